This is an optimization exercise on Yosys and OpenROAD, whose aim is small area, a short achievable clock period and few clock cycles, not a production implementation.
At most, simulation tests tie the RTL to the original design; equivalence was not proved.
Order is by start time. A run may have started before the one above it ended, and the first run may already hold edits.
Some runs may be left out. An edit can pass the tests and still lose a function that they never use.
No functional check of the RTL was part of runs 4 to 6, 8, 11, 12, 14 and 15.

===== config.mk =====
export PLATFORM = sky130hd
export DESIGN_NAME = awx_draw
export DESIGN_NICKNAME = awx_draw
export VERILOG_FILES = /design/flow/design.v
export SDC_FILE = /design/flow/constraint.sdc
export NUM_CORES = 4
export LEC_CHECK = 0
export CAP_MARGIN = 20
export CORE_MARGIN = 2
export CORE_UTILIZATION = 40
export PLACE_DENSITY = 0.6
export SLEW_MARGIN = 20

===== constraint.sdc =====
create_clock -name core_clock -period 12.0 [get_ports {clk}]
set_input_delay 2.4000 -clock core_clock [delete_from_list [all_inputs] [get_ports {clk}]]
set_output_delay 2.4000 -clock core_clock [all_outputs]
set_load 0.01 [all_outputs]

===== design.v =====
module awx_draw (
    input  wire        clk,
    input  wire        rst,
    input  wire        cmd_valid,
    output wire        cmd_ready,
    input  wire [63:0] cmd_desc,
    input  wire [1:0]  cfg_orient,
    input  wire [2:0]  flag_clr,
    output reg         tx_valid,
    input  wire        tx_ready,
    output reg         tx_cmd,
    output reg  [15:0] tx_data,
    input  wire        tx_idle,
    output reg  [13:0] win_remain,
    output reg  [2:0]  flags         
);
    localparam PANEL_W = 160;
    localparam PANEL_H = 80;
    localparam [3:0] OP_SETWIN = 4'h1,
                     OP_PIXEL  = 4'h2,
                     OP_POINT  = 4'h3,
                     OP_FILL   = 4'h4,
                     OP_LINE   = 4'h5,
                     OP_RECT   = 4'h6,
                     OP_CIRCLE = 4'h7;
    localparam [3:0] S_IDLE      = 4'd0,
                     S_DECODE    = 4'd1,
                     S_LINE_INIT = 4'd2,
                     S_PT_CHECK  = 4'd3,
                     S_WIN_WAIT  = 4'd4,
                     S_WIN_EMIT  = 4'd5,
                     S_DATA      = 4'd6,
                     S_PT_NEXT   = 4'd7,
                     S_PIXEL     = 4'd8,
                     S_PT_CALC   = 4'd9,
                     S_LINE_PT   = 4'd10,
                     S_RECT_EDGE = 4'd11;
    reg [3:0]  state;
    reg [63:0] desc;
    reg [1:0]  orient;
    wire [3:0]  op    = desc[63:60];
    wire [3:0]  sub   = desc[59:56];
    wire [8:0]  f_x1  = desc[55:47];
    wire [8:0]  f_y1  = desc[46:38];
    wire [8:0]  f_x2  = desc[37:29];
    wire [8:0]  f_y2  = desc[28:20];
    wire [8:0]  f_r   = desc[37:29];
    wire [15:0] color = desc[15:0];
    reg [7:0] col_off, row_off;
    always @(*) begin
        case (orient)
            2'd0: begin col_off = 8'd26; row_off = 8'd1;  end
            2'd1: begin col_off = 8'd26; row_off = 8'd1;  end
            2'd2: begin col_off = 8'd1;  row_off = 8'd26; end
            default: begin col_off = 8'd1; row_off = 8'd26; end
        endcase
    end
    wire is_nop    = (desc == 64'd0);
    wire is_setwin = (op == OP_SETWIN) && (sub == 4'd0) && (desc[19:0] == 20'd0);
    wire is_pixel  = (op == OP_PIXEL)  && (desc[59:16] == 44'd0);
    wire is_point  = (op == OP_POINT)  && (sub == 4'd0) && (desc[37:16] == 22'd0);
    wire is_fill   = (op == OP_FILL)   && (sub == 4'd0) && (desc[19:16] == 4'd0);
    wire is_line   = (op == OP_LINE)   && (sub == 4'd0) && (desc[19:16] == 4'd0);
    wire is_rect   = (op == OP_RECT)   && (sub == 4'd0) && (desc[19:16] == 4'd0);
    wire is_circle = (op == OP_CIRCLE) && (sub == 4'd0) && (desc[28:16] == 13'd0);
    wire win_ok = (f_x1 <= f_x2) && (f_x2 < PANEL_W) &&
                  (f_y1 <= f_y2) && (f_y2 < PANEL_H);
    reg [8:0]  wx1, wy1, wx2, wy2;
    reg [13:0] pix_count;      
    reg [13:0] win_size;       
    reg [2:0]  seq;            
    reg signed [11:0] px, py;
    reg [8:0]  lx1, ly1, lx2, ly2;    
    reg signed [11:0] lx, ly;         
    reg [9:0]  adx, ady, span;
    reg [9:0]  xerr, yerr;
    reg        sx, sy;                
    reg        mx, my;                
    reg [9:0]  lcount;                
    reg [1:0]  edge_n;                
    reg [9:0]  ca, cb;
    reg [2:0]  ck;
    wire signed [11:0] cx0 = {3'b000, f_x1};
    wire signed [11:0] cy0 = {3'b000, f_y1};
    wire signed [11:0] sa  = {2'b00, ca};
    wire signed [11:0] sb  = {2'b00, cb};
    reg  signed [11:0] cpx, cpy;
    always @(*) begin
        case (ck)
            3'd0: begin cpx = cx0 - sb; cpy = cy0 - sa; end
            3'd1: begin cpx = cx0 + sb; cpy = cy0 - sa; end
            3'd2: begin cpx = cx0 - sa; cpy = cy0 + sb; end
            3'd3: begin cpx = cx0 - sa; cpy = cy0 - sb; end
            3'd4: begin cpx = cx0 + sb; cpy = cy0 + sa; end
            3'd5: begin cpx = cx0 + sa; cpy = cy0 - sb; end
            3'd6: begin cpx = cx0 + sa; cpy = cy0 + sb; end
            default: begin cpx = cx0 - sb; cpy = cy0 + sa; end
        endcase
    end
    wire [9:0]  ca_next = ca + 10'd1;
    wire [20:0] sum_sq  = ca_next * ca_next + cb * cb;
    wire [20:0] r_sq    = f_r * f_r;
    wire        cb_dec  = (sum_sq > r_sq);
    wire [9:0]  cb_next = cb_dec ? cb - 10'd1 : cb;
    wire        circ_done = cb_dec ? (ca_next >= cb) : (ca_next > cb);
    wire pt_on = (px >= 0) && (px < PANEL_W) && (py >= 0) && (py < PANEL_H);
    reg [8:0] ex1, ey1, ex2, ey2;
    always @(*) begin
        case (edge_n)
            2'd0: begin ex1 = f_x1; ey1 = f_y1; ex2 = f_x2; ey2 = f_y1; end
            2'd1: begin ex1 = f_x1; ey1 = f_y1; ex2 = f_x1; ey2 = f_y2; end
            2'd2: begin ex1 = f_x1; ey1 = f_y2; ex2 = f_x2; ey2 = f_y2; end
            default: begin ex1 = f_x2; ey1 = f_y1; ex2 = f_x2; ey2 = f_y2; end
        endcase
    end
    wire [9:0] ldx = (lx2 >= lx1) ? ({1'b0, lx2} - {1'b0, lx1}) : ({1'b0, lx1} - {1'b0, lx2});
    wire [9:0] ldy = (ly2 >= ly1) ? ({1'b0, ly2} - {1'b0, ly1}) : ({1'b0, ly1} - {1'b0, ly2});
    wire [10:0] xerr_sum = {1'b0, xerr} + {1'b0, adx};
    wire [10:0] yerr_sum = {1'b0, yerr} + {1'b0, ady};
    wire        xstep    = (xerr_sum >= {1'b0, span});
    wire        ystep    = (yerr_sum >= {1'b0, span});
    wire [15:0] c1 = {7'd0, wx1} + {8'd0, col_off};
    wire [15:0] c2 = {7'd0, wx2} + {8'd0, col_off};
    wire [15:0] r1 = {7'd0, wy1} + {8'd0, row_off};
    wire [15:0] r2 = {7'd0, wy2} + {8'd0, row_off};
    always @(*) begin
        tx_valid = 1'b0;
        tx_cmd   = 1'b0;
        tx_data  = 16'd0;
        case (state)
            S_WIN_EMIT: begin
                tx_valid = 1'b1;
                case (seq)
                    3'd0: begin tx_cmd = 1'b1; tx_data = 16'h002A; end
                    3'd1: tx_data = c1;
                    3'd2: tx_data = c2;
                    3'd3: begin tx_cmd = 1'b1; tx_data = 16'h002B; end
                    3'd4: tx_data = r1;
                    3'd5: tx_data = r2;
                    default: begin tx_cmd = 1'b1; tx_data = 16'h002C; end
                endcase
            end
            S_DATA, S_PIXEL: begin
                tx_valid = 1'b1;
                tx_data  = color;
            end
            default: ;
        endcase
    end
    wire tx_fire = tx_valid && tx_ready;
    assign cmd_ready = (state == S_IDLE);
    always @(posedge clk) begin
        if (rst) begin
            state      <= S_IDLE;
            desc       <= 64'd0;
            orient     <= 2'd0;
            win_remain <= 14'd0;
            flags      <= 3'd0;
            wx1 <= 9'd0; wy1 <= 9'd0; wx2 <= 9'd0; wy2 <= 9'd0;
            pix_count  <= 14'd0;
            win_size   <= 14'd0;
            seq        <= 3'd0;
            px <= 12'sd0; py <= 12'sd0;
            lx1 <= 9'd0; ly1 <= 9'd0; lx2 <= 9'd0; ly2 <= 9'd0;
            lx <= 12'sd0; ly <= 12'sd0;
            adx <= 10'd0; ady <= 10'd0; span <= 10'd0;
            xerr <= 10'd0; yerr <= 10'd0;
            sx <= 1'b0; sy <= 1'b0; mx <= 1'b0; my <= 1'b0;
            lcount <= 10'd0;
            edge_n <= 2'd0;
            ca <= 10'd0; cb <= 10'd0; ck <= 3'd0;
        end else begin
            if (state == S_IDLE)
                flags <= flags & ~flag_clr;
            case (state)
                S_IDLE: begin
                    if (cmd_valid) begin
                        desc   <= cmd_desc;
                        orient <= cfg_orient;
                        state  <= S_DECODE;
                    end
                end
                S_DECODE: begin
                    if (is_nop) begin
                        state <= S_IDLE;
                    end else if (is_setwin || is_fill) begin
                        if (!win_ok) begin
                            flags[0] <= 1'b1;
                            state    <= S_IDLE;
                        end else begin
                            wx1 <= f_x1; wy1 <= f_y1; wx2 <= f_x2; wy2 <= f_y2;
                            win_size <= ({5'd0, f_x2} - {5'd0, f_x1} + 14'd1) *
                                        ({5'd0, f_y2} - {5'd0, f_y1} + 14'd1);
                            state <= S_WIN_WAIT;
                        end
                    end else if (is_pixel) begin
                        state <= S_PIXEL;
                    end else if (is_point) begin
                        px <= {3'b000, f_x1};
                        py <= {3'b000, f_y1};
                        state <= S_PT_CHECK;
                    end else if (is_line) begin
                        lx1 <= f_x1; ly1 <= f_y1; lx2 <= f_x2; ly2 <= f_y2;
                        state <= S_LINE_INIT;
                    end else if (is_rect) begin
                        edge_n <= 2'd0;
                        lx1 <= f_x1; ly1 <= f_y1; lx2 <= f_x2; ly2 <= f_y1;
                        state <= S_LINE_INIT;
                    end else if (is_circle) begin
                        ca <= 10'd0;
                        cb <= {1'b0, f_r};
                        ck <= 3'd0;
                        px <= cx0 - {3'b000, f_r};
                        py <= cy0;
                        state <= S_PT_CHECK;
                    end else begin
                        flags[2] <= 1'b1;
                        state    <= S_IDLE;
                    end
                end
                S_LINE_INIT: begin
                    adx  <= ldx;
                    ady  <= ldy;
                    span <= (ldx > ldy) ? ldx : ldy;
                    lcount <= (ldx > ldy) ? ldx : ldy;
                    xerr <= 10'd0;
                    yerr <= 10'd0;
                    sx   <= (lx2 < lx1);
                    sy   <= (ly2 < ly1);
                    mx   <= (lx2 != lx1);
                    my   <= (ly2 != ly1);
                    lx   <= {3'b000, lx1};
                    ly   <= {3'b000, ly1};
                    px   <= {3'b000, lx1};
                    py   <= {3'b000, ly1};
                    state <= S_PT_CHECK;
                end
                S_PT_CHECK: begin
                    if (pt_on) begin
                        wx1 <= px[8:0]; wx2 <= px[8:0];
                        wy1 <= py[8:0]; wy2 <= py[8:0];
                        state <= S_WIN_WAIT;
                    end else begin
                        flags[0] <= 1'b1;
                        state    <= S_PT_NEXT;
                    end
                end
                S_WIN_WAIT: begin
                    if (tx_idle) begin
                        if (win_remain != 14'd0)
                            flags[1] <= 1'b1;
                        win_remain <= 14'd0;
                        seq   <= 3'd0;
                        state <= S_WIN_EMIT;
                    end
                end
                S_WIN_EMIT: begin
                    if (tx_fire) begin
                        if (seq == 3'd6) begin
                            if (is_setwin) begin
                                win_remain <= win_size;
                                state <= S_IDLE;
                            end else begin
                                pix_count <= is_fill ? win_size : 14'd1;
                                state <= S_DATA;
                            end
                        end else begin
                            seq <= seq + 3'd1;
                        end
                    end
                end
                S_DATA: begin
                    if (tx_fire) begin
                        pix_count <= pix_count - 14'd1;
                        if (pix_count == 14'd1)
                            state <= is_fill ? S_IDLE : S_PT_NEXT;
                    end
                end
                S_PIXEL: begin
                    if (tx_fire) begin
                        if (win_remain == 14'd0)
                            flags[1] <= 1'b1;
                        else
                            win_remain <= win_remain - 14'd1;
                        state <= S_IDLE;
                    end
                end
                S_PT_NEXT: begin
                    if (is_point) begin
                        state <= S_IDLE;
                    end else if (is_circle) begin
                        if (ck == 3'd7) begin
                            ca <= ca_next;
                            cb <= cb_next;
                            ck <= 3'd0;
                            if (circ_done) begin
                                state <= S_IDLE;
                            end else begin
                                px <= cx0 - $signed({2'b00, cb_next});
                                py <= cy0 - $signed({2'b00, ca_next});
                                state <= S_PT_CHECK;
                            end
                        end else begin
                            ck <= ck + 3'd1;
                            state <= S_PT_CALC;
                        end
                    end else begin
                        if (lcount == 10'd0) begin
                            if (is_rect && edge_n != 2'd3) begin
                                edge_n <= edge_n + 2'd1;
                                state  <= S_RECT_EDGE;
                            end else begin
                                state <= S_IDLE;
                            end
                        end else begin
                            lcount <= lcount - 10'd1;
                            if (xstep) begin
                                xerr <= xerr_sum[9:0] - span;
                                if (mx) lx <= sx ? lx - 12'sd1 : lx + 12'sd1;
                            end else begin
                                xerr <= xerr_sum[9:0];
                            end
                            if (ystep) begin
                                yerr <= yerr_sum[9:0] - span;
                                if (my) ly <= sy ? ly - 12'sd1 : ly + 12'sd1;
                            end else begin
                                yerr <= yerr_sum[9:0];
                            end
                            state <= S_LINE_PT;
                        end
                    end
                end
                S_PT_CALC: begin
                    px <= cpx;
                    py <= cpy;
                    state <= S_PT_CHECK;
                end
                S_LINE_PT: begin
                    px <= lx;
                    py <= ly;
                    state <= S_PT_CHECK;
                end
                S_RECT_EDGE: begin
                    lx1 <= ex1; ly1 <= ey1; lx2 <= ex2; ly2 <= ey2;
                    state <= S_LINE_INIT;
                end
                default: state <= S_IDLE;
            endcase
        end
    end
endmodule

===== run.sh =====
#!/bin/bash
# synth_recipe.tcl (not shown) runs the flow's synth.tcl, then flattens the netlist and writes it again
# the make line also repeats each setting of config.mk as NAME=value (left out here)
make -C /OpenROAD-flow-scripts/flow DESIGN_CONFIG=/design/flow/config.mk WORK_HOME=/design/flow/orfs CLKGATE_MAP_FILE= SYNTH_SCRIPT=/design/flow/synth_recipe.tcl finish

==> results of run 1 <==
## worst max-delay path, delay by kind of cell, from the launching register on
kind,cells,cell delay (ps)
compound gates,17,3090
xor+xnor,2,230
fa+ha+maj,12,5300
buf+inv,7,510
flops,1,480
simple gates,9,1500
## cell usage in the layout (no fill, tap or decap), types with 73 or more instances in the layout
master,instances
sky130_fd_sc_hd__inv_1,527
sky130_fd_sc_hd__nand2_1,517
sky130_fd_sc_hd__nor2_1,506
sky130_fd_sc_hd__ha_1,416
sky130_fd_sc_hd__a21oi_1,389
sky130_fd_sc_hd__dfxtp_1,325
sky130_fd_sc_hd__fa_1,244
sky130_fd_sc_hd__o21ai_0,183
sky130_fd_sc_hd__xnor2_1,174
sky130_fd_sc_hd__clkdlybuf4s50_1,107
sky130_fd_sc_hd__a211oi_1,102
sky130_fd_sc_hd__buf_4,90
sky130_fd_sc_hd__nand3_1,80
sky130_fd_sc_hd__nor3_1,73
## cells by family after synthesis
group,count (synthesis),share of synthesized area (%)
DFF,326,18.2
and+or+nand+nor,1463,18.0
adders and majority gates,662,28.2
buffers and inverters,741,7.77
xor gates and xnor gates,238,5.89
AOI/OAI and AO/OA,1103,19.7
muxes,75,2.19
## metrics by stage
step	utilization, %	setup slack [ps]	cells
floorplan	-	1010	4608
global placement	43.3	585	5772
detailed placement	43.3	483	5772
CTS	44.9	425	5846
global route	44.9	-29.7	5847
finish	44.9	757	5849
## per-layer routing
metal	track usage, %	part of all wire, %	up-vias
li1	-	-	15800
met1	33.0	44	15500
met2	40.8	46	997
met3	3.28	6.3	207
met4	8.88	4.1	0
met5	0	0	-
## worst paths after layout
| check | startpoint | to | slack, ps | cells past startpoint |
|---|---|---|---|---|
| max | ca[0]$_SDFFE_PP0P_ | px[6]$_SDFFE_PP0P_ | 760 | 47 |
| min | span[4]$_SDFFE_PP0P_ | span[4]$_SDFFE_PP0P_ | 460 | 2 |
| max reg2reg | ca[0]$_SDFFE_PP0P_ | px[6]$_SDFFE_PP0P_ | 760 | 47 |
| min reg2reg | span[4]$_SDFFE_PP0P_ | span[4]$_SDFFE_PP0P_ | 460 | 2 |
## state kept, by name (all words and copies together), names as in the netlist, 12 cells and up
| register | count |
|---|---|
| py | 12 |
| pix_count | 14 |
| win_size | 14 |
| desc | 64 |
| px | 12 |
| lx | 12 |
| ly | 12 |
| win_remain | 14 |
## area by class of cell
cell class,count,area (µm²),area share (%)
tap,1165,1460,3.66
clock buffer,50,1110,2.79
multi-input combinational,3541,26600,66.9
antenna,2,5.00,0.0126
clock inverter,24,297,0.744
inverter,542,2030,5.11
sequential,326,6530,16.4
timing repair buffer,199,1770,4.45
==> results_tabular.tex, run 1 <==
\begin{tabular}{lr}
\hline
Metric & Value \\
\hline
\multicolumn{2}{l}{\textbf{Die}} \\
Chip width & 303 µm \\
I/O pin count & 110 \\
Num rows & 109 \\
Core area & 0.0886 mm² \\
Effective utilization at floorplan & 40.4\% \\
Y dimension of the die & 303 µm \\
Die area & 0.0920 mm² \\
\multicolumn{2}{l}{\textbf{Final layout}} \\
Final non-filler cell area & 0.0398 mm² \\
Number of filler cells placed in the layout & 9,028 \\
Ratio of cells with drive above 1 in the final layout & 5.19\% \\
Area Overhead vs Synth & 11.1\% \\
Nets & 5,386 \\
\multicolumn{2}{l}{\textbf{Timing}} \\
Final count of pins violating max slew & 0 \\
Hold slack & 456 ps \\
Crit path time final & 11,240 ps \\
Final Hold Fails & 0 \\
Final Setup Violations & 0 \\
Final worst-path cycle share & 93.7\% \\
Clock Skews & 18.3 ps \\
Pin slew with the least headroom to its limit & 1070 ps \\
Slew margin rel. & 28.8\% \\
Peak clock frequency supported by timing & 88.9 MHz \\
Setup TNS Final & 0 ps \\
\multicolumn{2}{l}{\textbf{Yosys}} \\
Count of cell types in the netlist & 97 \\
Synth Net Count & 5,343 \\
Area of the mapped netlist & 0.0358 mm² \\
Post-synth ARST share & 0\% \\
Sequential-to-total area share from yosys stat & 18.2\% \\
Mean post-synth cell area & 7.78 µm² \\
Flip-flop and latch count after synthesis & 326 \\
Number of synthesized flops with an enable pin & 0 \\
Synthesized instance count & 4,608 \\
Ys flop type & sky130\_fd\_sc\_hd\_\_dfxtp\_1 \\
Top cell type's share of synthesized area & 18.2\% \\
Largest area contributor in the netlist & sky130\_fd\_sc\_hd\_\_dfxtp\_1 \\
Count leader, synth & sky130\_fd\_sc\_hd\_\_inv\_1 \\
Syn. warnings & 1 \\
Cells taking the most area after synthesis & sky130\_fd\_sc\_hd\_\_dfxtp\_1 (18\%), sky130\_fd\_sc\_hd\_\_ha\_1 (15\%), sky130\_fd\_sc\_hd\_\_fa\_1 (14\%) \\
Most instantiated cells after synthesis & sky130\_fd\_sc\_hd\_\_inv\_1 (527), sky130\_fd\_sc\_hd\_\_nand2\_1 (518), sky130\_fd\_sc\_hd\_\_nor2\_1 (510) \\
\multicolumn{2}{l}{\textbf{Drt}} \\
Pre-antenna DRT Iters & 6 \\
DRC viols & 0 \\
Remaining number of nets flagged by the antenna check after routing & 0 \\
Via/cell ratio & 5.55 \\
Initial detailed-routing violation count & 2,398 \\
Total wirelength of the detailed-routed design & 114 mm \\
Mean routed wirelength per cell & 19.5 µm \\
Total vias in the final route & 32,400 \\
\multicolumn{2}{l}{\textbf{Placed design}} \\
IO buf count & 108 \\
Cell area after placement & 0.0384 mm² \\
Placed wire-length estimate & 87.6 mm \\
Gp weighted congestion & 0.937 \\
\multicolumn{2}{l}{\textbf{Global routing}} \\
Initial antenna violation count & 1 \\
Largest net degree at the start of global routing & 97 \\
Via count of the first global-routing pass & 30,700 \\
Sum of overflow across all layers after global routing & 0 \\
Global-route total usage across every layer & 24.7\% \\
Global-route wire length before repair & 178 mm \\
\multicolumn{2}{l}{\textbf{Clocking}} \\
Root buffer cell & sky130\_fd\_sc\_hd\_\_clkbuf\_16 \\
Cts repair resizes & 0 \\
Clock insertion delay at the later pin of the skew report & 600 ps \\
Maximum clock path buffer count & 3 \\
CTS Buf Count & 41 \\
Post-CTS Hold Buffers & 0 \\
Clock slew at the register clock pins of the worst setup and hold paths & 60 ps \\
CTS tree & built \\
\# clock sinks & 326 \\
Maximum level of the CTS H-tree & 2 \\
Post CTS Setup Buffer Count & 0 \\
\multicolumn{2}{l}{\textbf{Setup path}} \\
Data arrival time of the critical path & 11,750 ps \\
Sort of element at the start of the critical path & flip-flop \\
Class of the most critical setup path & flip-flop to flip-flop \\
Type of element capturing the critical path & flip-flop \\
Data required time of the worst path & 12,500 ps \\
Crit Path Max Fanout & 12 \\
Slowest cell delay on critical path & 600 ps \\
Slowest cell on the critical path & sky130\_fd\_sc\_hd\_\_fa\_1 \\
\multicolumn{2}{l}{\textbf{Run}} \\
Number of maximum-capacitance constraint violations & 0 \\
\multicolumn{2}{l}{\textbf{Run status}} \\
Run status & timing/DRC/antenna clean \\
\multicolumn{2}{l}{\textbf{Min path}} \\
Type of the most critical hold path & flip-flop to flip-flop \\
\hline
\end{tabular}
Testbench counts, summed over its fixed seeds: cycles 475,121.
Power of run 1 is not shown: the default activity estimate is doubtful for this run.
==> run 2, diff against run 1 <==
==> design.v (replaced) <==
module awx_draw (
    input  wire        clk,
    input  wire        rst,
    input  wire        cmd_valid,
    output wire        cmd_ready,
    input  wire [63:0] cmd_desc,
    input  wire [1:0]  cfg_orient,
    input  wire [2:0]  flag_clr,
    output wire        tx_valid,
    input  wire        tx_ready,
    output wire        tx_cmd,
    output wire [15:0] tx_data,
    input  wire        tx_idle,
    output reg  [13:0] win_remain,
    output reg  [2:0]  flags         
);
    parameter COMB_IDLE = 1;
    localparam [3:0] OP_NOP    = 4'h0,
                     OP_SETWIN = 4'h1,
                     OP_PIXEL  = 4'h2,
                     OP_POINT  = 4'h3,
                     OP_FILL   = 4'h4,
                     OP_LINE   = 4'h5,
                     OP_RECT   = 4'h6,
                     OP_CIRCLE = 4'h7;
    localparam [1:0] T_IDLE = 2'd0, T_DEC = 2'd1, T_RUN = 2'd2;
    reg [1:0] tstate;
    assign cmd_ready = (tstate == T_IDLE);
    reg [3:0]  op;
    reg        zok;                  
    reg [8:0]  fx1, fy1, fx2, fy2;   
    reg [15:0] color;
    reg        o;                    
    always @(posedge clk) begin
        if (tstate == T_IDLE) begin
            op    <= cmd_desc[63:60];
            zok   <= (cmd_desc[59:56] == 4'd0) && (cmd_desc[19:16] == 4'd0);
            fx1   <= cmd_desc[55:47];
            fy1   <= cmd_desc[46:38];
            fx2   <= cmd_desc[37:29];
            fy2   <= cmd_desc[28:20];
            color <= cmd_desc[15:0];
            o     <= cfg_orient[1];
        end
    end
    wire zx1 = (fx1 == 9'd0);
    wire zy1 = (fy1 == 9'd0);
    wire zx2 = (fx2 == 9'd0);
    wire zy2 = (fy2 == 9'd0);
    wire zc  = (color == 16'd0);
    wire d_nop    = (op == OP_NOP)    && zok && zx1 && zy1 && zx2 && zy2 && zc;
    wire d_setwin = (op == OP_SETWIN) && zok && zc;
    wire d_pixel  = (op == OP_PIXEL)  && zok && zx1 && zy1 && zx2 && zy2;
    wire d_point  = (op == OP_POINT)  && zok && zx2 && zy2;
    wire d_fill   = (op == OP_FILL)   && zok;
    wire d_line   = (op == OP_LINE)   && zok;
    wire d_rect   = (op == OP_RECT)   && zok;
    wire d_circle = (op == OP_CIRCLE) && zok && zy2;
    wire win_ok = (fx1 <= fx2) && (fx2 < 9'd160) && (fy1 <= fy2) && (fy2 < 9'd80);
    wire ptw     = (op == OP_POINT) || (op == OP_LINE) || (op == OP_RECT) || (op == OP_CIRCLE);
    wire is_fill = (op == OP_FILL);
    wire is_rect = (op == OP_RECT);
    wire is_pt   = (op == OP_POINT);
    reg [8:0]  r0, r1;           
    reg signed [11:0] e;         
    reg [9:0]  md;               
    reg signed [10:0] nd;        
    reg        sx, sy, xmaj;
    reg [1:0]  linit;
    reg        lpend;            
    reg [1:0]  edge_n;
    reg [2:0]  k;
    reg        cdec;
    reg        gen_act, gcirc;
    reg        gvalid;
    reg [7:0]  gx;
    reg [6:0]  gy;
    reg        wreq, preq, cnt_act;
    reg        txv, tx_cmd_r, tx_col, is2a;
    reg [7:0]  tx_lo;
    reg [2:0]  eseq;
    reg [7:0]  ex;
    reg [6:0]  ey;
    assign tx_valid = COMB_IDLE ? (txv && (tx_idle || !is2a)) : txv;
    assign tx_cmd   = tx_cmd_r;
    assign tx_data  = {tx_col ? color[15:8] : 8'd0, tx_lo};
    wire fire = tx_valid && tx_ready;
    wire fx_end    = (r0 == fx2);
    wire fy_end    = (r1 == fy2);
    wire fill_last = fx_end && fy_end;
    wire win_data  = (op != OP_SETWIN);
    wire tx_last   = (eseq == 3'd7) ? (!is_fill || fill_last)
                                    : ((eseq == 3'd6) && !win_data);
    wire start_src = ptw ? gvalid : wreq;
    wire start_ok  = COMB_IDLE ? 1'b1 : tx_idle;
    wire start_win = (tstate == T_RUN) && start_ok && start_src &&
                     (!txv || (COMB_IDLE && fire && tx_last && eseq == 3'd7));
    wire start_pix = (tstate == T_RUN) && !txv && preq;
    wire [2:0] nseq   = eseq + 3'd1;
    reg  [7:0] csel;
    always @(*) begin
        case (nseq)
            3'd1:    csel = ptw ? ex : fx1[7:0];
            3'd2:    csel = ptw ? ex : fx2[7:0];
            3'd4:    csel = ptw ? {1'b0, ey} : fy1[7:0];
            default: csel = ptw ? {1'b0, ey} : fy2[7:0];
        endcase
    end
    wire       x_part = (nseq == 3'd1) || (nseq == 3'd2);
    wire [7:0] cval   = csel + ((x_part ^ o) ? 8'd26 : 8'd1);
    always @(posedge clk) begin
        if (rst) begin
            txv  <= 1'b0;
            is2a <= 1'b0;
        end else if (start_win) begin
            txv      <= 1'b1;
            tx_cmd_r <= 1'b1;
            tx_lo    <= 8'h2A;
            tx_col   <= 1'b0;
            eseq     <= 3'd0;
            is2a     <= 1'b1;
            if (ptw) begin
                ex <= gx;
                ey <= gy;
            end
        end else if (start_pix) begin
            txv      <= 1'b1;
            tx_cmd_r <= 1'b0;
            tx_lo    <= color[7:0];
            tx_col   <= 1'b1;
            eseq     <= 3'd7;
            is2a     <= 1'b0;
        end else if (fire) begin
            is2a <= 1'b0;
            case (eseq)
                3'd2: begin
                    tx_cmd_r <= 1'b1;
                    tx_lo    <= 8'h2B;
                    eseq     <= nseq;
                end
                3'd5: begin
                    tx_cmd_r <= 1'b1;
                    tx_lo    <= 8'h2C;
                    eseq     <= nseq;
                end
                3'd6: begin
                    if (win_data) begin
                        tx_cmd_r <= 1'b0;
                        tx_lo    <= color[7:0];
                        tx_col   <= 1'b1;
                        eseq     <= 3'd7;
                    end else begin
                        txv <= 1'b0;
                    end
                end
                3'd7: begin
                    if (tx_last) txv <= 1'b0;
                end
                default: begin
                    tx_cmd_r <= 1'b0;
                    tx_lo    <= cval;
                    eseq     <= nseq;
                end
            endcase
        end
    end
    wire [8:0] xs = (is_rect && edge_n == 2'd3) ? fx2 : fx1;
    wire [8:0] ys = (is_rect && edge_n == 2'd2) ? fy2 : fy1;
    wire [8:0] xe = (is_pt || (is_rect && edge_n == 2'd1)) ? fx1 : fx2;
    wire [8:0] ye = (is_pt || (is_rect && edge_n == 2'd0)) ? fy1 : fy2;
    wire [9:0] dxp = {1'b0, xe} - {1'b0, xs};
    wire [9:0] dxn = {1'b0, xs} - {1'b0, xe};
    wire [9:0] dyp = {1'b0, ye} - {1'b0, ys};
    wire [9:0] dyn = {1'b0, ys} - {1'b0, ye};
    wire [9:0] adx = dxp[9] ? dxn : dxp;
    wire [9:0] ady = dyp[9] ? dyn : dyp;
    wire [10:0] dd1 = {1'b0, md} - nd;           
    wire [10:0] dd2 = nd - {1'b0, md};           
    wire        xm  = !dd1[10];
    wire signed [11:0] e_md = e + $signed({2'b00, md});
    wire signed [11:0] e_nd = e + nd;
    wire        lstep = !e_nd[11];
    wire lon    = (r0 < 9'd160) && (r1 < 9'd80);
    wire at_end = xmaj ? (r0 == xe) : (r1 == ye);
    wire sel_b = (k == 3'd0) || (k == 3'd1) || (k == 3'd4) || (k == 3'd7);
    wire xneg  = (k == 3'd0) || (k == 3'd2) || (k == 3'd3) || (k == 3'd7);
    wire yneg  = (k == 3'd0) || (k == 3'd1) || (k == 3'd3) || (k == 3'd5);
    wire [8:0]  xv = sel_b ? r1 : r0;
    wire [8:0]  yv = sel_b ? r0 : r1;
    wire [10:0] cx = xneg ? ({2'b00, fx1} - {2'b00, xv}) : ({2'b00, fx1} + {2'b00, xv});
    wire [10:0] cy = yneg ? ({2'b00, fy1} - {2'b00, yv}) : ({2'b00, fy1} + {2'b00, yv});
    wire        con = !cx[10] && (cx < 11'd160) && !cy[10] && (cy < 11'd80);
    wire        dpos = !e[11] && (e != 12'sd0);
    wire [10:0] cgap = {2'b00, r1} - {2'b00, r0} - 11'd1 - {10'd0, dpos};
    wire        cont = !cgap[10];
    wire signed [11:0] e_circ = (k == 3'd0) ? e + $signed({2'b00, r0, 1'b1})
                                            : e - $signed({2'b00, r1, 1'b1});
    wire it_en = is_fill ? (fire && eseq == 3'd7) : cnt_act;
    reg oob_set;
    always @(*) begin
        oob_set = 1'b0;
        if (tstate == T_DEC && (d_setwin || d_fill) && !win_ok) oob_set = 1'b1;
        if (gen_act && !gcirc && lpend && !lon) oob_set = 1'b1;
        if (gen_act && gcirc && !con) oob_set = 1'b1;
    end
    wire done_now = !gen_act && !gvalid && !wreq && !preq && !cnt_act &&
                    (!txv || (fire && tx_last));
    always @(posedge clk) begin
        if (rst) begin
            tstate     <= T_IDLE;
            gen_act    <= 1'b0;
            gvalid     <= 1'b0;
            wreq       <= 1'b0;
            preq       <= 1'b0;
            cnt_act    <= 1'b0;
            win_remain <= 14'd0;
            flags      <= 3'd0;
        end else begin
            if (tstate == T_IDLE)
                flags <= flags & ~flag_clr;
            if (oob_set)
                flags[0] <= 1'b1;
            if (start_win && ptw)
                gvalid <= 1'b0;
            if (start_win && !ptw)
                wreq <= 1'b0;
            if (start_pix)
                preq <= 1'b0;
            if (start_win) begin
                if (win_remain != 14'd0) flags[1] <= 1'b1;
                win_remain <= 14'd0;
                if (op == OP_SETWIN) cnt_act <= 1'b1;
            end else if (cnt_act) begin
                win_remain <= win_remain + 14'd1;
            end else if (fire && eseq == 3'd7 && op == OP_PIXEL) begin
                if (win_remain == 14'd0) flags[1] <= 1'b1;
                else win_remain <= win_remain - 14'd1;
            end
            if (it_en) begin
                if (fx_end) begin
                    r0 <= fx1;
                    r1 <= r1 + 9'd1;
                end else begin
                    r0 <= r0 + 9'd1;
                end
                if (fill_last) cnt_act <= 1'b0;
            end
            case (tstate)
                T_IDLE: if (cmd_valid) tstate <= T_DEC;
                T_DEC: begin
                    tstate <= T_IDLE;
                    if (d_nop) begin
                    end else if (d_setwin || d_fill) begin
                        if (win_ok) begin
                            r0     <= fx1;
                            r1     <= fy1;
                            wreq   <= 1'b1;
                            tstate <= T_RUN;
                        end
                    end else if (d_pixel) begin
                        preq   <= 1'b1;
                        tstate <= T_RUN;
                    end else if (d_point || d_line || d_rect) begin
                        r0      <= fx1;
                        r1      <= fy1;
                        edge_n  <= 2'd0;
                        lpend   <= 1'b1;
                        linit   <= 2'd2;
                        gen_act <= 1'b1;
                        gcirc   <= 1'b0;
                        tstate  <= T_RUN;
                    end else if (d_circle) begin
                        r0      <= 9'd0;
                        r1      <= fx2;
                        e       <= 12'sd0;
                        k       <= 3'd0;
                        cdec    <= 1'b0;
                        gen_act <= 1'b1;
                        gcirc   <= 1'b1;
                        tstate  <= T_RUN;
                    end else begin
                        flags[2] <= 1'b1;
                    end
                end
                T_RUN: if (done_now) tstate <= T_IDLE;
                default: tstate <= T_IDLE;
            endcase
            if (gen_act && !gcirc) begin
                if (lpend) begin
                    if (!lon) begin
                        lpend <= 1'b0;
                    end else if (!gvalid) begin
                        gvalid <= 1'b1;
                        gx     <= r0[7:0];
                        gy     <= r1[6:0];
                        lpend  <= 1'b0;
                    end
                end
                case (linit)
                    2'd3: begin
                        r0    <= xs;
                        r1    <= ys;
                        lpend <= 1'b1;
                        linit <= 2'd2;
                    end
                    2'd2: begin
                        md    <= adx;
                        nd    <= {1'b0, ady};
                        sx    <= dxp[9];
                        sy    <= dyp[9];
                        linit <= 2'd1;
                    end
                    2'd1: begin
                        xmaj  <= xm;
                        md    <= xm ? nd[9:0] : md;
                        nd    <= xm ? dd2 : dd1;
                        e     <= 12'sd0;
                        linit <= 2'd0;
                    end
                    default: begin
                        if (!lpend) begin
                            if (at_end) begin
                                if (is_rect && edge_n != 2'd3) begin
                                    edge_n <= edge_n + 2'd1;
                                    linit  <= 2'd3;
                                end else begin
                                    gen_act <= 1'b0;
                                end
                            end else begin
                                lpend <= 1'b1;
                                if (lstep) e <= e_nd;
                                else       e <= e_md;
                                if (xmaj) begin
                                    r0 <= sx ? r0 - 9'd1 : r0 + 9'd1;
                                    if (lstep) r1 <= sy ? r1 - 9'd1 : r1 + 9'd1;
                                end else begin
                                    r1 <= sy ? r1 - 9'd1 : r1 + 9'd1;
                                    if (lstep) r0 <= sx ? r0 - 9'd1 : r0 + 9'd1;
                                end
                            end
                        end
                    end
                endcase
            end
            if (gen_act && gcirc) begin
                if (!(con && gvalid)) begin
                    if (con) begin
                        gvalid <= 1'b1;
                        gx     <= cx[7:0];
                        gy     <= cy[6:0];
                    end
                    k <= k + 3'd1;
                    if (k == 3'd0 || (k == 3'd1 && cdec))
                        e <= e_circ;
                    if (k == 3'd7) begin
                        cdec <= dpos;
                        r0   <= r0 + 9'd1;
                        if (dpos) r1 <= r1 - 9'd1;
                        if (!cont) gen_act <= 1'b0;
                    end
                end
            end
        end
    end
endmodule
==> results_tabular.tex, run 2 <==
\begin{tabular}{lr}
\hline
Metric & Value \\
\hline
\multicolumn{2}{l}{\textbf{Run status}} \\
Run status & timing/DRC/antenna clean \\
\multicolumn{2}{l}{\textbf{Setup path}} \\
Slowest cell on the critical path & sky130\_fd\_sc\_hd\_\_or3\_1 \\
Type of element capturing the critical path & flip-flop \\
Startpoint of the most critical register-to-register path & k[0]\$\_DFFE\_PN\_ \\
Delay-heaviest family, CP & compound AO/OA/AOI/OAI gates \\
Data required time of the worst path & 12,280 ps (-220 ps) \\
List of cells traversed by the critical path & ha\_1, ha\_1, a211oi\_2, buf\_4, o21ai\_0, ha\_1, fa\_1, o21ba\_1, or4\_4, a311oi\_2, nor3\_1, or4\_1, o21ai\_1, o2111ai\_1, o21bai\_1, or3\_1, mux2\_2 \\
Sort of element at the start of the critical path & flip-flop \\
Path depth of the worst reg2reg path & 17 (-64\%) \\
Worst path bufs/invs & 1 (-6) \\
Data arrival time of the critical path & 6710 ps (-5040 ps) \\
Capture point of the worst reg-to-reg path & e[1]\$\_DFFE\_PN\_ \\
Most frequent CP cell & sky130\_fd\_sc\_hd\_\_ha\_1 \\
Class of the most critical setup path & flip-flop to flip-flop \\
Slowest cell delay on critical path & 690 ps (+90 ps) \\
Crit Path Max Fanout & 29 (+17) \\
Reg-to-reg setup timing slack & 5570 ps (+4810 ps) \\
\multicolumn{2}{l}{\textbf{Drt}} \\
Pre-antenna DRT Iters & 5 (-1) \\
Remaining number of nets flagged by the antenna check after routing & 0 (unchanged) \\
Mean routed wirelength per cell & 21.8 µm (+11\%) \\
Total wirelength of the detailed-routed design & 62.6 mm (-45\%) \\
Via/cell ratio & 5.90 (+6.3\%) \\
DRC viols & 0 (unchanged) \\
Total vias in the final route & 17,000 (-48\%) \\
Initial detailed-routing violation count & 1,648 (-31\%) \\
\multicolumn{2}{l}{\textbf{Final layout}} \\
Leading registers by flop count & color: 16 flops, win\_remain: 14 flops, e: 12 flops \\
Ratio of cells with drive above 1 in the final layout & 5.55\% (+0.36 points) \\
Register with the most flip-flops & color \\
Area Overhead vs Synth & 12.3\% \\
Total area of multi-input combinational cells & 0.0122 mm² (-54\%) \\
Number of flip-flops in the largest register & 16 (-75\%) \\
Highest-count cells in the layout ignoring fill and taps & sky130\_fd\_sc\_hd\_\_nor2\_1 (198), sky130\_fd\_sc\_hd\_\_ha\_1 (192), sky130\_fd\_sc\_hd\_\_inv\_1 (186) \\
Footprint of the flip-flops and latches & 0.00548 mm² (-16\%) \\
Number of filler cells placed in the layout & 4,597 (-49\%) \\
Nets & 2,539 (-53\%) \\
Most common cell after layout, fill and taps aside & sky130\_fd\_sc\_hd\_\_nor2\_1 \\
\multicolumn{2}{l}{\textbf{Clocking}} \\
Root buffer cell & sky130\_fd\_sc\_hd\_\_clkbuf\_16 \\
Clock insertion delay at the later pin of the skew report & 530 ps (-70 ps) \\
Cts repair resizes & 0 (unchanged) \\
Maximum clock path buffer count & 2 (-1) \\
CTS Buf Count & 17 (-59\%) \\
Post-CTS Hold Buffers & 0 (unchanged) \\
Clock slew at the register clock pins of the worst setup and hold paths & 90 ps (+30 ps) \\
CTS tree & built \\
Maximum level of the CTS H-tree & 4 (+2) \\
Post CTS Setup Buffer Count & 0 (unchanged) \\
\# clock sinks & 191 (-41\%) \\
\multicolumn{2}{l}{\textbf{Die}} \\
Die area & 0.0487 mm² (-47\%) \\
Num rows & 79 (-28\%) \\
Core area & 0.0465 mm² (-48\%) \\
Y dimension of the die & 221 µm (-27\%) \\
I/O pin count & 110 (unchanged) \\
Chip width & 221 µm (-27\%) \\
Effective utilization at floorplan & 40.4\% (about the same) \\
\multicolumn{2}{l}{\textbf{Yosys}} \\
Mean post-synth cell area & 8.56 µm² (+10\%) \\
Sequential-to-total area share from yosys stat & 29.1\% (+11 points) \\
Largest area contributor in the netlist & sky130\_fd\_sc\_hd\_\_edfxtp\_1 \\
Ys flop type & sky130\_fd\_sc\_hd\_\_edfxtp\_1 \\
Number of synthesized flops with an enable pin & 165 (+165) \\
Cells taking the most area after synthesis & sky130\_fd\_sc\_hd\_\_edfxtp\_1 (26\%), sky130\_fd\_sc\_hd\_\_ha\_1 (13\%), sky130\_fd\_sc\_hd\_\_a21oi\_1 (4.6\%) \\
Flip-flop and latch count after synthesis & 191 (-41\%) \\
Syn. warnings & 1 (unchanged) \\
Synth Net Count & 2,476 (-54\%) \\
Area of the mapped netlist & 0.0188 mm² (-48\%) \\
Synthesized instance count & 2,194 (-52\%) \\
Most instantiated cells after synthesis & sky130\_fd\_sc\_hd\_\_nor2\_1 (199), sky130\_fd\_sc\_hd\_\_ha\_1 (192), sky130\_fd\_sc\_hd\_\_inv\_1 (187) \\
Post-synth ARST share & 0\% (unchanged) \\
Count of cell types in the netlist & 88 (-9.3\%) \\
Top cell type's share of synthesized area & 26.4\% (+8.2 points) \\
Count leader, synth & sky130\_fd\_sc\_hd\_\_nor2\_1 \\
\multicolumn{2}{l}{\textbf{Timing}} \\
Peak clock frequency supported by timing & 155 MHz (+75\%) \\
Crit path time final & 6430 ps (-4810 ps) \\
Setup repair after global routing missed its margin & no \\
Final worst-path cycle share & 53.6\% (-40 points) \\
Final Hold Fails & 0 (unchanged) \\
Final count of pins violating max slew & 0 (unchanged) \\
Slew margin rel. & 26.5\% (-2.3 points) \\
Clock Skews & 23.5 ps (+5.22 ps) \\
Final Setup Violations & 0 (unchanged) \\
Setup TNS Final & 0 ps (unchanged) \\
Pin slew with the least headroom to its limit & 1100 ps (+34.1 ps) \\
\multicolumn{2}{l}{\textbf{Run}} \\
Number of maximum-capacitance constraint violations & 0 (unchanged) \\
\multicolumn{2}{l}{\textbf{Global routing}} \\
Largest net degree at the start of global routing & 58 (-40\%) \\
Sum of overflow across all layers after global routing & 0 (unchanged) \\
Global routing usage on met2 & 42.3\% (+1.5 points) \\
Via count of the first global-routing pass & 16,500 (-46\%) \\
Grt met1 use & 35.3\% (+2.4 points) \\
Routing usage on met3 & 4.04\% (+0.76 points) \\
Global-route wire length before repair & 96.1 mm (-46\%) \\
Global-route total usage across every layer & 26.3\% (+1.6 points) \\
Busiest layer in global routing & met2 \\
Initial antenna violation count & 0 (-1) \\
\multicolumn{2}{l}{\textbf{Placed design}} \\
Gp weighted congestion & 0.952 (+1.6\%) \\
Placed wire-length estimate & 47.7 mm (-46\%) \\
IO buf count & 108 (unchanged) \\
\multicolumn{2}{l}{\textbf{Min path}} \\
Type of the most critical hold path & flip-flop to flip-flop \\
Worst Min Path Start & gy[5]\$\_DFFE\_PN\_ \\
Worst Hold Path Cells & 0 (-2) \\
Min-Delay Endpoint & ey[5]\$\_DFFE\_PP\_ \\
\hline
\end{tabular}
run 2: changes by cell type after synthesis, moves of 79 or more:
| cell | previous run | this run |
|---|---|---|
| sky130_fd_sc_hd__xnor2_1 | 175 | 96 |
| sky130_fd_sc_hd__ha_1 | 416 | 192 |
| sky130_fd_sc_hd__clkbuf_1 | 181 | 83 |
| sky130_fd_sc_hd__dfxtp_1 | 326 | 26 |
| sky130_fd_sc_hd__nor2_1 | 510 | 199 |
| sky130_fd_sc_hd__edfxtp_1 | 0 | 165 |
| sky130_fd_sc_hd__fa_1 | 245 | 16 |
| sky130_fd_sc_hd__a21oi_1 | 389 | 173 |
| sky130_fd_sc_hd__inv_1 | 527 | 187 |
| sky130_fd_sc_hd__nand2_1 | 518 | 150 |
| sky130_fd_sc_hd__a211oi_1 | 103 | 24 |
run 2: worst max path at each step:
| stage | slack [ps] | from | to | cells after the start |
|---|---|---|---|---|
| 2_1_floorplan | 6490 | k[0]$_DFFE_PN_ | gx[6]$_DFFE_PN_ | 18 |
| 3_3_place_gp | 5670 | k[0]$_DFFE_PN_ | e[1]$_DFFE_PN_ | 17 |
| 3_5_place_dp | 5640 | k[0]$_DFFE_PN_ | e[1]$_DFFE_PN_ | 17 |
| 4_1_cts | 5610 | k[0]$_DFFE_PN_ | e[1]$_DFFE_PN_ | 17 |
| 5_1_grt | 5350 | k[0]$_DFFE_PN_ | e[1]$_DFFE_PN_ | 17 |
| 6_report | 5570 | k[0]$_DFFE_PN_ | e[1]$_DFFE_PN_ | 17 |
run 2: area by class of cell:
class	instances	area share [%]
tap	607	3.60
clock inverter	15	0.682
inverter	188	3.34
clock buffer	17	2.02
multi-input combinational	1716	58.0
timing repair buffer	143	6.37
sequential	191	25.9
antenna	1	0.0119
run 2: cell families (layout without fill, tap and decap cells):
| logic type | count (synthesis) | count (layout) | synth area share, % |
|---|---|---|---|
| other | 0 | 1 | 0 |
| adder cells (fa/ha/maj) | 209 | 209 | 14.5 |
| buffers and inverters | 287 | 363 | 5.83 |
| flip-flops | 191 | 191 | 29.1 |
| XOR/XNOR | 149 | 149 | 6.95 |
| AO/OA/AOI/OAI | 617 | 617 | 21.5 |
| AND/OR/NAND/NOR | 635 | 635 | 16.2 |
| multiplexers | 106 | 106 | 5.83 |
run 2: per-stage QoR:
stage,cells,area (µm²),worst slack (ps),util [%],hold slack (ps)
final,2878,21100,5570,45.4,450
after floorplan,2194,18800,6490,-,420
after global routing,2877,21100,5350,45.4,471
after CTS,2877,21100,5610,45.4,451
after detailed placement,2845,20500,5640,44.2,432
after global placement,2844,20500,5670,44.2,429
run 2: layer usage:
metal	vias to the layer above	part of all wire, %
met1	8157	44
met2	603	45
met5	-	0
li1	8094	-
met4	0	3.4
met3	120	6.9
Testbench counts for the RTL of run 2, summed over its fixed seeds: cycles 310,389.
Power of run 2 is not shown: the default activity estimate is doubtful for this run.
==> run 3, diff against run 2 <==
--- a/design.v
+++ b/design.v
@@ -16,3 +16,3 @@
 );
-    parameter COMB_IDLE = 1;
+    parameter COMB_IDLE = 0;
     localparam [3:0] OP_NOP    = 4'h0,
==> results_tabular.tex, run 3 <==
\begin{tabular}{lr}
\hline
Metric & Value \\
\hline
\multicolumn{2}{l}{\textbf{Drt}} \\
Via/cell ratio & 5.96 (+0.98\%) \\
Pre-antenna DRT Iters & 6 (+1) \\
Remaining number of nets flagged by the antenna check after routing & 0 (unchanged) \\
Initial detailed-routing violation count & 1,561 (-5.3\%) \\
Total wirelength of the detailed-routed design & 64.7 mm (+3.3\%) \\
Mean routed wirelength per cell & 21.8 µm (+0.11\%) \\
DRC viols & 0 (unchanged) \\
Total vias in the final route & 17,700 (+4.2\%) \\
\multicolumn{2}{l}{\textbf{Die}} \\
Core area & 0.0474 mm² (+2.1\%) \\
Effective utilization at floorplan & 40.3\% (-0.13 points) \\
Num rows & 80 (+1.3\%) \\
I/O pin count & 110 (unchanged) \\
Chip width & 223 µm (+0.88\%) \\
Y dimension of the die & 223 µm (+0.88\%) \\
Die area & 0.0496 mm² (+1.8\%) \\
\multicolumn{2}{l}{\textbf{Yosys}} \\
Post-synth ARST share & 0\% (unchanged) \\
Cells taking the most area after synthesis & sky130\_fd\_sc\_hd\_\_edfxtp\_1 (26\%), sky130\_fd\_sc\_hd\_\_ha\_1 (13\%), sky130\_fd\_sc\_hd\_\_a21oi\_1 (4.9\%) \\
Synth Net Count & 2,584 (+4.4\%) \\
Most instantiated cells after synthesis & sky130\_fd\_sc\_hd\_\_nor2\_1 (210), sky130\_fd\_sc\_hd\_\_nand2\_1 (205), sky130\_fd\_sc\_hd\_\_ha\_1 (192) \\
Sequential-to-total area share from yosys stat & 28.5\% (-0.62 points) \\
Top cell type's share of synthesized area & 25.9\% (-0.47 points) \\
Synthesized instance count & 2,302 (+4.9\%) \\
Mean post-synth cell area & 8.31 µm² (-3.0\%) \\
Ys flop type & sky130\_fd\_sc\_hd\_\_edfxtp\_1 \\
Count leader, synth & sky130\_fd\_sc\_hd\_\_nor2\_1 \\
Count of cell types in the netlist & 103 (+17\%) \\
Area of the mapped netlist & 0.0191 mm² (+1.8\%) \\
Largest area contributor in the netlist & sky130\_fd\_sc\_hd\_\_edfxtp\_1 \\
Number of synthesized flops with an enable pin & 165 (unchanged) \\
Syn. warnings & 1 (unchanged) \\
Flip-flop and latch count after synthesis & 190 (-0.52\%) \\
\multicolumn{2}{l}{\textbf{Clocking}} \\
Post CTS Setup Buffer Count & 0 (unchanged) \\
Clock insertion delay at the later pin of the skew report & 500 ps (-30 ps) \\
Cts repair resizes & 0 (unchanged) \\
Clock slew at the register clock pins of the worst setup and hold paths & 80 ps (about the same) \\
\# clock sinks & 190 (-0.52\%) \\
Maximum clock path buffer count & 2 (unchanged) \\
Post-CTS Hold Buffers & 0 (unchanged) \\
Root buffer cell & sky130\_fd\_sc\_hd\_\_clkbuf\_16 \\
Maximum level of the CTS H-tree & 4 (unchanged) \\
CTS tree & built \\
CTS Buf Count & 17 (unchanged) \\
\multicolumn{2}{l}{\textbf{Min path}} \\
Min-Delay Endpoint & ey[0]\$\_DFFE\_PP\_ \\
Worst Hold Path Cells & 0 (unchanged) \\
Type of the most critical hold path & flip-flop to flip-flop \\
Worst Min Path Start & gy[0]\$\_DFFE\_PN\_ \\
\multicolumn{2}{l}{\textbf{Global routing}} \\
Global-route total usage across every layer & 26.2\% (-0.11 points) \\
Initial antenna violation count & 0 (unchanged) \\
Sum of overflow across all layers after global routing & 0 (unchanged) \\
Largest net degree at the start of global routing & 63 (+8.6\%) \\
Via count of the first global-routing pass & 17,000 (+2.9\%) \\
Global-route wire length before repair & 99.4 mm (+3.5\%) \\
\multicolumn{2}{l}{\textbf{Timing}} \\
Final count of pins violating max slew & 0 (unchanged) \\
Peak clock frequency supported by timing & 170 MHz (+9.5\%) \\
Final worst-path cycle share & 49.0\% (-4.6 points) \\
Setup TNS Final & 0 ps (unchanged) \\
Final Setup Violations & 0 (unchanged) \\
Setup repair after global routing missed its margin & no \\
Final Hold Fails & 0 (unchanged) \\
Pin slew with the least headroom to its limit & 1060 ps (-45.2 ps) \\
Crit path time final & 5880 ps (-556 ps) \\
Slew margin rel. & 29.5\% (+3.0 points) \\
Clock Skews & 14.5 ps (-9.00 ps) \\
\multicolumn{2}{l}{\textbf{Final layout}} \\
Ratio of cells with drive above 1 in the final layout & 4.93\% (-0.62 points) \\
Leading registers by flop count & color: 16 flops, win\_remain: 14 flops, e: 12 flops \\
Final non-filler cell total & 2,969 (+3.2\%) \\
Highest-count cells in the layout ignoring fill and taps & sky130\_fd\_sc\_hd\_\_nor2\_1 (209), sky130\_fd\_sc\_hd\_\_nand2\_1 (205), sky130\_fd\_sc\_hd\_\_ha\_1 (192) \\
Number of flip-flops in the largest register & 16 (unchanged) \\
Number of antenna cells inserted & 0 (-1) \\
Nets & 2,623 (+3.3\%) \\
Final non-filler cell area & 0.0213 mm² (+0.80\%) \\
Register with the most flip-flops & color \\
Area Overhead vs Synth & 11.2\% \\
Most common cell after layout, fill and taps aside & sky130\_fd\_sc\_hd\_\_nor2\_1 \\
\multicolumn{2}{l}{\textbf{Setup path}} \\
Sort of element at the start of the critical path & flip-flop \\
Data arrival time of the critical path & 6100 ps (-610 ps) \\
Startpoint of the most critical register-to-register path & op[1]\$\_DFFE\_PP\_ \\
Reg-to-reg setup timing slack & 6120 ps (+560 ps) \\
Type of element capturing the critical path & flip-flop \\
Data required time of the worst path & 12,220 ps (-60 ps) \\
Path depth of the worst reg2reg path & 15 (-2) \\
Crit Path Max Fanout & 17 (-41\%) \\
Class of the most critical setup path & flip-flop to flip-flop \\
Capture point of the worst reg-to-reg path & md[8]\$\_DFFE\_PP\_ \\
\multicolumn{2}{l}{\textbf{Placed design}} \\
Placed wire-length estimate & 48.9 mm (+2.6\%) \\
IO buf count & 108 (unchanged) \\
Count of placed standard cells including taps & 2,937 (+3.2\%) \\
Cell area after placement & 0.0207 mm² (+0.86\%) \\
Gp weighted congestion & 0.973 (+2.2\%) \\
\multicolumn{2}{l}{\textbf{Run status}} \\
Run status & timing/DRC/antenna clean \\
\multicolumn{2}{l}{\textbf{Run}} \\
Number of maximum-capacitance constraint violations & 0 (unchanged) \\
\hline
\end{tabular}
==> run 3: worst max-delay path by stage <==
stage	from	end	slack, ps	cells past startpoint
floorplan	tstate[1]$_SDFFE_PP0P_	cmd_ready	6650	1
global placement	k[0]$_DFFE_PN_	gy[6]$_DFFE_PN_	6230	18
detailed placement	k[0]$_DFFE_PN_	gy[6]$_DFFE_PN_	6240	18
CTS	k[0]$_DFFE_PN_	gy[6]$_DFFE_PN_	6220	18
global route	op[1]$_DFFE_PP_	md[8]$_DFFE_PP_	5790	15
finish	op[1]$_DFFE_PP_	md[8]$_DFFE_PP_	6120	15
==> run 3: kinds of logic (layout without fill, tap and decap cells) <==
family          after synthesis  after routing  share of synthesized area [%]
compound gates              675            675                           22.6
xor+xnor                    128            128                           5.86
fa+ha+maj                   209            209                           14.3
buf+inv                     296            348                           6.24
flops                       190            190                           28.5
mux                          72             72                           3.90
simple gates                732            732                           18.5
==> run 3: routing by layer <==
metal	share of wire (%)	GRT usage (%)	wire, µm
met5	0	0	0
met4	5.4	13.9	3490
met3	6.7	4.81	4330
met2	46	42.9	29900
met1	42	32.6	26900
==> run 3: final cells by class <==
cell class	count	area (µm²)
flip-flops and latches	190	5460
inverters	179	672
clock buffers	22	464
multi-input cells	1816	12500
fillers	4706	26200
repair buffers	137	1300
clock inverters	10	105
well taps	615	769
==> run 3: worst max-delay path: stages (launching register included) <==
cell	delay, ps
sky130_fd_sc_hd__edfxtp_1	690
sky130_fd_sc_hd__nand2b_1	570
sky130_fd_sc_hd__nor2_1	430
sky130_fd_sc_hd__nand2_1	430
sky130_fd_sc_hd__o21ai_0	580
sky130_fd_sc_hd__inv_1	160
sky130_fd_sc_hd__ha_1	370
sky130_fd_sc_hd__o21ai_0	110
sky130_fd_sc_hd__nand2_1	130
sky130_fd_sc_hd__a21oi_1	360
sky130_fd_sc_hd__nand2_1	410
sky130_fd_sc_hd__mux2_2	400
sky130_fd_sc_hd__a221o_1	370
sky130_fd_sc_hd__o21a_1	200
sky130_fd_sc_hd__xnor2_1	230
sky130_fd_sc_hd__o21ai_0	130
==> run 3: metrics by stage <==
stage / setup WS (ps) / util, % / hold slack, ps
3_3_place_gp: 6230 / 43.6 / 434
3_5_place_dp: 6240 / 43.6 / 438
4_1_cts: 6220 / 44.8 / 446
2_1_floorplan: 6650 / - / 426
5_1_grt: 5790 / 44.8 / 451
6_report: 6120 / 44.8 / 448
Testbench counts for the RTL of run 3, summed over its fixed seeds: cycles 347,677.
Power of run 3 is not shown: the default activity estimate is doubtful for this run.
==> run 4, diff against run 3 <==
==> design.v (replaced) <==
module awx_draw (
    input  wire        clk,
    input  wire        rst,
    input  wire        cmd_valid,
    output wire        cmd_ready,
    input  wire [63:0] cmd_desc,
    input  wire [1:0]  cfg_orient,
    input  wire [2:0]  flag_clr,
    output wire        tx_valid,
    input  wire        tx_ready,
    output wire        tx_cmd,
    output wire [15:0] tx_data,
    input  wire        tx_idle,
    output reg  [13:0] win_remain,
    output reg  [2:0]  flags         
);
    localparam [3:0] OP_NOP    = 4'h0,
                     OP_SETWIN = 4'h1,
                     OP_PIXEL  = 4'h2,
                     OP_POINT  = 4'h3,
                     OP_FILL   = 4'h4,
                     OP_LINE   = 4'h5,
                     OP_RECT   = 4'h6,
                     OP_CIRCLE = 4'h7;
    localparam [1:0] T_IDLE = 2'd0, T_DEC = 2'd1, T_RUN = 2'd2;
    localparam [3:0] G_IDLE = 4'd0,
                     G_LOUT = 4'd1,    
                     G_LI1  = 4'd2,    
                     G_LI2  = 4'd3,    
                     G_LI3  = 4'd4,    
                     G_LI4  = 4'd5,    
                     G_LCHK = 4'd6,    
                     G_LS1  = 4'd7,    
                     G_LS2  = 4'd8,    
                     G_LS3  = 4'd9,    
                     G_CIRC = 4'd10;
    reg [1:0] tstate;
    reg       rdy;
    assign cmd_ready = rdy;
    reg [3:0]  op;
    reg        zok;                  
    reg [8:0]  fx1, fy1, fx2, fy2;   
    reg [15:0] color;
    reg        o;                    
    always @(posedge clk) begin
        if (rdy) begin
            op    <= cmd_desc[63:60];
            zok   <= (cmd_desc[59:56] == 4'd0) && (cmd_desc[19:16] == 4'd0);
            fx1   <= cmd_desc[55:47];
            fy1   <= cmd_desc[46:38];
            fx2   <= cmd_desc[37:29];
            fy2   <= cmd_desc[28:20];
            color <= cmd_desc[15:0];
            o     <= cfg_orient[1];
        end
    end
    wire zx1 = (fx1 == 9'd0);
    wire zy1 = (fy1 == 9'd0);
    wire zx2 = (fx2 == 9'd0);
    wire zy2 = (fy2 == 9'd0);
    wire zc  = (color == 16'd0);
    wire d_nop    = (op == OP_NOP)    && zok && zx1 && zy1 && zx2 && zy2 && zc;
    wire d_setwin = (op == OP_SETWIN) && zok && zc;
    wire d_pixel  = (op == OP_PIXEL)  && zok && zx1 && zy1 && zx2 && zy2;
    wire d_point  = (op == OP_POINT)  && zok && zx2 && zy2;
    wire d_fill   = (op == OP_FILL)   && zok;
    wire d_line   = (op == OP_LINE)   && zok;
    wire d_rect   = (op == OP_RECT)   && zok;
    wire d_circle = (op == OP_CIRCLE) && zok && zy2;
    wire win_ok = (fx1 <= fx2) && (fx2 < 9'd160) && (fy1 <= fy2) && (fy2 < 9'd80);
    wire ptw     = (op == OP_POINT) || (op == OP_LINE) || (op == OP_RECT) || (op == OP_CIRCLE);
    wire is_fill = (op == OP_FILL);
    wire is_rect = (op == OP_RECT);
    wire is_pt   = (op == OP_POINT);
    reg [3:0]  gst;
    reg [8:0]  r0, r1;           
    reg signed [11:0] e;         
    reg [9:0]  md, nd;           
    reg        sx, sy, xmaj, stepm;
    reg        lfirst;
    reg [1:0]  edge_n;
    reg [2:0]  k;
    reg        cdec;
    reg        gvalid, gon;
    reg [7:0]  gx;
    reg [6:0]  gy;
    wire       gfree = !gvalid || !gon;
    wire       gpt   = gvalid && gon;
    reg        wreq, preq, cnt_act;
    reg        txv, tx_cmd_r, tx_col;
    reg [7:0]  tx_lo;
    reg [2:0]  eseq;
    reg [7:0]  ex;
    reg [6:0]  ey;
    assign tx_valid = txv;
    assign tx_cmd   = tx_cmd_r;
    assign tx_data  = {tx_col ? color[15:8] : 8'd0, tx_lo};
    wire fire = txv && tx_ready;
    wire sel_b = (k == 3'd0) || (k == 3'd1) || (k == 3'd4) || (k == 3'd7);
    wire xneg  = (k == 3'd0) || (k == 3'd2) || (k == 3'd3) || (k == 3'd7);
    wire yneg  = (k == 3'd0) || (k == 3'd1) || (k == 3'd3) || (k == 3'd5);
    reg [10:0] ax, bx, ay, by;
    reg        ix, iy;
    always @(*) begin
        ax = 11'd0; bx = {2'b00, r0}; ix = 1'b0;
        ay = 11'd0; by = {2'b00, r1}; iy = 1'b0;
        case (gst)
            G_LI1: begin
                ax = {2'b00, fx2}; ix = 1'b1;
                ay = {2'b00, fy2}; iy = 1'b1;
            end
            G_LI2: begin
                bx = {md[9], md}; ix = sx;
                by = {nd[9], nd}; iy = sy;
            end
            G_LI3: begin
                ax = {md[9], md}; bx = {nd[9], nd}; ix = 1'b1;
            end
            G_CIRC: begin
                ax = {2'b00, fx1}; bx = {2'b00, sel_b ? r1 : r0}; ix = xneg;
                ay = {2'b00, fy1}; by = {2'b00, sel_b ? r0 : r1}; iy = yneg;
            end
            default: ;
        endcase
    end
    wire [10:0] sx_sum = ax + (bx ^ {11{ix}}) + {10'd0, ix};
    wire [10:0] sy_sum = ay + (by ^ {11{iy}}) + {10'd0, iy};
    wire        c_on   = !sx_sum[10] && (sx_sum < 11'd160) && !sy_sum[10] && (sy_sum < 11'd80);
    reg [11:0] be;
    reg        ie;
    always @(*) begin
        be = {2'b00, md}; ie = 1'b0;
        if (gst == G_LS2) begin
            be = {2'b00, nd}; ie = 1'b1;
        end else if (gst == G_CIRC) begin
            if (k == 3'd0) begin be = {2'b00, r0, 1'b1}; ie = 1'b0; end
            else           begin be = {2'b00, r1, 1'b1}; ie = 1'b1; end
        end
    end
    wire signed [11:0] se = e + $signed(be ^ {12{ie}}) + $signed({11'd0, ie});
    wire dpos = !e[11] && (e != 12'sd0);
    wire cont = (r1 > r0 + {8'd0, dpos});    
    wire fx_end    = (r0 == fx2);
    wire fy_end    = (r1 == fy2);
    wire fill_last = fx_end && fy_end;
    wire lmaj   = is_rect ? !edge_n[0] : xmaj;
    wire at_end = is_pt || (lmaj ? fx_end : fy_end);
    wire last_edge = !is_rect || (edge_n == 2'd3);
    wire win_data  = (op != OP_SETWIN);
    wire tx_last   = (eseq == 3'd7) ? (!is_fill || fill_last)
                                    : ((eseq == 3'd6) && !win_data);
    wire start_src = ptw ? gpt : wreq;
    wire start_win = (tstate == T_RUN) && !txv && tx_idle && start_src;
    wire start_pix = (tstate == T_RUN) && !txv && preq;
    wire [2:0] nseq   = eseq + 3'd1;
    reg  [7:0] csel;
    always @(*) begin
        case (nseq)
            3'd1:    csel = ptw ? ex : fx1[7:0];
            3'd2:    csel = ptw ? ex : fx2[7:0];
            3'd4:    csel = ptw ? {1'b0, ey} : fy1[7:0];
            default: csel = ptw ? {1'b0, ey} : fy2[7:0];
        endcase
    end
    wire       x_part = (nseq == 3'd1) || (nseq == 3'd2);
    wire [7:0] cval   = csel + ((x_part ^ o) ? 8'd26 : 8'd1);
    always @(posedge clk) begin
        if (rst) begin
            txv <= 1'b0;
        end else if (start_win) begin
            txv      <= 1'b1;
            tx_cmd_r <= 1'b1;
            tx_lo    <= 8'h2A;
            tx_col   <= 1'b0;
            eseq     <= 3'd0;
            if (ptw) begin
                ex <= gx;
                ey <= gy;
            end
        end else if (start_pix) begin
            txv      <= 1'b1;
            tx_cmd_r <= 1'b0;
            tx_lo    <= color[7:0];
            tx_col   <= 1'b1;
            eseq     <= 3'd7;
        end else if (fire) begin
            case (eseq)
                3'd2: begin
                    tx_cmd_r <= 1'b1;
                    tx_lo    <= 8'h2B;
                    eseq     <= nseq;
                end
                3'd5: begin
                    tx_cmd_r <= 1'b1;
                    tx_lo    <= 8'h2C;
                    eseq     <= nseq;
                end
                3'd6: begin
                    if (win_data) begin
                        tx_cmd_r <= 1'b0;
                        tx_lo    <= color[7:0];
                        tx_col   <= 1'b1;
                        eseq     <= 3'd7;
                    end else begin
                        txv <= 1'b0;
                    end
                end
                3'd7: begin
                    if (tx_last) txv <= 1'b0;
                end
                default: begin
                    tx_cmd_r <= 1'b0;
                    tx_lo    <= cval;
                    eseq     <= nseq;
                end
            endcase
        end
    end
    wire it_en = is_fill ? (fire && eseq == 3'd7) : cnt_act;
    wire gwrite = gfree && ((gst == G_LOUT) || (gst == G_CIRC));
    wire done_now = (gst == G_IDLE) && !gpt && !wreq && !preq && !cnt_act &&
                    (!txv || (fire && tx_last));
    always @(posedge clk) begin
        if (rst) begin
            tstate     <= T_IDLE;
            rdy        <= 1'b1;
            gst        <= G_IDLE;
            gvalid     <= 1'b0;
            wreq       <= 1'b0;
            preq       <= 1'b0;
            cnt_act    <= 1'b0;
            win_remain <= 14'd0;
            flags      <= 3'd0;
        end else begin
            if (rdy)
                flags <= flags & ~flag_clr;
            if (gvalid && !gon)
                flags[0] <= 1'b1;
            if (gwrite) begin
                gvalid <= 1'b1;
                gon    <= c_on;
                gx     <= sx_sum[7:0];
                gy     <= sy_sum[6:0];
            end else if ((start_win && ptw) || !gon) begin
                gvalid <= 1'b0;
            end
            if (start_win && !ptw)
                wreq <= 1'b0;
            if (start_pix)
                preq <= 1'b0;
            if (start_win) begin
                if (win_remain != 14'd0) flags[1] <= 1'b1;
                win_remain <= 14'd0;
                if (op == OP_SETWIN) cnt_act <= 1'b1;
            end else if (cnt_act) begin
                win_remain <= win_remain + 14'd1;
            end else if (fire && eseq == 3'd7 && op == OP_PIXEL) begin
                if (win_remain == 14'd0) flags[1] <= 1'b1;
                else win_remain <= win_remain - 14'd1;
            end
            if (it_en) begin
                if (fx_end) begin
                    r0 <= fx1;
                    r1 <= r1 + 9'd1;
                end else begin
                    r0 <= r0 + 9'd1;
                end
                if (fill_last) cnt_act <= 1'b0;
            end
            case (tstate)
                T_IDLE: if (cmd_valid) begin
                    tstate <= T_DEC;
                    rdy    <= 1'b0;
                end
                T_DEC: begin
                    tstate <= T_IDLE;
                    rdy    <= 1'b1;
                    if (d_nop) begin
                    end else if (d_setwin || d_fill) begin
                        if (win_ok) begin
                            r0     <= fx1;
                            r1     <= fy1;
                            wreq   <= 1'b1;
                            tstate <= T_RUN;
                            rdy    <= 1'b0;
                        end else begin
                            flags[0] <= 1'b1;
                        end
                    end else if (d_pixel) begin
                        preq   <= 1'b1;
                        tstate <= T_RUN;
                        rdy    <= 1'b0;
                    end else if (d_point || d_line || d_rect) begin
                        r0     <= fx1;
                        r1     <= fy1;
                        edge_n <= 2'd0;
                        lfirst <= 1'b1;
                        gst    <= G_LOUT;
                        tstate <= T_RUN;
                        rdy    <= 1'b0;
                    end else if (d_circle) begin
                        r0     <= 9'd0;
                        r1     <= fx2;
                        e      <= 12'sd0;
                        k      <= 3'd0;
                        cdec   <= 1'b0;
                        gst    <= G_CIRC;
                        tstate <= T_RUN;
                        rdy    <= 1'b0;
                    end else begin
                        flags[2] <= 1'b1;
                    end
                end
                T_RUN: if (done_now) begin
                    tstate <= T_IDLE;
                    rdy    <= 1'b1;
                end
                default: begin
                    tstate <= T_IDLE;
                    rdy    <= 1'b1;
                end
            endcase
            case (gst)
                G_LOUT: if (gfree) begin
                    lfirst <= 1'b0;
                    if (is_pt)       gst <= G_IDLE;
                    else if (lfirst) gst <= G_LI1;
                    else             gst <= G_LCHK;
                end
                G_LI1: begin
                    md  <= sx_sum[9:0];
                    nd  <= sy_sum[9:0];
                    sx  <= sx_sum[10];
                    sy  <= sy_sum[10];
                    gst <= G_LI2;
                end
                G_LI2: begin
                    md  <= sx_sum[9:0];
                    nd  <= sy_sum[9:0];
                    gst <= is_rect ? G_LCHK : G_LI3;
                end
                G_LI3: begin
                    xmaj <= !sx_sum[10];
                    gst  <= G_LI4;
                end
                G_LI4: begin
                    if (xmaj) begin
                        md <= nd;
                        nd <= md;
                    end
                    e   <= 12'sd0;
                    gst <= G_LCHK;
                end
                G_LCHK: begin
                    if (at_end) begin
                        if (last_edge) begin
                            gst <= G_IDLE;
                        end else begin
                            edge_n <= edge_n + 2'd1;
                            r0     <= (edge_n == 2'd2) ? fx2 : fx1;
                            r1     <= (edge_n == 2'd1) ? fy2 : fy1;
                            gst    <= G_LOUT;
                        end
                    end else begin
                        stepm <= 1'b0;
                        gst   <= is_rect ? G_LS3 : G_LS1;
                    end
                end
                G_LS1: begin
                    e   <= se;
                    gst <= G_LS2;
                end
                G_LS2: begin
                    stepm <= !se[11];
                    if (!se[11]) e <= se;
                    gst <= G_LS3;
                end
                G_LS3: begin
                    if (lmaj || stepm) r0 <= sx ? r0 - 9'd1 : r0 + 9'd1;
                    if (!lmaj || stepm) r1 <= sy ? r1 - 9'd1 : r1 + 9'd1;
                    gst <= G_LOUT;
                end
                G_CIRC: if (gfree) begin
                    k <= k + 3'd1;
                    if (k == 3'd0 || (k == 3'd1 && cdec))
                        e <= se;
                    if (k == 3'd7) begin
                        cdec <= dpos;
                        r0   <= r0 + 9'd1;
                        if (dpos) r1 <= r1 - 9'd1;
                        if (!cont) gst <= G_IDLE;
                    end
                end
                default: ;
            endcase
        end
    end
endmodule
==> results_tabular.tex, run 4 <==
\begin{tabular}{lr}
\hline
Metric & Value \\
\hline
\multicolumn{2}{l}{\textbf{Final layout}} \\
Ratio of cells with drive above 1 in the final layout & 6.41\% (+1.5 points) \\
Leading registers by flop count & color: 16 flops, win\_remain: 14 flops, e: 12 flops \\
Final non-filler cell total & 2,131 (-28\%) \\
Register with the most flip-flops & color \\
Highest-count cells in the layout ignoring fill and taps & sky130\_fd\_sc\_hd\_\_edfxtp\_1 (163), sky130\_fd\_sc\_hd\_\_nand2\_1 (156), sky130\_fd\_sc\_hd\_\_nor2\_1 (148) \\
Area Overhead vs Synth & 14.9\% \\
Footprint of the flip-flops and latches & 0.00548 mm² (+0.39\%) \\
Number of flip-flops in the largest register & 16 (unchanged) \\
Total area of multi-input combinational cells & 0.00836 mm² (-33\%) \\
Number of filler cells placed in the layout & 3,445 (-27\%) \\
Nets & 1,825 (-30\%) \\
Most common cell after layout, fill and taps aside & sky130\_fd\_sc\_hd\_\_edfxtp\_1 \\
\multicolumn{2}{l}{\textbf{Timing}} \\
Peak clock frequency supported by timing & 187 MHz (+9.9\%) \\
Final worst-path cycle share & 44.6\% (-4.4 points) \\
Final Hold Fails & 0 (unchanged) \\
Setup repair after global routing missed its margin & no \\
Final Setup Violations & 0 (unchanged) \\
Pin slew with the least headroom to its limit & 1130 ps (+71.5 ps) \\
Setup TNS Final & 0 ps (unchanged) \\
Hold slack & 420 ps (-27.4 ps) \\
Slew margin rel. & 23.8\% (-5.8 points) \\
Crit path time final & 5350 ps (-529 ps) \\
Final count of pins violating max slew & 0 (unchanged) \\
Clock Skews & 11.9 ps (-2.60 ps) \\
\multicolumn{2}{l}{\textbf{Drt}} \\
Detailed-routed wire length on met3 & 4.70 mm (+8.6\%) \\
Initial detailed-routing violation count & 1,342 (-14\%) \\
Remaining number of nets flagged by the antenna check after routing & 0 (unchanged) \\
Via/cell ratio & 6.22 (+4.4\%) \\
DRC viols & 0 (unchanged) \\
Wire length on met1 & 20.8 mm (-23\%) \\
Pre-antenna DRT Iters & 9 (+3) \\
Topmost layer with routed signal wires & met4 \\
Total vias in the final route & 13,300 (-25\%) \\
Routed length on met2 & 21.8 mm (-27\%) \\
Mean routed wirelength per cell & 23.0 µm (+5.5\%) \\
Total wirelength of the detailed-routed design & 49.0 mm (-24\%) \\
\multicolumn{2}{l}{\textbf{Yosys}} \\
Ys flop type & sky130\_fd\_sc\_hd\_\_edfxtp\_1 \\
Mean post-synth cell area & 9.04 µm² (+8.9\%) \\
Post-synth ARST share & 0\% (unchanged) \\
Synth Net Count & 1,764 (-32\%) \\
Post-synthesis compound-gate area fraction & 22.8\% (+0.17 points) \\
Synthesized-area fraction occupied by xor and xnor cells & 6.07\% (+0.21 points) \\
Portion of netlist area occupied by mux cells & 2.37\% (-1.5 points) \\
Area of the mapped netlist & 0.0144 mm² (-25\%) \\
Most instantiated cells after synthesis & sky130\_fd\_sc\_hd\_\_edfxtp\_1 (163), sky130\_fd\_sc\_hd\_\_nand2\_1 (156), sky130\_fd\_sc\_hd\_\_nor2\_1 (148) \\
Top cell type's share of synthesized area & 33.9\% (+8.0 points) \\
Syn. warnings & 1 (unchanged) \\
Cells taking the most area after synthesis & sky130\_fd\_sc\_hd\_\_edfxtp\_1 (34\%), sky130\_fd\_sc\_hd\_\_ha\_1 (7.8\%), sky130\_fd\_sc\_hd\_\_nand2\_1 (4.1\%) \\
Post-synthesis simple-gate area fraction & 18.0\% (-0.52 points) \\
Sequential-to-total area share from yosys stat & 38.0\% (+9.4 points) \\
Flip-flop and latch count after synthesis & 192 (+1.1\%) \\
Count leader, synth & sky130\_fd\_sc\_hd\_\_edfxtp\_1 \\
Synthesized instance count & 1,595 (-31\%) \\
Combinational family with the most area after synthesis & compound AO/OA/AOI/OAI gates \\
Number of synthesized flops with an enable pin & 163 (-1.2\%) \\
Count of cell types in the netlist & 82 (-20\%) \\
Fraction of the mapped netlist area in adder cells & 8.50\% (-5.8 points) \\
Largest area contributor in the netlist & sky130\_fd\_sc\_hd\_\_edfxtp\_1 \\
\multicolumn{2}{l}{\textbf{Clocking}} \\
Cts repair resizes & 0 (unchanged) \\
Clock insertion delay at the later pin of the skew report & 460 ps (-40 ps) \\
Maximum clock path buffer count & 2 (unchanged) \\
\# clock sinks & 192 (+1.1\%) \\
Post CTS Setup Buffer Count & 0 (unchanged) \\
Root buffer cell & sky130\_fd\_sc\_hd\_\_clkbuf\_16 \\
Clock slew at the register clock pins of the worst setup and hold paths & 80 ps (about the same) \\
CTS Buf Count & 17 (unchanged) \\
Post-CTS Hold Buffers & 0 (unchanged) \\
Maximum level of the CTS H-tree & 4 (unchanged) \\
CTS tree & built \\
\multicolumn{2}{l}{\textbf{Setup path}} \\
Type of element capturing the critical path & flip-flop \\
Delay-heaviest family, CP & compound AO/OA/AOI/OAI gates \\
Crit Path Max Fanout & 20 (+3) \\
Sort of element at the start of the critical path & flip-flop \\
Data required time of the worst path & 12,220 ps (about the same) \\
Data arrival time of the critical path & 5570 ps (-530 ps) \\
Slowest cell on the critical path & sky130\_fd\_sc\_hd\_\_dfxtp\_1 \\
Class of the most critical setup path & flip-flop to flip-flop \\
Most frequent CP cell & sky130\_fd\_sc\_hd\_\_a21oi\_1 \\
Worst path bufs/invs & 0 (-1) \\
Slowest cell delay on critical path & 760 ps (+70 ps) \\
List of cells traversed by the critical path & nor2b\_1, nand2b\_1, a22oi\_1, and2\_1, a2bb2oi\_1, a21oi\_1, ha\_1, a31o\_2, a31o\_1, a21oi\_1, o2111ai\_1, a21oi\_1, xnor2\_1, a221o\_1, and2\_1, a22o\_1 \\
\multicolumn{2}{l}{\textbf{Min path}} \\
Type of the most critical hold path & flip-flop to flip-flop \\
\multicolumn{2}{l}{\textbf{Global routing}} \\
Global-route total usage across every layer & 25.6\% (-0.54 points) \\
Global-route wire length before repair & 74.4 mm (-25\%) \\
Largest net degree at the start of global routing & 61 (-3.2\%) \\
Initial antenna violation count & 2 (+2) \\
Sum of overflow across all layers after global routing & 0 (unchanged) \\
Via count of the first global-routing pass & 12,300 (-27\%) \\
\multicolumn{2}{l}{\textbf{Placed design}} \\
Count of placed standard cells including taps & 2,097 (-29\%) \\
Gp weighted congestion & 0.948 (-2.5\%) \\
Placed wire-length estimate & 36.3 mm (-26\%) \\
IO buf count & 108 (unchanged) \\
\multicolumn{2}{l}{\textbf{Die}} \\
I/O pin count & 110 (unchanged) \\
Y dimension of the die & 194 µm (-13\%) \\
Die area & 0.0376 mm² (-24\%) \\
Core area & 0.0356 mm² (-25\%) \\
Chip width & 194 µm (-13\%) \\
Num rows & 69 (-14\%) \\
Effective utilization at floorplan & 40.6\% (+0.24 points) \\
\multicolumn{2}{l}{\textbf{Run status}} \\
Run status & timing/DRC/antenna clean \\
\multicolumn{2}{l}{\textbf{Run}} \\
Number of maximum-capacitance constraint violations & 0 (unchanged) \\
\hline
\end{tabular}
run 4: cell types whose count changed in the layout (fill, tap and decap cells not counted), moves of 16 or more:
cell / previous run / this run
sky130_fd_sc_hd__o21ai_0: 168 / 70
sky130_fd_sc_hd__inv_1: 171 / 67
sky130_fd_sc_hd__a211oi_1: 46 / 9
sky130_fd_sc_hd__mux2i_1: 55 / 15
sky130_fd_sc_hd__a21oi_1: 185 / 115
sky130_fd_sc_hd__nand2_1: 205 / 156
sky130_fd_sc_hd__xnor2_1: 81 / 61
sky130_fd_sc_hd__nor2_1: 209 / 148
sky130_fd_sc_hd__nand2b_1: 39 / 18
sky130_fd_sc_hd__o21ai_1: 1 / 18
sky130_fd_sc_hd__a21o_1: 44 / 26
sky130_fd_sc_hd__a222oi_1: 2 / 18
sky130_fd_sc_hd__ha_1: 192 / 90
run 4: final cells by class:
class                      count  share of cell area, %
inverter                      69                   1.56
sequential                   192                   33.1
clock buffer                  17                   2.57
antenna                        1                 0.0151
timing repair buffer         134                   7.70
multi-input combinational   1242                   50.4
tap                          461                   3.48
clock inverter                15                   1.16
run 4: worst paths after layout:
path	slack (ps)	from	to	cells after the start
hold reg to reg	420	gx[3]$_DFFE_PP_	ex[3]$_DFFE_PP_	0
setup reg to reg	6650	gst[2]$_SDFF_PP0_	e[7]$_DFFE_PN_	16
setup / recovery	6650	gst[2]$_SDFF_PP0_	e[7]$_DFFE_PN_	16
hold / removal	420	gx[3]$_DFFE_PP_	ex[3]$_DFFE_PP_	0
run 4: cell families after synthesis:
kind of cell	count (synthesis)
AO/OA/AOI/OAI	472
buffers and inverters	161
XOR/XNOR	100
flip-flops	192
multiplexers	32
AND/OR/NAND/NOR	543
adder cells (fa/ha/maj)	95
run 4: routing by layer:
layer  vias up  track usage, %
li1       6120               -
met1      6302            35.4
met2       717            40.3
met3       111            4.89
met4         0            8.70
met5         -               0
run 4: metrics by stage:
step	area, µm²	worst slack [ps]	utilization [%]
after floorplan	14400	7240	-
after global placement	15900	6820	44.8
after detailed placement	15900	6740	44.8
after CTS	16600	6700	46.5
after global routing	16600	6230	46.6
final	16600	6650	46.6
Power of run 4 is not shown: the default activity estimate is doubtful for this run.
==> run 5, diff against run 4 <==
--- a/design.v
+++ b/design.v
@@ -27,3 +27,2 @@
                      G_LOUT = 4'd1,    
-                     G_LI1  = 4'd2,    
                      G_LI2  = 4'd3,    
@@ -56,2 +55,3 @@
     end
+    reg [8:0]  r0, r1;           
     wire zx1 = (fx1 == 9'd0);
@@ -69,3 +69,2 @@
     wire d_circle = (op == OP_CIRCLE) && zok && zy2;
-    wire win_ok = (fx1 <= fx2) && (fx2 < 9'd160) && (fy1 <= fy2) && (fy2 < 9'd80);
     wire ptw     = (op == OP_POINT) || (op == OP_LINE) || (op == OP_RECT) || (op == OP_CIRCLE);
@@ -75,3 +74,2 @@
     reg [3:0]  gst;
-    reg [8:0]  r0, r1;           
     reg signed [11:0] e;         
@@ -104,10 +102,11 @@
     always @(*) begin
-        ax = 11'd0; bx = {2'b00, r0}; ix = 1'b0;
-        ay = 11'd0; by = {2'b00, r1}; iy = 1'b0;
+        ax = {2'b00, fx2}; bx = {2'b00, r0}; ix = 1'b1;
+        ay = {2'b00, fy2}; by = {2'b00, r1}; iy = 1'b1;
         case (gst)
-            G_LI1: begin
-                ax = {2'b00, fx2}; ix = 1'b1;
-                ay = {2'b00, fy2}; iy = 1'b1;
+            G_LOUT: begin
+                ax = 11'd0; ix = 1'b0;
+                ay = 11'd0; iy = 1'b0;
             end
             G_LI2: begin
+                ax = 11'd0; ay = 11'd0;
                 bx = {md[9], md}; ix = sx;
@@ -128,2 +127,3 @@
     wire        c_on   = !sx_sum[10] && (sx_sum < 11'd160) && !sy_sum[10] && (sy_sum < 11'd80);
+    wire        win_ok = !sx_sum[10] && (fx2 < 9'd160) && !sy_sum[10] && (fy2 < 9'd80);
     reg [11:0] be;
@@ -220,2 +220,3 @@
     wire gwrite = gfree && ((gst == G_LOUT) || (gst == G_CIRC));
+    wire wr_nz = (win_remain != 14'd0);
     wire done_now = (gst == G_IDLE) && !gpt && !wreq && !preq && !cnt_act &&
@@ -234,4 +235,7 @@
         end else begin
-            if (rdy)
+            if (rdy) begin
                 flags <= flags & ~flag_clr;
+                r0    <= cmd_desc[55:47];
+                r1    <= cmd_desc[46:38];
+            end
             if (gvalid && !gon)
@@ -251,10 +255,9 @@
             if (start_win) begin
-                if (win_remain != 14'd0) flags[1] <= 1'b1;
+                if (wr_nz) flags[1] <= 1'b1;
                 win_remain <= 14'd0;
                 if (op == OP_SETWIN) cnt_act <= 1'b1;
-            end else if (cnt_act) begin
-                win_remain <= win_remain + 14'd1;
+            end else if (cnt_act || (fire && eseq == 3'd7 && op == OP_PIXEL && wr_nz)) begin
+                win_remain <= win_remain + {{13{!cnt_act}}, 1'b1};
             end else if (fire && eseq == 3'd7 && op == OP_PIXEL) begin
-                if (win_remain == 14'd0) flags[1] <= 1'b1;
-                else win_remain <= win_remain - 14'd1;
+                flags[1] <= 1'b1;
             end
@@ -280,4 +283,2 @@
                         if (win_ok) begin
-                            r0     <= fx1;
-                            r1     <= fy1;
                             wreq   <= 1'b1;
@@ -293,4 +294,6 @@
                     end else if (d_point || d_line || d_rect) begin
-                        r0     <= fx1;
-                        r1     <= fy1;
+                        md     <= sx_sum[9:0];
+                        nd     <= sy_sum[9:0];
+                        sx     <= sx_sum[10];
+                        sy     <= sy_sum[10];
                         edge_n <= 2'd0;
@@ -326,12 +329,5 @@
                     if (is_pt)       gst <= G_IDLE;
-                    else if (lfirst) gst <= G_LI1;
+                    else if (lfirst) gst <= G_LI2;
                     else             gst <= G_LCHK;
                 end
-                G_LI1: begin
-                    md  <= sx_sum[9:0];
-                    nd  <= sy_sum[9:0];
-                    sx  <= sx_sum[10];
-                    sy  <= sy_sum[10];
-                    gst <= G_LI2;
-                end
                 G_LI2: begin
==> flow/run.sh (new file) <==
#!/bin/bash
set -euo pipefail
bash standard.sh finish SETUP_SLACK_MARGIN=8 > make_flow.log 2>&1
==> standard.sh (new file) <==
#!/bin/bash
# synth_recipe.tcl (not shown) runs the flow's synth.tcl, then flattens the netlist and writes it again
# the make line also repeats each setting of config.mk as NAME=value (left out here)
make -C /OpenROAD-flow-scripts/flow DESIGN_CONFIG=/design/flow/config.mk WORK_HOME=/design/flow/orfs CLKGATE_MAP_FILE= SYNTH_SCRIPT=/design/flow/synth_recipe.tcl "${@:-finish}"
removed: run.sh
==> results_tabular.tex, run 5 <==
\begin{tabular}{lr}
\hline
Metric & Value \\
\hline
\multicolumn{2}{l}{\textbf{Yosys}} \\
Post-synthesis compound-gate area fraction & 22.3\% (-0.50 points) \\
Mean post-synth cell area & 9.00 µm² (-0.52\%) \\
Combinational family with the most area after synthesis & compound AO/OA/AOI/OAI gates \\
Largest area contributor in the netlist & sky130\_fd\_sc\_hd\_\_edfxtp\_1 \\
Synthesized instance count & 1,598 (+0.19\%) \\
Syn. warnings & 1 (unchanged) \\
Count leader, synth & sky130\_fd\_sc\_hd\_\_edfxtp\_1 \\
Cells taking the most area after synthesis & sky130\_fd\_sc\_hd\_\_edfxtp\_1 (34\%), sky130\_fd\_sc\_hd\_\_ha\_1 (6.3\%), sky130\_fd\_sc\_hd\_\_xnor2\_1 (5.1\%) \\
Most instantiated cells after synthesis & sky130\_fd\_sc\_hd\_\_edfxtp\_1 (163), sky130\_fd\_sc\_hd\_\_nor2\_1 (159), sky130\_fd\_sc\_hd\_\_nand2\_1 (130) \\
Post-synthesis simple-gate area fraction & 18.3\% (+0.30 points) \\
Count of cell types in the netlist & 93 (+13\%) \\
Area of the mapped netlist & 0.0144 mm² (-0.33\%) \\
Fraction of the mapped netlist area in adder cells & 6.96\% (-1.5 points) \\
Ys flop type & sky130\_fd\_sc\_hd\_\_edfxtp\_1 \\
Synthesized-area fraction occupied by xor and xnor cells & 7.12\% (+1.0 points) \\
Flip-flop and latch count after synthesis & 192 (unchanged) \\
Number of synthesized flops with an enable pin & 163 (unchanged) \\
Synth Net Count & 1,749 (-0.85\%) \\
Top cell type's share of synthesized area & 34.0\% (+0.11 points) \\
Sequential-to-total area share from yosys stat & 38.1\% (+0.13 points) \\
Post-synth ARST share & 0\% (unchanged) \\
Portion of netlist area occupied by mux cells & 3.29\% (+0.92 points) \\
\multicolumn{2}{l}{\textbf{Timing}} \\
Final Hold Fails & 0 (unchanged) \\
Final count of pins violating max slew & 0 (unchanged) \\
Pin slew with the least headroom to its limit & 1010 ps (-120 ps) \\
Slew margin rel. & 32.7\% (+9.0 points) \\
Final worst-path cycle share & 37.5\% (-7.1 points) \\
Final worst setup slack & 7500 ps (+847 ps) \\
Final Setup Violations & 0 (unchanged) \\
Clock Skews & 10.4 ps (-1.51 ps) \\
Hold slack & 416 ps (-4.29 ps) \\
Setup repair after global routing missed its margin & yes \\
Setup TNS Final & 0 ps (unchanged) \\
Crit path time final & 4500 ps (-847 ps) \\
Peak clock frequency supported by timing & 222 MHz (+19\%) \\
\multicolumn{2}{l}{\textbf{Global routing}} \\
Largest net degree at the start of global routing & 62 (+1.6\%) \\
Via count of the first global-routing pass & 13,000 (+5.6\%) \\
Sum of overflow across all layers after global routing & 0 (unchanged) \\
Global-route wire length before repair & 79.3 mm (+6.6\%) \\
Global-route total usage across every layer & 27.3\% (+1.7 points) \\
Initial antenna violation count & 1 (-1) \\
\multicolumn{2}{l}{\textbf{Setup path}} \\
Type of element capturing the critical path & flip-flop \\
Sort of element at the start of the critical path & flip-flop \\
Class of the most critical setup path & flip-flop to flip-flop \\
Startpoint of the most critical register-to-register path & k[0]\$\_DFFE\_PN\_ \\
Capture point of the worst reg-to-reg path & gon\$\_DFFE\_PP\_ \\
Path depth of the worst reg2reg path & 18 (+2) \\
Crit Path Max Fanout & 7 (-65\%) \\
Data required time of the worst path & 12,340 ps (+120 ps) \\
Data arrival time of the critical path & 4840 ps (-730 ps) \\
Reg-to-reg setup timing slack & 7500 ps (+850 ps) \\
\multicolumn{2}{l}{\textbf{Final layout}} \\
Register with the most flip-flops & color \\
Number of flip-flops in the largest register & 16 (unchanged) \\
Number of antenna cells inserted & 0 (-1) \\
Most common cell after layout, fill and taps aside & sky130\_fd\_sc\_hd\_\_edfxtp\_1 \\
Leading registers by flop count & color: 16 flops, win\_remain: 14 flops, e: 12 flops \\
Number of filler cells placed in the layout & 3,308 (-4.0\%) \\
Footprint of the flip-flops and latches & 0.00549 mm² (+0.23\%) \\
Highest-count cells in the layout ignoring fill and taps & sky130\_fd\_sc\_hd\_\_edfxtp\_1 (163), sky130\_fd\_sc\_hd\_\_nor2\_1 (151), sky130\_fd\_sc\_hd\_\_nand2\_1 (128) \\
Nets & 1,876 (+2.8\%) \\
Ratio of cells with drive above 1 in the final layout & 14.4\% (+8.0 points) \\
Total area of multi-input combinational cells & 0.00894 mm² (+6.9\%) \\
Area Overhead vs Synth & 23.3\% \\
\multicolumn{2}{l}{\textbf{Clocking}} \\
\# clock sinks & 192 (unchanged) \\
Maximum clock path buffer count & 2 (unchanged) \\
CTS tree & built \\
Clock slew at the register clock pins of the worst setup and hold paths & 80 ps (about the same) \\
Maximum level of the CTS H-tree & 4 (unchanged) \\
Post-CTS Hold Buffers & 0 (unchanged) \\
Clock insertion delay at the later pin of the skew report & 470 ps (about the same) \\
CTS Buf Count & 17 (unchanged) \\
Root buffer cell & sky130\_fd\_sc\_hd\_\_clkbuf\_16 \\
\multicolumn{2}{l}{\textbf{Die}} \\
Effective utilization at floorplan & 40.5\% (about the same) \\
I/O pin count & 110 (unchanged) \\
Core area & 0.0355 mm² (-0.24\%) \\
Chip width & 194 µm (-0.16\%) \\
Num rows & 69 (unchanged) \\
Die area & 0.0375 mm² (-0.32\%) \\
Y dimension of the die & 194 µm (-0.16\%) \\
\multicolumn{2}{l}{\textbf{Min path}} \\
Worst Min Path Start & gx[7]\$\_DFFE\_PP\_ \\
Worst Hold Path Cells & 0 (unchanged) \\
Min-Delay Endpoint & ex[7]\$\_DFFE\_PP\_ \\
Type of the most critical hold path & flip-flop to flip-flop \\
\multicolumn{2}{l}{\textbf{Drt}} \\
DRC viols & 0 (unchanged) \\
Mean routed wirelength per cell & 24.0 µm (+4.4\%) \\
Pre-antenna DRT Iters & 6 (-3) \\
Via/cell ratio & 6.30 (+1.4\%) \\
Total vias in the final route & 13,900 (+4.6\%) \\
Initial detailed-routing violation count & 1,263 (-5.9\%) \\
Total wirelength of the detailed-routed design & 52.8 mm (+7.8\%) \\
Remaining number of nets flagged by the antenna check after routing & 0 (unchanged) \\
\multicolumn{2}{l}{\textbf{Placed design}} \\
DP Worst Slack & 6170 ps (-570 ps) \\
IO buf count & 108 (unchanged) \\
Placed wire-length estimate & 35.6 mm (-2.0\%) \\
Gp weighted congestion & 0.934 (-1.5\%) \\
\multicolumn{2}{l}{\textbf{Run}} \\
Number of maximum-capacitance constraint violations & 0 (unchanged) \\
\multicolumn{2}{l}{\textbf{Run status}} \\
Run status & timing/DRC/antenna clean \\
\hline
\end{tabular}
## run 5: cell count changes in the layout (fill, tap and decap cells not counted), sizes merged, moves of 19 or more
cell,before,now
nand2,156,130
buf,26,97
xnor2,61,84
a221oi,23,4
mux2i,15,45
inv,73,50
## run 5: timing repair
item                       in CTS  in global routing
setup endpoints to repair     106                 67
resized for setup              81                 57
pin swaps                      40                 14
setup buffers                  46                 25
cloned                          2                  1
## run 5: how the worst max path moves through the flow
| stage | cells past startpoint | endpoint | start | slack (ps) |
|---|---|---|---|---|
| global placement | 17 | gon$_DFFE_PP_ | gst[3]$_SDFF_PP0_ | 6270 |
| CTS | 17 | gon$_DFFE_PP_ | k[1]$_DFFE_PN_ | 7560 |
| floorplan | 19 | gon$_DFFE_PP_ | k[0]$_DFFE_PN_ | 7600 |
| finish | 18 | gon$_DFFE_PP_ | k[0]$_DFFE_PN_ | 7500 |
| detailed placement | 17 | gon$_DFFE_PP_ | gst[3]$_SDFF_PP0_ | 6170 |
| global route | 19 | gon$_DFFE_PP_ | k[0]$_DFFE_PN_ | 7320 |
## run 5: worst max-delay path, cell delays in order (launching register included)
cell	delay (ps)
sky130_fd_sc_hd__edfxtp_1	440
sky130_fd_sc_hd__inv_2	70
sky130_fd_sc_hd__ha_4	160
sky130_fd_sc_hd__and2_4	160
sky130_fd_sc_hd__o31a_4	400
sky130_fd_sc_hd__or3_1	410
sky130_fd_sc_hd__a21oi_2	230
sky130_fd_sc_hd__nor2_1	100
sky130_fd_sc_hd__fa_2	350
sky130_fd_sc_hd__a21oi_1	180
sky130_fd_sc_hd__o21ai_0	160
sky130_fd_sc_hd__a21oi_2	200
sky130_fd_sc_hd__o21ai_2	110
sky130_fd_sc_hd__xnor2_2	210
sky130_fd_sc_hd__inv_1	90
sky130_fd_sc_hd__or4_4	530
sky130_fd_sc_hd__or3_1	310
sky130_fd_sc_hd__o21ai_1	70
sky130_fd_sc_hd__and4_1	200
## run 5: stage by stage
step                area (µm²)  util, %  cells
floorplan                14500        -   1598
global placement         16000     45.0   2093
detailed placement       16000     45.0   2093
CTS                      17200     48.6   2173
global route             17700     50.0   2199
finish                   17700     50.0   2199
## run 5: cell families after synthesis
| group | count (synthesis) |
|---|---|
| DFF | 192 |
| buffers and inverters | 146 |
| AOI/OAI and AO/OA | 476 |
| muxes | 47 |
| xor gates and xnor gates | 116 |
| and+or+nand+nor | 544 |
| adders and majority gates | 77 |
## run 5: area by class of cell
type | count | area share (%)
well taps | 461 | 3.25
flip-flops and latches | 192 | 31.0
clock inverters | 14 | 0.953
clock buffers | 18 | 2.42
repair buffers | 206 | 11.0
inverters | 46 | 0.995
multi-input cells | 1262 | 50.4
## run 5: routing by layer
metal,vias up,part of all wire [%],track usage [%]
li1,6284,-,-
met1,6685,41,35.5
met2,737,45,42.9
met3,156,8.7,5.86
met4,2,5.2,14.2
met5,-,0.034,0
Power of run 5 is not shown: the default activity estimate is doubtful for this run.
==> run 6, diff against run 5 <==
--- a/design.v
+++ b/design.v
@@ -27,2 +27,3 @@
                      G_LOUT = 4'd1,    
+                     G_LI1  = 4'd2,    
                      G_LI2  = 4'd3,    
@@ -55,3 +56,2 @@
     end
-    reg [8:0]  r0, r1;           
     wire zx1 = (fx1 == 9'd0);
@@ -69,2 +69,3 @@
     wire d_circle = (op == OP_CIRCLE) && zok && zy2;
+    wire win_ok = (fx1 <= fx2) && (fx2 < 9'd160) && (fy1 <= fy2) && (fy2 < 9'd80);
     wire ptw     = (op == OP_POINT) || (op == OP_LINE) || (op == OP_RECT) || (op == OP_CIRCLE);
@@ -74,2 +75,3 @@
     reg [3:0]  gst;
+    reg [8:0]  r0, r1;           
     reg signed [11:0] e;         
@@ -79,7 +81,7 @@
     reg [1:0]  edge_n;
-    reg [2:0]  k;
+    reg [2:0]  k;                
     reg        cdec;
-    reg        gvalid, gon;
-    reg [7:0]  gx;
-    reg [6:0]  gy;
+    reg        gvalid;
+    reg [10:0] gx, gy;
+    wire       gon   = !gx[10] && (gx < 11'd160) && !gy[10] && (gy < 11'd80);
     wire       gfree = !gvalid || !gon;
@@ -90,4 +92,2 @@
     reg [2:0]  eseq;
-    reg [7:0]  ex;
-    reg [6:0]  ey;
     assign tx_valid = txv;
@@ -96,5 +96,21 @@
     wire fire = txv && tx_ready;
-    wire sel_b = (k == 3'd0) || (k == 3'd1) || (k == 3'd4) || (k == 3'd7);
-    wire xneg  = (k == 3'd0) || (k == 3'd2) || (k == 3'd3) || (k == 3'd7);
-    wire yneg  = (k == 3'd0) || (k == 3'd1) || (k == 3'd3) || (k == 3'd5);
+    wire sel_b = k[2];
+    wire xneg  = k[1];
+    wire yneg  = k[0];
+    wire k_first = (k == 3'b111);
+    wire k_second = (k == 3'b101);
+    wire k_last  = (k == 3'b110);
+    reg [2:0] k_next;
+    always @(*) begin
+        case (k)
+            3'b111: k_next = 3'b101;
+            3'b101: k_next = 3'b010;
+            3'b010: k_next = 3'b011;
+            3'b011: k_next = 3'b100;
+            3'b100: k_next = 3'b001;
+            3'b001: k_next = 3'b000;
+            3'b000: k_next = 3'b110;
+            default: k_next = 3'b111;
+        endcase
+    end
     reg [10:0] ax, bx, ay, by;
@@ -102,11 +118,10 @@
     always @(*) begin
-        ax = {2'b00, fx2}; bx = {2'b00, r0}; ix = 1'b1;
-        ay = {2'b00, fy2}; by = {2'b00, r1}; iy = 1'b1;
+        ax = 11'd0; bx = {2'b00, r0}; ix = 1'b0;
+        ay = 11'd0; by = {2'b00, r1}; iy = 1'b0;
         case (gst)
-            G_LOUT: begin
-                ax = 11'd0; ix = 1'b0;
-                ay = 11'd0; iy = 1'b0;
+            G_LI1: begin
+                ax = {2'b00, fx2}; ix = 1'b1;
+                ay = {2'b00, fy2}; iy = 1'b1;
             end
             G_LI2: begin
-                ax = 11'd0; ay = 11'd0;
                 bx = {md[9], md}; ix = sx;
@@ -126,4 +141,2 @@
     wire [10:0] sy_sum = ay + (by ^ {11{iy}}) + {10'd0, iy};
-    wire        c_on   = !sx_sum[10] && (sx_sum < 11'd160) && !sy_sum[10] && (sy_sum < 11'd80);
-    wire        win_ok = !sx_sum[10] && (fx2 < 9'd160) && !sy_sum[10] && (fy2 < 9'd80);
     reg [11:0] be;
@@ -135,3 +148,3 @@
         end else if (gst == G_CIRC) begin
-            if (k == 3'd0) begin be = {2'b00, r0, 1'b1}; ie = 1'b0; end
+            if (k_first) begin be = {2'b00, r0, 1'b1}; ie = 1'b0; end
             else           begin be = {2'b00, r1, 1'b1}; ie = 1'b1; end
@@ -158,6 +171,6 @@
         case (nseq)
-            3'd1:    csel = ptw ? ex : fx1[7:0];
-            3'd2:    csel = ptw ? ex : fx2[7:0];
-            3'd4:    csel = ptw ? {1'b0, ey} : fy1[7:0];
-            default: csel = ptw ? {1'b0, ey} : fy2[7:0];
+            3'd1:    csel = ptw ? gx[7:0] : fx1[7:0];
+            3'd2:    csel = ptw ? gx[7:0] : fx2[7:0];
+            3'd4:    csel = ptw ? gy[7:0] : fy1[7:0];
+            default: csel = ptw ? gy[7:0] : fy2[7:0];
         endcase
@@ -175,6 +188,2 @@
             eseq     <= 3'd0;
-            if (ptw) begin
-                ex <= gx;
-                ey <= gy;
-            end
         end else if (start_pix) begin
@@ -235,7 +244,4 @@
         end else begin
-            if (rdy) begin
+            if (rdy)
                 flags <= flags & ~flag_clr;
-                r0    <= cmd_desc[55:47];
-                r1    <= cmd_desc[46:38];
-            end
             if (gvalid && !gon)
@@ -244,6 +250,5 @@
                 gvalid <= 1'b1;
-                gon    <= c_on;
-                gx     <= sx_sum[7:0];
-                gy     <= sy_sum[6:0];
-            end else if ((start_win && ptw) || !gon) begin
+                gx     <= sx_sum;
+                gy     <= sy_sum;
+            end else if ((fire && eseq == 3'd4 && ptw) || !gon) begin
                 gvalid <= 1'b0;
@@ -283,2 +288,4 @@
                         if (win_ok) begin
+                            r0     <= fx1;
+                            r1     <= fy1;
                             wreq   <= 1'b1;
@@ -294,6 +301,4 @@
                     end else if (d_point || d_line || d_rect) begin
-                        md     <= sx_sum[9:0];
-                        nd     <= sy_sum[9:0];
-                        sx     <= sx_sum[10];
-                        sy     <= sy_sum[10];
+                        r0     <= fx1;
+                        r1     <= fy1;
                         edge_n <= 2'd0;
@@ -307,3 +312,3 @@
                         e      <= 12'sd0;
-                        k      <= 3'd0;
+                        k      <= 3'b111;
                         cdec   <= 1'b0;
@@ -329,5 +334,12 @@
                     if (is_pt)       gst <= G_IDLE;
-                    else if (lfirst) gst <= G_LI2;
+                    else if (lfirst) gst <= G_LI1;
                     else             gst <= G_LCHK;
                 end
+                G_LI1: begin
+                    md  <= sx_sum[9:0];
+                    nd  <= sy_sum[9:0];
+                    sx  <= sx_sum[10];
+                    sy  <= sy_sum[10];
+                    gst <= G_LI2;
+                end
                 G_LI2: begin
@@ -379,6 +391,6 @@
                 G_CIRC: if (gfree) begin
-                    k <= k + 3'd1;
-                    if (k == 3'd0 || (k == 3'd1 && cdec))
+                    k <= k_next;
+                    if (k_first || (k_second && cdec))
                         e <= se;
-                    if (k == 3'd7) begin
+                    if (k_last) begin
                         cdec <= dpos;
==> flow/run.sh (replaced) <==
#!/bin/bash
set -euo pipefail
bash standard.sh finish SETUP_SLACK_MARGIN=8 \
    "BUFFER_PORTS_ARGS=-buffer_cell sky130_fd_sc_hd__buf_4" > make_flow.log 2>&1
==> results_tabular.tex, run 6 <==
\begin{tabular}{lr}
\hline
Metric & Value \\
\hline
\multicolumn{2}{l}{\textbf{Setup path}} \\
Slowest cell delay on critical path & 650 ps (+120 ps) \\
Path depth of the worst reg2reg path & 16 (-2) \\
Most frequent CP cell & sky130\_fd\_sc\_hd\_\_buf\_4 \\
Data required time of the worst path & 12,210 ps (-130 ps) \\
Slowest cell on the critical path & sky130\_fd\_sc\_hd\_\_a222oi\_1 \\
Crit Path Max Fanout & 8 (+1) \\
Class of the most critical setup path & flip-flop to flip-flop \\
Data arrival time of the critical path & 4400 ps (-440 ps) \\
Sort of element at the start of the critical path & flip-flop \\
List of cells traversed by the critical path & nand3\_4, buf\_4, nand2\_1, o21ai\_0, a222oi\_1, xnor2\_1, ha\_1, and3\_1, o221a\_2, o31ai\_4, buf\_4, nor2\_1, nor3\_4, o21a\_1, nor2b\_1, o31a\_1 \\
Type of element capturing the critical path & flip-flop \\
\multicolumn{2}{l}{\textbf{Yosys}} \\
Syn. warnings & 1 (unchanged) \\
Ys flop type & sky130\_fd\_sc\_hd\_\_edfxtp\_1 \\
Number of synthesized flops with an enable pin & 154 (-5.5\%) \\
Synthesized instance count & 1,536 (-3.9\%) \\
Cells taking the most area after synthesis & sky130\_fd\_sc\_hd\_\_edfxtp\_1 (33\%), sky130\_fd\_sc\_hd\_\_ha\_1 (7.5\%), sky130\_fd\_sc\_hd\_\_xnor2\_1 (4.5\%) \\
Count leader, synth & sky130\_fd\_sc\_hd\_\_edfxtp\_1 \\
Post-synth ARST share & 0\% (unchanged) \\
Sequential-to-total area share from yosys stat & 36.6\% (-1.5 points) \\
Count of cell types in the netlist & 93 (unchanged) \\
Area of the mapped netlist & 0.0142 mm² (-1.2\%) \\
Flip-flop and latch count after synthesis & 183 (-4.7\%) \\
Top cell type's share of synthesized area & 32.5\% (-1.5 points) \\
Largest area contributor in the netlist & sky130\_fd\_sc\_hd\_\_edfxtp\_1 \\
Synth Net Count & 1,700 (-2.8\%) \\
Mean post-synth cell area & 9.25 µm² (+2.8\%) \\
Most instantiated cells after synthesis & sky130\_fd\_sc\_hd\_\_edfxtp\_1 (154), sky130\_fd\_sc\_hd\_\_nand2\_1 (146), sky130\_fd\_sc\_hd\_\_nor2\_1 (128) \\
\multicolumn{2}{l}{\textbf{Die}} \\
I/O pin count & 110 (unchanged) \\
Effective utilization at floorplan & 40.2\% (-0.28 points) \\
Y dimension of the die & 192 µm (-0.57\%) \\
Die area & 0.0370 mm² (-1.1\%) \\
Chip width & 192 µm (-0.57\%) \\
Core area & 0.0353 mm² (-0.49\%) \\
Num rows & 69 (unchanged) \\
\multicolumn{2}{l}{\textbf{Final layout}} \\
Register with the most flip-flops & color \\
Most common cell after layout, fill and taps aside & sky130\_fd\_sc\_hd\_\_buf\_4 \\
Highest-count cells in the layout ignoring fill and taps & sky130\_fd\_sc\_hd\_\_buf\_4 (199), sky130\_fd\_sc\_hd\_\_edfxtp\_1 (154), sky130\_fd\_sc\_hd\_\_nand2\_1 (145) \\
Nets & 1,846 (-1.6\%) \\
Number of antenna cells inserted & 0 (unchanged) \\
Ratio of cells with drive above 1 in the final layout & 20.4\% (+6.0 points) \\
Number of flip-flops in the largest register & 16 (unchanged) \\
Leading registers by flop count & color: 16 flops, win\_remain: 14 flops, e: 12 flops \\
Area Overhead vs Synth & 20.4\% \\
\multicolumn{2}{l}{\textbf{Drt}} \\
Total vias in the final route & 13,400 (-3.3\%) \\
DRC viols & 0 (unchanged) \\
Total wirelength of the detailed-routed design & 50.1 mm (-5.2\%) \\
Mean routed wirelength per cell & 23.2 µm (-3.2\%) \\
Pre-antenna DRT Iters & 8 (+2) \\
Remaining number of nets flagged by the antenna check after routing & 0 (unchanged) \\
Initial detailed-routing violation count & 1,587 (+26\%) \\
Via/cell ratio & 6.23 (-1.3\%) \\
\multicolumn{2}{l}{\textbf{Clocking}} \\
CTS Buf Count & 17 (unchanged) \\
\# clock sinks & 183 (-4.7\%) \\
CTS tree & built \\
Clock insertion delay at the later pin of the skew report & 470 ps (about the same) \\
Root buffer cell & sky130\_fd\_sc\_hd\_\_clkbuf\_16 \\
Clock slew at the register clock pins of the worst setup and hold paths & 70 ps (about the same) \\
Maximum clock path buffer count & 2 (unchanged) \\
Maximum level of the CTS H-tree & 4 (unchanged) \\
\multicolumn{2}{l}{\textbf{Global routing}} \\
Global-route total usage across every layer & 26.7\% (-0.66 points) \\
Global-route wire length before repair & 73.9 mm (-6.8\%) \\
Largest net degree at the start of global routing & 65 (+4.8\%) \\
Sum of overflow across all layers after global routing & 0 (unchanged) \\
Initial antenna violation count & 2 (+1) \\
Via count of the first global-routing pass & 12,400 (-5.2\%) \\
\multicolumn{2}{l}{\textbf{Timing}} \\
Setup TNS Final & 0 ps (unchanged) \\
Crit path time final & 4190 ps (-310 ps) \\
Final worst-path cycle share & 34.9\% (-2.6 points) \\
Setup repair after global routing missed its margin & yes \\
Slew margin rel. & 22.1\% (-11 points) \\
Final count of pins violating max slew & 0 (unchanged) \\
Final Hold Fails & 0 (unchanged) \\
Final Setup Violations & 0 (unchanged) \\
Clock Skews & 14.3 ps (+3.98 ps) \\
Peak clock frequency supported by timing & 239 MHz (+7.4\%) \\
Pin slew with the least headroom to its limit & 1160 ps (+153 ps) \\
\multicolumn{2}{l}{\textbf{Min path}} \\
Type of the most critical hold path & flip-flop to flip-flop \\
Worst Hold Path Cells & 2 (+2) \\
\multicolumn{2}{l}{\textbf{Placed design}} \\
Gp weighted congestion & 0.951 (+1.8\%) \\
IO buf count & 108 (unchanged) \\
Placed wire-length estimate & 34.4 mm (-3.4\%) \\
\multicolumn{2}{l}{\textbf{Run status}} \\
Run status & timing/DRC/antenna clean \\
\multicolumn{2}{l}{\textbf{Run}} \\
Number of maximum-capacitance constraint violations & 0 (unchanged) \\
\hline
\end{tabular}
## run 6: cells by family after synthesis
| kind of cell | count (synthesis) | share of synthesized area, % |
|---|---|---|
| buffers and inverters | 161 | 4.44 |
| muxes | 59 | 4.47 |
| adders and majority gates | 92 | 8.33 |
| DFF | 183 | 36.6 |
| AOI/OAI and AO/OA | 427 | 21.7 |
| xor gates and xnor gates | 120 | 7.40 |
| and+or+nand+nor | 494 | 17.1 |
## run 6: metal layers
metal	GRT usage, %	up-vias	wire [µm]
met4	11.9	4	2570
met3	5.69	142	4750
met2	40.5	689	21900
met1	36.4	6478	20800
met5	0	-	27
li1	-	6097	-
## run 6: path summary, 6_finish.rpt
| path | from | endpoint | slack [ps] |
|---|---|---|---|
| setup / recovery | k[1]$_DFFE_PN_ | e[0]$_DFFE_PN_ | 7810 |
| hold / removal | flags[1]$_SDFF_PP0_ | flags[1]$_SDFF_PP0_ | 460 |
| setup reg to reg | k[1]$_DFFE_PN_ | e[0]$_DFFE_PN_ | 7810 |
| hold reg to reg | flags[1]$_SDFF_PP0_ | flags[1]$_SDFF_PP0_ | 460 |
## run 6: stage by stage
| stage | util (%) | setup WS (ps) | hold slack [ps] | instance area (µm²) | cells |
|---|---|---|---|---|---|
| after floorplan | - | 8000 | 466 | 14200 | 1536 |
| after global placement | 43.7 | 6830 | 450 | 15400 | 2037 |
| after detailed placement | 43.7 | 6790 | 447 | 15400 | 2037 |
| after CTS | 46.8 | 7950 | 458 | 16500 | 2099 |
| after global routing | 48.4 | 7690 | 486 | 17100 | 2154 |
| final | 48.4 | 7810 | 456 | 17100 | 2154 |
## run 6: critical path, delay by kind of cell, from the launching register on
kind,cells,cell delay (ps)
AOI/OAI and AO/OA,6,1670
buffers and inverters,2,380
xor gates and xnor gates,1,200
adders and majority gates,1,390
DFF,1,450
and+or+nand+nor,6,870
## run 6: final cells by class
| cell class | count | area (µm²) |
|---|---|---|
| Timing Repair Buffer | 214 | 1720 |
| Fill cell | 3287 | 18200 |
| Sequential cell | 183 | 5220 |
| Inverter | 72 | 270 |
| Clock buffer | 18 | 429 |
| Tap cell | 461 | 577 |
| Clock inverter | 12 | 165 |
| Multi-Input combinational cell | 1194 | 8720 |
## run 6: timing repair
| action | in CTS | in global routing |
|---|---|---|
| pin swaps | 12 | 24 |
| cloned | 4 | 3 |
| gates resized for setup | 51 | 33 |
| endpoints found under the setup margin | 75 | 24 |
| hold buffers | 0 | 0 |
| setup buffers | 28 | 52 |
Power of run 6 is not shown: the default activity estimate is doubtful for this run.
==> run 7, diff against run 6 <==
--- a/design.v
+++ b/design.v
@@ -81,7 +81,7 @@
     reg [1:0]  edge_n;
-    reg [2:0]  k;                
+    reg [2:0]  k;
     reg        cdec;
-    reg        gvalid;
-    reg [10:0] gx, gy;
-    wire       gon   = !gx[10] && (gx < 11'd160) && !gy[10] && (gy < 11'd80);
+    reg        gvalid, gon;
+    reg [7:0]  gx;
+    reg [6:0]  gy;
     wire       gfree = !gvalid || !gon;
@@ -96,21 +96,5 @@
     wire fire = txv && tx_ready;
-    wire sel_b = k[2];
-    wire xneg  = k[1];
-    wire yneg  = k[0];
-    wire k_first = (k == 3'b111);
-    wire k_second = (k == 3'b101);
-    wire k_last  = (k == 3'b110);
-    reg [2:0] k_next;
-    always @(*) begin
-        case (k)
-            3'b111: k_next = 3'b101;
-            3'b101: k_next = 3'b010;
-            3'b010: k_next = 3'b011;
-            3'b011: k_next = 3'b100;
-            3'b100: k_next = 3'b001;
-            3'b001: k_next = 3'b000;
-            3'b000: k_next = 3'b110;
-            default: k_next = 3'b111;
-        endcase
-    end
+    wire sel_b = (k == 3'd0) || (k == 3'd1) || (k == 3'd4) || (k == 3'd7);
+    wire xneg  = (k == 3'd0) || (k == 3'd2) || (k == 3'd3) || (k == 3'd7);
+    wire yneg  = (k == 3'd0) || (k == 3'd1) || (k == 3'd3) || (k == 3'd5);
     reg [10:0] ax, bx, ay, by;
@@ -141,2 +125,3 @@
     wire [10:0] sy_sum = ay + (by ^ {11{iy}}) + {10'd0, iy};
+    wire        c_on   = !sx_sum[10] && (sx_sum < 11'd160) && !sy_sum[10] && (sy_sum < 11'd80);
     reg [11:0] be;
@@ -148,3 +133,3 @@
         end else if (gst == G_CIRC) begin
-            if (k_first) begin be = {2'b00, r0, 1'b1}; ie = 1'b0; end
+            if (k == 3'd0) begin be = {2'b00, r0, 1'b1}; ie = 1'b0; end
             else           begin be = {2'b00, r1, 1'b1}; ie = 1'b1; end
@@ -171,6 +156,6 @@
         case (nseq)
-            3'd1:    csel = ptw ? gx[7:0] : fx1[7:0];
-            3'd2:    csel = ptw ? gx[7:0] : fx2[7:0];
-            3'd4:    csel = ptw ? gy[7:0] : fy1[7:0];
-            default: csel = ptw ? gy[7:0] : fy2[7:0];
+            3'd1:    csel = ptw ? gx : fx1[7:0];
+            3'd2:    csel = ptw ? gx : fx2[7:0];
+            3'd4:    csel = ptw ? {1'b0, gy} : fy1[7:0];
+            default: csel = ptw ? {1'b0, gy} : fy2[7:0];
         endcase
@@ -250,4 +235,5 @@
                 gvalid <= 1'b1;
-                gx     <= sx_sum;
-                gy     <= sy_sum;
+                gon    <= c_on;
+                gx     <= sx_sum[7:0];
+                gy     <= sy_sum[6:0];
             end else if ((fire && eseq == 3'd4 && ptw) || !gon) begin
@@ -312,3 +298,3 @@
                         e      <= 12'sd0;
-                        k      <= 3'b111;
+                        k      <= 3'd0;
                         cdec   <= 1'b0;
@@ -391,6 +377,6 @@
                 G_CIRC: if (gfree) begin
-                    k <= k_next;
-                    if (k_first || (k_second && cdec))
+                    k <= k + 3'd1;
+                    if (k == 3'd0 || (k == 3'd1 && cdec))
                         e <= se;
-                    if (k_last) begin
+                    if (k == 3'd7) begin
                         cdec <= dpos;
==> results_tabular.tex, run 7 <==
\begin{tabular}{lr}
\hline
Metric & Value \\
\hline
\multicolumn{2}{l}{\textbf{Clocking}} \\
Maximum level of the CTS H-tree & 4 (unchanged) \\
Maximum clock path buffer count & 2 (unchanged) \\
Clock insertion delay at the later pin of the skew report & 460 ps (about the same) \\
\# clock sinks & 177 (-3.3\%) \\
Root buffer cell & sky130\_fd\_sc\_hd\_\_clkbuf\_16 \\
Clock slew at the register clock pins of the worst setup and hold paths & 70 ps (about the same) \\
CTS tree & built \\
CTS Buf Count & 17 (unchanged) \\
Post-CTS Hold Buffers & 0 (unchanged) \\
\multicolumn{2}{l}{\textbf{Run status}} \\
Run status & timing/DRC/antenna clean \\
\multicolumn{2}{l}{\textbf{Timing}} \\
Setup TNS Final & 0 ps (unchanged) \\
Clock Skews & 11.5 ps (-2.82 ps) \\
Final Hold Fails & 0 (unchanged) \\
Crit path time final & 4330 ps (+134 ps) \\
Final count of pins violating max slew & 0 (unchanged) \\
Slew margin rel. & 27.3\% (+5.3 points) \\
Final worst-path cycle share & 36.1\% (+1.1 points) \\
Peak clock frequency supported by timing & 231 MHz (-3.1\%) \\
Pin slew with the least headroom to its limit & 1090 ps (-71.9 ps) \\
Final Setup Violations & 0 (unchanged) \\
Setup repair after global routing missed its margin & yes \\
\multicolumn{2}{l}{\textbf{Yosys}} \\
Synthesized-area fraction occupied by xor and xnor cells & 6.90\% (-0.50 points) \\
Largest area contributor in the netlist & sky130\_fd\_sc\_hd\_\_edfxtp\_1 \\
Mean post-synth cell area & 9.08 µm² (-1.8\%) \\
Synthesized instance count & 1,496 (-2.6\%) \\
Syn. warnings & 1 (unchanged) \\
Post-synth ARST share & 0\% (unchanged) \\
Combinational family with the most area after synthesis & compound AO/OA/AOI/OAI gates \\
Most instantiated cells after synthesis & sky130\_fd\_sc\_hd\_\_nand2\_1 (155), sky130\_fd\_sc\_hd\_\_nor2\_1 (150), sky130\_fd\_sc\_hd\_\_edfxtp\_1 (148) \\
Flip-flop and latch count after synthesis & 177 (-3.3\%) \\
Top cell type's share of synthesized area & 32.7\% (+0.17 points) \\
Portion of netlist area occupied by mux cells & 3.57\% (-0.90 points) \\
Post-synthesis simple-gate area fraction & 17.8\% (+0.76 points) \\
Fraction of the mapped netlist area in adder cells & 9.03\% (+0.70 points) \\
Count of cell types in the netlist & 79 (-15\%) \\
Sequential-to-total area share from yosys stat & 37.0\% (+0.36 points) \\
Ys flop type & sky130\_fd\_sc\_hd\_\_edfxtp\_1 \\
Synth Net Count & 1,665 (-2.1\%) \\
Number of synthesized flops with an enable pin & 148 (-3.9\%) \\
Post-synthesis compound-gate area fraction & 21.5\% (-0.19 points) \\
Area of the mapped netlist & 0.0136 mm² (-4.4\%) \\
Cells taking the most area after synthesis & sky130\_fd\_sc\_hd\_\_edfxtp\_1 (33\%), sky130\_fd\_sc\_hd\_\_ha\_1 (8.3\%), sky130\_fd\_sc\_hd\_\_nand2\_1 (4.3\%) \\
Count leader, synth & sky130\_fd\_sc\_hd\_\_nand2\_1 \\
\multicolumn{2}{l}{\textbf{Min path}} \\
Type of the most critical hold path & flip-flop to flip-flop \\
\multicolumn{2}{l}{\textbf{Global routing}} \\
Global-route wire length before repair & 68.7 mm (-7.0\%) \\
Largest net degree at the start of global routing & 63 (-3.1\%) \\
Via count of the first global-routing pass & 11,800 (-4.4\%) \\
Initial antenna violation count & 1 (-1) \\
Sum of overflow across all layers after global routing & 0 (unchanged) \\
Global-route total usage across every layer & 25.4\% (-1.2 points) \\
\multicolumn{2}{l}{\textbf{Setup path}} \\
Slowest cell delay on critical path & 430 ps (-220 ps) \\
Capture point of the worst reg-to-reg path & gon\$\_DFFE\_PP\_ \\
Crit path depth & 17 (+1) \\
Class of the most critical setup path & flip-flop to flip-flop \\
Reg-to-reg setup timing slack & 7670 ps (-130 ps) \\
Path depth of the worst reg2reg path & 17 (+1) \\
Most frequent CP cell & sky130\_fd\_sc\_hd\_\_o21a\_1 \\
CP startpoint & gst[1]\$\_SDFF\_PP0\_ \\
List of cells traversed by the critical path & nor4b\_4, buf\_6, nor4\_1, a211oi\_1, nand2\_1, mux2\_2, fa\_2, nor2b\_1, o21ai\_1, a21oi\_2, o21a\_1, o21a\_1, nor2\_2, o221a\_2, nand3b\_1, nor3\_2, and4\_4 \\
CP Capture Point & gon\$\_DFFE\_PP\_ \\
Worst path bufs/invs & 1 (-1) \\
Crit Path Max Fanout & 24 (+16) \\
Delay-heaviest family, CP & simple AND/OR/NAND/NOR gates \\
Data required time of the worst path & 12,330 ps (+120 ps) \\
Sort of element at the start of the critical path & flip-flop \\
Type of element capturing the critical path & flip-flop \\
Startpoint of the most critical register-to-register path & gst[1]\$\_SDFF\_PP0\_ \\
Data arrival time of the critical path & 4660 ps (+260 ps) \\
Slowest cell on the critical path & sky130\_fd\_sc\_hd\_\_dfxtp\_4 \\
\multicolumn{2}{l}{\textbf{Die}} \\
Chip width & 188 µm (-2.2\%) \\
Die area & 0.0354 mm² (-4.3\%) \\
Num rows & 67 (-2.9\%) \\
I/O pin count & 110 (unchanged) \\
Y dimension of the die & 188 µm (-2.2\%) \\
Effective utilization at floorplan & 40.6\% (+0.37 points) \\
Core area & 0.0334 mm² (-5.3\%) \\
\multicolumn{2}{l}{\textbf{Run}} \\
Number of maximum-capacitance constraint violations & 0 (unchanged) \\
\multicolumn{2}{l}{\textbf{Placed design}} \\
Placed wire-length estimate & 32.7 mm (-4.7\%) \\
Gp weighted congestion & 0.929 (-2.3\%) \\
IO buf count & 108 (unchanged) \\
\multicolumn{2}{l}{\textbf{Final layout}} \\
Area Overhead vs Synth & 18.9\% \\
Number of flip-flops in the largest register & 16 (unchanged) \\
Highest-count cells in the layout ignoring fill and taps & sky130\_fd\_sc\_hd\_\_buf\_4 (154), sky130\_fd\_sc\_hd\_\_nand2\_1 (151), sky130\_fd\_sc\_hd\_\_edfxtp\_1 (148) \\
Number of filler cells placed in the layout & 3,156 (-4.0\%) \\
Nets & 1,764 (-4.4\%) \\
Register with the most flip-flops & color \\
Leading registers by flop count & color: 16 flops, win\_remain: 14 flops, e: 12 flops \\
Most common cell after layout, fill and taps aside & sky130\_fd\_sc\_hd\_\_buf\_4 \\
Ratio of cells with drive above 1 in the final layout & 18.6\% (-1.8 points) \\
Number of antenna cells inserted & 0 (unchanged) \\
\multicolumn{2}{l}{\textbf{Drt}} \\
Via/cell ratio & 6.10 (-1.9\%) \\
Pre-antenna DRT Iters & 8 (unchanged) \\
Total vias in the final route & 12,600 (-6.4\%) \\
DRC viols & 0 (unchanged) \\
Remaining number of nets flagged by the antenna check after routing & 0 (unchanged) \\
Total wirelength of the detailed-routed design & 45.8 mm (-8.6\%) \\
Initial detailed-routing violation count & 1,328 (-16\%) \\
Mean routed wirelength per cell & 22.3 µm (-4.2\%) \\
\hline
\end{tabular}
==> run 7: changes by cell type after synthesis, sizes merged, moves of 11 or more <==
cell,delta
nor2,+21
a22o,+11
a31oi,-12
a221oi,+13
==> run 7: area by class of cell <==
type	count	area, µm²	area share (%)
flip-flops and latches	177	5040	31.2
clock inverters	12	134	0.829
multi-input cells	1171	8450	52.3
repair buffers	159	1240	7.66
inverters	69	263	1.63
well taps	448	561	3.47
clock buffers	20	468	2.90
==> run 7: per-stage QoR <==
stage / instance area, µm² / hold WS [ps] / utilization, % / std cells / setup slack [ps]
3_3_place_gp: 14900 / 474 / 44.4 / 1988 / 6710
6_report: 16200 / 499 / 48.3 / 2056 / 7670
3_5_place_dp: 14900 / 483 / 44.4 / 1988 / 6720
5_1_grt: 16200 / 529 / 48.3 / 2056 / 7500
4_1_cts: 15900 / 499 / 47.5 / 2044 / 7750
2_1_floorplan: 13700 / 453 / - / 1496 / 7980
==> run 7: how the worst min path moves through the flow <==
stage | from | slack [ps] | to | depth (start not counted)
after floorplan | tstate[0]$_SDFFE_PP0P_ | 450 | tstate[0]$_SDFFE_PP0P_ | 1
after global placement | tstate[0]$_SDFFE_PP0P_ | 470 | tstate[0]$_SDFFE_PP0P_ | 1
after detailed placement | tstate[0]$_SDFFE_PP0P_ | 480 | tstate[0]$_SDFFE_PP0P_ | 1
after CTS | tstate[0]$_SDFFE_PP0P_ | 500 | tstate[0]$_SDFFE_PP0P_ | 1
after global routing | flags[2]$_SDFF_PP0_ | 530 | flags[2]$_SDFF_PP0_ | 2
final | flags[2]$_SDFF_PP0_ | 500 | flags[2]$_SDFF_PP0_ | 2
==> run 7: layer usage <==
| layer | track usage [%] | part of all wire [%] |
|---|---|---|
| met5 | 0 | 0 |
| met1 | 33.2 | 42 |
| met2 | 39.4 | 45 |
| met4 | 10.7 | 3.8 |
| met3 | 7.25 | 9.8 |
==> run 7: repair_timing <==
action,in CTS,in global routing
resized for setup,52,37
setup buffers,22,12
endpoints found under the setup margin,80,50
pin swaps,29,11
gates cloned,2,0
==> run 7: cell families after synthesis <==
| kind of cell | after synthesis |
|---|---|
| flip-flops | 177 |
| XOR/XNOR | 107 |
| multiplexers | 45 |
| buffers and inverters | 149 |
| AND/OR/NAND/NOR | 508 |
| adder cells (fa/ha/maj) | 95 |
| AO/OA/AOI/OAI | 415 |
==> run 7: worst register-to-register path: stages (launching register included) <==
cell                       delay (ps)
sky130_fd_sc_hd__dfxtp_4          430
sky130_fd_sc_hd__nor4b_4          410
sky130_fd_sc_hd__buf_6            290
sky130_fd_sc_hd__nor4_1            80
sky130_fd_sc_hd__a211oi_1         390
sky130_fd_sc_hd__nand2_1          170
sky130_fd_sc_hd__mux2_2           330
sky130_fd_sc_hd__fa_2             370
sky130_fd_sc_hd__nor2b_1          130
sky130_fd_sc_hd__o21ai_1          110
sky130_fd_sc_hd__a21oi_2          200
sky130_fd_sc_hd__o21a_1           200
sky130_fd_sc_hd__o21a_1           140
sky130_fd_sc_hd__nor2_2            50
sky130_fd_sc_hd__o221a_2          270
sky130_fd_sc_hd__nand3b_1         170
sky130_fd_sc_hd__nor3_2           180
sky130_fd_sc_hd__and4_4           270
Testbench counts for the RTL of run 7, summed over its fixed seeds: cycles 348,010.
Power of run 7 is not shown: the default activity estimate is doubtful for this run.
==> run 8, diff against run 7 <==
--- a/design.v
+++ b/design.v
@@ -35,3 +35,4 @@
                      G_LS3  = 4'd9,    
-                     G_CIRC = 4'd10;
+                     G_CIRC = 4'd10,
+                     G_WCHK = 4'd11;   
     reg [1:0] tstate;
@@ -69,3 +70,2 @@
     wire d_circle = (op == OP_CIRCLE) && zok && zy2;
-    wire win_ok = (fx1 <= fx2) && (fx2 < 9'd160) && (fy1 <= fy2) && (fy2 < 9'd80);
     wire ptw     = (op == OP_POINT) || (op == OP_LINE) || (op == OP_RECT) || (op == OP_CIRCLE);
@@ -81,7 +81,9 @@
     reg [1:0]  edge_n;
-    reg [2:0]  k;
+    reg [2:0]  k;                
     reg        cdec;
-    reg        gvalid, gon;
-    reg [7:0]  gx;
-    reg [6:0]  gy;
+    reg        gvalid;
+    reg [7:0]  gx, gy;
+    reg        gxh, gyh;         
+    wire       gon   = !gxh && !(gx[7] && (gx[6] || gx[5])) &&
+                       !gyh && !gy[7] && !(gy[6] && (gy[5] || gy[4]));
     wire       gfree = !gvalid || !gon;
@@ -96,5 +98,21 @@
     wire fire = txv && tx_ready;
-    wire sel_b = (k == 3'd0) || (k == 3'd1) || (k == 3'd4) || (k == 3'd7);
-    wire xneg  = (k == 3'd0) || (k == 3'd2) || (k == 3'd3) || (k == 3'd7);
-    wire yneg  = (k == 3'd0) || (k == 3'd1) || (k == 3'd3) || (k == 3'd5);
+    wire sel_b = k[2];
+    wire xneg  = k[1];
+    wire yneg  = k[0];
+    wire k_first = (k == 3'b111);
+    wire k_second = (k == 3'b101);
+    wire k_last  = (k == 3'b110);
+    reg [2:0] k_next;
+    always @(*) begin
+        case (k)
+            3'b111: k_next = 3'b101;
+            3'b101: k_next = 3'b010;
+            3'b010: k_next = 3'b011;
+            3'b011: k_next = 3'b100;
+            3'b100: k_next = 3'b001;
+            3'b001: k_next = 3'b000;
+            3'b000: k_next = 3'b110;
+            default: k_next = 3'b111;
+        endcase
+    end
     reg [10:0] ax, bx, ay, by;
@@ -105,3 +123,3 @@
         case (gst)
-            G_LI1: begin
+            G_LI1, G_WCHK: begin
                 ax = {2'b00, fx2}; ix = 1'b1;
@@ -125,17 +143,13 @@
     wire [10:0] sy_sum = ay + (by ^ {11{iy}}) + {10'd0, iy};
-    wire        c_on   = !sx_sum[10] && (sx_sum < 11'd160) && !sy_sum[10] && (sy_sum < 11'd80);
-    reg [11:0] be;
-    reg        ie;
-    always @(*) begin
-        be = {2'b00, md}; ie = 1'b0;
-        if (gst == G_LS2) begin
-            be = {2'b00, nd}; ie = 1'b1;
-        end else if (gst == G_CIRC) begin
-            if (k == 3'd0) begin be = {2'b00, r0, 1'b1}; ie = 1'b0; end
-            else           begin be = {2'b00, r1, 1'b1}; ie = 1'b1; end
-        end
-    end
+    wire       ie = (gst == G_LS2) || (gst == G_LS3) || ((gst == G_CIRC) && !k_first);
+    wire [11:0] be = {2'b00, ie ? nd : md};
     wire signed [11:0] se = e + $signed(be ^ {12{ie}}) + $signed({11'd0, ie});
+    wire win_ok = !sx_sum[10] && (fx2 < 9'd160) && !sy_sum[10] && (fy2 < 9'd80);
     wire dpos = !e[11] && (e != 12'sd0);
-    wire cont = (r1 > r0 + {8'd0, dpos});    
+    wire [9:0] cgap = {1'b0, r1} - {1'b0, r0};
+    wire cont = !cgap[9] && ((cgap[8:1] != 8'd0) || (cgap[0] && !dpos));    
+    wire       r0_down = (gst == G_LS3) && sx;
+    wire       r1_down = ((gst == G_LS3) && sy) || (gst == G_CIRC);
+    wire [8:0] r0_step = r0 + {{8{r0_down}}, 1'b1};
+    wire [8:0] r1_step = r1 + {{8{r1_down}}, 1'b1};
     wire fx_end    = (r0 == fx2);
@@ -156,6 +170,6 @@
         case (nseq)
-            3'd1:    csel = ptw ? gx : fx1[7:0];
-            3'd2:    csel = ptw ? gx : fx2[7:0];
-            3'd4:    csel = ptw ? {1'b0, gy} : fy1[7:0];
-            default: csel = ptw ? {1'b0, gy} : fy2[7:0];
+            3'd1:    csel = ptw ? gx[7:0] : fx1[7:0];
+            3'd2:    csel = ptw ? gx[7:0] : fx2[7:0];
+            3'd4:    csel = ptw ? gy[7:0] : fy1[7:0];
+            default: csel = ptw ? gy[7:0] : fy2[7:0];
         endcase
@@ -235,5 +249,6 @@
                 gvalid <= 1'b1;
-                gon    <= c_on;
                 gx     <= sx_sum[7:0];
-                gy     <= sy_sum[6:0];
+                gy     <= sy_sum[7:0];
+                gxh    <= (sx_sum[10:8] != 3'd0);
+                gyh    <= (sy_sum[10:8] != 3'd0);
             end else if ((fire && eseq == 3'd4 && ptw) || !gon) begin
@@ -257,5 +272,5 @@
                     r0 <= fx1;
-                    r1 <= r1 + 9'd1;
+                    r1 <= r1_step;
                 end else begin
-                    r0 <= r0 + 9'd1;
+                    r0 <= r0_step;
                 end
@@ -273,11 +288,7 @@
                     end else if (d_setwin || d_fill) begin
-                        if (win_ok) begin
-                            r0     <= fx1;
-                            r1     <= fy1;
-                            wreq   <= 1'b1;
-                            tstate <= T_RUN;
-                            rdy    <= 1'b0;
-                        end else begin
-                            flags[0] <= 1'b1;
-                        end
+                        r0     <= fx1;
+                        r1     <= fy1;
+                        gst    <= G_WCHK;
+                        tstate <= T_RUN;
+                        rdy    <= 1'b0;
                     end else if (d_pixel) begin
@@ -297,4 +308,6 @@
                         r1     <= fx2;
+                        md     <= 10'd1;
+                        nd     <= {fx2, 1'b1};
                         e      <= 12'sd0;
-                        k      <= 3'd0;
+                        k      <= 3'b111;
                         cdec   <= 1'b0;
@@ -362,2 +375,7 @@
                 end
+                G_WCHK: begin
+                    if (win_ok) wreq <= 1'b1;
+                    else flags[0] <= 1'b1;
+                    gst <= G_IDLE;
+                end
                 G_LS1: begin
@@ -368,3 +386,2 @@
                     stepm <= !se[11];
-                    if (!se[11]) e <= se;
                     gst <= G_LS3;
@@ -372,4 +389,5 @@
                 G_LS3: begin
-                    if (lmaj || stepm) r0 <= sx ? r0 - 9'd1 : r0 + 9'd1;
-                    if (!lmaj || stepm) r1 <= sy ? r1 - 9'd1 : r1 + 9'd1;
+                    if (stepm) e <= se;
+                    if (lmaj || stepm) r0 <= r0_step;
+                    if (!lmaj || stepm) r1 <= r1_step;
                     gst <= G_LOUT;
@@ -377,9 +395,13 @@
                 G_CIRC: if (gfree) begin
-                    k <= k + 3'd1;
-                    if (k == 3'd0 || (k == 3'd1 && cdec))
+                    k <= k_next;
+                    if (k_first || (k_second && cdec))
                         e <= se;
-                    if (k == 3'd7) begin
+                    if (k_last) begin
                         cdec <= dpos;
-                        r0   <= r0 + 9'd1;
-                        if (dpos) r1 <= r1 - 9'd1;
+                        r0   <= r0_step;
+                        md   <= {r0_step, 1'b1};
+                        if (dpos) begin
+                            r1 <= r1_step;
+                            nd <= {r1_step, 1'b1};
+                        end
                         if (!cont) gst <= G_IDLE;
==> results_tabular.tex, run 8 <==
\begin{tabular}{lr}
\hline
Metric & Value \\
\hline
\multicolumn{2}{l}{\textbf{Drt}} \\
Total vias in the final route & 12,900 (+3.1\%) \\
Pre-antenna DRT Iters & 9 (+1) \\
Remaining number of nets flagged by the antenna check after routing & 0 (unchanged) \\
Total wirelength of the detailed-routed design & 51.1 mm (+12\%) \\
Via/cell ratio & 6.30 (+3.2\%) \\
Initial detailed-routing violation count & 1,480 (+11\%) \\
Mean routed wirelength per cell & 24.9 µm (+12\%) \\
DRC viols & 0 (unchanged) \\
\multicolumn{2}{l}{\textbf{Min path}} \\
Worst Min Path Start & tstate[0]\$\_SDFFE\_PP0P\_ \\
Worst Hold Path Cells & 1 (-1) \\
Type of the most critical hold path & flip-flop to flip-flop \\
\multicolumn{2}{l}{\textbf{Yosys}} \\
Synthesized instance count & 1,492 (-0.27\%) \\
Sequential-to-total area share from yosys stat & 37.1\% (+0.073 points) \\
Area of the mapped netlist & 0.0137 mm² (+0.99\%) \\
Top cell type's share of synthesized area & 32.8\% (+0.12 points) \\
Largest area contributor in the netlist & sky130\_fd\_sc\_hd\_\_edfxtp\_1 \\
Combinational family with the most area after synthesis & compound AO/OA/AOI/OAI gates \\
Portion of netlist area occupied by mux cells & 3.40\% (-0.17 points) \\
Count leader, synth & sky130\_fd\_sc\_hd\_\_edfxtp\_1 \\
Syn. warnings & 1 (unchanged) \\
Fraction of the mapped netlist area in adder cells & 8.35\% (-0.67 points) \\
Flip-flop and latch count after synthesis & 179 (+1.1\%) \\
Post-synthesis simple-gate area fraction & 17.1\% (-0.67 points) \\
Cells taking the most area after synthesis & sky130\_fd\_sc\_hd\_\_edfxtp\_1 (33\%), sky130\_fd\_sc\_hd\_\_ha\_1 (7.1\%), sky130\_fd\_sc\_hd\_\_xnor2\_1 (4.3\%) \\
Synth Net Count & 1,652 (-0.78\%) \\
Count of cell types in the netlist & 90 (+14\%) \\
Post-synthesis compound-gate area fraction & 23.5\% (+2.0 points) \\
Ys flop type & sky130\_fd\_sc\_hd\_\_edfxtp\_1 \\
Synthesized-area fraction occupied by xor and xnor cells & 6.38\% (-0.51 points) \\
Most instantiated cells after synthesis & sky130\_fd\_sc\_hd\_\_edfxtp\_1 (150), sky130\_fd\_sc\_hd\_\_nand2\_1 (140), sky130\_fd\_sc\_hd\_\_nor2\_1 (116) \\
Post-synth ARST share & 0\% (unchanged) \\
Mean post-synth cell area & 9.19 µm² (+1.3\%) \\
Number of synthesized flops with an enable pin & 150 (+1.4\%) \\
\multicolumn{2}{l}{\textbf{Clocking}} \\
Maximum level of the CTS H-tree & 4 (unchanged) \\
CTS Buf Count & 17 (unchanged) \\
Post-CTS Hold Buffers & 0 (unchanged) \\
\# clock sinks & 179 (+1.1\%) \\
Clock insertion delay at the later pin of the skew report & 470 ps (about the same) \\
Clock slew at the register clock pins of the worst setup and hold paths & 80 ps (about the same) \\
Root buffer cell & sky130\_fd\_sc\_hd\_\_clkbuf\_16 \\
Maximum clock path buffer count & 2 (unchanged) \\
CTS tree & built \\
\multicolumn{2}{l}{\textbf{Setup path}} \\
Path depth of the worst reg2reg path & 9 (-8) \\
Most frequent CP cell & sky130\_fd\_sc\_hd\_\_o21ai\_1 \\
Slowest cell delay on critical path & 910 ps (+480 ps) \\
Data required time of the worst path & 12,330 ps (about the same) \\
Sort of element at the start of the critical path & flip-flop \\
List of cells traversed by the critical path & clkinv\_1, mux2i\_1, nor4\_2, o21ai\_1, buf\_4, a221o\_1, o221ai\_1, o21ai\_1, a21o\_1 \\
Startpoint of the most critical register-to-register path & xmaj\$\_DFFE\_PP\_ \\
Class of the most critical setup path & flip-flop to flip-flop \\
CP startpoint & xmaj\$\_DFFE\_PP\_ \\
Delay-heaviest family, CP & compound AO/OA/AOI/OAI gates \\
Crit Path Max Fanout & 21 (-13\%) \\
Slowest cell on the critical path & sky130\_fd\_sc\_hd\_\_edfxtp\_1 \\
Crit path depth & 9 (-8) \\
Worst path bufs/invs & 2 (+1) \\
Data arrival time of the critical path & 4250 ps (-410 ps) \\
Type of element capturing the critical path & flip-flop \\
\multicolumn{2}{l}{\textbf{Timing}} \\
Final count of pins violating max slew & 0 (unchanged) \\
Final worst-path cycle share & 32.7\% (-3.4 points) \\
Clock Skews & 15.7 ps (+4.18 ps) \\
Crit path time final & 3920 ps (-407 ps) \\
Slew margin rel. & 21.2\% (-6.2 points) \\
Peak clock frequency supported by timing & 255 MHz (+10\%) \\
Setup repair after global routing missed its margin & no \\
Final Hold Fails & 0 (unchanged) \\
Hold slack & 483 ps (-16.1 ps) \\
Setup TNS Final & 0 ps (unchanged) \\
Final Setup Violations & 0 (unchanged) \\
Pin slew with the least headroom to its limit & 1180 ps (+87.3 ps) \\
\multicolumn{2}{l}{\textbf{Placed design}} \\
Placed wire-length estimate & 37.6 mm (+15\%) \\
Gp weighted congestion & 1.00 (+8.1\%) \\
IO buf count & 108 (unchanged) \\
\multicolumn{2}{l}{\textbf{Final layout}} \\
Ratio of cells with drive above 1 in the final layout & 16.5\% (-2.1 points) \\
Number of filler cells placed in the layout & 3,224 (+2.2\%) \\
Number of antenna cells inserted & 0 (unchanged) \\
Area Overhead vs Synth & 17.3\% \\
Leading registers by flop count & color: 16 flops, win\_remain: 14 flops, e: 12 flops \\
Number of flip-flops in the largest register & 16 (unchanged) \\
Highest-count cells in the layout ignoring fill and taps & sky130\_fd\_sc\_hd\_\_buf\_4 (156), sky130\_fd\_sc\_hd\_\_edfxtp\_1 (150), sky130\_fd\_sc\_hd\_\_nand2\_1 (138) \\
Nets & 1,754 (-0.57\%) \\
Register with the most flip-flops & color \\
Most common cell after layout, fill and taps aside & sky130\_fd\_sc\_hd\_\_buf\_4 \\
\multicolumn{2}{l}{\textbf{Run status}} \\
Run status & timing/DRC/antenna clean \\
\multicolumn{2}{l}{\textbf{Die}} \\
Chip width & 189 µm (+0.49\%) \\
Effective utilization at floorplan & 40.8\% (+0.20 points) \\
Num rows & 67 (unchanged) \\
Core area & 0.0336 mm² (+0.50\%) \\
Y dimension of the die & 189 µm (+0.49\%) \\
I/O pin count & 110 (unchanged) \\
Die area & 0.0358 mm² (+0.97\%) \\
\multicolumn{2}{l}{\textbf{Global routing}} \\
Sum of overflow across all layers after global routing & 0 (unchanged) \\
Largest net degree at the start of global routing & 63 (unchanged) \\
Initial antenna violation count & 0 (-1) \\
Global-route wire length before repair & 75.8 mm (+10\%) \\
Via count of the first global-routing pass & 12,100 (+2.6\%) \\
Global-route total usage across every layer & 28.3\% (+2.9 points) \\
\multicolumn{2}{l}{\textbf{Run}} \\
Number of maximum-capacitance constraint violations & 0 (unchanged) \\
\hline
\end{tabular}
[run 8: cell types whose count changed in the layout (fill, tap and decap cells not counted), sizes merged, moves of 11 or more]
cell / previous run / this run
ha: 90 / 78
xor2: 44 / 33
mux2: 18 / 2
mux2i: 26 / 44
nor2: 150 / 117
nand2: 155 / 140
o21ai: 72 / 88
[run 8: worst reg2reg max path: cells and delay by family, from the launching register on]
kind	cells	cell delay [ps]
flip-flops	1	910
AND/OR/NAND/NOR	1	160
AO/OA/AOI/OAI	5	1220
multiplexers	1	530
buffers and inverters	2	990
[run 8: routing by layer]
metal,share of wire [%],up-vias,GRT usage [%]
li1,-,5867,-
met1,43,6247,38.9
met2,44,701,42.5
met3,9.2,125,6.15
met4,4.6,0,13.0
met5,0,-,0
[run 8: what timing repair did]
action / CTS / global route
pin swaps: 5 / 14
resized for setup: 41 / 41
setup endpoints to repair: 54 / 39
setup buffers: 11 / 23
[run 8: kinds of logic (layout without fill, tap and decap cells)]
family	Yosys count	in the layout
simple gates	480	480
compound gates	458	458
flops	179	179
buf+inv	142	256
xor+xnor	100	100
fa+ha+maj	87	87
mux	46	46
[run 8: metrics by stage]
step	setup WS, ps	instances	util [%]	area, µm²
after detailed placement	7020	1989	44.4	14900
after global routing	7950	2054	47.9	16100
after global placement	7020	1989	44.4	14900
after CTS	7840	2031	46.9	15800
after floorplan	8000	1492	-	13800
final	8080	2054	47.9	16100
[run 8: final cells by class]
cell class                      count  area [µm²]  area share (%)
Clock inverter                     14         174            1.08
Timing Repair Buffer              160        1230            7.67
Inverter                           65         251            1.56
Clock buffer                       17         425            2.64
Sequential cell                   179        5100            31.7
Multi-Input combinational cell   1171        8350            51.9
Tap cell                          448         561            3.48
[run 8: worst paths after layout]
kind                            end  slack (ps)
max reg2reg         r1[0]$_DFFE_PN_        8080
min reg2reg  tstate[0]$_SDFFE_PP0P_         480
max                 r1[0]$_DFFE_PN_        8080
min          tstate[0]$_SDFFE_PP0P_         480
Power of run 8 is not shown: the default activity estimate is doubtful for this run.
==> run 9, diff against run 8 <==
--- a/design.v
+++ b/design.v
@@ -35,4 +35,3 @@
                      G_LS3  = 4'd9,    
-                     G_CIRC = 4'd10,
-                     G_WCHK = 4'd11;   
+                     G_CIRC = 4'd10;
     reg [1:0] tstate;
@@ -70,2 +69,3 @@
     wire d_circle = (op == OP_CIRCLE) && zok && zy2;
+    wire win_ok = (fx1 <= fx2) && (fx2 < 9'd160) && (fy1 <= fy2) && (fy2 < 9'd80);
     wire ptw     = (op == OP_POINT) || (op == OP_LINE) || (op == OP_RECT) || (op == OP_CIRCLE);
@@ -123,3 +123,3 @@
         case (gst)
-            G_LI1, G_WCHK: begin
+            G_LI1: begin
                 ax = {2'b00, fx2}; ix = 1'b1;
@@ -143,13 +143,16 @@
     wire [10:0] sy_sum = ay + (by ^ {11{iy}}) + {10'd0, iy};
-    wire       ie = (gst == G_LS2) || (gst == G_LS3) || ((gst == G_CIRC) && !k_first);
-    wire [11:0] be = {2'b00, ie ? nd : md};
+    reg [11:0] be;
+    reg        ie;
+    always @(*) begin
+        be = {2'b00, md}; ie = 1'b0;
+        if (gst == G_LS2 || gst == G_LS3) begin
+            be = {2'b00, nd}; ie = 1'b1;
+        end else if (gst == G_CIRC) begin
+            if (k_first) begin be = {2'b00, r0, 1'b1}; ie = 1'b0; end
+            else           begin be = {2'b00, r1, 1'b1}; ie = 1'b1; end
+        end
+    end
     wire signed [11:0] se = e + $signed(be ^ {12{ie}}) + $signed({11'd0, ie});
-    wire win_ok = !sx_sum[10] && (fx2 < 9'd160) && !sy_sum[10] && (fy2 < 9'd80);
     wire dpos = !e[11] && (e != 12'sd0);
-    wire [9:0] cgap = {1'b0, r1} - {1'b0, r0};
-    wire cont = !cgap[9] && ((cgap[8:1] != 8'd0) || (cgap[0] && !dpos));    
-    wire       r0_down = (gst == G_LS3) && sx;
-    wire       r1_down = ((gst == G_LS3) && sy) || (gst == G_CIRC);
-    wire [8:0] r0_step = r0 + {{8{r0_down}}, 1'b1};
-    wire [8:0] r1_step = r1 + {{8{r1_down}}, 1'b1};
+    wire cont = (r1 > r0 + {8'd0, dpos});    
     wire fx_end    = (r0 == fx2);
@@ -272,5 +275,5 @@
                     r0 <= fx1;
-                    r1 <= r1_step;
+                    r1 <= r1 + 9'd1;
                 end else begin
-                    r0 <= r0_step;
+                    r0 <= r0 + 9'd1;
                 end
@@ -288,7 +291,11 @@
                     end else if (d_setwin || d_fill) begin
-                        r0     <= fx1;
-                        r1     <= fy1;
-                        gst    <= G_WCHK;
-                        tstate <= T_RUN;
-                        rdy    <= 1'b0;
+                        if (win_ok) begin
+                            r0     <= fx1;
+                            r1     <= fy1;
+                            wreq   <= 1'b1;
+                            tstate <= T_RUN;
+                            rdy    <= 1'b0;
+                        end else begin
+                            flags[0] <= 1'b1;
+                        end
                     end else if (d_pixel) begin
@@ -308,4 +315,2 @@
                         r1     <= fx2;
-                        md     <= 10'd1;
-                        nd     <= {fx2, 1'b1};
                         e      <= 12'sd0;
@@ -375,7 +380,2 @@
                 end
-                G_WCHK: begin
-                    if (win_ok) wreq <= 1'b1;
-                    else flags[0] <= 1'b1;
-                    gst <= G_IDLE;
-                end
                 G_LS1: begin
@@ -390,4 +390,4 @@
                     if (stepm) e <= se;
-                    if (lmaj || stepm) r0 <= r0_step;
-                    if (!lmaj || stepm) r1 <= r1_step;
+                    if (lmaj || stepm) r0 <= sx ? r0 - 9'd1 : r0 + 9'd1;
+                    if (!lmaj || stepm) r1 <= sy ? r1 - 9'd1 : r1 + 9'd1;
                     gst <= G_LOUT;
@@ -400,8 +400,4 @@
                         cdec <= dpos;
-                        r0   <= r0_step;
-                        md   <= {r0_step, 1'b1};
-                        if (dpos) begin
-                            r1 <= r1_step;
-                            nd <= {r1_step, 1'b1};
-                        end
+                        r0   <= r0 + 9'd1;
+                        if (dpos) r1 <= r1 - 9'd1;
                         if (!cont) gst <= G_IDLE;
==> results_tabular.tex, run 9 <==
\begin{tabular}{lr}
\hline
Metric & Value \\
\hline
\multicolumn{2}{l}{\textbf{Clocking}} \\
Root buffer cell & sky130\_fd\_sc\_hd\_\_clkbuf\_16 \\
Clock slew at the register clock pins of the worst setup and hold paths & 80 ps (about the same) \\
\# clock sinks & 179 (unchanged) \\
Clock insertion delay at the later pin of the skew report & 450 ps (-20 ps) \\
Maximum clock path buffer count & 2 (unchanged) \\
CTS Buf Count & 17 (unchanged) \\
Maximum level of the CTS H-tree & 4 (unchanged) \\
CTS tree & built \\
Post-CTS Hold Buffers & 0 (unchanged) \\
\multicolumn{2}{l}{\textbf{Final layout}} \\
Nets & 1,818 (+3.6\%) \\
Number of filler cells placed in the layout & 3,304 (+2.5\%) \\
Number of antenna cells inserted & 0 (unchanged) \\
Number of flip-flops in the largest register & 16 (unchanged) \\
Most common cell after layout, fill and taps aside & sky130\_fd\_sc\_hd\_\_nand2\_1 \\
Leading registers by flop count & color: 16 flops, win\_remain: 14 flops, e: 12 flops \\
Area Overhead vs Synth & 16.0\% \\
Register with the most flip-flops & color \\
Highest-count cells in the layout ignoring fill and taps & sky130\_fd\_sc\_hd\_\_nand2\_1 (164), sky130\_fd\_sc\_hd\_\_buf\_4 (154), sky130\_fd\_sc\_hd\_\_edfxtp\_1 (150) \\
Ratio of cells with drive above 1 in the final layout & 16.3\% (-0.24 points) \\
\multicolumn{2}{l}{\textbf{Die}} \\
Chip width & 191 µm (+0.83\%) \\
Num rows & 68 (+1.5\%) \\
I/O pin count & 110 (unchanged) \\
Die area & 0.0364 mm² (+1.7\%) \\
Core area & 0.0345 mm² (+2.5\%) \\
Effective utilization at floorplan & 40.5\% (-0.32 points) \\
Y dimension of the die & 191 µm (+0.83\%) \\
\multicolumn{2}{l}{\textbf{Yosys}} \\
Number of synthesized flops with an enable pin & 150 (unchanged) \\
Syn. warnings & 1 (unchanged) \\
Count leader, synth & sky130\_fd\_sc\_hd\_\_nand2\_1 \\
Post-synth ARST share & 0\% (unchanged) \\
Area of the mapped netlist & 0.0140 mm² (+1.7\%) \\
Largest area contributor in the netlist & sky130\_fd\_sc\_hd\_\_edfxtp\_1 \\
Count of cell types in the netlist & 85 (-5.6\%) \\
Flip-flop and latch count after synthesis & 179 (unchanged) \\
Synthesized instance count & 1,561 (+4.6\%) \\
Sequential-to-total area share from yosys stat & 36.4\% (-0.62 points) \\
Top cell type's share of synthesized area & 32.3\% (-0.55 points) \\
Most instantiated cells after synthesis & sky130\_fd\_sc\_hd\_\_nand2\_1 (166), sky130\_fd\_sc\_hd\_\_edfxtp\_1 (150), sky130\_fd\_sc\_hd\_\_nor2\_1 (136) \\
Ys flop type & sky130\_fd\_sc\_hd\_\_edfxtp\_1 \\
Synth Net Count & 1,725 (+4.4\%) \\
Cells taking the most area after synthesis & sky130\_fd\_sc\_hd\_\_edfxtp\_1 (32\%), sky130\_fd\_sc\_hd\_\_ha\_1 (7.6\%), sky130\_fd\_sc\_hd\_\_a21oi\_1 (4.5\%) \\
Mean post-synth cell area & 8.94 µm² (-2.8\%) \\
\multicolumn{2}{l}{\textbf{Timing}} \\
Final Hold Fails & 0 (unchanged) \\
Setup repair after global routing missed its margin & yes \\
Clock Skews & 14.1 ps (-1.57 ps) \\
Crit path time final & 3810 ps (-109 ps) \\
Final count of pins violating max slew & 0 (unchanged) \\
Pin slew with the least headroom to its limit & 1170 ps (-6.69 ps) \\
Setup TNS Final & 0 ps (unchanged) \\
Slew margin rel. & 20.9\% (-0.29 points) \\
Final worst-path cycle share & 31.8\% (-0.90 points) \\
Final Setup Violations & 0 (unchanged) \\
Peak clock frequency supported by timing & 262 MHz (+2.8\%) \\
\multicolumn{2}{l}{\textbf{Drt}} \\
Pre-antenna DRT Iters & 9 (unchanged) \\
Topmost layer with routed signal wires & met4 \\
Routed length on met2 & 20.3 mm (-8.8\%) \\
Wire length on met1 & 20.0 mm (-8.5\%) \\
Mean routed wirelength per cell & 21.8 µm (-12\%) \\
Detailed-routed wire length on met3 & 4.65 mm (-0.81\%) \\
DRC viols & 0 (unchanged) \\
Remaining number of nets flagged by the antenna check after routing & 0 (unchanged) \\
Total vias in the final route & 12,800 (-1.1\%) \\
Initial detailed-routing violation count & 1,516 (+2.4\%) \\
Via/cell ratio & 6.03 (-4.3\%) \\
Total wirelength of the detailed-routed design & 46.3 mm (-9.3\%) \\
\multicolumn{2}{l}{\textbf{Setup path}} \\
Slowest cell delay on critical path & 440 ps (-470 ps) \\
Slowest cell on the critical path & sky130\_fd\_sc\_hd\_\_clkinv\_1 \\
Class of the most critical setup path & input pin to flip-flop \\
Data arrival time of the critical path & 4140 ps (-110 ps) \\
Reg-to-reg setup timing slack & 8230 ps (+150 ps) \\
Sort of element at the start of the critical path & input pin \\
List of cells traversed by the critical path & buf\_4, nand2\_1, nor2\_2, clkinv\_1, nand2\_2, nor3\_1, mux2i\_1, o21ai\_0 \\
Capture point of the worst reg-to-reg path & r1[2]\$\_DFFE\_PN\_ \\
Type of element capturing the critical path & flip-flop \\
Crit Path Max Fanout & 16 (-24\%) \\
Path depth of the worst reg2reg path & 9 (unchanged) \\
Startpoint of the most critical register-to-register path & op[3]\$\_DFFE\_PP\_ \\
Data required time of the worst path & 12,330 ps (about the same) \\
\multicolumn{2}{l}{\textbf{Placed design}} \\
Gp weighted congestion & 0.903 (-10\%) \\
Placed wire-length estimate & 32.8 mm (-13\%) \\
IO buf count & 108 (unchanged) \\
\multicolumn{2}{l}{\textbf{Min path}} \\
Type of the most critical hold path & flip-flop to flip-flop \\
Min-Delay Endpoint & flags[1]\$\_SDFF\_PP0\_ \\
Worst Hold Path Cells & 2 (+1) \\
Worst Min Path Start & flags[1]\$\_SDFF\_PP0\_ \\
\multicolumn{2}{l}{\textbf{Run}} \\
Number of maximum-capacitance constraint violations & 0 (unchanged) \\
\multicolumn{2}{l}{\textbf{Global routing}} \\
Initial antenna violation count & 0 (unchanged) \\
Global-route total usage across every layer & 25.1\% (-3.2 points) \\
Sum of overflow across all layers after global routing & 0 (unchanged) \\
Global-route wire length before repair & 69.6 mm (-8.2\%) \\
Largest net degree at the start of global routing & 64 (+1.6\%) \\
Via count of the first global-routing pass & 12,000 (-1.4\%) \\
\multicolumn{2}{l}{\textbf{Run status}} \\
Run status & timing/DRC/antenna clean \\
\hline
\end{tabular}
==> run 9: changes by cell type after synthesis, sizes merged, moves of 9 or more <==
cell / delta
clkbuf: +9
mux2i: -10
a221oi: -19
a21o: -10
nor2: +21
nand2: +26
a22o: -14
a222oi: +14
and3: +11
a21oi: +32
o21ai: -11
mux2: +18
==> run 9: layout make-up <==
cell class	count	area, µm²	area share (%)
Multi-Input combinational cell	1229	8490	52.5
Clock inverter	14	121	0.750
Inverter	67	251	1.55
Clock buffer	18	429	2.65
Sequential cell	179	5090	31.5
Tap cell	455	569	3.52
Timing Repair Buffer	160	1220	7.53
==> run 9: worst max-delay path: cells and delay by family <==
kind                   cells  cell delay, ps
AND/OR/NAND/NOR            4             960
buffers and inverters      2             520
multiplexers               1             140
AO/OA/AOI/OAI              1              90
==> run 9: logic make-up (layout without fill, tap and decap cells) <==
logic type,count (synthesis),count (layout),share of synthesized area (%)
and+or+nand+nor,551,552,19.1
AOI/OAI and AO/OA,426,426,20.9
DFF,179,179,36.4
buffers and inverters,154,259,4.33
xor gates and xnor gates,106,106,6.65
adders and majority gates,91,91,8.42
muxes,54,54,4.11
==> run 9: worst max path at each step <==
stage | start | endpoint | cells after the start
floorplan | tx_ready | r1[6]$_DFFE_PN_ | 7
global placement | gst[1]$_SDFF_PP0_ | sy$_DFFE_PP_ | 15
detailed placement | gst[1]$_SDFF_PP0_ | sy$_DFFE_PP_ | 15
CTS | tx_idle | win_remain[12]$_SDFFE_PP0P_ | 8
global route | e[1]$_DFFE_PN_ | gst[1]$_SDFF_PP0_ | 15
finish | tx_idle | win_remain[12]$_SDFFE_PP0P_ | 8
==> run 9: metal layers <==
metal  vias up  global-route usage, %
met5         -                      0
met4         0                   8.80
met3        79                   5.50
met2       634                   38.1
met1      6056                   35.2
li1       6030                      -
==> run 9: timing repair <==
item                       CTS  global route
pin swaps                    1             7
cloned                       2             0
setup buffers                5            28
gates resized for setup     25            29
setup endpoints to repair   63            63
==> run 9: through the flow <==
| step | instance area (µm²) | setup WS (ps) | hold WS (ps) | utilization (%) | instances |
|---|---|---|---|---|---|
| 4_1_cts | 15800 | 7980 | 475 | 45.9 | 2093 |
| 5_1_grt | 16200 | 7970 | 496 | 46.9 | 2122 |
| 6_report | 16200 | 8190 | 466 | 46.9 | 2122 |
| 2_1_floorplan | 14000 | 8040 | 461 | - | 1561 |
| 3_5_place_dp | 15100 | 7060 | 463 | 44.0 | 2054 |
| 3_3_place_gp | 15100 | 7070 | 462 | 44.0 | 2054 |
Testbench counts for the RTL of run 9, summed over its fixed seeds: cycles 348,010.
Power of run 9 is not shown: the default activity estimate is doubtful for this run.
==> run 10, diff against run 9 <==
==> flow/run.sh (replaced) <==
#!/bin/bash
set -euo pipefail
bash standard.sh finish SETUP_SLACK_MARGIN=8.5 CORE_UTILIZATION=55 PLACE_DENSITY=0.7 \
    "BUFFER_PORTS_ARGS=-buffer_cell sky130_fd_sc_hd__buf_1" > make_flow.log 2>&1
==> results_tabular.tex, run 10 <==
\begin{tabular}{lr}
\hline
Metric & Value \\
\hline
\multicolumn{2}{l}{\textbf{Run status}} \\
Run status & timing/DRC/antenna clean \\
\multicolumn{2}{l}{\textbf{Yosys}} \\
Sequential-to-total area share from yosys stat & 36.4\% (unchanged) \\
Ys flop type & sky130\_fd\_sc\_hd\_\_edfxtp\_1 \\
Syn. warnings & 1 (unchanged) \\
Area of the mapped netlist & 0.0140 mm² (unchanged) \\
Number of synthesized flops with an enable pin & 150 (unchanged) \\
Flip-flop and latch count after synthesis & 179 (unchanged) \\
Cells taking the most area after synthesis & sky130\_fd\_sc\_hd\_\_edfxtp\_1 (32\%), sky130\_fd\_sc\_hd\_\_ha\_1 (7.6\%), sky130\_fd\_sc\_hd\_\_a21oi\_1 (4.5\%) \\
Synthesized instance count & 1,561 (unchanged) \\
Most instantiated cells after synthesis & sky130\_fd\_sc\_hd\_\_nand2\_1 (166), sky130\_fd\_sc\_hd\_\_edfxtp\_1 (150), sky130\_fd\_sc\_hd\_\_nor2\_1 (136) \\
Mean post-synth cell area & 8.94 µm² (unchanged) \\
Largest area contributor in the netlist & sky130\_fd\_sc\_hd\_\_edfxtp\_1 \\
Count of cell types in the netlist & 85 (unchanged) \\
Count leader, synth & sky130\_fd\_sc\_hd\_\_nand2\_1 \\
Post-synth ARST share & 0\% (unchanged) \\
Synth Net Count & 1,725 (unchanged) \\
Top cell type's share of synthesized area & 32.3\% (unchanged) \\
\multicolumn{2}{l}{\textbf{Timing}} \\
Final Setup Violations & 0 (unchanged) \\
Pin slew with the least headroom to its limit & 952 ps (-219 ps) \\
Slew margin rel. & 35.6\% (+15 points) \\
Final count of pins violating max slew & 0 (unchanged) \\
Clock Skews & 19.9 ps (+5.81 ps) \\
Peak clock frequency supported by timing & 275 MHz (+4.9\%) \\
Final Hold Fails & 0 (unchanged) \\
Setup repair after global routing missed its margin & yes \\
Crit path time final & 3630 ps (-176 ps) \\
Setup TNS Final & 0 ps (unchanged) \\
Final worst-path cycle share & 30.3\% (-1.5 points) \\
\multicolumn{2}{l}{\textbf{Global routing}} \\
Global-route total usage across every layer & 36.0\% (+11 points) \\
Global routing usage on met2 & 54.6\% (+17 points) \\
Via count of the first global-routing pass & 12,700 (+6.5\%) \\
Grt met1 use & 48.2\% (+13 points) \\
Largest net degree at the start of global routing & 33 (-48\%) \\
Initial antenna violation count & 1 (+1) \\
Global-route wire length before repair & 72.5 mm (+4.3\%) \\
Sum of overflow across all layers after global routing & 0 (unchanged) \\
Busiest layer in global routing & met2 \\
Routing usage on met3 & 8.79\% (+3.3 points) \\
\multicolumn{2}{l}{\textbf{Drt}} \\
Pre-antenna DRT Iters & 8 (-1) \\
Remaining number of nets flagged by the antenna check after routing & 0 (unchanged) \\
Initial detailed-routing violation count & 2,199 (+45\%) \\
DRC viols & 0 (unchanged) \\
Total wirelength of the detailed-routed design & 50.2 mm (+8.3\%) \\
Mean routed wirelength per cell & 24.0 µm (+10\%) \\
Total vias in the final route & 14,100 (+9.9\%) \\
Via/cell ratio & 6.73 (+12\%) \\
\multicolumn{2}{l}{\textbf{Die}} \\
Y dimension of the die & 163 µm (-14\%) \\
Core area & 0.0250 mm² (-27\%) \\
I/O pin count & 110 (unchanged) \\
Effective utilization at floorplan & 55.7\% (+15 points) \\
Num rows & 58 (-15\%) \\
Chip width & 163 µm (-14\%) \\
Die area & 0.0267 mm² (-27\%) \\
\multicolumn{2}{l}{\textbf{Setup path}} \\
Class of the most critical setup path & flip-flop to output port \\
List of cells traversed by the critical path & and2\_1, clkbuf\_2 \\
Data arrival time of the critical path & 1230 ps (-2910 ps) \\
Data required time of the worst path & 9600 ps (-2730 ps) \\
Type of element capturing the critical path & output port \\
Sort of element at the start of the critical path & flip-flop \\
Path depth of the worst reg2reg path & 17 (+8) \\
Slowest cell on the critical path & sky130\_fd\_sc\_hd\_\_edfxtp\_1 \\
CP startpoint & tx\_col\$\_SDFFCE\_PP0P\_ \\
Startpoint of the most critical register-to-register path & gst[3]\$\_SDFF\_PP0\_ \\
Capture point of the worst reg-to-reg path & sx\$\_DFFE\_PP\_ \\
Reg-to-reg setup timing slack & 8370 ps (+140 ps) \\
CP Capture Point & tx\_data[11] \\
Crit Path Max Fanout & 8 (-8) \\
Slowest cell delay on critical path & 480 ps (+40 ps) \\
\multicolumn{2}{l}{\textbf{Clocking}} \\
Maximum clock path buffer count & 2 (unchanged) \\
Maximum level of the CTS H-tree & 4 (unchanged) \\
\# clock sinks & 179 (unchanged) \\
Post-CTS Hold Buffers & 0 (unchanged) \\
Root buffer cell & sky130\_fd\_sc\_hd\_\_clkbuf\_16 \\
CTS tree & built \\
Clock slew at the register clock pins of the worst setup and hold paths & 90 ps (about the same) \\
CTS Buf Count & 17 (unchanged) \\
Clock insertion delay at the later pin of the skew report & 450 ps (about the same) \\
\multicolumn{2}{l}{\textbf{Final layout}} \\
Area Overhead vs Synth & 23.5\% \\
Ratio of cells with drive above 1 in the final layout & 19.9\% (+3.6 points) \\
Most common cell after layout, fill and taps aside & sky130\_fd\_sc\_hd\_\_nand2\_1 \\
Leading registers by flop count & color: 16 flops, win\_remain: 14 flops, e: 12 flops \\
Nets & 1,909 (+5.0\%) \\
Highest-count cells in the layout ignoring fill and taps & sky130\_fd\_sc\_hd\_\_nand2\_1 (157), sky130\_fd\_sc\_hd\_\_edfxtp\_1 (150), sky130\_fd\_sc\_hd\_\_nor2\_1 (128) \\
Register with the most flip-flops & color \\
Number of flip-flops in the largest register & 16 (unchanged) \\
\multicolumn{2}{l}{\textbf{Run}} \\
Number of maximum-capacitance constraint violations & 0 (unchanged) \\
\multicolumn{2}{l}{\textbf{Placed design}} \\
Placed wire-length estimate & 31.4 mm (-4.1\%) \\
Gp weighted congestion & 0.989 (+9.6\%) \\
IO buf count & 108 (unchanged) \\
\multicolumn{2}{l}{\textbf{Min path}} \\
Worst Hold Path Cells & 2 (unchanged) \\
Type of the most critical hold path & flip-flop to flip-flop \\
\hline
\end{tabular}
run 10: cell types whose count changed in the layout (fill, tap and decap cells not counted), moves of 8 or more:
cell,delta
sky130_fd_sc_hd__a21oi_1,-8
sky130_fd_sc_hd__ha_4,+10
sky130_fd_sc_hd__buf_1,+104
sky130_fd_sc_hd__o21ai_0,-12
sky130_fd_sc_hd__buf_4,-40
sky130_fd_sc_hd__ha_1,-11
sky130_fd_sc_hd__buf_6,+8
run 10: metrics by stage:
stage | utilization (%) | setup WS [ps] | std cells | cell area, µm² | hold WS (ps)
6_report | 68.8 | 8370 | 2089 | 17200 | 475
3_3_place_gp | 58.6 | 6870 | 1923 | 14700 | 453
4_1_cts | 65.1 | 8350 | 2026 | 16300 | 475
5_1_grt | 68.8 | 8220 | 2088 | 17200 | 503
2_1_floorplan | - | 8090 | 1561 | 14100 | 461
3_5_place_dp | 58.6 | 6840 | 1924 | 14700 | 462
run 10: how the worst min path moves through the flow:
stage                            from                endpoint
6_report          flags[1]$_SDFF_PP0_     flags[1]$_SDFF_PP0_
4_1_cts           flags[1]$_SDFF_PP0_     flags[1]$_SDFF_PP0_
3_5_place_dp      flags[1]$_SDFF_PP0_     flags[1]$_SDFF_PP0_
3_3_place_gp      flags[1]$_SDFF_PP0_     flags[1]$_SDFF_PP0_
2_1_floorplan  tstate[0]$_SDFFE_PP0P_  tstate[0]$_SDFFE_PP0P_
5_1_grt           flags[1]$_SDFF_PP0_     flags[1]$_SDFF_PP0_
run 10: metal layers:
metal  routed length [µm]  up-vias
met5                    0        -
met4                 3100        0
met3                 6370      289
met2                21500     1018
met1                19200     6546
li1                     -     6212
run 10: cell type report:
class,instances,area (µm²)
multi-input combinational,1231,9110
fill,1982,7810
sequential,179,5110
timing repair buffer,247,1700
clock buffer,17,425
tap,330,413
inverter,67,256
clock inverter,15,199
timing repair inverter,2,15.0
antenna,1,2.50
run 10: repair_timing:
item | 4_1_cts | 5_1_grt
gates resized for setup | 101 | 94
gates cloned | 9 | 2
endpoints found under the hold margin | 0 | 0
endpoints found under the setup margin | 156 | 80
setup buffers | 61 | 60
pin swaps | 39 | 65
run 10: cells by family (layout without fill, tap and decap cells):
| group | Yosys count | in the layout | share of synthesized area (%) |
|---|---|---|---|
| AO/OA/AOI/OAI | 426 | 428 | 20.9 |
| XOR/XNOR | 106 | 106 | 6.65 |
| adder cells (fa/ha/maj) | 91 | 91 | 8.42 |
| buffers and inverters | 154 | 348 | 4.33 |
| flip-flops | 179 | 179 | 36.4 |
| multiplexers | 54 | 54 | 4.11 |
| other | 0 | 1 | 0 |
| AND/OR/NAND/NOR | 551 | 552 | 19.1 |
run 10: worst max-delay path, delay by kind of cell (launching register included):
family	cells	cell delay, ps
simple gates	1	180
flops	1	480
buf+inv	1	120
Power of run 10 is not shown: the default activity estimate is doubtful for this run.
==> run 11, diff against run 10 <==
==> design.v: back to that of run 8 <==
==> flow/run.sh (replaced) <==
#!/bin/bash
set -euo pipefail
bash standard.sh finish SETUP_SLACK_MARGIN=8 \
    "BUFFER_PORTS_ARGS=-buffer_cell sky130_fd_sc_hd__buf_1" > make_flow.log 2>&1
==> results_tabular.tex, run 11 <==
\begin{tabular}{lr}
\hline
Metric & Value \\
\hline
\multicolumn{2}{l}{\textbf{Final layout}} \\
Register with the most flip-flops & color \\
Number of flip-flops in the largest register & 16 (unchanged) \\
Ratio of cells with drive above 1 in the final layout & 12.2\% (-7.7 points) \\
Leading registers by flop count & color: 16 flops, win\_remain: 14 flops, e: 12 flops \\
Nets & 1,779 (-6.8\%) \\
Total area of multi-input combinational cells & 0.00845 mm² (-7.3\%) \\
Number of filler cells placed in the layout & 3,204 (+62\%) \\
Highest-count cells in the layout ignoring fill and taps & sky130\_fd\_sc\_hd\_\_edfxtp\_1 (150), sky130\_fd\_sc\_hd\_\_nand2\_1 (137), sky130\_fd\_sc\_hd\_\_nor2\_1 (115) \\
Footprint of the flip-flops and latches & 0.00509 mm² (-0.27\%) \\
Area Overhead vs Synth & 17.1\% \\
Most common cell after layout, fill and taps aside & sky130\_fd\_sc\_hd\_\_edfxtp\_1 \\
\multicolumn{2}{l}{\textbf{Die}} \\
Die area & 0.0358 mm² (+34\%) \\
Chip width & 189 µm (+16\%) \\
Effective utilization at floorplan & 40.8\% (-15 points) \\
Num rows & 67 (+16\%) \\
I/O pin count & 110 (unchanged) \\
Core area & 0.0336 mm² (+34\%) \\
Y dimension of the die & 189 µm (+16\%) \\
\multicolumn{2}{l}{\textbf{Timing}} \\
Peak clock frequency supported by timing & 251 MHz (-8.8\%) \\
Pin slew with the least headroom to its limit & 1130 ps (+175 ps) \\
Final Setup Violations & 0 (unchanged) \\
Slew margin rel. & 24.5\% (-11 points) \\
Final worst setup slack & 8010 ps (-351 ps) \\
Crit path time final & 3990 ps (+351 ps) \\
Final count of pins violating max slew & 0 (unchanged) \\
Setup TNS Final & 0 ps (unchanged) \\
Final Hold Fails & 0 (unchanged) \\
Final worst-path cycle share & 33.2\% (+2.9 points) \\
Setup repair after global routing missed its margin & yes \\
Clock Skews & 17.1 ps (-2.90 ps) \\
\multicolumn{2}{l}{\textbf{Drt}} \\
Mean routed wirelength per cell & 24.7 µm (+2.7\%) \\
Remaining number of nets flagged by the antenna check after routing & 0 (unchanged) \\
Total vias in the final route & 13,100 (-7.0\%) \\
DRC viols & 0 (unchanged) \\
Via/cell ratio & 6.28 (-6.7\%) \\
Pre-antenna DRT Iters & 8 (unchanged) \\
Initial detailed-routing violation count & 1,585 (-28\%) \\
Total wirelength of the detailed-routed design & 51.4 mm (+2.4\%) \\
\multicolumn{2}{l}{\textbf{Setup path}} \\
Sort of element at the start of the critical path & flip-flop \\
Crit path depth & 9 (+7) \\
Crit Path Max Fanout & 12 (+4) \\
Type of element capturing the critical path & flip-flop \\
Most frequent CP cell & sky130\_fd\_sc\_hd\_\_nor4\_1 \\
Slowest cell on the critical path & sky130\_fd\_sc\_hd\_\_nor4\_1 \\
Slowest cell delay on critical path & 900 ps (+420 ps) \\
Path depth of the worst reg2reg path & 9 (-8) \\
Class of the most critical setup path & flip-flop to flip-flop \\
Delay-heaviest family, CP & simple AND/OR/NAND/NOR gates \\
Data arrival time of the critical path & 4200 ps (+2970 ps) \\
Data required time of the worst path & 12,210 ps (+2610 ps) \\
Worst path bufs/invs & 1 (unchanged) \\
List of cells traversed by the critical path & nor4\_1, nand3\_1, nor4\_1, a21o\_1, inv\_2, nand2\_1, o21ai\_0, a22oi\_1, o21bai\_1 \\
\multicolumn{2}{l}{\textbf{Placed design}} \\
IO buf count & 108 (unchanged) \\
Placed wire-length estimate & 37.1 mm (+18\%) \\
Gp weighted congestion & 1.01 (+2.0\%) \\
DP Worst Slack & 6970 ps (+128 ps) \\
\multicolumn{2}{l}{\textbf{Yosys}} \\
Cells taking the most area after synthesis & sky130\_fd\_sc\_hd\_\_edfxtp\_1 (33\%), sky130\_fd\_sc\_hd\_\_ha\_1 (7.1\%), sky130\_fd\_sc\_hd\_\_xnor2\_1 (4.3\%) \\
Largest area contributor in the netlist & sky130\_fd\_sc\_hd\_\_edfxtp\_1 \\
Ys flop type & sky130\_fd\_sc\_hd\_\_edfxtp\_1 \\
Top cell type's share of synthesized area & 32.8\% (+0.55 points) \\
Syn. warnings & 1 (unchanged) \\
Number of synthesized flops with an enable pin & 150 (unchanged) \\
Mean post-synth cell area & 9.19 µm² (+2.9\%) \\
Flip-flop and latch count after synthesis & 179 (unchanged) \\
Count of cell types in the netlist & 90 (+5.9\%) \\
Area of the mapped netlist & 0.0137 mm² (-1.7\%) \\
Most instantiated cells after synthesis & sky130\_fd\_sc\_hd\_\_edfxtp\_1 (150), sky130\_fd\_sc\_hd\_\_nand2\_1 (140), sky130\_fd\_sc\_hd\_\_nor2\_1 (116) \\
Synthesized instance count & 1,492 (-4.4\%) \\
Count leader, synth & sky130\_fd\_sc\_hd\_\_edfxtp\_1 \\
Post-synth ARST share & 0\% (unchanged) \\
Synth Net Count & 1,652 (-4.2\%) \\
Sequential-to-total area share from yosys stat & 37.1\% (+0.62 points) \\
\multicolumn{2}{l}{\textbf{Clocking}} \\
Clock slew at the register clock pins of the worst setup and hold paths & 80 ps (about the same) \\
CTS Buf Count & 17 (unchanged) \\
\# clock sinks & 179 (unchanged) \\
Maximum clock path buffer count & 2 (unchanged) \\
Root buffer cell & sky130\_fd\_sc\_hd\_\_clkbuf\_16 \\
Maximum level of the CTS H-tree & 4 (unchanged) \\
Clock insertion delay at the later pin of the skew report & 470 ps (+20 ps) \\
CTS tree & built \\
\multicolumn{2}{l}{\textbf{Global routing}} \\
Via count of the first global-routing pass & 12,100 (-4.6\%) \\
Global-route total usage across every layer & 28.0\% (-7.9 points) \\
Global-route wire length before repair & 75.0 mm (+3.4\%) \\
Largest net degree at the start of global routing & 64 (+94\%) \\
Sum of overflow across all layers after global routing & 0 (unchanged) \\
Initial antenna violation count & 3 (+2) \\
\multicolumn{2}{l}{\textbf{Run}} \\
Number of maximum-capacitance constraint violations & 0 (unchanged) \\
\multicolumn{2}{l}{\textbf{Run status}} \\
Run status & timing/DRC/antenna clean \\
\multicolumn{2}{l}{\textbf{Min path}} \\
Worst Hold Path Cells & 1 (-1) \\
Type of the most critical hold path & flip-flop to flip-flop \\
\hline
\end{tabular}
-- run 11: final timing paths --
path                             to  slack, ps                   start
min reg2reg  tstate[0]$_SDFFE_PP0P_        480  tstate[0]$_SDFFE_PP0P_
min          tstate[0]$_SDFFE_PP0P_        480  tstate[0]$_SDFFE_PP0P_
max                 r0[0]$_DFFE_PN_       8010        fx2[7]$_DFFE_PP_
max reg2reg         r0[0]$_DFFE_PN_       8010        fx2[7]$_DFFE_PP_
-- run 11: layout make-up --
type / instances / share of cell area, %
Clock buffer: 17 / 2.65
Clock inverter: 15 / 0.919
Tap cell: 448 / 3.49
Timing Repair Buffer: 184 / 7.01
Sequential cell: 179 / 31.7
Antenna cell: 2 / 0.0312
Inverter: 65 / 1.58
Multi-Input combinational cell: 1172 / 52.6
-- run 11: logic make-up (layout without fill, tap and decap cells) --
group / count (synthesis) / count (layout) / synth area share [%]
xor gates and xnor gates: 100 / 100 / 6.38
AOI/OAI and AO/OA: 458 / 458 / 23.5
buffers and inverters: 142 / 281 / 4.14
muxes: 46 / 46 / 3.40
and+or+nand+nor: 480 / 481 / 17.1
adders and majority gates: 87 / 87 / 8.35
DFF: 179 / 179 / 37.1
other: 0 / 2 / 0
-- run 11: metrics by stage --
step	cells	hold slack, ps	util, %	area [µm²]
after floorplan	1492	444	-	13800
after global placement	1994	469	43.3	14600
after detailed placement	1994	467	43.3	14600
after CTS	2045	479	46.1	15500
after global routing	2080	504	47.8	16100
final	2082	480	47.8	16100
-- run 11: layer usage --
layer	vias to the layer above	track usage [%]	share of wire, %
li1	5920	-	-
met2	769	42.7	44
met3	143	7.01	11
met1	6246	37.0	40
met5	-	0	0
met4	0	13.9	5.0
-- run 11: timing repair --
action / CTS / global route
gates cloned: 0 / 4
hold buffers: 0 / 0
endpoints found under the setup margin: 51 / 38
setup buffers: 19 / 31
pin swaps: 10 / 24
resized for setup: 45 / 65
Power of run 11 is not shown: the default activity estimate is doubtful for this run.
==> run 12, diff against run 11 <==
==> flow/run.sh (replaced) <==
#!/bin/bash
set -euo pipefail
bash standard.sh finish SETUP_SLACK_MARGIN=8 CTS_CLUSTER_SIZE=40 CTS_CLUSTER_DIAMETER=150 \
    "BUFFER_PORTS_ARGS=-buffer_cell sky130_fd_sc_hd__buf_1" > make_flow.log 2>&1
==> results_tabular.tex, run 12 <==
\begin{tabular}{lr}
\hline
Metric & Value \\
\hline
\multicolumn{2}{l}{\textbf{Run status}} \\
Run status & timing/DRC/antenna clean \\
\multicolumn{2}{l}{\textbf{Timing}} \\
Clock Skews & 17.1 ps (unchanged) \\
Slew margin rel. & 24.5\% (unchanged) \\
Final worst-path cycle share & 33.2\% (unchanged) \\
Final Hold Fails & 0 (unchanged) \\
Final worst setup slack & 8010 ps (unchanged) \\
Final count of pins violating max slew & 0 (unchanged) \\
Peak clock frequency supported by timing & 251 MHz (unchanged) \\
Crit path time final & 3990 ps (unchanged) \\
Setup TNS Final & 0 ps (unchanged) \\
Setup repair after global routing missed its margin & yes \\
Hold slack & 480 ps (unchanged) \\
Pin slew with the least headroom to its limit & 1130 ps (unchanged) \\
Final Setup Violations & 0 (unchanged) \\
\multicolumn{2}{l}{\textbf{Die}} \\
Die area & 0.0358 mm² (unchanged) \\
Core area & 0.0336 mm² (unchanged) \\
Effective utilization at floorplan & 40.8\% (unchanged) \\
Chip width & 189 µm (unchanged) \\
Num rows & 67 (unchanged) \\
Y dimension of the die & 189 µm (unchanged) \\
I/O pin count & 110 (unchanged) \\
\multicolumn{2}{l}{\textbf{Yosys}} \\
Count leader, synth & sky130\_fd\_sc\_hd\_\_edfxtp\_1 \\
Post-synth ARST share & 0\% (unchanged) \\
Syn. warnings & 1 (unchanged) \\
Synthesized instance count & 1,492 (unchanged) \\
Most instantiated cells after synthesis & sky130\_fd\_sc\_hd\_\_edfxtp\_1 (150), sky130\_fd\_sc\_hd\_\_nand2\_1 (140), sky130\_fd\_sc\_hd\_\_nor2\_1 (116) \\
Area of the mapped netlist & 0.0137 mm² (unchanged) \\
Cells taking the most area after synthesis & sky130\_fd\_sc\_hd\_\_edfxtp\_1 (33\%), sky130\_fd\_sc\_hd\_\_ha\_1 (7.1\%), sky130\_fd\_sc\_hd\_\_xnor2\_1 (4.3\%) \\
Number of synthesized flops with an enable pin & 150 (unchanged) \\
Ys flop type & sky130\_fd\_sc\_hd\_\_edfxtp\_1 \\
Largest area contributor in the netlist & sky130\_fd\_sc\_hd\_\_edfxtp\_1 \\
Count of cell types in the netlist & 90 (unchanged) \\
Top cell type's share of synthesized area & 32.8\% (unchanged) \\
Mean post-synth cell area & 9.19 µm² (unchanged) \\
Synth Net Count & 1,652 (unchanged) \\
Sequential-to-total area share from yosys stat & 37.1\% (unchanged) \\
Flip-flop and latch count after synthesis & 179 (unchanged) \\
\multicolumn{2}{l}{\textbf{Setup path}} \\
Type of element capturing the critical path & flip-flop \\
Class of the most critical setup path & flip-flop to flip-flop \\
Crit Path Max Fanout & 12 (unchanged) \\
Data arrival time of the critical path & 4200 ps (about the same) \\
Sort of element at the start of the critical path & flip-flop \\
Data required time of the worst path & 12,210 ps (about the same) \\
\multicolumn{2}{l}{\textbf{Final layout}} \\
Nets & 1,779 (unchanged) \\
Leading registers by flop count & color: 16 flops, win\_remain: 14 flops, e: 12 flops \\
Number of flip-flops in the largest register & 16 (unchanged) \\
Most common cell after layout, fill and taps aside & sky130\_fd\_sc\_hd\_\_edfxtp\_1 \\
Register with the most flip-flops & color \\
Ratio of cells with drive above 1 in the final layout & 12.2\% (unchanged) \\
Area Overhead vs Synth & 17.1\% (unchanged) \\
Highest-count cells in the layout ignoring fill and taps & sky130\_fd\_sc\_hd\_\_edfxtp\_1 (150), sky130\_fd\_sc\_hd\_\_nand2\_1 (137), sky130\_fd\_sc\_hd\_\_nor2\_1 (115) \\
\multicolumn{2}{l}{\textbf{Run}} \\
Number of maximum-capacitance constraint violations & 0 (unchanged) \\
\multicolumn{2}{l}{\textbf{Min path}} \\
Type of the most critical hold path & flip-flop to flip-flop \\
\multicolumn{2}{l}{\textbf{Drt}} \\
Total vias in the final route & 13,100 (unchanged) \\
Total wirelength of the detailed-routed design & 51.4 mm (unchanged) \\
DRC viols & 0 (unchanged) \\
Initial detailed-routing violation count & 1,585 (unchanged) \\
Pre-antenna DRT Iters & 8 (unchanged) \\
Via/cell ratio & 6.28 (unchanged) \\
Remaining number of nets flagged by the antenna check after routing & 0 (unchanged) \\
Mean routed wirelength per cell & 24.7 µm (unchanged) \\
\multicolumn{2}{l}{\textbf{Clocking}} \\
CTS tree & built \\
CTS Buf Count & 17 (unchanged) \\
Root buffer cell & sky130\_fd\_sc\_hd\_\_clkbuf\_16 \\
Post-CTS Hold Buffers & 0 (unchanged) \\
Maximum level of the CTS H-tree & 4 (unchanged) \\
\# clock sinks & 179 (unchanged) \\
Maximum clock path buffer count & 2 (unchanged) \\
Clock slew at the register clock pins of the worst setup and hold paths & 80 ps (about the same) \\
Clock insertion delay at the later pin of the skew report & 470 ps (about the same) \\
\multicolumn{2}{l}{\textbf{Placed design}} \\
Placed wire-length estimate & 37.1 mm (unchanged) \\
IO buf count & 108 (unchanged) \\
Gp weighted congestion & 1.01 (unchanged) \\
DP Worst Slack & 6970 ps (unchanged) \\
\multicolumn{2}{l}{\textbf{Global routing}} \\
Sum of overflow across all layers after global routing & 0 (unchanged) \\
Global-route total usage across every layer & 28.0\% (unchanged) \\
Via count of the first global-routing pass & 12,100 (unchanged) \\
Largest net degree at the start of global routing & 64 (unchanged) \\
Global-route wire length before repair & 75.0 mm (unchanged) \\
Initial antenna violation count & 3 (unchanged) \\
\hline
\end{tabular}
run 12: cell counts in the layout (fill, tap and decap cells not counted):
No cell type changed its count.
run 12: routing by layer:
metal	vias up	routed length [µm]	track usage, %
li1	5920	-	-
met1	6246	20500	37.0
met2	769	22700	42.7
met3	143	5610	7.01
met4	0	2590	13.9
met5	-	0	0
run 12: worst paths after layout:
path / slack [ps] / end / cells past startpoint / from
worst max-delay path: 8010 / r0[0]$_DFFE_PN_ / 9 / fx2[7]$_DFFE_PP_
worst min-delay path: 480 / tstate[0]$_SDFFE_PP0P_ / 1 / tstate[0]$_SDFFE_PP0P_
worst max register to register: 8010 / r0[0]$_DFFE_PN_ / 9 / fx2[7]$_DFFE_PP_
worst min register to register: 480 / tstate[0]$_SDFFE_PP0P_ / 1 / tstate[0]$_SDFFE_PP0P_
run 12: cells by family (layout without fill, tap and decap cells):
group	count (synthesis)	in the layout	share of synthesized area (%)
flops	179	179	37.1
mux	46	46	3.40
fa+ha+maj	87	87	8.35
xor+xnor	100	100	6.38
simple gates	480	481	17.1
other cells	0	2	0
buf+inv	142	281	4.14
compound gates	458	458	23.5
run 12: what timing repair did:
| action | 4_1_cts | 5_1_grt |
|---|---|---|
| gates resized for setup | 45 | 65 |
| pin swaps | 10 | 24 |
| setup endpoints to repair | 51 | 38 |
| gates cloned | 0 | 4 |
| setup buffers | 19 | 31 |
run 12: per-stage QoR:
stage,instance area [µm²],utilization [%],cells
finish,16100,47.8,2082
floorplan,13800,-,1492
global placement,14600,43.3,1994
detailed placement,14600,43.3,1994
CTS,15500,46.1,2045
global route,16100,47.8,2080
run 12: worst max-delay path, cell delays in order (launching register included):
cell	delay [ps]
sky130_fd_sc_hd__edfxtp_1	660
sky130_fd_sc_hd__nor4_1	320
sky130_fd_sc_hd__nand3_1	280
sky130_fd_sc_hd__nor4_1	900
sky130_fd_sc_hd__a21o_1	370
sky130_fd_sc_hd__inv_2	80
sky130_fd_sc_hd__nand2_1	520
sky130_fd_sc_hd__o21ai_0	240
sky130_fd_sc_hd__a22oi_1	260
sky130_fd_sc_hd__o21bai_1	80
run 12: cell type report:
class                           count  area [µm²]
Timing Repair Buffer              184        1130
Inverter                           65         254
Fill cell                        3204       17600
Antenna cell                        2        5.00
Clock inverter                     15         148
Multi-Input combinational cell   1172        8450
Sequential cell                   179        5090
Tap cell                          448         561
Clock buffer                       17         425
Power of run 12 is not shown: the default activity estimate is doubtful for this run.
==> run 13, diff against run 12 <==
==> design.v: back to that of run 9 <==
==> flow/run.sh (replaced) <==
#!/bin/bash
set -euo pipefail
bash standard.sh finish SETUP_SLACK_MARGIN=8.25 \
    "BUFFER_PORTS_ARGS=-buffer_cell sky130_fd_sc_hd__buf_4" > make_flow.log 2>&1
==> results_tabular.tex, run 13 <==
\begin{tabular}{lr}
\hline
Metric & Value \\
\hline
\multicolumn{2}{l}{\textbf{Run status}} \\
Run status & timing/DRC/antenna clean \\
\multicolumn{2}{l}{\textbf{Global routing}} \\
Via count of the first global-routing pass & 12,300 (+1.7\%) \\
Largest net degree at the start of global routing & 64 (unchanged) \\
Global-route wire length before repair & 71.4 mm (-4.8\%) \\
Sum of overflow across all layers after global routing & 0 (unchanged) \\
Initial antenna violation count & 0 (-3) \\
Global-route total usage across every layer & 25.9\% (-2.2 points) \\
\multicolumn{2}{l}{\textbf{Clocking}} \\
CTS tree & built \\
Clock insertion delay at the later pin of the skew report & 470 ps (about the same) \\
Root buffer cell & sky130\_fd\_sc\_hd\_\_clkbuf\_16 \\
Clock slew at the register clock pins of the worst setup and hold paths & 80 ps (about the same) \\
\# clock sinks & 179 (unchanged) \\
Maximum level of the CTS H-tree & 4 (unchanged) \\
CTS Buf Count & 17 (unchanged) \\
Maximum clock path buffer count & 2 (unchanged) \\
Post-CTS Hold Buffers & 0 (unchanged) \\
\multicolumn{2}{l}{\textbf{Drt}} \\
Mean routed wirelength per cell & 22.2 µm (-9.9\%) \\
Initial detailed-routing violation count & 1,554 (-2.0\%) \\
DRC viols & 0 (unchanged) \\
Via/cell ratio & 6.13 (-2.4\%) \\
Remaining number of nets flagged by the antenna check after routing & 0 (unchanged) \\
Pre-antenna DRT Iters & 8 (unchanged) \\
Total vias in the final route & 13,200 (+0.90\%) \\
Total wirelength of the detailed-routed design & 47.9 mm (-6.8\%) \\
\multicolumn{2}{l}{\textbf{Final layout}} \\
Leading registers by flop count & color: 16 flops, win\_remain: 14 flops, e: 12 flops \\
Register with the most flip-flops & color \\
Number of flip-flops in the largest register & 16 (unchanged) \\
Nets & 1,849 (+3.9\%) \\
Most common cell after layout, fill and taps aside & sky130\_fd\_sc\_hd\_\_buf\_4 \\
Footprint of the flip-flops and latches & 0.00510 mm² (about the same) \\
Highest-count cells in the layout ignoring fill and taps & sky130\_fd\_sc\_hd\_\_buf\_4 (178), sky130\_fd\_sc\_hd\_\_nand2\_1 (164), sky130\_fd\_sc\_hd\_\_edfxtp\_1 (150) \\
Number of filler cells placed in the layout & 3,287 (+2.6\%) \\
Ratio of cells with drive above 1 in the final layout & 19.7\% (+7.5 points) \\
Number of antenna cells inserted & 0 (-2) \\
Total area of multi-input combinational cells & 0.00867 mm² (+2.7\%) \\
Area Overhead vs Synth & 19.6\% \\
\multicolumn{2}{l}{\textbf{Setup path}} \\
Class of the most critical setup path & flip-flop to output port \\
Data arrival time of the critical path & 1300 ps (-2900 ps) \\
Sort of element at the start of the critical path & flip-flop \\
Data required time of the worst path & 9600 ps (-2610 ps) \\
Type of element capturing the critical path & output port \\
Crit Path Max Fanout & 8 (-4) \\
\multicolumn{2}{l}{\textbf{Yosys}} \\
Top cell type's share of synthesized area & 32.3\% (-0.55 points) \\
Largest area contributor in the netlist & sky130\_fd\_sc\_hd\_\_edfxtp\_1 \\
Synth Net Count & 1,725 (+4.4\%) \\
Number of synthesized flops with an enable pin & 150 (unchanged) \\
Area of the mapped netlist & 0.0140 mm² (+1.7\%) \\
Sequential-to-total area share from yosys stat & 36.4\% (-0.62 points) \\
Post-synth ARST share & 0\% (unchanged) \\
Most instantiated cells after synthesis & sky130\_fd\_sc\_hd\_\_nand2\_1 (166), sky130\_fd\_sc\_hd\_\_edfxtp\_1 (150), sky130\_fd\_sc\_hd\_\_nor2\_1 (136) \\
Count leader, synth & sky130\_fd\_sc\_hd\_\_nand2\_1 \\
Cells taking the most area after synthesis & sky130\_fd\_sc\_hd\_\_edfxtp\_1 (32\%), sky130\_fd\_sc\_hd\_\_ha\_1 (7.6\%), sky130\_fd\_sc\_hd\_\_a21oi\_1 (4.5\%) \\
Syn. warnings & 1 (unchanged) \\
Mean post-synth cell area & 8.94 µm² (-2.8\%) \\
Flip-flop and latch count after synthesis & 179 (unchanged) \\
Count of cell types in the netlist & 85 (-5.6\%) \\
Ys flop type & sky130\_fd\_sc\_hd\_\_edfxtp\_1 \\
Synthesized instance count & 1,561 (+4.6\%) \\
\multicolumn{2}{l}{\textbf{Timing}} \\
Slew margin rel. & 34.3\% (+9.8 points) \\
Final count of pins violating max slew & 0 (unchanged) \\
Final Setup Violations & 0 (unchanged) \\
Pin slew with the least headroom to its limit & 983 ps (-144 ps) \\
Final worst-path cycle share & 30.9\% (-2.3 points) \\
Hold slack & 463 ps (-17.1 ps) \\
Clock Skews & 15.9 ps (-1.20 ps) \\
Setup TNS Final & 0 ps (unchanged) \\
Setup repair after global routing missed its margin & yes \\
Final Hold Fails & 0 (unchanged) \\
Crit path time final & 3700 ps (-281 ps) \\
Peak clock frequency supported by timing & 270 MHz (+7.6\%) \\
\multicolumn{2}{l}{\textbf{Placed design}} \\
IO buf count & 108 (unchanged) \\
Gp weighted congestion & 0.917 (-9.1\%) \\
Placed wire-length estimate & 33.0 mm (-11\%) \\
\multicolumn{2}{l}{\textbf{Die}} \\
Effective utilization at floorplan & 40.5\% (-0.32 points) \\
Num rows & 68 (+1.5\%) \\
Y dimension of the die & 191 µm (+0.83\%) \\
Chip width & 191 µm (+0.83\%) \\
Core area & 0.0345 mm² (+2.5\%) \\
Die area & 0.0364 mm² (+1.7\%) \\
I/O pin count & 110 (unchanged) \\
\multicolumn{2}{l}{\textbf{Run}} \\
Number of maximum-capacitance constraint violations & 0 (unchanged) \\
\multicolumn{2}{l}{\textbf{Min path}} \\
Type of the most critical hold path & flip-flop to flip-flop \\
\hline
\end{tabular}
-- run 13: cell count changes in the layout (fill, tap and decap cells not counted), sizes merged, moves of 10 or more --
| cell | previous run | this run |
|---|---|---|
| a21oi | 93 | 125 |
| and3 | 11 | 22 |
| nor2 | 118 | 138 |
| a222oi | 12 | 26 |
| mux2 | 2 | 20 |
| mux2i | 44 | 34 |
| o21ai | 88 | 77 |
| a22o | 34 | 20 |
| nand2 | 140 | 166 |
| a21o | 25 | 15 |
| a221oi | 20 | 1 |
-- run 13: critical path, cell delays in order, from the launching register on --
cell	delay [ps]
sky130_fd_sc_hd__edfxtp_1	490
sky130_fd_sc_hd__and2_1	210
sky130_fd_sc_hd__buf_4	140
-- run 13: path summary, 6_finish.rpt --
kind	start	to	slack, ps	cells past startpoint
worst max register to register	fx2[1]$_DFFE_PP_	r1[6]$_DFFE_PN_	8310	11
worst max-delay path	tx_col$_SDFFCE_PP0P_	tx_data[8]	8300	2
worst min-delay path	flags[1]$_SDFF_PP0_	flags[1]$_SDFF_PP0_	460	2
worst min register to register	flags[1]$_SDFF_PP0_	flags[1]$_SDFF_PP0_	460	2
-- run 13: repair_timing --
action / in CTS / in global routing
gates cloned: 2 / 2
endpoints found under the hold margin: 0 / 0
pin swaps: 9 / 27
gates resized for setup: 53 / 52
setup buffers: 15 / 49
endpoints found under the setup margin: 67 / 53
-- run 13: kinds of logic after synthesis --
logic type,synth area share (%)
adder cells (fa/ha/maj),8.42
flip-flops,36.4
AND/OR/NAND/NOR,19.1
XOR/XNOR,6.65
buffers and inverters,4.33
AO/OA/AOI/OAI,20.9
multiplexers,4.11
-- run 13: layout make-up --
type | instances | share of cell area (%)
clock buffers | 18 | 2.57
clock inverters | 14 | 0.817
inverters | 67 | 1.54
multi-input cells | 1229 | 52.0
flip-flops and latches | 179 | 30.6
well taps | 455 | 3.41
repair buffers | 191 | 9.15
-- run 13: stage by stage --
| stage | cells | utilization (%) | area (µm²) | setup slack, ps |
|---|---|---|---|---|
| floorplan | 1561 | - | 14000 | 8080 |
| global placement | 2052 | 44.0 | 15200 | 7070 |
| detailed placement | 2053 | 44.0 | 15200 | 7030 |
| CTS | 2102 | 46.6 | 16100 | 8190 |
| global route | 2153 | 48.4 | 16700 | 8230 |
| finish | 2153 | 48.4 | 16700 | 8300 |
-- run 13: routing by layer --
metal	part of all wire, %	track usage [%]	vias to the layer above
met4	3.7	11.0	0
met1	42	35.2	6316
met3	9.9	6.55	111
met5	0	0	-
met2	44	38.8	691
li1	-	-	6078
Testbench counts for the RTL of run 13, summed over its fixed seeds: cycles 348,010.
Power of run 13 is not shown: the default activity estimate is doubtful for this run.
==> run 14, diff against run 13 <==
--- a/design.v
+++ b/design.v
@@ -35,3 +35,4 @@
                      G_LS3  = 4'd9,    
-                     G_CIRC = 4'd10;
+                     G_CIRC = 4'd10,
+                     G_WCHK = 4'd11;   
     reg [1:0] tstate;
@@ -69,3 +70,2 @@
     wire d_circle = (op == OP_CIRCLE) && zok && zy2;
-    wire win_ok = (fx1 <= fx2) && (fx2 < 9'd160) && (fy1 <= fy2) && (fy2 < 9'd80);
     wire ptw     = (op == OP_POINT) || (op == OP_LINE) || (op == OP_RECT) || (op == OP_CIRCLE);
@@ -123,3 +123,3 @@
         case (gst)
-            G_LI1: begin
+            G_LI1, G_WCHK: begin
                 ax = {2'b00, fx2}; ix = 1'b1;
@@ -155,4 +155,10 @@
     wire signed [11:0] se = e + $signed(be ^ {12{ie}}) + $signed({11'd0, ie});
+    wire win_ok = !sx_sum[10] && (fx2 < 9'd160) && !sy_sum[10] && (fy2 < 9'd80);
     wire dpos = !e[11] && (e != 12'sd0);
-    wire cont = (r1 > r0 + {8'd0, dpos});    
+    wire [9:0] cgap = {1'b0, r1} - {1'b0, r0};
+    wire cont = !cgap[9] && ((cgap[8:1] != 8'd0) || (cgap[0] && !dpos));    
+    wire       r0_down = (gst == G_LS3) && sx;
+    wire       r1_down = ((gst == G_LS3) && sy) || (gst == G_CIRC);
+    wire [8:0] r0_step = r0 + {{8{r0_down}}, 1'b1};
+    wire [8:0] r1_step = r1 + {{8{r1_down}}, 1'b1};
     wire fx_end    = (r0 == fx2);
@@ -275,5 +281,5 @@
                     r0 <= fx1;
-                    r1 <= r1 + 9'd1;
+                    r1 <= r1_step;
                 end else begin
-                    r0 <= r0 + 9'd1;
+                    r0 <= r0_step;
                 end
@@ -291,11 +297,7 @@
                     end else if (d_setwin || d_fill) begin
-                        if (win_ok) begin
-                            r0     <= fx1;
-                            r1     <= fy1;
-                            wreq   <= 1'b1;
-                            tstate <= T_RUN;
-                            rdy    <= 1'b0;
-                        end else begin
-                            flags[0] <= 1'b1;
-                        end
+                        r0     <= fx1;
+                        r1     <= fy1;
+                        gst    <= G_WCHK;
+                        tstate <= T_RUN;
+                        rdy    <= 1'b0;
                     end else if (d_pixel) begin
@@ -380,2 +382,7 @@
                 end
+                G_WCHK: begin
+                    if (win_ok) wreq <= 1'b1;
+                    else flags[0] <= 1'b1;
+                    gst <= G_IDLE;
+                end
                 G_LS1: begin
@@ -390,4 +397,4 @@
                     if (stepm) e <= se;
-                    if (lmaj || stepm) r0 <= sx ? r0 - 9'd1 : r0 + 9'd1;
-                    if (!lmaj || stepm) r1 <= sy ? r1 - 9'd1 : r1 + 9'd1;
+                    if (lmaj || stepm) r0 <= r0_step;
+                    if (!lmaj || stepm) r1 <= r1_step;
                     gst <= G_LOUT;
@@ -400,4 +407,4 @@
                         cdec <= dpos;
-                        r0   <= r0 + 9'd1;
-                        if (dpos) r1 <= r1 - 9'd1;
+                        r0   <= r0_step;
+                        if (dpos) r1 <= r1_step;
                         if (!cont) gst <= G_IDLE;
==> flow/run.sh (replaced) <==
#!/bin/bash
set -euo pipefail
bash standard.sh finish SETUP_SLACK_MARGIN=8 \
    "BUFFER_PORTS_ARGS=-buffer_cell sky130_fd_sc_hd__buf_4" > make_flow.log 2>&1
==> results_tabular.tex, run 14 <==
\begin{tabular}{lr}
\hline
Metric & Value \\
\hline
\multicolumn{2}{l}{\textbf{Run status}} \\
Run status & timing/DRC/antenna clean \\
\multicolumn{2}{l}{\textbf{Setup path}} \\
Data arrival time of the critical path & 4320 ps (+3020 ps) \\
Crit Path Max Fanout & 9 (+1) \\
Class of the most critical setup path & flip-flop to flip-flop \\
Type of element capturing the critical path & flip-flop \\
Sort of element at the start of the critical path & flip-flop \\
Data required time of the worst path & 12,390 ps (+2790 ps) \\
\multicolumn{2}{l}{\textbf{Clocking}} \\
Maximum clock path buffer count & 2 (unchanged) \\
CTS tree & built \\
Clock insertion delay at the later pin of the skew report & 460 ps (about the same) \\
Maximum level of the CTS H-tree & 4 (unchanged) \\
\# clock sinks & 179 (unchanged) \\
Post-CTS Hold Buffers & 0 (unchanged) \\
Root buffer cell & sky130\_fd\_sc\_hd\_\_clkbuf\_16 \\
CTS Buf Count & 17 (unchanged) \\
Clock slew at the register clock pins of the worst setup and hold paths & 70 ps (about the same) \\
\multicolumn{2}{l}{\textbf{Global routing}} \\
Initial antenna violation count & 0 (unchanged) \\
Sum of overflow across all layers after global routing & 0 (unchanged) \\
Via count of the first global-routing pass & 11,300 (-8.2\%) \\
Largest net degree at the start of global routing & 63 (-1.6\%) \\
Global-route wire length before repair & 67.2 mm (-5.9\%) \\
Global-route total usage across every layer & 24.9\% (-0.99 points) \\
\multicolumn{2}{l}{\textbf{Placed design}} \\
Gp weighted congestion & 0.914 (-0.29\%) \\
IO buf count & 108 (unchanged) \\
Count of placed standard cells including taps & 1,999 (-2.6\%) \\
Placed wire-length estimate & 32.1 mm (-2.6\%) \\
\multicolumn{2}{l}{\textbf{Die}} \\
Effective utilization at floorplan & 40.4\% (-0.061 points) \\
Chip width & 188 µm (-1.5\%) \\
Y dimension of the die & 188 µm (-1.5\%) \\
Die area & 0.0353 mm² (-3.0\%) \\
Core area & 0.0334 mm² (-2.9\%) \\
I/O pin count & 110 (unchanged) \\
Num rows & 67 (-1.5\%) \\
\multicolumn{2}{l}{\textbf{Final layout}} \\
Number of filler cells placed in the layout & 3,193 (-2.9\%) \\
Ratio of cells with drive above 1 in the final layout & 15.1\% (-4.6 points) \\
Nets & 1,752 (-5.2\%) \\
Leading registers by flop count & color: 16 flops, win\_remain: 14 flops, e: 12 flops \\
Most common cell after layout, fill and taps aside & sky130\_fd\_sc\_hd\_\_nand2\_1 \\
Area Overhead vs Synth & 16.7\% \\
Final non-filler cell total & 2,052 (-4.7\%) \\
Register with the most flip-flops & color \\
Number of flip-flops in the largest register & 16 (unchanged) \\
Number of antenna cells inserted & 0 (unchanged) \\
Highest-count cells in the layout ignoring fill and taps & sky130\_fd\_sc\_hd\_\_nand2\_1 (157), sky130\_fd\_sc\_hd\_\_edfxtp\_1 (150), sky130\_fd\_sc\_hd\_\_buf\_4 (144) \\
\multicolumn{2}{l}{\textbf{Drt}} \\
DRC viols & 0 (unchanged) \\
Total vias in the final route & 12,300 (-6.6\%) \\
Mean routed wirelength per cell & 21.9 µm (-1.4\%) \\
Pre-antenna DRT Iters & 7 (-1) \\
Remaining number of nets flagged by the antenna check after routing & 0 (unchanged) \\
Via/cell ratio & 6.01 (-2.0\%) \\
Initial detailed-routing violation count & 1,371 (-12\%) \\
Total wirelength of the detailed-routed design & 45.0 mm (-6.0\%) \\
\multicolumn{2}{l}{\textbf{Yosys}} \\
Largest area contributor in the netlist & sky130\_fd\_sc\_hd\_\_edfxtp\_1 \\
Top cell type's share of synthesized area & 33.3\% (+1.0 points) \\
Cells taking the most area after synthesis & sky130\_fd\_sc\_hd\_\_edfxtp\_1 (33\%), sky130\_fd\_sc\_hd\_\_ha\_1 (7.3\%), sky130\_fd\_sc\_hd\_\_nand2\_1 (4.4\%) \\
Area of the mapped netlist & 0.0135 mm² (-3.1\%) \\
Syn. warnings & 1 (unchanged) \\
Count leader, synth & sky130\_fd\_sc\_hd\_\_nand2\_1 \\
Sequential-to-total area share from yosys stat & 37.6\% (+1.2 points) \\
Ys flop type & sky130\_fd\_sc\_hd\_\_edfxtp\_1 \\
Count of cell types in the netlist & 89 (+4.7\%) \\
Number of synthesized flops with an enable pin & 150 (unchanged) \\
Synthesized instance count & 1,500 (-3.9\%) \\
Synth Net Count & 1,661 (-3.7\%) \\
Flip-flop and latch count after synthesis & 179 (unchanged) \\
Post-synth ARST share & 0\% (unchanged) \\
Mean post-synth cell area & 9.01 µm² (+0.87\%) \\
Most instantiated cells after synthesis & sky130\_fd\_sc\_hd\_\_nand2\_1 (158), sky130\_fd\_sc\_hd\_\_edfxtp\_1 (150), sky130\_fd\_sc\_hd\_\_nor2\_1 (138) \\
\multicolumn{2}{l}{\textbf{Timing}} \\
Setup repair after global routing missed its margin & yes \\
Final count of pins violating max slew & 0 (unchanged) \\
Crit path time final & 3930 ps (+222 ps) \\
Clock Skews & 11.6 ps (-4.22 ps) \\
Pin slew with the least headroom to its limit & 1000 ps (+21.9 ps) \\
Final Hold Fails & 0 (unchanged) \\
Final Setup Violations & 0 (unchanged) \\
Final worst-path cycle share & 32.7\% (+1.9 points) \\
Peak clock frequency supported by timing & 255 MHz (-5.7\%) \\
Slew margin rel. & 32.9\% (-1.5 points) \\
Setup TNS Final & 0 ps (unchanged) \\
\multicolumn{2}{l}{\textbf{Min path}} \\
Type of the most critical hold path & flip-flop to flip-flop \\
\multicolumn{2}{l}{\textbf{Run}} \\
Number of maximum-capacitance constraint violations & 0 (unchanged) \\
\hline
\end{tabular}
run 14: final timing paths:
kind / from / endpoint / slack [ps] / cells after the start
min: flags[1]$_SDFF_PP0_ / flags[1]$_SDFF_PP0_ / 470 / 2
max reg2reg: gst[3]$_SDFF_PP0_ / wreq$_SDFF_PP0_ / 8070 / 16
min reg2reg: flags[1]$_SDFF_PP0_ / flags[1]$_SDFF_PP0_ / 470 / 2
max: gst[3]$_SDFF_PP0_ / wreq$_SDFF_PP0_ / 8070 / 16
run 14: final cells by class:
cell class / count / area, µm² / area share, %
clock inverter: 14 / 176 / 1.12
sequential: 179 / 5090 / 32.3
multi-input combinational: 1175 / 8110 / 51.4
timing repair buffer: 149 / 1160 / 7.35
clock buffer: 18 / 429 / 2.72
tap: 448 / 561 / 3.55
inverter: 69 / 259 / 1.64
run 14: per-stage QoR:
stage / cell area [µm²] / hold slack (ps) / worst slack (ps) / util (%)
after CTS: 15600 / 481 / 8000 / 46.5
after global routing: 15800 / 495 / 7930 / 47.2
after detailed placement: 14800 / 470 / 6980 / 44.2
after floorplan: 13500 / 461 / 8000 / -
final: 15800 / 472 / 8070 / 47.2
after global placement: 14800 / 470 / 7000 / 44.1
run 14: worst max-delay path, cell delays in order, from the launching register on:
cell	delay (ps)
sky130_fd_sc_hd__dfxtp_2	370
sky130_fd_sc_hd__inv_1	110
sky130_fd_sc_hd__ha_4	220
sky130_fd_sc_hd__and2_1	240
sky130_fd_sc_hd__a211o_1	290
sky130_fd_sc_hd__o211ai_1	170
sky130_fd_sc_hd__mux2_2	420
sky130_fd_sc_hd__fa_1	460
sky130_fd_sc_hd__nor2b_1	130
sky130_fd_sc_hd__o21ai_1	120
sky130_fd_sc_hd__a21boi_2	180
sky130_fd_sc_hd__o21ai_2	90
sky130_fd_sc_hd__a21boi_2	190
sky130_fd_sc_hd__o31a_1	240
sky130_fd_sc_hd__a2bb2oi_4	280
sky130_fd_sc_hd__nand4_1	180
sky130_fd_sc_hd__a21oi_1	170
run 14: repair_timing:
item | 4_1_cts | 5_1_grt
resized for setup | 36 | 23
pin swaps | 5 | 16
setup endpoints to repair | 35 | 43
setup buffers | 7 | 13
gates cloned | 0 | 1
run 14: logic make-up after synthesis:
kind of cell	share of synthesized area [%]
multiplexers	3.41
flip-flops	37.6
adder cells (fa/ha/maj)	8.57
AO/OA/AOI/OAI	22.8
AND/OR/NAND/NOR	17.4
XOR/XNOR	6.09
buffers and inverters	4.11
run 14: layer usage:
layer / wire [µm] / share of wire [%] / GRT usage [%] / vias up
li1: - / - / - / 5797
met1: 19400 / 43 / 34.9 / 5911
met2: 20300 / 45 / 38.9 / 559
met3: 4220 / 9.4 / 4.94 / 64
met4: 1070 / 2.4 / 7.12 / 0
met5: 0 / 0 / 0 / -
Power of run 14 is not shown: the default activity estimate is doubtful for this run.
==> run 15, diff against run 14 <==
==> flow/run.sh (replaced) <==
#!/bin/bash
set -euo pipefail
bash standard.sh finish SETUP_SLACK_MARGIN=8 CORE_UTILIZATION=55 PLACE_DENSITY=0.7 \
    "BUFFER_PORTS_ARGS=-buffer_cell sky130_fd_sc_hd__buf_4" > make_flow.log 2>&1
==> results_tabular.tex, run 15 <==
\begin{tabular}{lr}
\hline
Metric & Value \\
\hline
\multicolumn{2}{l}{\textbf{Yosys}} \\
Most instantiated cells after synthesis & sky130\_fd\_sc\_hd\_\_nand2\_1 (158), sky130\_fd\_sc\_hd\_\_edfxtp\_1 (150), sky130\_fd\_sc\_hd\_\_nor2\_1 (138) \\
Synth Net Count & 1,661 (unchanged) \\
Post-synth ARST share & 0\% (unchanged) \\
Top cell type's share of synthesized area & 33.3\% (unchanged) \\
Sequential-to-total area share from yosys stat & 37.6\% (unchanged) \\
Number of synthesized flops with an enable pin & 150 (unchanged) \\
Count of cell types in the netlist & 89 (unchanged) \\
Cells taking the most area after synthesis & sky130\_fd\_sc\_hd\_\_edfxtp\_1 (33\%), sky130\_fd\_sc\_hd\_\_ha\_1 (7.3\%), sky130\_fd\_sc\_hd\_\_nand2\_1 (4.4\%) \\
Area of the mapped netlist & 0.0135 mm² (unchanged) \\
Syn. warnings & 1 (unchanged) \\
Synthesized instance count & 1,500 (unchanged) \\
Count leader, synth & sky130\_fd\_sc\_hd\_\_nand2\_1 \\
Flip-flop and latch count after synthesis & 179 (unchanged) \\
Ys flop type & sky130\_fd\_sc\_hd\_\_edfxtp\_1 \\
Mean post-synth cell area & 9.01 µm² (unchanged) \\
Largest area contributor in the netlist & sky130\_fd\_sc\_hd\_\_edfxtp\_1 \\
\multicolumn{2}{l}{\textbf{Final layout}} \\
Most common cell after layout, fill and taps aside & sky130\_fd\_sc\_hd\_\_nand2\_1 \\
Nets & 1,748 (-0.23\%) \\
Footprint of the flip-flops and latches & 0.00509 mm² (about the same) \\
Register with the most flip-flops & color \\
Highest-count cells in the layout ignoring fill and taps & sky130\_fd\_sc\_hd\_\_nand2\_1 (156), sky130\_fd\_sc\_hd\_\_edfxtp\_1 (150), sky130\_fd\_sc\_hd\_\_buf\_4 (137) \\
Final non-filler cell area & 0.0157 mm² (-0.71\%) \\
Total area of multi-input combinational cells & 0.00816 mm² (+0.60\%) \\
Number of antenna cells inserted & 0 (unchanged) \\
Ratio of cells with drive above 1 in the final layout & 15.5\% (+0.41 points) \\
Area Overhead vs Synth & 15.9\% \\
Number of flip-flops in the largest register & 16 (unchanged) \\
Number of filler cells placed in the layout & 2,086 (-35\%) \\
Leading registers by flop count & color: 16 flops, win\_remain: 14 flops, e: 12 flops \\
Final core utilization & 64.6\% (+17 points) \\
\multicolumn{2}{l}{\textbf{Setup path}} \\
Reg-to-reg setup timing slack & 8140 ps (+70 ps) \\
Capture point of the worst reg-to-reg path & md[9]\$\_DFFE\_PP\_ \\
Sort of element at the start of the critical path & input pin \\
Delay-heaviest family, CP & simple AND/OR/NAND/NOR gates \\
Slowest cell on the critical path & sky130\_fd\_sc\_hd\_\_mux2\_2 \\
Type of element capturing the critical path & flip-flop \\
Crit Path Max Fanout & 21 (+12) \\
Startpoint of the most critical register-to-register path & gst[3]\$\_SDFF\_PP0\_ \\
Path depth of the worst reg2reg path & 17 (+1) \\
Class of the most critical setup path & input pin to flip-flop \\
Worst path bufs/invs & 1 (unchanged) \\
Data arrival time of the critical path & 4060 ps (-260 ps) \\
Data required time of the worst path & 12,140 ps (-250 ps) \\
Slowest cell delay on critical path & 400 ps (-60 ps) \\
List of cells traversed by the critical path & buf\_4, and3\_1, mux2\_2, nand2\_2, o22ai\_1, nor3\_1, a21oi\_1, o221ai\_1 \\
\multicolumn{2}{l}{\textbf{Global routing}} \\
Global-route total usage across every layer & 32.8\% (+8.0 points) \\
Global-route wire length before repair & 65.7 mm (-2.3\%) \\
Initial antenna violation count & 0 (unchanged) \\
Largest net degree at the start of global routing & 53 (-16\%) \\
Sum of overflow across all layers after global routing & 0 (unchanged) \\
Via count of the first global-routing pass & 11,700 (+3.4\%) \\
\multicolumn{2}{l}{\textbf{Clocking}} \\
Clock insertion delay at the later pin of the skew report & 450 ps (about the same) \\
CTS Buf Count & 17 (unchanged) \\
CTS tree & built \\
\# clock sinks & 179 (unchanged) \\
Maximum level of the CTS H-tree & 4 (unchanged) \\
Root buffer cell & sky130\_fd\_sc\_hd\_\_clkbuf\_16 \\
Clock slew at the register clock pins of the worst setup and hold paths & 80 ps (about the same) \\
Post-CTS Hold Buffers & 0 (unchanged) \\
Maximum clock path buffer count & 2 (unchanged) \\
\multicolumn{2}{l}{\textbf{Timing}} \\
Slew margin rel. & 30.8\% (-2.1 points) \\
Crit path time final & 3920 ps (-6.56 ps) \\
Hold slack & 492 ps (+20.6 ps) \\
Setup repair after global routing missed its margin & yes \\
Final Hold Fails & 0 (unchanged) \\
Clock Skews & 18.1 ps (+6.48 ps) \\
Final Setup Violations & 0 (unchanged) \\
Setup TNS Final & 0 ps (unchanged) \\
Pin slew with the least headroom to its limit & 1040 ps (+30.6 ps) \\
Final count of pins violating max slew & 0 (unchanged) \\
Peak clock frequency supported by timing & 255 MHz (+0.17\%) \\
Final worst-path cycle share & 32.7\% (-0.055 points) \\
\multicolumn{2}{l}{\textbf{Die}} \\
I/O pin count & 110 (unchanged) \\
Effective utilization at floorplan & 55.8\% (+15 points) \\
Core area & 0.0242 mm² (-28\%) \\
Y dimension of the die & 161 µm (-14\%) \\
Chip width & 161 µm (-14\%) \\
Die area & 0.0259 mm² (-27\%) \\
Num rows & 57 (-15\%) \\
\multicolumn{2}{l}{\textbf{Drt}} \\
Initial detailed-routing violation count & 1,918 (+40\%) \\
Pre-antenna DRT Iters & 6 (-1) \\
Total vias in the final route & 12,800 (+3.5\%) \\
Mean routed wirelength per cell & 22.8 µm (+4.1\%) \\
Total wirelength of the detailed-routed design & 43.9 mm (-2.4\%) \\
Remaining number of nets flagged by the antenna check after routing & 0 (unchanged) \\
Via/cell ratio & 6.63 (+10\%) \\
DRC viols & 0 (unchanged) \\
\multicolumn{2}{l}{\textbf{Min path}} \\
Type of the most critical hold path & flip-flop to flip-flop \\
Worst Hold Path Cells & 2 (unchanged) \\
Worst Min Path Start & flags[1]\$\_SDFF\_PP0\_ \\
Min-Delay Endpoint & flags[1]\$\_SDFF\_PP0\_ \\
\multicolumn{2}{l}{\textbf{Placed design}} \\
Placed wire-length estimate & 30.7 mm (-4.4\%) \\
Cell area after placement & 0.0146 mm² (-1.4\%) \\
Gp weighted congestion & 0.939 (+2.8\%) \\
IO buf count & 108 (unchanged) \\
\multicolumn{2}{l}{\textbf{Run}} \\
Number of maximum-capacitance constraint violations & 0 (unchanged) \\
\multicolumn{2}{l}{\textbf{Run status}} \\
Run status & timing/DRC/antenna clean \\
\hline
\end{tabular}
[run 15: cell counts after synthesis]
Identical to the previous run, type by type.
[run 15: cell families (layout without fill, tap and decap cells)]
| group | count (synthesis) | count (layout) | synth area share [%] |
|---|---|---|---|
| flip-flops | 179 | 179 | 37.6 |
| AO/OA/AOI/OAI | 455 | 455 | 22.8 |
| AND/OR/NAND/NOR | 493 | 495 | 17.4 |
| buffers and inverters | 146 | 244 | 4.11 |
| multiplexers | 45 | 45 | 3.41 |
| XOR/XNOR | 94 | 94 | 6.09 |
| adder cells (fa/ha/maj) | 88 | 88 | 8.57 |
[run 15: per-layer routing]
metal	routed length [µm]	global-route usage, %
met1	17300	45.8
met2	19000	48.4
met4	2220	15.5
met3	5450	7.75
met5	0	0
[run 15: area by class of cell]
class,instances,area share (%)
clock buffers,17,2.71
clock inverters,15,1.41
inverters,69,1.65
multi-input cells,1177,52.0
flip-flops and latches,179,32.5
well taps,324,2.59
repair buffers,143,7.12
[run 15: repair_timing]
action                                  CTS  global route
cloned                                    2             2
resized for setup                        35            34
pin swaps                                 6            13
setup buffers                             6            13
endpoints found under the setup margin   56            30
[run 15: worst max-delay path by stage]
stage,start,depth (start not counted),end,slack [ps]
2_1_floorplan,gst[2]$_SDFF_PP0_,20,flags[0]$_SDFF_PP0_,8000
3_3_place_gp,gst[2]$_SDFF_PP0_,16,wreq$_SDFF_PP0_,6720
3_5_place_dp,gst[2]$_SDFF_PP0_,16,wreq$_SDFF_PP0_,6630
4_1_cts,gst[3]$_SDFF_PP0_,17,wreq$_SDFF_PP0_,8010
5_1_grt,gst[2]$_SDFF_PP0_,17,wreq$_SDFF_PP0_,7950
6_report,tx_ready,8,r0[7]$_DFFE_PN_,8080
[run 15: worst register-to-register path: cells and delay by family (launching register included)]
family / cells / cell delay [ps]
adders and majority gates: 2 / 610
AOI/OAI and AO/OA: 5 / 890
xor gates and xnor gates: 2 / 290
DFF: 1 / 350
and+or+nand+nor: 4 / 630
buffers and inverters: 3 / 540
muxes: 1 / 320
[run 15: through the flow]
step | cells | setup WS [ps]
6_report | 1924 | 8080
4_1_cts | 1909 | 8010
3_5_place_dp | 1869 | 6630
3_3_place_gp | 1869 | 6720
2_1_floorplan | 1500 | 8000
5_1_grt | 1924 | 7950
Power of run 15 is not shown: the default activity estimate is doubtful for this run.
==> run 16, diff against run 15 <==
--- a/design.v
+++ b/design.v
@@ -84,6 +84,10 @@
     reg        gvalid;
-    reg [7:0]  gx, gy;
-    reg        gxh, gyh;         
-    wire       gon   = !gxh && !(gx[7] && (gx[6] || gx[5])) &&
-                       !gyh && !gy[7] && !(gy[6] && (gy[5] || gy[4]));
+    wire       is_circ = (op == OP_CIRCLE);
+    wire       gon_c = !md[8] && !(md[7] && (md[6] || md[5])) &&
+                       !nd[8] && !nd[7] && !(nd[6] && (nd[5] || nd[4]));
+    wire       gon_l = !r0[8] && !(r0[7] && (r0[6] || r0[5])) &&
+                       !r1[8] && !r1[7] && !(r1[6] && (r1[5] || r1[4]));
+    wire       gon   = is_circ ? gon_c : gon_l;
+    wire [7:0] gx    = is_circ ? md[7:0] : r0[7:0];
+    wire [7:0] gy    = is_circ ? nd[7:0] : r1[7:0];
     wire       gfree = !gvalid || !gon;
@@ -120,10 +124,7 @@
     always @(*) begin
-        ax = 11'd0; bx = {2'b00, r0}; ix = 1'b0;
-        ay = 11'd0; by = {2'b00, r1}; iy = 1'b0;
+        ax = {2'b00, fx2}; bx = {2'b00, r0}; ix = 1'b1;
+        ay = {2'b00, fy2}; by = {2'b00, r1}; iy = 1'b1;
         case (gst)
-            G_LI1, G_WCHK: begin
-                ax = {2'b00, fx2}; ix = 1'b1;
-                ay = {2'b00, fy2}; iy = 1'b1;
-            end
             G_LI2: begin
+                ax = 11'd0; ay = 11'd0;
                 bx = {md[9], md}; ix = sx;
@@ -237,2 +238,3 @@
     wire gwrite = gfree && ((gst == G_LOUT) || (gst == G_CIRC));
+    wire gheld  = gvalid;        
     wire wr_nz = (win_remain != 14'd0);
@@ -258,6 +260,2 @@
                 gvalid <= 1'b1;
-                gx     <= sx_sum[7:0];
-                gy     <= sy_sum[7:0];
-                gxh    <= (sx_sum[10:8] != 3'd0);
-                gyh    <= (sy_sum[10:8] != 3'd0);
             end else if ((fire && eseq == 3'd4 && ptw) || !gon) begin
@@ -371,3 +369,3 @@
                             gst <= G_IDLE;
-                        end else begin
+                        end else if (!gheld) begin
                             edge_n <= edge_n + 2'd1;
@@ -395,3 +393,3 @@
                 end
-                G_LS3: begin
+                G_LS3: if (!gheld) begin
                     if (stepm) e <= se;
@@ -402,2 +400,4 @@
                 G_CIRC: if (gfree) begin
+                    md <= {1'b0, (sx_sum[10:8] != 3'd0), sx_sum[7:0]};
+                    nd <= {1'b0, (sy_sum[10:8] != 3'd0), sy_sum[7:0]};
                     k <= k_next;
==> results_tabular.tex, run 16 <==
\begin{tabular}{lr}
\hline
Metric & Value \\
\hline
\multicolumn{2}{l}{\textbf{Yosys}} \\
Top cell type's share of synthesized area & 30.8\% (-2.5 points) \\
Flip-flop and latch count after synthesis & 161 (-10\%) \\
Cells taking the most area after synthesis & sky130\_fd\_sc\_hd\_\_edfxtp\_1 (31\%), sky130\_fd\_sc\_hd\_\_ha\_1 (7.7\%), sky130\_fd\_sc\_hd\_\_xnor2\_1 (5.7\%) \\
Largest area contributor in the netlist & sky130\_fd\_sc\_hd\_\_edfxtp\_1 \\
Post-synth ARST share & 0\% (unchanged) \\
Ys flop type & sky130\_fd\_sc\_hd\_\_edfxtp\_1 \\
Mean post-synth cell area & 8.95 µm² (-0.71\%) \\
Syn. warnings & 1 (unchanged) \\
Count leader, synth & sky130\_fd\_sc\_hd\_\_edfxtp\_1 \\
Most instantiated cells after synthesis & sky130\_fd\_sc\_hd\_\_edfxtp\_1 (132), sky130\_fd\_sc\_hd\_\_nand2\_1 (129), sky130\_fd\_sc\_hd\_\_nor2\_1 (125) \\
Area of the mapped netlist & 0.0129 mm² (-4.7\%) \\
Sequential-to-total area share from yosys stat & 35.3\% (-2.3 points) \\
Number of synthesized flops with an enable pin & 132 (-12\%) \\
Synth Net Count & 1,600 (-3.7\%) \\
Count of cell types in the netlist & 81 (-9.0\%) \\
Synthesized instance count & 1,439 (-4.1\%) \\
\multicolumn{2}{l}{\textbf{Clocking}} \\
Root buffer cell & sky130\_fd\_sc\_hd\_\_clkbuf\_16 \\
CTS Buf Count & 17 (unchanged) \\
Maximum level of the CTS H-tree & 4 (unchanged) \\
Maximum clock path buffer count & 2 (unchanged) \\
Post-CTS Hold Buffers & 0 (unchanged) \\
Clock insertion delay at the later pin of the skew report & 460 ps (about the same) \\
\# clock sinks & 161 (-10\%) \\
CTS tree & built \\
Clock slew at the register clock pins of the worst setup and hold paths & 80 ps (about the same) \\
\multicolumn{2}{l}{\textbf{Drt}} \\
Detailed-routed wire length on met3 & 4.90 mm (-10\%) \\
DRC viols & 0 (unchanged) \\
Via/cell ratio & 6.55 (-1.2\%) \\
Topmost layer with routed signal wires & met4 \\
Remaining number of nets flagged by the antenna check after routing & 0 (unchanged) \\
Wire length on met1 & 17.0 mm (-1.5\%) \\
Initial detailed-routing violation count & 1,386 (-28\%) \\
Pre-antenna DRT Iters & 6 (unchanged) \\
Total vias in the final route & 12,500 (-2.3\%) \\
Mean routed wirelength per cell & 23.0 µm (+0.77\%) \\
Total wirelength of the detailed-routed design & 43.7 mm (-0.38\%) \\
Routed length on met2 & 19.6 mm (+3.2\%) \\
\multicolumn{2}{l}{\textbf{Die}} \\
Y dimension of the die & 157 µm (-2.3\%) \\
Die area & 0.0247 mm² (-4.6\%) \\
I/O pin count & 110 (unchanged) \\
Core area & 0.0228 mm² (-5.8\%) \\
Effective utilization at floorplan & 56.4\% (+0.61 points) \\
Chip width & 157 µm (-2.3\%) \\
Num rows & 55 (-3.5\%) \\
\multicolumn{2}{l}{\textbf{Final layout}} \\
Area Overhead vs Synth & 21.1\% \\
Register with the most flip-flops & color \\
Final non-filler cell total & 1,902 (-1.1\%) \\
Highest-count cells in the layout ignoring fill and taps & sky130\_fd\_sc\_hd\_\_buf\_4 (184), sky130\_fd\_sc\_hd\_\_edfxtp\_1 (132), sky130\_fd\_sc\_hd\_\_nand2\_1 (127) \\
Number of antenna cells inserted & 0 (unchanged) \\
Nets & 1,737 (-0.63\%) \\
Most common cell after layout, fill and taps aside & sky130\_fd\_sc\_hd\_\_buf\_4 \\
Number of flip-flops in the largest register & 16 (unchanged) \\
Ratio of cells with drive above 1 in the final layout & 20.3\% (+4.8 points) \\
Leading registers by flop count & color: 16 flops, win\_remain: 14 flops, e: 12 flops \\
\multicolumn{2}{l}{\textbf{Setup path}} \\
Crit Path Max Fanout & 6 (-71\%) \\
Sort of element at the start of the critical path & flip-flop \\
Data arrival time of the critical path & 4200 ps (+140 ps) \\
Capture point of the worst reg-to-reg path & md[8]\$\_DFFE\_PP\_ \\
Reg-to-reg setup timing slack & 8000 ps (-140 ps) \\
Path depth of the worst reg2reg path & 20 (+3) \\
Data required time of the worst path & 12,210 ps (+70 ps) \\
Startpoint of the most critical register-to-register path & gst[2]\$\_SDFF\_PP0\_ \\
Slowest cell delay on critical path & 370 ps (-30 ps) \\
Most frequent CP cell & sky130\_fd\_sc\_hd\_\_a21oi\_2 \\
Type of element capturing the critical path & flip-flop \\
Class of the most critical setup path & flip-flop to flip-flop \\
Slowest cell on the critical path & sky130\_fd\_sc\_hd\_\_dfxtp\_4 \\
List of cells traversed by the critical path & inv\_4, ha\_4, and3b\_2, buf\_12, and2\_4, buf\_6, a22o\_1, a221oi\_2, xnor2\_1, buf\_4, fa\_2, a21o\_1, a21oi\_2, o21bai\_1, a21oi\_2, o21ai\_2, or3\_1, a21oi\_2, a21oi\_1, a211o\_1 \\
\multicolumn{2}{l}{\textbf{Min path}} \\
Min-Delay Endpoint & tstate[0]\$\_SDFFE\_PP0P\_ \\
Worst Min Path Start & tstate[1]\$\_SDFFE\_PP0P\_ \\
Type of the most critical hold path & flip-flop to flip-flop \\
Worst Hold Path Cells & 1 (-1) \\
\multicolumn{2}{l}{\textbf{Global routing}} \\
Via count of the first global-routing pass & 11,800 (+0.76\%) \\
Sum of overflow across all layers after global routing & 0 (unchanged) \\
Global-route total usage across every layer & 34.7\% (+1.9 points) \\
Global-route wire length before repair & 65.4 mm (-0.49\%) \\
Largest net degree at the start of global routing & 63 (+19\%) \\
Initial antenna violation count & 0 (unchanged) \\
\multicolumn{2}{l}{\textbf{Placed design}} \\
IO buf count & 108 (unchanged) \\
Count of placed standard cells including taps & 1,801 (-3.6\%) \\
Gp weighted congestion & 1.02 (+8.5\%) \\
Placed wire-length estimate & 30.2 mm (-1.7\%) \\
\multicolumn{2}{l}{\textbf{Timing}} \\
Setup repair after global routing missed its margin & yes \\
Final Hold Fails & 0 (unchanged) \\
Final count of pins violating max slew & 0 (unchanged) \\
Setup TNS Final & 0 ps (unchanged) \\
Crit path time final & 4000 ps (+76.0 ps) \\
Clock Skews & 19.9 ps (+1.75 ps) \\
Hold slack & 479 ps (-12.9 ps) \\
Final Setup Violations & 0 (unchanged) \\
Peak clock frequency supported by timing & 250 MHz (-1.9\%) \\
Slew margin rel. & 12.6\% (-18 points) \\
Pin slew with the least headroom to its limit & 1300 ps (+268 ps) \\
Final worst-path cycle share & 33.3\% (+0.63 points) \\
\multicolumn{2}{l}{\textbf{Run}} \\
Number of maximum-capacitance constraint violations & 0 (unchanged) \\
\multicolumn{2}{l}{\textbf{Run status}} \\
Run status & timing/DRC/antenna clean \\
\hline
\end{tabular}
[run 16: cell types whose count changed after synthesis, sizes merged, moves of 9 or more]
cell / previous run / this run
nand2: 158 / 129
edfxtp: 150 / 132
xnor2: 67 / 84
a22o: 19 / 33
nor2: 138 / 125
o211ai: 22 / 10
inv: 68 / 57
o31ai: 10 / 1
[run 16: how the worst max path moves through the flow]
| stage | to | slack (ps) | startpoint |
|---|---|---|---|
| 6_report | md[8]$_DFFE_PP_ | 8000 | gst[2]$_SDFF_PP0_ |
| 5_1_grt | e[10]$_DFFE_PN_ | 7800 | gst[2]$_SDFF_PP0_ |
| 4_1_cts | md[8]$_DFFE_PP_ | 7980 | gst[2]$_SDFF_PP0_ |
| 3_5_place_dp | wreq$_SDFF_PP0_ | 6700 | gst[2]$_SDFF_PP0_ |
| 3_3_place_gp | wreq$_SDFF_PP0_ | 6740 | gst[2]$_SDFF_PP0_ |
| 2_1_floorplan | md[8]$_DFFE_PP_ | 7950 | gst[2]$_SDFF_PP0_ |
[run 16: stage by stage]
stage	util, %	area, µm²	setup slack, ps
floorplan	-	12900	7950
global placement	61.1	13900	6740
detailed placement	61.1	13900	6700
CTS	65.6	15000	7980
global route	68.3	15600	7800
finish	68.3	15600	8000
[run 16: metal layers]
metal	vias up	global-route usage, %
li1	5694	-
met1	5788	45.5
met2	826	55.4
met3	158	6.25
met4	0	17.4
met5	-	0
[run 16: timing repair]
action                     CTS  global route
cloned                       2             3
setup buffers               27            37
pin swaps                   22            39
gates resized for setup     50            53
setup endpoints to repair   43            55
[run 16: logic make-up after synthesis]
group,count (synthesis),synth area share [%]
AOI/OAI and AO/OA,457,23.9
and+or+nand+nor,446,16.7
DFF,161,35.3
buffers and inverters,136,4.15
xor gates and xnor gates,107,7.42
adders and majority gates,87,8.92
muxes,45,3.58
[run 16: critical path, delay by kind of cell (launching register included)]
family,cells,cell delay (ps)
AOI/OAI and AO/OA,10,1530
and+or+nand+nor,3,740
adders and majority gates,2,510
buffers and inverters,4,450
DFF,1,370
xor gates and xnor gates,1,130
[run 16: layout make-up]
| class | count | area (µm²) |
|---|---|---|
| multi-input cells | 1143 | 8200 |
| fillers | 1831 | 7250 |
| flip-flops and latches | 161 | 4550 |
| repair buffers | 196 | 1630 |
| clock buffers | 17 | 425 |
| well taps | 313 | 392 |
| inverters | 57 | 216 |
| clock inverters | 15 | 183 |
Testbench counts for the RTL of run 16, summed over its fixed seeds: cycles 348,170.
Power of run 16 is not shown: the default activity estimate is doubtful for this run.
==> run 17, diff against run 16 <==
==> flow/run.sh (replaced) <==
#!/bin/bash
set -euo pipefail
bash standard.sh finish SETUP_SLACK_MARGIN=8 \
    "BUFFER_PORTS_ARGS=-buffer_cell sky130_fd_sc_hd__buf_4" > make_flow.log 2>&1
==> results_tabular.tex, run 17 <==
\begin{tabular}{lr}
\hline
Metric & Value \\
\hline
\multicolumn{2}{l}{\textbf{Timing}} \\
Crit path time final & 3990 ps (-10.2 ps) \\
Peak clock frequency supported by timing & 251 MHz (+0.26\%) \\
Final worst-path cycle share & 33.2\% (-0.085 points) \\
Final Setup Violations & 0 (unchanged) \\
Setup TNS Final & 0 ps (unchanged) \\
Slew margin rel. & 33.6\% (+21 points) \\
Pin slew with the least headroom to its limit & 993 ps (-310 ps) \\
Final count of pins violating max slew & 0 (unchanged) \\
Setup repair after global routing missed its margin & yes \\
Final Hold Fails & 0 (unchanged) \\
Hold slack & 467 ps (-12.1 ps) \\
Clock Skews & 15.1 ps (-4.76 ps) \\
\multicolumn{2}{l}{\textbf{Yosys}} \\
Post-synth ARST share & 0\% (unchanged) \\
Mean post-synth cell area & 8.95 µm² (unchanged) \\
Syn. warnings & 1 (unchanged) \\
Most instantiated cells after synthesis & sky130\_fd\_sc\_hd\_\_edfxtp\_1 (132), sky130\_fd\_sc\_hd\_\_nand2\_1 (129), sky130\_fd\_sc\_hd\_\_nor2\_1 (125) \\
Flip-flop and latch count after synthesis & 161 (unchanged) \\
Top cell type's share of synthesized area & 30.8\% (unchanged) \\
Area of the mapped netlist & 0.0129 mm² (unchanged) \\
Count of cell types in the netlist & 81 (unchanged) \\
Cells taking the most area after synthesis & sky130\_fd\_sc\_hd\_\_edfxtp\_1 (31\%), sky130\_fd\_sc\_hd\_\_ha\_1 (7.7\%), sky130\_fd\_sc\_hd\_\_xnor2\_1 (5.7\%) \\
Synthesized instance count & 1,439 (unchanged) \\
Synth Net Count & 1,600 (unchanged) \\
Count leader, synth & sky130\_fd\_sc\_hd\_\_edfxtp\_1 \\
Ys flop type & sky130\_fd\_sc\_hd\_\_edfxtp\_1 \\
Largest area contributor in the netlist & sky130\_fd\_sc\_hd\_\_edfxtp\_1 \\
Number of synthesized flops with an enable pin & 132 (unchanged) \\
Sequential-to-total area share from yosys stat & 35.3\% (unchanged) \\
\multicolumn{2}{l}{\textbf{Die}} \\
Effective utilization at floorplan & 40.7\% (-16 points) \\
Num rows & 65 (+18\%) \\
Die area & 0.0337 mm² (+36\%) \\
Chip width & 183 µm (+17\%) \\
I/O pin count & 110 (unchanged) \\
Core area & 0.0316 mm² (+38\%) \\
Y dimension of the die & 183 µm (+17\%) \\
\multicolumn{2}{l}{\textbf{Final layout}} \\
Highest-count cells in the layout ignoring fill and taps & sky130\_fd\_sc\_hd\_\_buf\_4 (161), sky130\_fd\_sc\_hd\_\_edfxtp\_1 (132), sky130\_fd\_sc\_hd\_\_nand2\_1 (127) \\
Area Overhead vs Synth & 19.4\% \\
Register with the most flip-flops & color \\
Number of antenna cells inserted & 0 (unchanged) \\
Leading registers by flop count & color: 16 flops, win\_remain: 14 flops, e: 12 flops \\
Ratio of cells with drive above 1 in the final layout & 18.3\% (-2.0 points) \\
Most common cell after layout, fill and taps aside & sky130\_fd\_sc\_hd\_\_buf\_4 \\
Number of flip-flops in the largest register & 16 (unchanged) \\
Nets & 1,712 (-1.4\%) \\
\multicolumn{2}{l}{\textbf{Clocking}} \\
CTS Buf Count & 17 (unchanged) \\
Maximum level of the CTS H-tree & 4 (unchanged) \\
Maximum clock path buffer count & 2 (unchanged) \\
Clock insertion delay at the later pin of the skew report & 440 ps (-20 ps) \\
Root buffer cell & sky130\_fd\_sc\_hd\_\_clkbuf\_16 \\
Clock slew at the register clock pins of the worst setup and hold paths & 80 ps (about the same) \\
\# clock sinks & 161 (unchanged) \\
CTS tree & built \\
\multicolumn{2}{l}{\textbf{Setup path}} \\
Path depth of the worst reg2reg path & 18 (-10\%) \\
Worst path bufs/invs & 2 (-2) \\
Slowest cell delay on critical path & 390 ps (+20 ps) \\
Data required time of the worst path & 12,200 ps (about the same) \\
Class of the most critical setup path & flip-flop to flip-flop \\
Sort of element at the start of the critical path & flip-flop \\
List of cells traversed by the critical path & inv\_2, ha\_4, and3b\_2, and2\_4, buf\_4, nor3\_4, a221oi\_2, xnor2\_2, fa\_2, a21o\_1, a21oi\_2, o21bai\_1, a21oi\_2, o21ai\_2, or3\_1, a21oi\_1, a21oi\_1, a211o\_1 \\
Crit Path Max Fanout & 6 (unchanged) \\
Type of element capturing the critical path & flip-flop \\
Slowest cell on the critical path & sky130\_fd\_sc\_hd\_\_fa\_2 \\
Data arrival time of the critical path & 4190 ps (about the same) \\
Delay-heaviest family, CP & compound AO/OA/AOI/OAI gates \\
Reg-to-reg setup timing slack & 8010 ps (about the same) \\
Crit path depth & 18 (-10\%) \\
\multicolumn{2}{l}{\textbf{Global routing}} \\
Global-route total usage across every layer & 27.2\% (-7.5 points) \\
Initial antenna violation count & 0 (unchanged) \\
Largest net degree at the start of global routing & 63 (unchanged) \\
Via count of the first global-routing pass & 11,600 (-1.6\%) \\
Global-route wire length before repair & 69.4 mm (+6.2\%) \\
Sum of overflow across all layers after global routing & 0 (unchanged) \\
\multicolumn{2}{l}{\textbf{Placed design}} \\
IO buf count & 108 (unchanged) \\
Gp weighted congestion & 0.950 (-6.8\%) \\
Placed wire-length estimate & 32.7 mm (+8.4\%) \\
\multicolumn{2}{l}{\textbf{Run status}} \\
Run status & timing/DRC/antenna clean \\
\multicolumn{2}{l}{\textbf{Min path}} \\
Type of the most critical hold path & flip-flop to flip-flop \\
Worst Hold Path Cells & 2 (+1) \\
\multicolumn{2}{l}{\textbf{Drt}} \\
Total wirelength of the detailed-routed design & 46.6 mm (+6.6\%) \\
Initial detailed-routing violation count & 1,381 (-0.36\%) \\
Total vias in the final route & 12,300 (-1.6\%) \\
Mean routed wirelength per cell & 23.7 µm (+3.1\%) \\
Via/cell ratio & 6.24 (-4.8\%) \\
DRC viols & 0 (unchanged) \\
Remaining number of nets flagged by the antenna check after routing & 0 (unchanged) \\
Pre-antenna DRT Iters & 6 (unchanged) \\
\multicolumn{2}{l}{\textbf{Run}} \\
Number of maximum-capacitance constraint violations & 0 (unchanged) \\
\hline
\end{tabular}
-- run 17: final timing paths --
path | start | to
worst max-delay path | gst[2]$_SDFF_PP0_ | md[8]$_DFFE_PP_
worst min-delay path | flags[1]$_SDFF_PP0_ | flags[1]$_SDFF_PP0_
worst max register to register | gst[2]$_SDFF_PP0_ | md[8]$_DFFE_PP_
worst min register to register | flags[1]$_SDFF_PP0_ | flags[1]$_SDFF_PP0_
-- run 17: area by class of cell --
| class | count | area (µm²) |
|---|---|---|
| Tap cell | 402 | 503 |
| Inverter | 57 | 214 |
| Fill cell | 3022 | 16300 |
| Sequential cell | 161 | 4550 |
| Timing Repair Buffer | 169 | 1330 |
| Multi-Input combinational cell | 1145 | 8210 |
| Clock inverter | 15 | 148 |
| Clock buffer | 17 | 425 |
-- run 17: kinds of logic (layout without fill, tap and decap cells) --
kind of cell | Yosys count | after routing | synth area share, %
muxes | 45 | 45 | 3.58
and+or+nand+nor | 446 | 449 | 16.7
buffers and inverters | 136 | 258 | 4.15
AOI/OAI and AO/OA | 457 | 457 | 23.9
adders and majority gates | 87 | 87 | 8.92
DFF | 161 | 161 | 35.3
xor gates and xnor gates | 107 | 107 | 7.42
-- run 17: worst min-delay path: stages, from the launching register on --
cell                      delay, ps
sky130_fd_sc_hd__dfxtp_1        320
sky130_fd_sc_hd__nand2_1         50
sky130_fd_sc_hd__a21oi_1         50
-- run 17: stage by stage --
step	setup slack, ps	std cells	utilization [%]	cell area, µm²
CTS	7960	1934	47.2	14900
floorplan	7950	1439	-	12900
detailed placement	6520	1888	44.4	14000
finish	8010	1966	48.6	15400
global route	7800	1966	48.6	15400
global placement	6520	1888	44.4	14000
-- run 17: timing repair --
action,in CTS,in global routing
endpoints found under the hold margin,0,0
hold buffers,0,0
pin swaps,6,22
setup buffers,12,29
endpoints found under the setup margin,45,54
cloned,2,3
gates resized for setup,50,40
-- run 17: metal layers --
layer / vias up / GRT usage, % / wire length (µm)
met5: - / 0 / 0
met4: 0 / 11.0 / 1950
met3: 138 / 5.53 / 4380
met2: 661 / 43.7 / 21100
met1: 5836 / 36.0 / 19200
li1: 5637 / - / -
Power of run 17 is not shown: the default activity estimate is doubtful for this run.
==> run 18, diff against run 17 <==
==> flow/run.sh (replaced) <==
#!/bin/bash
set -euo pipefail
bash standard.sh finish SETUP_SLACK_MARGIN=7.5 \
    "BUFFER_PORTS_ARGS=-buffer_cell sky130_fd_sc_hd__buf_4" > make_flow.log 2>&1
==> results_tabular.tex, run 18 <==
\begin{tabular}{lr}
\hline
Metric & Value \\
\hline
\multicolumn{2}{l}{\textbf{Run status}} \\
Run status & timing/DRC/antenna clean \\
\multicolumn{2}{l}{\textbf{Placed design}} \\
IO buf count & 108 (unchanged) \\
Placed wire-length estimate & 32.4 mm (-0.89\%) \\
Gp weighted congestion & 0.974 (+2.6\%) \\
Count of placed standard cells including taps & 1,889 (+0.053\%) \\
Cell area after placement & 0.0140 mm² (-0.13\%) \\
\multicolumn{2}{l}{\textbf{Min path}} \\
Type of the most critical hold path & flip-flop to flip-flop \\
\multicolumn{2}{l}{\textbf{Die}} \\
Num rows & 65 (unchanged) \\
Die area & 0.0337 mm² (unchanged) \\
Chip width & 183 µm (unchanged) \\
Core area & 0.0316 mm² (unchanged) \\
Effective utilization at floorplan & 40.7\% (unchanged) \\
Y dimension of the die & 183 µm (unchanged) \\
I/O pin count & 110 (unchanged) \\
\multicolumn{2}{l}{\textbf{Final layout}} \\
Leading registers by flop count & color: 16 flops, win\_remain: 14 flops, e: 12 flops \\
Area Overhead vs Synth & 15.6\% \\
Nets & 1,676 (-2.1\%) \\
Final non-filler cell total & 1,930 (-1.8\%) \\
Ratio of cells with drive above 1 in the final layout & 14.1\% (-4.2 points) \\
Highest-count cells in the layout ignoring fill and taps & sky130\_fd\_sc\_hd\_\_edfxtp\_1 (132), sky130\_fd\_sc\_hd\_\_buf\_4 (132), sky130\_fd\_sc\_hd\_\_nand2\_1 (129) \\
Register with the most flip-flops & color \\
Number of flip-flops in the largest register & 16 (unchanged) \\
Number of antenna cells inserted & 0 (unchanged) \\
Final non-filler cell area & 0.0149 mm² (-3.2\%) \\
Number of filler cells placed in the layout & 2,977 (-1.5\%) \\
Total area of multi-input combinational cells & 0.00796 mm² (-3.1\%) \\
Footprint of the flip-flops and latches & 0.00455 mm² (-0.14\%) \\
\multicolumn{2}{l}{\textbf{Drt}} \\
Remaining number of nets flagged by the antenna check after routing & 0 (unchanged) \\
Total vias in the final route & 12,000 (-1.9\%) \\
Via/cell ratio & 6.24 (about the same) \\
Total wirelength of the detailed-routed design & 44.8 mm (-3.8\%) \\
DRC viols & 0 (unchanged) \\
Initial detailed-routing violation count & 1,273 (-7.8\%) \\
Pre-antenna DRT Iters & 7 (+1) \\
Mean routed wirelength per cell & 23.2 µm (-2.0\%) \\
\multicolumn{2}{l}{\textbf{Clocking}} \\
Clock insertion delay at the later pin of the skew report & 460 ps (+20 ps) \\
Maximum clock path buffer count & 2 (unchanged) \\
Root buffer cell & sky130\_fd\_sc\_hd\_\_clkbuf\_16 \\
CTS tree & built \\
\# clock sinks & 161 (unchanged) \\
Clock slew at the register clock pins of the worst setup and hold paths & 80 ps (about the same) \\
CTS Buf Count & 17 (unchanged) \\
Maximum level of the CTS H-tree & 4 (unchanged) \\
\multicolumn{2}{l}{\textbf{Timing}} \\
Slew margin rel. & 29.7\% (-3.9 points) \\
Pin slew with the least headroom to its limit & 1050 ps (+55.3 ps) \\
Setup repair after global routing missed its margin & yes \\
Final count of pins violating max slew & 0 (unchanged) \\
Final worst-path cycle share & 35.5\% (+2.3 points) \\
Setup TNS Final & 0 ps (unchanged) \\
Crit path time final & 4260 ps (+279 ps) \\
Clock Skews & 18.8 ps (+3.71 ps) \\
Final Setup Violations & 0 (unchanged) \\
Final Hold Fails & 0 (unchanged) \\
Peak clock frequency supported by timing & 234 MHz (-6.5\%) \\
\multicolumn{2}{l}{\textbf{Setup path}} \\
Data arrival time of the critical path & 4480 ps (+290 ps) \\
Slowest cell delay on critical path & 600 ps (+210 ps) \\
Sort of element at the start of the critical path & input pin \\
Slowest cell on the critical path & sky130\_fd\_sc\_hd\_\_o21ai\_2 \\
Most frequent CP cell & sky130\_fd\_sc\_hd\_\_o22ai\_1 \\
Class of the most critical setup path & input pin to flip-flop \\
Crit Path Max Fanout & 14 (+8) \\
Data required time of the worst path & 12,220 ps (+20 ps) \\
Type of element capturing the critical path & flip-flop \\
List of cells traversed by the critical path & buf\_4, nand3\_1, o21ai\_2, and2\_2, nor2\_1, o22ai\_1, o22ai\_1, a21o\_1 \\
\multicolumn{2}{l}{\textbf{Yosys}} \\
Ys flop type & sky130\_fd\_sc\_hd\_\_edfxtp\_1 \\
Area of the mapped netlist & 0.0129 mm² (unchanged) \\
Sequential-to-total area share from yosys stat & 35.3\% (unchanged) \\
Post-synth ARST share & 0\% (unchanged) \\
Synthesized instance count & 1,439 (unchanged) \\
Count of cell types in the netlist & 81 (unchanged) \\
Mean post-synth cell area & 8.95 µm² (unchanged) \\
Most instantiated cells after synthesis & sky130\_fd\_sc\_hd\_\_edfxtp\_1 (132), sky130\_fd\_sc\_hd\_\_nand2\_1 (129), sky130\_fd\_sc\_hd\_\_nor2\_1 (125) \\
Top cell type's share of synthesized area & 30.8\% (unchanged) \\
Number of synthesized flops with an enable pin & 132 (unchanged) \\
Cells taking the most area after synthesis & sky130\_fd\_sc\_hd\_\_edfxtp\_1 (31\%), sky130\_fd\_sc\_hd\_\_ha\_1 (7.7\%), sky130\_fd\_sc\_hd\_\_xnor2\_1 (5.7\%) \\
Synth Net Count & 1,600 (unchanged) \\
Largest area contributor in the netlist & sky130\_fd\_sc\_hd\_\_edfxtp\_1 \\
Syn. warnings & 1 (unchanged) \\
Count leader, synth & sky130\_fd\_sc\_hd\_\_edfxtp\_1 \\
Flip-flop and latch count after synthesis & 161 (unchanged) \\
\multicolumn{2}{l}{\textbf{Global routing}} \\
Via count of the first global-routing pass & 11,300 (-2.8\%) \\
Global-route wire length before repair & 67.3 mm (-3.1\%) \\
Sum of overflow across all layers after global routing & 0 (unchanged) \\
Initial antenna violation count & 0 (unchanged) \\
Largest net degree at the start of global routing & 63 (unchanged) \\
Global-route total usage across every layer & 26.6\% (-0.67 points) \\
\multicolumn{2}{l}{\textbf{Run}} \\
Number of maximum-capacitance constraint violations & 0 (unchanged) \\
\hline
\end{tabular}
run 18: cell counts after synthesis:
Identical to the previous run, type by type.
run 18: final timing paths:
kind / to / slack, ps / start / cells after the start
max: r0[2]$_DFFE_PN_ / 7740 / tx_ready / 8
min: flags[1]$_SDFF_PP0_ / 470 / flags[1]$_SDFF_PP0_ / 2
max reg2reg: md[8]$_DFFE_PP_ / 7750 / gst[2]$_SDFF_PP0_ / 17
min reg2reg: flags[1]$_SDFF_PP0_ / 470 / flags[1]$_SDFF_PP0_ / 2
run 18: per-layer routing:
metal  share of wire, %  vias to the layer above  global-route usage [%]
met3                9.8                      145                    5.11
li1                   -                     5552                       -
met4                4.4                        0                    11.8
met2                 45                      666                    41.9
met5                  0                        -                       0
met1                 41                     5678                    35.4
run 18: worst max-delay path: cells and delay by family:
family / cells / cell delay (ps)
AND/OR/NAND/NOR: 3 / 830
AO/OA/AOI/OAI: 4 / 1150
buffers and inverters: 1 / 100
run 18: cell type report:
class / instances / share of cell area [%]
Clock inverter: 15 / 1.41
Sequential cell: 161 / 30.5
Multi-Input combinational cell: 1143 / 53.4
Timing Repair Buffer: 135 / 6.94
Inverter: 57 / 1.44
Tap cell: 402 / 3.38
Clock buffer: 17 / 2.86
run 18: logic make-up after synthesis:
logic type,Yosys count,synth area share (%)
xor+xnor,107,7.42
simple gates,446,16.7
fa+ha+maj,87,8.92
mux,45,3.58
compound gates,457,23.9
flops,161,35.3
buf+inv,136,4.15
run 18: what timing repair did:
| item | 4_1_cts | 5_1_grt |
|---|---|---|
| endpoints found under the setup margin | 23 | 14 |
| gates cloned | 0 | 1 |
| hold buffers | 0 | 0 |
| endpoints found under the hold margin | 0 | 0 |
| setup buffers | 1 | 7 |
| pin swaps | 1 | 4 |
| gates resized for setup | 13 | 24 |
run 18: through the flow:
stage	utilization, %	hold WS (ps)	setup WS, ps
6_report	47.1	473	7740
2_1_floorplan	-	439	7670
3_3_place_gp	44.3	468	6650
4_1_cts	46.5	479	7520
5_1_grt	47.1	507	7500
3_5_place_dp	44.3	468	6640
Power of run 18 is not shown: the default activity estimate is doubtful for this run.
==> run 19, diff against run 18 <==
==> flow/run.sh (replaced) <==
#!/bin/bash
set -euo pipefail
bash standard.sh finish SETUP_SLACK_MARGIN=8 CORE_UTILIZATION=33 \
    "BUFFER_PORTS_ARGS=-buffer_cell sky130_fd_sc_hd__buf_4" > make_flow.log 2>&1
==> results_tabular.tex, run 19 <==
\begin{tabular}{lr}
\hline
Metric & Value \\
\hline
\multicolumn{2}{l}{\textbf{Min path}} \\
Type of the most critical hold path & flip-flop to flip-flop \\
Min-Delay Endpoint & flags[1]\$\_SDFF\_PP0\_ \\
Worst Min Path Start & flags[1]\$\_SDFF\_PP0\_ \\
Worst Hold Path Cells & 2 (unchanged) \\
\multicolumn{2}{l}{\textbf{Die}} \\
Core area & 0.0386 mm² (+22\%) \\
Y dimension of the die & 202 µm (+9.9\%) \\
Num rows & 72 (+11\%) \\
Effective utilization at floorplan & 33.4\% (-7.3 points) \\
Die area & 0.0406 mm² (+21\%) \\
Chip width & 202 µm (+9.9\%) \\
I/O pin count & 110 (unchanged) \\
\multicolumn{2}{l}{\textbf{Yosys}} \\
Post-synthesis compound-gate area fraction & 23.9\% (unchanged) \\
Count leader, synth & sky130\_fd\_sc\_hd\_\_edfxtp\_1 \\
Post-synth ARST share & 0\% (unchanged) \\
Synth Net Count & 1,600 (unchanged) \\
Post-synthesis simple-gate area fraction & 16.7\% (unchanged) \\
Count of cell types in the netlist & 81 (unchanged) \\
Top cell type's share of synthesized area & 30.8\% (unchanged) \\
Portion of netlist area occupied by mux cells & 3.58\% (unchanged) \\
Combinational family with the most area after synthesis & compound AO/OA/AOI/OAI gates \\
Largest area contributor in the netlist & sky130\_fd\_sc\_hd\_\_edfxtp\_1 \\
Synthesized instance count & 1,439 (unchanged) \\
Cells taking the most area after synthesis & sky130\_fd\_sc\_hd\_\_edfxtp\_1 (31\%), sky130\_fd\_sc\_hd\_\_ha\_1 (7.7\%), sky130\_fd\_sc\_hd\_\_xnor2\_1 (5.7\%) \\
Mean post-synth cell area & 8.95 µm² (unchanged) \\
Sequential-to-total area share from yosys stat & 35.3\% (unchanged) \\
Fraction of the mapped netlist area in adder cells & 8.92\% (unchanged) \\
Most instantiated cells after synthesis & sky130\_fd\_sc\_hd\_\_edfxtp\_1 (132), sky130\_fd\_sc\_hd\_\_nand2\_1 (129), sky130\_fd\_sc\_hd\_\_nor2\_1 (125) \\
Flip-flop and latch count after synthesis & 161 (unchanged) \\
Ys flop type & sky130\_fd\_sc\_hd\_\_edfxtp\_1 \\
Area of the mapped netlist & 0.0129 mm² (unchanged) \\
Syn. warnings & 1 (unchanged) \\
Synthesized-area fraction occupied by xor and xnor cells & 7.42\% (unchanged) \\
Number of synthesized flops with an enable pin & 132 (unchanged) \\
\multicolumn{2}{l}{\textbf{Clocking}} \\
Clock insertion delay at the later pin of the skew report & 460 ps (about the same) \\
Maximum clock path buffer count & 2 (unchanged) \\
CTS Buf Count & 17 (unchanged) \\
Root buffer cell & sky130\_fd\_sc\_hd\_\_clkbuf\_16 \\
Clock slew at the register clock pins of the worst setup and hold paths & 70 ps (about the same) \\
\# clock sinks & 161 (unchanged) \\
CTS tree & built \\
Maximum level of the CTS H-tree & 4 (unchanged) \\
\multicolumn{2}{l}{\textbf{Drt}} \\
Remaining number of nets flagged by the antenna check after routing & 0 (unchanged) \\
DRC viols & 0 (unchanged) \\
Via/cell ratio & 6.01 (-3.7\%) \\
Mean routed wirelength per cell & 22.9 µm (-1.4\%) \\
Total wirelength of the detailed-routed design & 48.1 mm (+7.3\%) \\
Pre-antenna DRT Iters & 9 (+2) \\
Initial detailed-routing violation count & 1,545 (+21\%) \\
Total vias in the final route & 12,600 (+4.8\%) \\
\multicolumn{2}{l}{\textbf{Setup path}} \\
Capture point of the worst reg-to-reg path & md[8]\$\_DFFE\_PP\_ \\
Path depth of the worst reg2reg path & 16 (-1) \\
Crit Path Max Fanout & 10 (-4) \\
Type of element capturing the critical path & flip-flop \\
Reg-to-reg setup timing slack & 8030 ps (+280 ps) \\
Data required time of the worst path & 12,210 ps (about the same) \\
Sort of element at the start of the critical path & flip-flop \\
Data arrival time of the critical path & 4180 ps (-300 ps) \\
Class of the most critical setup path & flip-flop to flip-flop \\
Startpoint of the most critical register-to-register path & gst[2]\$\_SDFF\_PP0\_ \\
\multicolumn{2}{l}{\textbf{Global routing}} \\
Sum of overflow across all layers after global routing & 0 (unchanged) \\
Global-route wire length before repair & 71.5 mm (+6.2\%) \\
Initial antenna violation count & 1 (+1) \\
Via count of the first global-routing pass & 11,900 (+5.6\%) \\
Largest net degree at the start of global routing & 63 (unchanged) \\
Global-route total usage across every layer & 23.0\% (-3.6 points) \\
\multicolumn{2}{l}{\textbf{Timing}} \\
Crit path time final & 3970 ps (-296 ps) \\
Final worst-path cycle share & 33.1\% (-2.5 points) \\
Setup TNS Final & 0 ps (unchanged) \\
Peak clock frequency supported by timing & 252 MHz (+7.4\%) \\
Final worst setup slack & 8030 ps (+296 ps) \\
Slew margin rel. & 27.9\% (-1.8 points) \\
Clock Skews & 10.8 ps (-8.06 ps) \\
Final count of pins violating max slew & 0 (unchanged) \\
Setup repair after global routing missed its margin & yes \\
Pin slew with the least headroom to its limit & 1070 ps (+26.0 ps) \\
Final Hold Fails & 0 (unchanged) \\
Final Setup Violations & 0 (unchanged) \\
\multicolumn{2}{l}{\textbf{Run status}} \\
Run status & timing/DRC/antenna clean \\
\multicolumn{2}{l}{\textbf{Final layout}} \\
Area Overhead vs Synth & 22.3\% \\
Most common cell after layout, fill and taps aside & sky130\_fd\_sc\_hd\_\_buf\_4 \\
Number of flip-flops in the largest register & 16 (unchanged) \\
Nets & 1,729 (+3.2\%) \\
Register with the most flip-flops & color \\
Highest-count cells in the layout ignoring fill and taps & sky130\_fd\_sc\_hd\_\_buf\_4 (173), sky130\_fd\_sc\_hd\_\_edfxtp\_1 (132), sky130\_fd\_sc\_hd\_\_nand2\_1 (126) \\
Ratio of cells with drive above 1 in the final layout & 19.7\% (+5.5 points) \\
Number of filler cells placed in the layout & 3,873 (+30\%) \\
Leading registers by flop count & color: 16 flops, win\_remain: 14 flops, e: 12 flops \\
\multicolumn{2}{l}{\textbf{Placed design}} \\
Gp weighted congestion & 0.968 (-0.61\%) \\
IO buf count & 108 (unchanged) \\
DP Worst Slack & 6680 ps (+39.6 ps) \\
Placed wire-length estimate & 33.5 mm (+3.5\%) \\
\multicolumn{2}{l}{\textbf{Run}} \\
Number of maximum-capacitance constraint violations & 0 (unchanged) \\
\hline
\end{tabular}
[run 19: cell counts after synthesis]
Identical to the previous run, type by type.
[run 19: stage by stage]
step | instance area, µm² | util (%) | hold slack, ps | cells
final | 15800 | 40.9 | 464 | 2100
after detailed placement | 14200 | 36.9 | 456 | 2008
after floorplan | 12900 | - | 439 | 1439
after global routing | 15800 | 40.9 | 493 | 2099
after global placement | 14200 | 36.9 | 444 | 2008
after CTS | 15300 | 39.8 | 466 | 2070
[run 19: logic make-up after synthesis]
logic type | Yosys count
flops | 161
compound gates | 457
xor+xnor | 107
fa+ha+maj | 87
mux | 45
buf+inv | 136
simple gates | 446
[run 19: area by class of cell]
type                            count  area [µm²]  area share, %
Antenna cell                        1        2.50         0.0159
Inverter                           57         216           1.37
Sequential cell                   161        4550           28.9
Clock inverter                     15         183           1.16
Timing Repair Buffer              187        1520           9.67
Tap cell                          518         648           4.11
Multi-Input combinational cell   1144        8200           52.1
Clock buffer                       17         425           2.70
[run 19: per-layer routing]
layer | up-vias | track usage [%] | share of wire, %
met5 | - | 0 | 0
met4 | 0 | 11.0 | 5.1
met3 | 201 | 4.45 | 9.7
met2 | 771 | 36.6 | 45
met1 | 5982 | 30.1 | 41
li1 | 5665 | - | -
[run 19: how the worst max path moves through the flow]
stage	end	start	slack [ps]	cells after the start
2_1_floorplan	md[8]$_DFFE_PP_	gst[2]$_SDFF_PP0_	7950	20
3_3_place_gp	wreq$_SDFF_PP0_	gst[2]$_SDFF_PP0_	6780	19
3_5_place_dp	wreq$_SDFF_PP0_	gst[2]$_SDFF_PP0_	6680	19
4_1_cts	wreq$_SDFF_PP0_	gst[2]$_SDFF_PP0_	7980	20
5_1_grt	md[8]$_DFFE_PP_	gst[2]$_SDFF_PP0_	7870	19
6_report	md[8]$_DFFE_PP_	gst[2]$_SDFF_PP0_	8030	16
[run 19: worst max-delay path, stage by stage, from the launching register on]
cell and delay [ps]:
sky130_fd_sc_hd__dfxtp_4 380, sky130_fd_sc_hd__inv_4 50, sky130_fd_sc_hd__ha_4 170, sky130_fd_sc_hd__and3b_2 250, sky130_fd_sc_hd__buf_12 150, sky130_fd_sc_hd__and2_2 300
sky130_fd_sc_hd__a22o_1 210, sky130_fd_sc_hd__a221oi_1 280, sky130_fd_sc_hd__xnor2_1 110, sky130_fd_sc_hd__ha_1 370, sky130_fd_sc_hd__a21o_1 200, sky130_fd_sc_hd__a21o_1 170
sky130_fd_sc_hd__a41o_1 230, sky130_fd_sc_hd__o31a_1 260, sky130_fd_sc_hd__xnor2_1 250, sky130_fd_sc_hd__a21oi_1 110, sky130_fd_sc_hd__a211o_1 230
[run 19: repair_timing]
item / in CTS / in global routing
endpoints found under the hold margin: 0 / 0
resized for setup: 62 / 38
gates cloned: 4 / 1
hold buffers: 0 / 0
endpoints found under the setup margin: 44 / 30
pin swaps: 22 / 30
setup buffers: 26 / 27
Power of run 19 is not shown: the default activity estimate is doubtful for this run.
==> run 20, diff against run 19 <==
==> flow/run.sh (replaced) <==
#!/bin/bash
set -euo pipefail
bash standard.sh finish SETUP_SLACK_MARGIN=8.1 \
    "BUFFER_PORTS_ARGS=-buffer_cell sky130_fd_sc_hd__buf_4" > make_flow.log 2>&1
==> results_tabular.tex, run 20 <==
\begin{tabular}{lr}
\hline
Metric & Value \\
\hline
\multicolumn{2}{l}{\textbf{Drt}} \\
Remaining number of nets flagged by the antenna check after routing & 0 (unchanged) \\
Total vias in the final route & 12,200 (-3.4\%) \\
Pre-antenna DRT Iters & 6 (-3) \\
Mean routed wirelength per cell & 23.1 µm (+0.72\%) \\
DRC viols & 0 (unchanged) \\
Via/cell ratio & 6.21 (+3.4\%) \\
Total wirelength of the detailed-routed design & 45.3 mm (-5.9\%) \\
Initial detailed-routing violation count & 1,402 (-9.3\%) \\
\multicolumn{2}{l}{\textbf{Clocking}} \\
CTS tree & built \\
Post-CTS Hold Buffers & 0 (unchanged) \\
Maximum clock path buffer count & 2 (unchanged) \\
\# clock sinks & 161 (unchanged) \\
Clock slew at the register clock pins of the worst setup and hold paths & 70 ps (about the same) \\
Maximum level of the CTS H-tree & 4 (unchanged) \\
Root buffer cell & sky130\_fd\_sc\_hd\_\_clkbuf\_16 \\
CTS Buf Count & 17 (unchanged) \\
Clock insertion delay at the later pin of the skew report & 460 ps (about the same) \\
\multicolumn{2}{l}{\textbf{Timing}} \\
Peak clock frequency supported by timing & 254 MHz (+0.65\%) \\
Final worst setup slack & 8060 ps (+25.6 ps) \\
Setup TNS Final & 0 ps (unchanged) \\
Final count of pins violating max slew & 0 (unchanged) \\
Crit path time final & 3940 ps (-25.6 ps) \\
Final Hold Fails & 0 (unchanged) \\
Pin slew with the least headroom to its limit & 1010 ps (-61.4 ps) \\
Setup repair after global routing missed its margin & yes \\
Final worst-path cycle share & 32.9\% (-0.21 points) \\
Final Setup Violations & 0 (unchanged) \\
Slew margin rel. & 32.3\% (+4.4 points) \\
Clock Skews & 15.0 ps (+4.28 ps) \\
\multicolumn{2}{l}{\textbf{Die}} \\
Die area & 0.0337 mm² (-17\%) \\
Effective utilization at floorplan & 40.7\% (+7.3 points) \\
Y dimension of the die & 183 µm (-9.0\%) \\
Core area & 0.0316 mm² (-18\%) \\
Chip width & 183 µm (-9.0\%) \\
I/O pin count & 110 (unchanged) \\
Num rows & 65 (-9.7\%) \\
\multicolumn{2}{l}{\textbf{Yosys}} \\
Syn. warnings & 1 (unchanged) \\
Sequential-to-total area share from yosys stat & 35.3\% (unchanged) \\
Top cell type's share of synthesized area & 30.8\% (unchanged) \\
Synthesized instance count & 1,439 (unchanged) \\
Most instantiated cells after synthesis & sky130\_fd\_sc\_hd\_\_edfxtp\_1 (132), sky130\_fd\_sc\_hd\_\_nand2\_1 (129), sky130\_fd\_sc\_hd\_\_nor2\_1 (125) \\
Count of cell types in the netlist & 81 (unchanged) \\
Mean post-synth cell area & 8.95 µm² (unchanged) \\
Largest area contributor in the netlist & sky130\_fd\_sc\_hd\_\_edfxtp\_1 \\
Synth Net Count & 1,600 (unchanged) \\
Ys flop type & sky130\_fd\_sc\_hd\_\_edfxtp\_1 \\
Cells taking the most area after synthesis & sky130\_fd\_sc\_hd\_\_edfxtp\_1 (31\%), sky130\_fd\_sc\_hd\_\_ha\_1 (7.7\%), sky130\_fd\_sc\_hd\_\_xnor2\_1 (5.7\%) \\
Area of the mapped netlist & 0.0129 mm² (unchanged) \\
Post-synth ARST share & 0\% (unchanged) \\
Count leader, synth & sky130\_fd\_sc\_hd\_\_edfxtp\_1 \\
Flip-flop and latch count after synthesis & 161 (unchanged) \\
Number of synthesized flops with an enable pin & 132 (unchanged) \\
\multicolumn{2}{l}{\textbf{Placed design}} \\
DP Worst Slack & 6850 ps (+174 ps) \\
IO buf count & 108 (unchanged) \\
Placed wire-length estimate & 32.1 mm (-4.2\%) \\
Gp weighted congestion & 0.964 (-0.42\%) \\
\multicolumn{2}{l}{\textbf{Final layout}} \\
Most common cell after layout, fill and taps aside & sky130\_fd\_sc\_hd\_\_buf\_4 \\
Area Overhead vs Synth & 19.8\% \\
Register with the most flip-flops & color \\
Nets & 1,708 (-1.2\%) \\
Highest-count cells in the layout ignoring fill and taps & sky130\_fd\_sc\_hd\_\_buf\_4 (156), sky130\_fd\_sc\_hd\_\_edfxtp\_1 (132), sky130\_fd\_sc\_hd\_\_nand2\_1 (126) \\
Number of antenna cells inserted & 0 (-1) \\
Number of flip-flops in the largest register & 16 (unchanged) \\
Number of filler cells placed in the layout & 2,992 (-23\%) \\
Ratio of cells with drive above 1 in the final layout & 18.9\% (-0.76 points) \\
Leading registers by flop count & color: 16 flops, win\_remain: 14 flops, e: 12 flops \\
\multicolumn{2}{l}{\textbf{Min path}} \\
Worst Min Path Start & tstate[1]\$\_SDFFE\_PP0P\_ \\
Type of the most critical hold path & flip-flop to flip-flop \\
Worst Hold Path Cells & 1 (-1) \\
Min-Delay Endpoint & tstate[0]\$\_SDFFE\_PP0P\_ \\
\multicolumn{2}{l}{\textbf{Setup path}} \\
Startpoint of the most critical register-to-register path & gst[2]\$\_SDFF\_PP0\_ \\
Data required time of the worst path & 12,330 ps (+120 ps) \\
Reg-to-reg setup timing slack & 8060 ps (+30 ps) \\
Crit Path Max Fanout & 6 (-4) \\
Type of element capturing the critical path & flip-flop \\
Path depth of the worst reg2reg path & 17 (+1) \\
Capture point of the worst reg-to-reg path & wreq\$\_SDFF\_PP0\_ \\
Data arrival time of the critical path & 4280 ps (+100 ps) \\
Class of the most critical setup path & flip-flop to flip-flop \\
Sort of element at the start of the critical path & flip-flop \\
\multicolumn{2}{l}{\textbf{Run status}} \\
Run status & timing/DRC/antenna clean \\
\multicolumn{2}{l}{\textbf{Global routing}} \\
Global-route total usage across every layer & 26.9\% (+3.9 points) \\
Via count of the first global-routing pass & 11,700 (-1.9\%) \\
Sum of overflow across all layers after global routing & 0 (unchanged) \\
Global-route wire length before repair & 68.4 mm (-4.4\%) \\
Initial antenna violation count & 1 (unchanged) \\
Largest net degree at the start of global routing & 64 (+1.6\%) \\
\multicolumn{2}{l}{\textbf{Run}} \\
Number of maximum-capacitance constraint violations & 0 (unchanged) \\
\hline
\end{tabular}
-- run 20: cell types whose count changed in the layout (fill, tap and decap cells not counted), sizes merged --
cell / delta
buf: -21
bufinv: -2
clkinv: +2
diode: -1
-- run 20: stage by stage --
step	cell area, µm²	std cells	utilization [%]	hold WS (ps)
3_3_place_gp	14100	1888	44.4	464
6_report	15400	1962	48.8	480
4_1_cts	15100	1946	47.8	484
5_1_grt	15400	1962	48.8	504
2_1_floorplan	12900	1439	-	439
3_5_place_dp	14100	1888	44.5	473
-- run 20: worst max-delay path by stage --
stage                                  to         startpoint  slack (ps)  depth (start not counted)
after floorplan           md[8]$_DFFE_PP_  gst[2]$_SDFF_PP0_        7950                         20
after detailed placement  wreq$_SDFF_PP0_  gst[2]$_SDFF_PP0_        6850                         18
final                     wreq$_SDFF_PP0_  gst[2]$_SDFF_PP0_        8060                         17
after global routing      md[8]$_DFFE_PP_  gst[3]$_SDFF_PP0_        7910                         16
after global placement    wreq$_SDFF_PP0_  gst[2]$_SDFF_PP0_        6880                         18
after CTS                 wreq$_SDFF_PP0_  gst[3]$_SDFF_PP0_        8090                         20
-- run 20: what timing repair did --
| action | in CTS | in global routing |
|---|---|---|
| pin swaps | 13 | 27 |
| gates resized for setup | 66 | 39 |
| setup buffers | 22 | 16 |
| setup endpoints to repair | 61 | 47 |
| gates cloned | 4 | 0 |
-- run 20: cell families after synthesis --
family	synth area share, %
compound gates	23.9
simple gates	16.7
flops	35.3
buf+inv	4.15
xor+xnor	7.42
fa+ha+maj	8.92
mux	3.58
-- run 20: cell type report --
cell class,instances,area (µm²),area share (%)
Timing Repair Buffer,166,1340,8.65
Clock buffer,17,425,2.76
Inverter,57,216,1.40
Multi-Input combinational cell,1144,8280,53.7
Clock inverter,15,119,0.770
Sequential cell,161,4550,29.5
Tap cell,402,503,3.26
-- run 20: critical path: stages (launching register included) --
cell                       delay, ps
sky130_fd_sc_hd__dfxtp_4         380
sky130_fd_sc_hd__inv_4            50
sky130_fd_sc_hd__ha_4            180
sky130_fd_sc_hd__and3b_2         270
sky130_fd_sc_hd__and2_2          250
sky130_fd_sc_hd__a222oi_1        390
sky130_fd_sc_hd__xnor2_1         170
sky130_fd_sc_hd__ha_2            330
sky130_fd_sc_hd__nor2b_1         150
sky130_fd_sc_hd__o21ai_1         110
sky130_fd_sc_hd__nand2b_1        110
sky130_fd_sc_hd__a21o_1          200
sky130_fd_sc_hd__a21o_1          220
sky130_fd_sc_hd__a31oi_4         250
sky130_fd_sc_hd__nor2b_4          90
sky130_fd_sc_hd__o311ai_4        430
sky130_fd_sc_hd__or2_1           180
sky130_fd_sc_hd__a21oi_1          60
-- run 20: layer usage --
layer | wire [µm] | track usage [%] | vias to the layer above
met2 | 20600 | 42.7 | 655
met3 | 4560 | 5.69 | 105
met5 | 0 | 0 | -
met1 | 18400 | 35.6 | 5805
met4 | 1650 | 11.4 | 0
li1 | - | - | 5626
Power of run 20 is not shown: the default activity estimate is doubtful for this run.

[port drivers added, routing unchanged]
Ports are ideal in the flow. The routed layouts listed here were re-timed in OpenROAD.
Step 1 assumes that a clkbuf_16 drives the clock port and a buf_2 every other input.
Step 2 adds t to the input delays and takes it off the output delays; t is the mean of the earliest and latest rising clock arrival at the registers after step 1. Input paths then give back, and output paths get back, about the clock's delay inside the block.
a / b / c = ideal / step 1 / step 2; a / b = the first two.
| run | t, ns | slack for setup (ns) | worst setup path at the end | clock arrival spread, ns | worst data-port slew with drivers (ns) |
|---|---|---|---|---|---|
| run 1 | 0.659 | 0.757 / 0.757 / 0.757 | register to register | 0.019 / 0.019 | 0.05 |
| run 2 | 0.570 | 5.566 / 5.566 / 5.566 | register to register | 0.024 / 0.024 | 0.07 |
| run 3 | 0.558 | 6.122 / 6.122 / 6.122 | register to register | 0.015 / 0.015 | 0.06 |
| run 4 | 0.506 | 6.651 / 6.651 / 6.651 | register to register | 0.012 / 0.012 | 0.07 |
| run 5 | 0.516 | 7.498 / 7.498 / 7.498 | register to register | 0.011 / 0.011 | 0.07 |
| run 6 | 0.512 | 7.807 / 7.807 / 7.651 | input to register | 0.015 / 0.015 | 0.08 |
| run 7 | 0.513 | 7.673 / 7.673 / 7.653 | input to register | 0.012 / 0.012 | 0.05 |
| run 8 | 0.507 | 8.080 / 8.080 / 7.637 | input to register | 0.016 / 0.016 | 0.07 |
| run 9 | 0.499 | 8.189 / 8.202 / 7.703 | input to register | 0.014 / 0.014 | 0.05 |
| run 10 | 0.497 | 8.365 / 8.313 / 7.870 | input to register | 0.020 / 0.020 | 0.07 |
| run 11 | 0.506 | 8.015 / 8.015 / 7.567 | input to register | 0.017 / 0.017 | 0.06 |
| run 12 | 0.506 | 8.015 / 8.015 / 7.567 | input to register | 0.017 / 0.017 | 0.06 |
| run 13 | 0.514 | 8.296 / 8.242 / 7.863 | input to register | 0.016 / 0.016 | 0.04 |
| run 14 | 0.510 | 8.074 / 8.074 / 7.595 | input to register | 0.012 / 0.011 | 0.05 |
| run 15 | 0.497 | 8.080 / 8.087 / 7.589 | input to register | 0.019 / 0.019 | 0.05 |
| run 16 | 0.495 | 8.004 / 8.004 / 7.625 | input to register | 0.020 / 0.020 | 0.06 |
| run 17 | 0.488 | 8.015 / 8.015 / 7.656 | input to register | 0.015 / 0.015 | 0.06 |
| run 18 | 0.506 | 7.735 / 7.747 / 7.241 | input to register | 0.019 / 0.019 | 0.06 |
| run 19 | 0.508 | 8.031 / 8.031 / 7.713 | input to register | 0.011 / 0.010 | 0.06 |
| run 20 | 0.502 | 8.056 / 8.056 / 7.766 | input to register | 0.015 / 0.015 | 0.06 |
After both steps setup and hold are still met in every run listed. The setup slack of run 10, which loses most, moves by -0.052 ns with the drivers and by -0.495 ns with both steps.
